From an optimization exercise on the open Yosys and OpenROAD flow, aimed at small area; shortcuts taken in it are not production practice.
Where RTL was checked, it was by simulation tests only, not by an equivalence proof against the original.
Order is by start time. A run may have started before the one above it ended, and the first run may already hold edits.
Not every run is shown, and edits may drop behaviour that the tests do not exercise.
Only the layout flow was run in run 3; the RTL was not checked for function there.
Power and IR drop assume default switching activity.

File: design/flow/constraint.sdc
create_clock -name core_clock -period 14.0 [get_ports {clk}]
set_input_delay 2.8000 -clock core_clock [delete_from_list [all_inputs] [get_ports {clk}]]
set_output_delay 2.8000 -clock core_clock [all_outputs]
set_load 0.01 [all_outputs]
File: design/flow/design.v
module ata_identify_parser (
    input  wire [15:0] w0,
    input  wire [15:0] w47,
    input  wire [15:0] w49,
    input  wire [15:0] w53,
    input  wire [15:0] w59,
    input  wire [15:0] w60,
    input  wire [15:0] w61,
    input  wire [15:0] w80,
    input  wire [15:0] w83,
    input  wire [15:0] w88,
    input  wire [15:0] w100,
    input  wire [15:0] w101,
    input  wire [15:0] w102,
    input  wire [15:0] w103,
    input  wire [15:0] w117,
    input  wire [15:0] w118,
    output wire        ok,
    output wire [31:0] lower_max,
    output wire [31:0] upper_max,
    output wire [31:0] sector_size,
    output wire        has_multiple,
    output wire        has_dma,
    output wire        has_lba48,
    output wire        has_flush_ext,
    output wire [7:0]  max_multiple,
    output wire [7:0]  cur_multiple,
    output reg  [7:0]  max_ata,
    output reg  [7:0]  udma_sup,
    output reg  [7:0]  udma_sel
);
    assign ok = !w0[15] && w49[9] && w83[13];
    assign max_multiple = w47[7:0];
    assign has_multiple = (w47[7:0] != 8'd0);
    assign has_dma       = w49[8];
    assign has_lba48     = w83[10];
    assign has_flush_ext = w83[12];
    assign cur_multiple  = w59[8] ? w59[7:0] : 8'd0;
    wire ext_count = (w61 > 16'h0FFF);
    assign lower_max = ext_count ? {w101, w100} : {w61, w60};
    assign upper_max = ext_count ? {w103, w102} : 32'd0;
    integer i;
    always @(*) begin
        max_ata = 8'd0;
        if (w80 != 16'h0000 && w80 != 16'hFFFF) begin
            for (i = 2; i <= 8; i = i + 1)
                if (w80[i]) max_ata = i[7:0];
        end
    end
    wire [15:0] w88_eff = w53[2] ? w88 : 16'd0;
    wire [2:0]  udma_top = (max_ata >= 8'd8) ? 3'd6 : 3'd5;
    integer j;
    always @(*) begin
        udma_sup = 8'hFF;
        udma_sel = 8'hFF;
        if (w88_eff != 16'd0) begin
            for (j = 0; j <= 6; j = j + 1) begin
                if (j <= udma_top && w88_eff[j])     udma_sup = j[7:0];
                if (j <= udma_top && w88_eff[8 + j]) udma_sel = j[7:0];
            end
        end
    end
    wire [31:0] ss_words = {w118, w117};
    assign sector_size = (max_ata >= 8'd8 && ss_words != 32'd0) ? ss_words : 32'd256;
endmodule
module ata_pio_ctrl (
    input  wire        clk,
    input  wire        rst,
    input  wire        op_valid,
    output wire        op_ready,
    input  wire [7:0]  op_sel,
    input  wire [31:0] op_buf,
    input  wire [31:0] op_start,
    input  wire [31:0] op_count,
    input  wire [7:0]  op_arg,
    output reg         res_valid,
    output reg  [2:0]  res_code,
    output reg  [7:0]  res_value,
    output reg         ev_valid,
    input  wire        ev_ready,
    output reg  [3:0]  ev_kind,
    output reg  [31:0] ev_addr,
    output reg  [15:0] ev_wdata,
    input  wire [15:0] ev_rdata,
    output reg  [3:0]  tag,
    output reg         identified,
    output reg         int_enabled,
    output reg         selected_drive,
    output reg  [31:0] cursor_ptr,
    output reg  [31:0] remaining,
    output reg  [31:0] lower_max,
    output reg  [31:0] upper_max,
    output reg  [31:0] sector_size,
    output reg         has_multiple,
    output reg         has_dma,
    output reg         has_lba48,
    output reg         has_flush_ext,
    output reg  [7:0]  max_multiple,
    output reg  [7:0]  cur_multiple,
    output reg  [7:0]  max_ata,
    output reg  [7:0]  udma_sup,
    output reg  [7:0]  udma_sel
);
    localparam [15:0] IO_BASE   = 16'h01F0;
    localparam [15:0] CTRL_BASE = 16'h03F6;
    localparam [7:0]  IRQ_LINE  = 8'd14;
    localparam        DRIVE_INDEX = 1'b0;
    localparam [7:0]  MULTIPLE_REQUEST = 8'd8;
    localparam [18:0] WAIT_BUDGET       = 19'd3000;
    localparam [18:0] POLL_BUDGET       = 19'd100000;
    localparam [18:0] SELECT_BUDGET     = 19'd5;
    localparam [18:0] RESET_POLL_BUDGET = 19'd280000;
    localparam [4:0]  WAIT400_READS     = 5'd20;
    localparam [2:0]  RESET_HOLD_DELAYS = 3'd5;
    localparam [8:0]  DRAIN_BUDGET      = 9'd256;
    localparam [15:0] P_DATA     = IO_BASE + 16'd0;
    localparam [15:0] P_ERROR    = IO_BASE + 16'd1;
    localparam [15:0] P_COUNT    = IO_BASE + 16'd2;
    localparam [15:0] P_LBA_LO   = IO_BASE + 16'd3;
    localparam [15:0] P_LBA_MID  = IO_BASE + 16'd4;
    localparam [15:0] P_LBA_HI   = IO_BASE + 16'd5;
    localparam [15:0] P_DRVHEAD  = IO_BASE + 16'd6;
    localparam [15:0] P_STATUS   = IO_BASE + 16'd7;
    localparam [15:0] P_COMMAND  = IO_BASE + 16'd7;
    localparam [15:0] P_ALTSTATUS = CTRL_BASE;
    localparam [15:0] P_DEVCTL   = CTRL_BASE;
    localparam [3:0] K_R8 = 4'd0, K_R16 = 4'd1, K_W8 = 4'd2, K_W16 = 4'd3,
                     K_DLY = 4'd4, K_MR = 4'd5, K_MW = 4'd6, K_MASK = 4'd7,
                     K_UNMASK = 4'd8, K_EOI = 4'd9;
    localparam [2:0] R_OK = 3'd0, R_TIMEOUT = 3'd1, R_DEVERR = 3'd2,
                     R_PROTO = 3'd3, R_CAPABS = 3'd4, R_INVARG = 3'd5,
                     R_BUSY = 3'd6;
    localparam [3:0] T_NONE = 4'd0, T_READ = 4'd1, T_WRITE = 4'd2,
                     T_READ_MULT = 4'd3, T_WRITE_MULT = 4'd4,
                     T_SOFT_RESET = 4'd5, T_FLUSH = 4'd6, T_IDENTIFY = 4'd7,
                     T_SET_MULT = 4'd8;
    localparam [1:0] B_WAIT = 2'd0, B_POLL = 2'd1, B_SELECT = 2'd2, B_RESET = 2'd3;
    localparam [1:0] WB_BSY = 2'd0, WB_DRQ = 2'd1, WB_DRDY = 2'd2;
    localparam [6:0]
        S_IDLE     = 7'd0,
        S_EV       = 7'd1,
        S_RET      = 7'd2,
        S_DISPATCH = 7'd3,
        S_WB_START = 7'd4,
        S_WB_READ  = 7'd5,
        S_WB_CHK   = 7'd6,
        S_W4_READ  = 7'd7,
        S_W4_CHK   = 7'd8,
        S_IMM0     = 7'd9,
        S_IMM1     = 7'd10,
        S_IMM2     = 7'd11,
        S_FIN0     = 7'd12,
        S_FIN1     = 7'd13,
        S_CR1      = 7'd14,
        S_CR2      = 7'd15,
        S_CR3      = 7'd16,
        S_CR4      = 7'd17,
        S_XF0      = 7'd18,
        S_XF1      = 7'd19,
        S_XF_W     = 7'd20,
        S_XF_R2    = 7'd21,
        S_XF_W2    = 7'd22,
        S_XF_NX    = 7'd23,
        S_ID0      = 7'd24,
        S_ID1      = 7'd25,
        S_ID_W     = 7'd26,
        S_ID_W2    = 7'd27,
        S_ID_PARSE = 7'd28,
        S_CC0      = 7'd29,
        S_CC1      = 7'd30,
        S_CC2      = 7'd31,
        S_SD0      = 7'd32,
        S_SD1      = 7'd33,
        S_SD2      = 7'd34,
        S_SD3      = 7'd35,
        S_SD4      = 7'd36,
        S_SR0      = 7'd37,
        S_SR1      = 7'd38,
        S_SR_DLY   = 7'd39,
        S_SR2      = 7'd40,
        S_SR3      = 7'd41,
        S_SR4      = 7'd42,
        S_SR5      = 7'd43,
        S_SR6      = 7'd44,
        S_IF0      = 7'd45,
        S_IF1      = 7'd46,
        S_IF2      = 7'd47,
        S_IF3      = 7'd48,
        S_IF4      = 7'd49,
        S_IF5      = 7'd50,
        S_IF6      = 7'd51,
        S_IF7      = 7'd52,
        S_FL0      = 7'd53,
        S_FL1      = 7'd54,
        S_FL2      = 7'd55,
        S_FL3      = 7'd56,
        S_SM0      = 7'd57,
        S_SM1      = 7'd58,
        S_SM2      = 7'd59,
        S_SM3      = 7'd60,
        S_SM4      = 7'd61,
        S_SM5      = 7'd62,
        S_RW0      = 7'd63,
        S_RW1      = 7'd64,
        S_RW_TF    = 7'd65,
        S_RW2      = 7'd66,
        S_RW3      = 7'd67,
        S_PT0      = 7'd68,
        S_PT1      = 7'd69,
        S_PT2      = 7'd70,
        S_PT4      = 7'd71,
        S_PT5      = 7'd72,
        S_SI0      = 7'd73,
        S_ONE      = 7'd74,
        S_GE       = 7'd75,
        S_WBOP     = 7'd76,
        S_OKRET    = 7'd77,
        S_IR0      = 7'd78,
        S_IR1      = 7'd79,
        S_IR2      = 7'd80,
        S_IN_RB    = 7'd81,
        S_DR0      = 7'd82,
        S_DR1      = 7'd83,
        S_DR2      = 7'd84,
        S_DR3      = 7'd85;
    reg [6:0]  st;
    reg [6:0]  ev_next;
    reg [6:0]  leaf_ret;
    reg [6:0]  mid_ret;
    reg [15:0] rdq;           
    reg [7:0]  sel_q;
    reg [31:0] buf_q;
    reg [31:0] start_q;
    reg [31:0] count_q;
    reg [7:0]  arg_q;
    reg [2:0]  r;             
    reg [2:0]  p_save;        
    reg [7:0]  value_q;       
    reg        saved_int;     
    reg        sel_dev;       
    reg        init_mode;
    reg [1:0]  init_step;
    reg [8:0]  drain_k;
    reg [1:0]  wb_bitsel;
    reg        wb_tgt;
    reg [1:0]  wb_bsel;
    reg [18:0] wb_i;
    reg        wb_ok;
    reg [4:0]  w4_cnt;
    reg [2:0]  dly_cnt;
    reg [3:0]  tf_i;
    reg [39:0] words_left;
    reg [31:0] xf_addr;
    reg [7:0]  xf_n;
    reg [7:0]  id_idx;
    reg [15:0] iw0, iw47, iw49, iw53, iw59, iw60, iw61, iw80, iw83, iw88,
               iw100, iw101, iw102, iw103, iw117, iw118;
    wire [7:0] s = rdq[7:0];
    wire s_bsy  = s[7];
    wire s_drdy = s[6];
    wire s_df   = s[5];
    wire s_drq  = s[3];
    wire s_err  = s[0];
    wire s_failed = s_err | s_df;
    assign op_ready = (st == S_IDLE);
    wire        pf_ok;
    wire [31:0] pf_lower, pf_upper, pf_ssize;
    wire        pf_hasmult, pf_dma, pf_lba48, pf_flushext;
    wire [7:0]  pf_maxmult, pf_curmult, pf_maxata, pf_udsup, pf_udsel;
    ata_identify_parser u_parser (
        .w0(iw0), .w47(iw47), .w49(iw49), .w53(iw53), .w59(iw59),
        .w60(iw60), .w61(iw61), .w80(iw80), .w83(iw83), .w88(iw88),
        .w100(iw100), .w101(iw101), .w102(iw102), .w103(iw103),
        .w117(iw117), .w118(iw118),
        .ok(pf_ok), .lower_max(pf_lower), .upper_max(pf_upper),
        .sector_size(pf_ssize), .has_multiple(pf_hasmult), .has_dma(pf_dma),
        .has_lba48(pf_lba48), .has_flush_ext(pf_flushext),
        .max_multiple(pf_maxmult), .cur_multiple(pf_curmult),
        .max_ata(pf_maxata), .udma_sup(pf_udsup), .udma_sel(pf_udsel)
    );
    wire        is_write   = (sel_q == 8'h03);
    wire        mult_mode  = has_multiple && (cur_multiple != 8'd0);
    wire [15:0] count16    = count_q[15:0];
    wire        guard_ok   = identified && (tag == T_NONE);
    wire        count_bad  = (count_q == 32'd0) ||
                             (count_q > (has_lba48 ? 32'd65535 : 32'd255));
    reg  [32:0] limit;
    always @(*) begin
        limit = (upper_max != 32'd0) ? 33'h1_0000_0000 : {1'b0, lower_max};
        if (!has_lba48 && limit > 33'h0_1000_0000)
            limit = 33'h0_1000_0000;
    end
    wire [32:0] end_sector = {1'b0, start_q} + {1'b0, count_q};
    wire        bounds_bad = (end_sector > limit);
    wire [47:0] buf_words  = count16 * sector_size;
    wire [49:0] buf_end    = {18'd0, buf_q} + {1'b0, buf_words, 1'b0};
    wire        buffer_bad = (buf_q == 32'd0) || (buf_end[49:32] != 18'd0);
    wire [7:0]  rw_opcode = is_write ? (has_lba48 ? (mult_mode ? 8'h39 : 8'h34)
                                                  : (mult_mode ? 8'hC5 : 8'h30))
                                     : (has_lba48 ? (mult_mode ? 8'h29 : 8'h24)
                                                  : (mult_mode ? 8'hC4 : 8'h20));
    wire [3:0]  rw_tag    = is_write ? (mult_mode ? T_WRITE_MULT : T_WRITE)
                                     : (mult_mode ? T_READ_MULT  : T_READ);
    reg  [15:0] tf_port;
    reg  [7:0]  tf_data;
    always @(*) begin
        case (tf_i)
            4'd0: begin
                tf_port = P_DRVHEAD;
                tf_data = has_lba48 ? (8'hE0 | {3'b000, selected_drive, 4'h0})
                                    : (8'hE0 | {3'b000, selected_drive, start_q[27:24]});
            end
            4'd1: begin tf_port = P_COUNT;   tf_data = count_q[15:8];   end
            4'd2: begin tf_port = P_LBA_LO;  tf_data = start_q[31:24];  end
            4'd3: begin tf_port = P_LBA_MID; tf_data = 8'h00;           end
            4'd4: begin tf_port = P_LBA_HI;  tf_data = 8'h00;           end
            4'd5: begin tf_port = P_COUNT;   tf_data = count_q[7:0];    end
            4'd6: begin tf_port = P_LBA_LO;  tf_data = start_q[7:0];    end
            4'd7: begin tf_port = P_LBA_MID; tf_data = start_q[15:8];   end
            4'd8: begin tf_port = P_LBA_HI;  tf_data = start_q[23:16];  end
            default: begin tf_port = P_COMMAND; tf_data = rw_opcode;    end
        endcase
    end
    wire        xf_is_mult = (tag == T_READ_MULT) || (tag == T_WRITE_MULT);
    wire        xf_is_read = (tag == T_READ) || (tag == T_READ_MULT);
    wire        xf_is_data = (tag == T_READ) || (tag == T_WRITE) || xf_is_mult;
    wire [7:0]  unit_n     = !xf_is_mult ? 8'd1 :
                             (remaining < {24'd0, cur_multiple}) ? remaining[7:0] : cur_multiple;
    wire [39:0] unit_words = unit_n * sector_size;
    reg        wb_bitval;
    reg [18:0] wb_budget;
    always @(*) begin
        case (wb_bitsel)
            WB_BSY:  wb_bitval = s[7];
            WB_DRQ:  wb_bitval = s[3];
            default: wb_bitval = s[6];
        endcase
        case (wb_bsel)
            B_WAIT:   wb_budget = WAIT_BUDGET;
            B_POLL:   wb_budget = POLL_BUDGET;
            B_SELECT: wb_budget = SELECT_BUDGET;
            default:  wb_budget = RESET_POLL_BUDGET;
        endcase
    end
    wire [7:0] mult_req = (MULTIPLE_REQUEST < max_multiple) ? MULTIPLE_REQUEST : max_multiple;
    task ev;
        input [3:0]  k;
        input [31:0] a;
        input [15:0] d;
        input [6:0]  nxt;
        begin
            ev_valid <= 1'b1;
            ev_kind  <= k;
            ev_addr  <= a;
            ev_wdata <= d;
            ev_next  <= nxt;
            st       <= S_EV;
        end
    endtask
    task call_wb;
        input [1:0] bitsel;
        input       tgt;
        input [1:0] bsel;
        input [6:0] ret;
        begin
            wb_bitsel <= bitsel;
            wb_tgt    <= tgt;
            wb_bsel   <= bsel;
            wb_i      <= 19'd0;
            leaf_ret  <= ret;
            st        <= S_WB_START;
        end
    endtask
    task call_w4;
        input [6:0] ret;
        begin
            w4_cnt   <= 5'd0;
            leaf_ret <= ret;
            st       <= S_W4_READ;
        end
    endtask
    task call_mid;
        input [6:0] entry;
        input [6:0] ret;
        begin
            mid_ret <= ret;
            st      <= entry;
        end
    endtask
    task finish;
        input [2:0] code;
        begin
            r  <= code;
            st <= S_RET;
        end
    endtask
    task clear_cursor;
        begin
            cursor_ptr <= 32'd0;
            remaining  <= 32'd0;
        end
    endtask
    always @(posedge clk) begin
        if (rst) begin
            st             <= S_IDLE;
            ev_valid       <= 1'b0;
            res_valid      <= 1'b0;
            res_code       <= 3'd0;
            res_value      <= 8'd0;
            init_mode      <= 1'b0;
            init_step      <= 2'd0;
            tag            <= T_NONE;
            identified     <= 1'b0;
            int_enabled    <= 1'b0;
            selected_drive <= 1'b0;
            cursor_ptr     <= 32'd0;
            remaining      <= 32'd0;
            lower_max      <= 32'd0;
            upper_max      <= 32'd0;
            sector_size    <= 32'd0;
            has_multiple   <= 1'b0;
            has_dma        <= 1'b0;
            has_lba48      <= 1'b0;
            has_flush_ext  <= 1'b0;
            max_multiple   <= 8'd0;
            cur_multiple   <= 8'd0;
            max_ata        <= 8'd0;
            udma_sup       <= 8'd0;
            udma_sel       <= 8'd0;
        end else begin
            res_valid <= 1'b0;
            case (st)
            S_IDLE: begin
                if (op_valid) begin
                    sel_q     <= op_sel;
                    buf_q     <= op_buf;
                    start_q   <= op_start;
                    count_q   <= op_count;
                    arg_q     <= op_arg;
                    value_q   <= 8'd0;
                    init_mode <= 1'b0;
                    st        <= S_DISPATCH;
                end
            end
            S_DISPATCH: begin
                case (sel_q)
                    8'h01: begin                     
                        int_enabled <= 1'b0;
                        identified  <= 1'b0;
                        init_mode   <= 1'b1;
                        init_step   <= 2'd0;
                        ev(K_R8, {16'd0, P_ALTSTATUS}, 16'd0, S_SR0);
                    end
                    8'h02, 8'h03: st <= S_RW0;       
                    8'h04: begin                     
                        if (!guard_ok) finish(R_PROTO);
                        else call_mid(S_CR1, S_FL0);
                    end
                    8'h05: begin                     
                        if (tag != T_NONE) finish(R_PROTO);
                        else begin
                            int_enabled <= arg_q[0];
                            ev(K_W8, {16'd0, P_DEVCTL}, arg_q[0] ? 16'h00 : 16'h02, S_SI0);
                        end
                    end
                    8'h06: ev(K_R8, {16'd0, P_ERROR}, 16'd0, S_GE);        
                    8'h07: begin                     
                        if (tag != T_NONE) finish(R_PROTO);
                        else ev(K_R8, {16'd0, P_ALTSTATUS}, 16'd0, S_IF0);
                    end
                    8'h08: begin                     
                        sel_dev <= arg_q[0];
                        if (tag != T_NONE) finish(R_PROTO);
                        else ev(K_R8, {16'd0, P_ALTSTATUS}, 16'd0, S_SD0);
                    end
                    8'h09: ev(K_R8, {16'd0, P_ALTSTATUS}, 16'd0, S_SR0);   
                    8'h0A: call_wb(WB_BSY,  arg_q[0], B_WAIT, S_WBOP);    
                    8'h0B: call_wb(WB_DRQ,  arg_q[0], B_WAIT, S_WBOP);    
                    8'h0C: call_wb(WB_DRDY, arg_q[0], B_WAIT, S_WBOP);    
                    8'h0D, 8'h0E, 8'h0F:             
                        ev(K_R8, {16'd0, P_ALTSTATUS}, 16'd0, S_ONE);
                    8'h10: call_w4(S_OKRET);                                
                    8'h11: call_mid(S_XF0, S_RET);                          
                    8'h12: begin                     
                        if (!guard_ok) finish(R_PROTO);
                        else if (int_enabled) finish(R_PROTO);
                        else if (arg_q == 8'd0 || !has_multiple || arg_q > max_multiple)
                            finish(R_INVARG);
                        else call_mid(S_CR1, S_SM0);
                    end
                    8'h20: ev(K_R8, {16'd0, P_STATUS}, 16'd0, S_IR0);      
                    default: finish(R_INVARG);
                endcase
            end
            S_EV: begin
                if (ev_ready) begin
                    ev_valid <= 1'b0;
                    rdq      <= ev_rdata;
                    st       <= ev_next;
                end
            end
            S_RET: begin
                if (init_mode && r == R_OK) begin
                    case (init_step)
                        2'd0: begin                  
                            init_step <= 2'd1;
                            sel_dev   <= DRIVE_INDEX;
                            if (tag != T_NONE) finish(R_PROTO);
                            else ev(K_R8, {16'd0, P_ALTSTATUS}, 16'd0, S_SD0);
                        end
                        2'd1: begin                  
                            init_step <= 2'd2;
                            if (tag != T_NONE) finish(R_PROTO);
                            else ev(K_R8, {16'd0, P_ALTSTATUS}, 16'd0, S_IF0);
                        end
                        2'd2: begin                  
                            init_step <= 2'd3;
                            if (!has_multiple) begin
                                cur_multiple <= 8'd0;
                                finish(R_OK);
                            end else begin
                                arg_q <= mult_req;
                                if (!guard_ok) finish(R_PROTO);
                                else if (int_enabled) finish(R_PROTO);
                                else if (mult_req == 8'd0 || mult_req > max_multiple)
                                    finish(R_INVARG);
                                else call_mid(S_CR1, S_SM0);
                            end
                        end
                        default: begin               
                            init_mode <= 1'b0;
                            ev(K_R8, {16'd0, P_DRVHEAD}, 16'd0, S_IN_RB);
                        end
                    endcase
                end else begin
                    init_mode <= 1'b0;
                    res_valid <= 1'b1;
                    res_code  <= r;
                    res_value <= value_q;
                    st        <= S_IDLE;
                end
            end
            S_WB_START: begin
                if (wb_i != 19'd0) ev(K_DLY, 32'd0, 16'd0, S_WB_READ);
                else st <= S_WB_READ;
            end
            S_WB_READ: ev(K_R8, {16'd0, P_ALTSTATUS}, 16'd0, S_WB_CHK);
            S_WB_CHK: begin
                if (wb_bitval == wb_tgt) begin
                    wb_ok <= 1'b1;
                    st    <= leaf_ret;
                end else if (wb_i + 19'd1 == wb_budget) begin
                    wb_ok <= 1'b0;
                    st    <= leaf_ret;
                end else begin
                    wb_i <= wb_i + 19'd1;
                    st   <= S_WB_START;
                end
            end
            S_W4_READ: ev(K_R8, {16'd0, P_ALTSTATUS}, 16'd0, S_W4_CHK);
            S_W4_CHK: begin
                if (w4_cnt == WAIT400_READS - 5'd1) st <= leaf_ret;
                else begin
                    w4_cnt <= w4_cnt + 5'd1;
                    st     <= S_W4_READ;
                end
            end
            S_IMM0: call_w4(S_IMM1);
            S_IMM1: ev(K_R8, {16'd0, P_ALTSTATUS}, 16'd0, S_IMM2);
            S_IMM2: begin
                if (!s_bsy && s_err) begin
                    tag <= T_NONE;
                    clear_cursor;
                    r <= R_DEVERR;
                end else
                    r <= R_OK;
                st <= mid_ret;
            end
            S_FIN0: ev(K_R8, {16'd0, P_ALTSTATUS}, 16'd0, S_FIN1);
            S_FIN1: begin
                if (!s_bsy && !s_drq) begin
                    tag <= T_NONE;
                    clear_cursor;
                    r <= s_failed ? R_DEVERR : R_OK;
                end else
                    r <= R_PROTO;
                st <= mid_ret;
            end
            S_CR1: call_wb(WB_BSY, 1'b0, B_WAIT, S_CR2);
            S_CR2: begin
                if (!wb_ok) begin r <= R_TIMEOUT; st <= mid_ret; end
                else call_wb(WB_DRQ, 1'b0, B_WAIT, S_CR3);
            end
            S_CR3: begin
                if (!wb_ok) begin r <= R_TIMEOUT; st <= mid_ret; end
                else call_wb(WB_DRDY, 1'b1, B_WAIT, S_CR4);
            end
            S_CR4: begin
                r  <= wb_ok ? R_OK : R_TIMEOUT;
                st <= mid_ret;
            end
            S_XF0: begin
                if (!xf_is_data || remaining == 32'd0) begin
                    r  <= R_PROTO;
                    st <= mid_ret;
                end else
                    ev(K_R8, {16'd0, P_ALTSTATUS}, 16'd0, S_XF1);
            end
            S_XF1: begin
                if (s_bsy) begin
                    r  <= R_BUSY;
                    st <= mid_ret;
                end else if (!s_drq) begin
                    tag <= T_NONE;
                    clear_cursor;
                    r  <= s_failed ? R_DEVERR : R_PROTO;
                    st <= mid_ret;
                end else begin
                    xf_n       <= unit_n;
                    words_left <= unit_words;
                    xf_addr    <= cursor_ptr;
                    st         <= S_XF_W;
                end
            end
            S_XF_W: begin
                if (words_left == 40'd0) begin
                    cursor_ptr <= xf_addr;
                    remaining  <= remaining - {24'd0, xf_n};
                    r  <= R_OK;
                    st <= mid_ret;
                end else if (xf_is_read)
                    ev(K_R16, {16'd0, P_DATA}, 16'd0, S_XF_R2);
                else
                    ev(K_MR, xf_addr, 16'd0, S_XF_W2);
            end
            S_XF_R2: ev(K_MW, xf_addr, rdq, S_XF_NX);
            S_XF_W2: ev(K_W16, {16'd0, P_DATA}, rdq, S_XF_NX);
            S_XF_NX: begin
                xf_addr    <= xf_addr + 32'd2;
                words_left <= words_left - 40'd1;
                st         <= S_XF_W;
            end
            S_ID0: ev(K_R8, {16'd0, P_ALTSTATUS}, 16'd0, S_ID1);
            S_ID1: begin
                if (s_bsy) begin
                    r  <= R_BUSY;
                    st <= mid_ret;
                end else if (!s_drq) begin
                    tag <= T_NONE;
                    clear_cursor;
                    r  <= s_failed ? R_DEVERR : R_PROTO;
                    st <= mid_ret;
                end else begin
                    id_idx <= 8'd0;
                    st     <= S_ID_W;
                end
            end
            S_ID_W: ev(K_R16, {16'd0, P_DATA}, 16'd0, S_ID_W2);
            S_ID_W2: begin
                case (id_idx)
                    8'd0:   iw0   <= rdq;
                    8'd47:  iw47  <= rdq;
                    8'd49:  iw49  <= rdq;
                    8'd53:  iw53  <= rdq;
                    8'd59:  iw59  <= rdq;
                    8'd60:  iw60  <= rdq;
                    8'd61:  iw61  <= rdq;
                    8'd80:  iw80  <= rdq;
                    8'd83:  iw83  <= rdq;
                    8'd88:  iw88  <= rdq;
                    8'd100: iw100 <= rdq;
                    8'd101: iw101 <= rdq;
                    8'd102: iw102 <= rdq;
                    8'd103: iw103 <= rdq;
                    8'd117: iw117 <= rdq;
                    8'd118: iw118 <= rdq;
                    default: ;
                endcase
                if (id_idx == 8'd255) st <= S_ID_PARSE;
                else begin
                    id_idx <= id_idx + 8'd1;
                    st     <= S_ID_W;
                end
            end
            S_ID_PARSE: begin
                if (!pf_ok) begin
                    identified <= 1'b0;
                    r <= R_CAPABS;
                end else begin
                    lower_max     <= pf_lower;
                    upper_max     <= pf_upper;
                    sector_size   <= pf_ssize;
                    has_multiple  <= pf_hasmult;
                    has_dma       <= pf_dma;
                    has_lba48     <= pf_lba48;
                    has_flush_ext <= pf_flushext;
                    max_multiple  <= pf_maxmult;
                    cur_multiple  <= pf_curmult;
                    max_ata       <= pf_maxata;
                    udma_sup      <= pf_udsup;
                    udma_sel      <= pf_udsel;
                    identified    <= 1'b1;
                    r <= R_OK;
                end
                st <= mid_ret;
            end
            S_CC0: call_w4(S_CC1);
            S_CC1: ev(K_R8, {16'd0, P_ALTSTATUS}, 16'd0, S_CC2);
            S_CC2: begin
                if (!s_bsy && !s_drq) begin
                    tag <= T_NONE;
                    clear_cursor;
                end
                st <= mid_ret;
            end
            S_SD0: begin
                if (s_bsy || s_drq) finish(R_PROTO);
                else ev(K_W8, {16'd0, P_DRVHEAD}, {8'd0, 3'b111, sel_dev, 4'h0}, S_SD1);
            end
            S_SD1: call_w4(S_SD2);
            S_SD2: call_wb(WB_BSY, 1'b0, B_SELECT, S_SD3);
            S_SD3: begin
                if (!wb_ok) finish(R_TIMEOUT);
                else ev(K_R8, {16'd0, P_ALTSTATUS}, 16'd0, S_SD4);
            end
            S_SD4: begin
                if (s_failed) finish(R_DEVERR);
                else begin
                    selected_drive <= sel_dev;
                    finish(R_OK);
                end
            end
            S_SR0: begin
                if (s_bsy) finish(R_PROTO);
                else begin
                    saved_int   <= int_enabled;
                    int_enabled <= 1'b0;
                    tag         <= T_SOFT_RESET;
                    ev(K_W8, {16'd0, P_DEVCTL}, 16'h06, S_SR1);
                end
            end
            S_SR1: begin
                dly_cnt <= 3'd0;
                st      <= S_SR_DLY;
            end
            S_SR_DLY: begin
                if (dly_cnt == RESET_HOLD_DELAYS)
                    ev(K_W8, {16'd0, P_DEVCTL}, 16'h02, S_SR2);
                else begin
                    dly_cnt <= dly_cnt + 3'd1;
                    ev(K_DLY, 32'd0, 16'd0, S_SR_DLY);
                end
            end
            S_SR2: call_w4(S_SR3);
            S_SR3: call_wb(WB_BSY, 1'b0, B_RESET, S_SR4);
            S_SR4: begin
                if (!wb_ok) begin
                    tag <= T_NONE;
                    clear_cursor;
                    finish(R_TIMEOUT);
                end else
                    ev(K_R8, {16'd0, P_ALTSTATUS}, 16'd0, S_SR5);
            end
            S_SR5: begin
                if (s_failed) begin
                    tag <= T_NONE;
                    clear_cursor;
                    finish(R_DEVERR);
                end else begin
                    int_enabled <= saved_int;
                    ev(K_W8, {16'd0, P_DEVCTL}, saved_int ? 16'h00 : 16'h02, S_SR6);
                end
            end
            S_SR6: begin
                selected_drive <= 1'b0;
                tag <= T_NONE;
                clear_cursor;
                finish(R_OK);
            end
            S_IF0: begin
                if (s_bsy || s_drq || !s_drdy) finish(R_PROTO);
                else ev(K_W8, {16'd0, P_COMMAND}, 16'hEC, S_IF1);
            end
            S_IF1: begin
                tag <= T_IDENTIFY;
                call_mid(S_IMM0, S_IF2);
            end
            S_IF2: begin
                if (r != R_OK) st <= S_RET;
                else if (int_enabled) finish(R_OK);
                else call_wb(WB_BSY, 1'b0, B_POLL, S_IF3);
            end
            S_IF3: begin
                if (!wb_ok) finish(R_TIMEOUT);
                else call_mid(S_ID0, S_IF4);
            end
            S_IF4: begin
                p_save <= r;
                if (r == R_BUSY) st <= S_RET;
                else if (tag == T_NONE) st <= S_RET;
                else call_w4(S_IF5);
            end
            S_IF5: call_wb(WB_BSY, 1'b0, B_POLL, S_IF6);
            S_IF6: begin
                if (!wb_ok) finish(R_TIMEOUT);
                else call_mid(S_FIN0, S_IF7);
            end
            S_IF7: begin
                if (p_save != R_OK) finish(p_save);
                else st <= S_RET;
            end
            S_FL0: begin
                if (r != R_OK) st <= S_RET;
                else ev(K_W8, {16'd0, P_COMMAND}, 16'hE7, S_FL1);
            end
            S_FL1: begin
                tag <= T_FLUSH;
                call_mid(S_IMM0, S_FL2);
            end
            S_FL2: begin
                if (r != R_OK) st <= S_RET;
                else if (int_enabled) finish(R_OK);
                else call_wb(WB_BSY, 1'b0, B_POLL, S_FL3);
            end
            S_FL3: begin
                if (!wb_ok) finish(R_TIMEOUT);
                else call_mid(S_FIN0, S_RET);
            end
            S_SM0: begin
                if (r != R_OK) st <= S_RET;
                else ev(K_W8, {16'd0, P_COUNT}, {8'd0, arg_q}, S_SM1);
            end
            S_SM1: ev(K_W8, {16'd0, P_COMMAND}, 16'hC6, S_SM2);
            S_SM2: begin
                tag <= T_SET_MULT;
                call_mid(S_IMM0, S_SM3);
            end
            S_SM3: begin
                if (r != R_OK) st <= S_RET;
                else call_wb(WB_BSY, 1'b0, B_POLL, S_SM4);
            end
            S_SM4: begin
                if (!wb_ok) finish(R_TIMEOUT);
                else call_mid(S_FIN0, S_SM5);
            end
            S_SM5: begin
                if (r == R_OK) cur_multiple <= arg_q;
                st <= S_RET;
            end
            S_RW0: begin
                if (!guard_ok)       finish(R_PROTO);
                else if (count_bad)  finish(R_INVARG);
                else if (bounds_bad) finish(R_INVARG);
                else if (buffer_bad) finish(R_INVARG);
                else call_mid(S_CR1, S_RW1);
            end
            S_RW1: begin
                if (r != R_OK) st <= S_RET;
                else begin
                    tf_i <= 4'd0;
                    st   <= S_RW_TF;
                end
            end
            S_RW_TF: begin
                ev(K_W8, {16'd0, tf_port}, {8'd0, tf_data},
                   (tf_i == 4'd9) ? S_RW2 : S_RW_TF);
                tf_i <= (tf_i == 4'd0 && !has_lba48) ? 4'd5 : tf_i + 4'd1;
            end
            S_RW2: begin
                tag        <= rw_tag;
                cursor_ptr <= buf_q;
                remaining  <= count_q;
                call_mid(S_IMM0, S_RW3);
            end
            S_RW3: begin
                if (r != R_OK) st <= S_RET;
                else if (int_enabled) finish(R_OK);
                else st <= S_PT0;
            end
            S_PT0: call_wb(WB_BSY, 1'b0, B_POLL, S_PT1);
            S_PT1: begin
                if (!wb_ok) finish(R_TIMEOUT);
                else call_mid(S_XF0, S_PT2);
            end
            S_PT2: begin
                if (r != R_OK) st <= S_RET;
                else if (remaining == 32'd0) call_w4(S_PT4);
                else call_w4(S_PT0);
            end
            S_PT4: call_wb(WB_BSY, 1'b0, B_POLL, S_PT5);
            S_PT5: begin
                if (!wb_ok) finish(R_TIMEOUT);
                else call_mid(S_FIN0, S_RET);
            end
            S_SI0: ev(arg_q[0] ? K_UNMASK : K_MASK, {24'd0, IRQ_LINE}, 16'd0, S_OKRET);
            S_OKRET: finish(R_OK);
            S_ONE: begin
                case (sel_q)
                    8'h0D:   value_q <= {7'd0, s_bsy};
                    8'h0E:   value_q <= {7'd0, s_drq};
                    default: value_q <= {7'd0, s_failed};
                endcase
                finish(R_OK);
            end
            S_GE: begin
                value_q <= s;
                finish(R_OK);
            end
            S_WBOP: finish(wb_ok ? R_OK : R_TIMEOUT);
            S_IR0: begin
                if (s_err || s_df) begin
                    r  <= R_DEVERR;
                    st <= S_IR2;
                end else begin
                    case (tag)
                        T_READ, T_WRITE, T_READ_MULT, T_WRITE_MULT: begin
                            if (remaining != 32'd0) call_mid(S_XF0, S_IR1);
                            else begin r <= R_OK; st <= S_IR1; end
                        end
                        T_SOFT_RESET, T_FLUSH, T_SET_MULT: begin
                            r  <= R_OK;
                            st <= S_IR1;
                        end
                        T_IDENTIFY: call_mid(S_ID0, S_IR1);
                        default: begin
                            r  <= R_PROTO;
                            st <= S_IR2;
                        end
                    endcase
                end
            end
            S_IR1: begin
                if (r == R_OK && tag != T_NONE) call_mid(S_CC0, S_IR2);
                else st <= S_IR2;
            end
            S_IR2: ev(K_EOI, {24'd0, IRQ_LINE}, 16'd0, S_RET);
            S_IN_RB: begin
                if (s[4] != DRIVE_INDEX) finish(R_PROTO);
                else ev(K_R8, {16'd0, P_STATUS}, 16'd0, S_DR0);
            end
            S_DR0: begin
                drain_k <= 9'd0;
                st      <= S_DR1;
            end
            S_DR1: begin
                if (drain_k == DRAIN_BUDGET) finish(R_OK);
                else ev(K_R8, {16'd0, P_ALTSTATUS}, 16'd0, S_DR2);
            end
            S_DR2: begin
                if (!s_drq) finish(R_OK);
                else ev(K_R16, {16'd0, P_DATA}, 16'd0, S_DR3);
            end
            S_DR3: begin
                drain_k <= drain_k + 9'd1;
                st      <= S_DR1;
            end
            default: st <= S_IDLE;
            endcase
        end
    end
endmodule
File: design/flow/run.sh
#!/bin/bash
# synth_recipe.tcl (not shown) runs the flow's synth.tcl, then flattens the netlist and writes it again
# the make line also repeats each setting of config.mk as NAME=value (left out here)
make -C /OpenROAD-flow-scripts/flow DESIGN_CONFIG=/design/flow/config.mk WORK_HOME=/design/flow/orfs CLKGATE_MAP_FILE= SYNTH_SCRIPT=/design/flow/synth_recipe.tcl finish
File: design/flow/config.mk
export PLATFORM = sky130hd
export DESIGN_NAME = ata_pio_ctrl
export DESIGN_NICKNAME = ata_pio_ctrl
export VERILOG_FILES = /design/flow/design.v
export SDC_FILE = /design/flow/constraint.sdc
export NUM_CORES = 4
export LEC_CHECK = 0
export CAP_MARGIN = 20
export CORE_MARGIN = 2
export CORE_UTILIZATION = 40
export PLACE_DENSITY = 0.6
export SLEW_MARGIN = 20
==> results.json, run 1 <==
{
  "outcome": "complete, no violations",
  "clock_latency_ps": 770,
  "slowest_stage": "dfxtp_1",
  "cts_setup_buffers": 0,
  "crit_top_cell": "fa_1",
  "setup_viol": 0,
  "slew_headroom_pct": 20.3,
  "holdPathStages": 2,
  "initial_utilization_pct": 40.3,
  "antenna_found_initial": 33,
  "track_usage_pct": 31.1,
  "grt_setup_unrepaired": "no",
  "min_path_type": "reg2reg",
  "final_cells": 9315,
  "ys_warn_count": 2,
  "ys_seq_area_share_pct": 32.1,
  "cts-root-buf": "clkbuf_16",
  "wl_met2_microns": 112000,
  "worst_setup_path_end_kind": "flip-flop",
  "powerDensity_nw_per_um2": 96.6,
  "dr.pass1.iters": 6,
  "synthFlopType": "edfxtp_1",
  "crit_buf_inv": 5,
  "routed.top_layer": "met5",
  "max_freq_mhz": 93.9,
  "hp-start": "res_value[5]",
  "cpPeakStageDelay_ps": 1050,
  "rr_endpoint": "mid_ret[5]",
  "syn_inst": 6907,
  "gp_congestion": 1.04,
  "critPathKind": "reg2reg",
  "vdd.ir_drop.worst_uv": 104,
  "post-route-min-period_ps": 10650,
  "cp_max_fo": 26,
  "ctsResizeCount": 0,
  "io_buffers": 404,
  "postSynth.asyncResetShare_pct": 0,
  "cts_buffer_depth": 3,
  "path_delay_family": "adder cells",
  "fin_worst_skew_ps": 83.4,
  "syn_area_per_cell_sq_um": 9.25,
  "fillers": 15300,
  "die_x_microns": 404,
  "antenna_left": 0,
  "reg2reg_from": "sector_size[5]",
  "wl_met3_microns": 23600,
  "fin_crit_sh_pct": 76.1,
  "ios": 409,
  "wl_per_cell_microns": 27.5,
  "cap_violations": 0,
  "drt_wl_total_microns": 256000,
  "worstMarginPinSlew_ps": 1190,
  "layout-drive-gt1-share_pct": 5.51,
  "grt_pass1_vias": 54500,
  "overflow": 0,
  "cp.required_ps": 14360,
  "p_leak_nw": 28.4,
  "synthesis.area_sq_um": 63900,
  "whs_endpoint": "res_value[5]",
  "areaGrowthSynthToFinish_pct": 14.9,
  "vias": 54700,
  "num_rows": 146,
  "grt_max_degree": 84,
  "numCtsBuffers": 89,
  "rr_worst_depth": 35,
  "route.layer.met1.wl_microns": 108000,
  "cp.arrival_ps": 11010,
  "cts_tree": "built",
  "clk_pin_slew_worst_paths_ps": 60,
  "fin_hold_ws_ps": 461,
  "post-dp-hpwl_microns": 192000,
  "numPlacedInstances": 9141,
  "grt_pass1_wl_microns": 375000,
  "vias_per_cell": 5.87,
  "cts.sinks": 757,
  "drt_iter0_drc": 5082,
  "coreArea_sq_um": 159000,
  "startpoint_type": "flip-flop",
  "fp.dieH_microns": 404,
  "nets": 8229,
  "setup_tns_ps": 0,
  "ys_ff_latch": 757,
  "hold_viol_final": 0,
  "drcViolationCount": 0,
  "synth.distinct_cells": 112,
  "ctsHoldBuffers": 0,
  "rrSetupSlack_ps": 3350,
  "cts-htree-levels": 3,
  "timing.final.max_slew_violations": 0,
  "die_area_sq_um": 163000,
  "synth-edff-count": 535
}
-- per-layer routing --
layer | GRT usage, % | up-vias
met5 | 0 | -
met4 | 13.4 | 28
met3 | 6.95 | 481
met2 | 46.9 | 2500
met1 | 43.0 | 27600
li1 | - | 24100
-- cells by family (layout without fill, tap and decap cells) --
logic type,after synthesis,in the layout,synth area share [%]
simple gates,2662,2662,19.9
compound gates,1232,1232,12.8
buf+inv,1083,1410,6.55
fa+ha+maj,937,937,25.4
flops,757,757,32.1
xor+xnor,216,216,2.96
mux,19,19,0.303
other cells,1,10,0.00587
-- power breakdown --
part / switching [mW] / internal, mW / leakage [nW]
sequential: 0.219 / 2.60 / 6.70
combinational: 1.21 / 0.590 / 20.2
clock: 1.09 / 1.37 / 1.48
total: 2.53 / 4.57 / 28.4
-- Yosys cell counts (48+ instances only) --
cell | n | area (sq um)
nor3_1 | 152 | 761
fa_1 | 600 | 12000
edfxtp_1 | 535 | 16100
o21ai_0 | 242 | 1210
a221oi_1 | 56 | 490
and3_1 | 59 | 369
nor2_1 | 501 | 1880
a211oi_1 | 48 | 360
clkbuf_1 | 356 | 1340
ha_1 | 337 | 4220
inv_1 | 676 | 2540
a21oi_1 | 365 | 1830
xor2_1 | 87 | 762
and2_1 | 391 | 2450
nand4_1 | 58 | 363
nor4_1 | 100 | 626
dfxtp_1 | 222 | 4440
a21o_1 | 74 | 556
nand3_1 | 189 | 946
nand2_1 | 981 | 3680
xnor2_1 | 129 | 1130
-- through the flow --
stage / area, sq um / total power [mW] / utilization [%] / setup WS [ps]
after floorplan: 63900 / 3.69 / - / 4540
after global placement: 70300 / 4.59 / 44.3 / 3460
after detailed placement: 70300 / 4.60 / 44.4 / 3300
after CTS: 73400 / 7.07 / 46.3 / 3270
after global routing: 73400 / 7.31 / 46.3 / 2600
final: 73400 / 7.09 / 46.3 / 3350
-- cell usage in the layout, fill, tap and decap left out, types with 189 or more instances in the layout --
cell type and count:
nand3_1 189, o21ai_0 242, ha_1 337, dfxtp_1 222, inv_1 676, nor2_1 485, edfxtp_1 535, and2_1 392
fa_1 600, a21oi_1 363, clkdlybuf4s50_1 403, nand2_1 979
-- how the worst max path moves through the flow --
stage	to	slack, ps	cells past startpoint	startpoint
after floorplan	mid_ret[0]	4540	35	count_q[12]
after global placement	mid_ret[2]	3460	35	sector_size[5]
after detailed placement	mid_ret[2]	3300	35	sector_size[5]
after CTS	mid_ret[0]	3270	35	sector_size[5]
after global routing	mid_ret[4]	2600	35	sector_size[5]
final	mid_ret[5]	3350	35	sector_size[5]
-- area by class of cell --
class                   count  area [sq um]  share of cell area, %
repair buffers            565          5260                   7.16
diodes                      6          15.0                 0.0205
flip-flops and latches    757         20500                   27.9
clock buffers             117          2410                   3.29
clock inverters            51           638                  0.869
inverters                 677          2540                   3.46
multi-input cells        5070         39400                   53.7
well taps                2072          2590                   3.53
-- worst reg2reg max path: cells and delay by family, from the launching register on --
kind | cells | cell delay, ps
flops | 1 | 1050
xor+xnor | 1 | 140
fa+ha+maj | 8 | 3920
compound gates | 11 | 2770
simple gates | 10 | 2170
buf+inv | 5 | 260
-- registers in the layout, indices dropped and copies added (netlist names), 19 cells and up --
register,count
lower_max,32
cursor_ptr,32
buf_q,32
upper_max,32
words_left,40
start_q,32
ev_addr,32
remaining,32
count_q,32
xf_addr,32
sector_size,32
wb_i,19
==> inputs of run 2 (changes only) <==
==> design/flow/design.v (replaced) <==
module ata_identify_parser (
    input  wire [15:0] w80,         
    input  wire [15:0] w88,         
    input  wire        w53_2,       
    input  wire        ata8,        
    output reg  [3:0]  max_ata,     
    output reg  [2:0]  udma_sup,    
    output reg  [2:0]  udma_sel     
);
    always @(*) begin
        max_ata = 4'd0;
        if (w80 != 16'h0000 && w80 != 16'hFFFF) begin
            if      (w80[8]) max_ata = 4'd8;
            else if (w80[7]) max_ata = 4'd7;
            else if (w80[6]) max_ata = 4'd6;
            else if (w80[5]) max_ata = 4'd5;
            else if (w80[4]) max_ata = 4'd4;
            else if (w80[3]) max_ata = 4'd3;
            else if (w80[2]) max_ata = 4'd2;
        end
    end
    wire [6:0] sup = {w88[6] & ata8, w88[5:0]};
    wire [6:0] sel = {w88[14] & ata8, w88[13:8]};
    always @(*) begin
        udma_sup = 3'd7;
        udma_sel = 3'd7;
        if (w53_2 && w88 != 16'd0) begin
            if      (sup[6]) udma_sup = 3'd6;
            else if (sup[5]) udma_sup = 3'd5;
            else if (sup[4]) udma_sup = 3'd4;
            else if (sup[3]) udma_sup = 3'd3;
            else if (sup[2]) udma_sup = 3'd2;
            else if (sup[1]) udma_sup = 3'd1;
            else if (sup[0]) udma_sup = 3'd0;
            if      (sel[6]) udma_sel = 3'd6;
            else if (sel[5]) udma_sel = 3'd5;
            else if (sel[4]) udma_sel = 3'd4;
            else if (sel[3]) udma_sel = 3'd3;
            else if (sel[2]) udma_sel = 3'd2;
            else if (sel[1]) udma_sel = 3'd1;
            else if (sel[0]) udma_sel = 3'd0;
        end
    end
endmodule
module ata_pio_ctrl (
    input  wire        clk,
    input  wire        rst,
    input  wire        op_valid,
    output wire        op_ready,
    input  wire [7:0]  op_sel,
    input  wire [31:0] op_buf,
    input  wire [31:0] op_start,
    input  wire [31:0] op_count,
    input  wire [7:0]  op_arg,
    output reg         res_valid,
    output wire [2:0]  res_code,
    output wire [7:0]  res_value,
    output reg         ev_valid,
    input  wire        ev_ready,
    output reg  [3:0]  ev_kind,
    output wire [31:0] ev_addr,
    output wire [15:0] ev_wdata,
    input  wire [15:0] ev_rdata,
    output reg  [3:0]  tag,
    output reg         identified,
    output reg         int_enabled,
    output reg         selected_drive,
    output reg  [31:0] cursor_ptr,
    output wire [31:0] remaining,
    output reg  [31:0] lower_max,
    output reg  [31:0] upper_max,
    output reg  [31:0] sector_size,
    output wire        has_multiple,
    output reg         has_dma,
    output reg         has_lba48,
    output reg         has_flush_ext,
    output reg  [7:0]  max_multiple,
    output reg  [7:0]  cur_multiple,
    output wire [7:0]  max_ata,
    output wire [7:0]  udma_sup,
    output wire [7:0]  udma_sel
);
    localparam [3:0] K_R8 = 4'd0, K_R16 = 4'd1, K_W8 = 4'd2, K_W16 = 4'd3,
                     K_DLY = 4'd4, K_MR = 4'd5, K_MW = 4'd6, K_MASK = 4'd7,
                     K_UNMASK = 4'd8, K_EOI = 4'd9;
    localparam [2:0] R_OK = 3'd0, R_TIMEOUT = 3'd1, R_DEVERR = 3'd2,
                     R_PROTO = 3'd3, R_CAPABS = 3'd4, R_INVARG = 3'd5,
                     R_BUSY = 3'd6;
    localparam [3:0] T_NONE = 4'd0, T_READ = 4'd1, T_WRITE = 4'd2,
                     T_READ_MULT = 4'd3, T_WRITE_MULT = 4'd4,
                     T_SOFT_RESET = 4'd5, T_FLUSH = 4'd6, T_IDENTIFY = 4'd7,
                     T_SET_MULT = 4'd8;
    localparam [3:0] O_OTHER = 4'd0, O_IF = 4'd1, O_FL = 4'd2, O_SM = 4'd3,
                     O_RD = 4'd4, O_WR = 4'd5, O_XF = 4'd6, O_IR = 4'd7,
                     O_GE = 4'd8, O_BSY = 4'd9, O_DRQ = 4'd10, O_FAIL = 4'd11,
                     O_WBSY = 4'd12, O_WDRQ = 4'd13, O_WDRDY = 4'd14;
    localparam [5:0]
        S_IDLE = 6'd0,
        S_SR_A = 6'd1,  S_SR_B = 6'd2,  S_SR_C = 6'd3,  S_SR_D = 6'd4,
        S_SR_E = 6'd5,  S_SR_F = 6'd6,  S_SR_G = 6'd7,  S_SR_H = 6'd8,
        S_SD_A = 6'd9,  S_SD_B = 6'd10, S_SD_C = 6'd11, S_SD_D = 6'd12,
        S_SD_E = 6'd13,
        S_IF_A = 6'd14, S_IF_B = 6'd15,
        S_IM_A = 6'd16, S_IM_B = 6'd17,
        S_CR_A = 6'd18, S_CR_B = 6'd19, S_CR_C = 6'd20,
        S_FL_D = 6'd21, S_SM_D = 6'd22, S_SM_E = 6'd23, S_TF = 6'd24,
        S_PW_X = 6'd25, S_PW_F = 6'd26, S_W4P = 6'd27, S_FN_A = 6'd28,
        S_XF_A = 6'd29, S_XF_1 = 6'd30, S_XF_2 = 6'd31,
        S_ID_A = 6'd32, S_ID_W = 6'd33,
        S_SI_A = 6'd34, S_SI_B = 6'd35,
        S_GE_A = 6'd36, S_ONE_A = 6'd37, S_WB_OP = 6'd38, S_W4_OP = 6'd39,
        S_IR_A = 6'd40, S_CC_A = 6'd41, S_CC_B = 6'd42, S_EOI = 6'd43,
        S_IN_A = 6'd44, S_IN_B = 6'd45, S_DR_A = 6'd46, S_DR_B = 6'd47,
        S_HB = 6'd48;
    reg [5:0]  st;
    reg [3:0]  opc;
    reg        init;          
    reg [2:0]  r;             
    reg [31:0] cnt;           
    reg [7:0]  arg;           
    reg [15:0] rdq;           
    reg [31:0] start_q;
    reg        saved_int;
    reg [15:0] rem;
    reg        ok;
    reg [7:0]  s_mm, s_cm;
    reg        s_dma, s_u53, s_ext;
    reg [31:0] s_lo;
    reg [3:0]  s_ata;
    reg [3:0]  ata;
    assign max_ata = {4'd0, ata};
    assign op_ready  = (st == S_IDLE);
    assign res_code  = r;
    assign remaining = {16'd0, rem};
    assign has_multiple = (max_multiple != 8'd0);
    reg [2:0] usup, usel;
    assign udma_sup = {{5{&usup}}, usup};
    assign udma_sel = {{5{&usel}}, usel};
    assign res_value = (opc == O_GE)   ? rdq[7:0] :
                       (opc == O_BSY)  ? {7'd0, rdq[7]} :
                       (opc == O_DRQ)  ? {7'd0, rdq[3]} :
                       (opc == O_FAIL) ? {7'd0, rdq[0] | rdq[5]} : 8'd0;
    wire [7:0] s = ev_rdata[7:0];
    wire s_bsy  = s[7];
    wire s_drdy = s[6];
    wire s_drq  = s[3];
    wire s_err  = s[0];
    wire s_failed = s[0] | s[5];
    wire fire = ev_valid & ev_ready;
    wire [3:0] p_ata;
    wire [2:0] p_usup, p_usel;
    ata_identify_parser u_parser (
        .w80(ev_rdata), .w88(ev_rdata), .w53_2(s_u53), .ata8(ata[3]),
        .max_ata(p_ata), .udma_sup(p_usup), .udma_sel(p_usel)
    );
    wire        hb      = (st == S_HB);
    wire        hb_bit  = rem[~arg[3:0]];
    wire [32:0] add_a   = hb ? {cnt, 1'b0} : {1'b0, cnt};
    wire [32:0] add_b   = (hb && hb_bit) ? {1'b0, sector_size} : 33'd0;
    wire [32:0] sum     = add_a + add_b + {32'd0, ~hb};
    wire        hb_bad  = (sum > {2'b00, ~cursor_ptr[31:1]});
    wire        guard_ok  = identified && (tag == T_NONE);
    wire        count_bad = (op_count == 32'd0) ||
                            (op_count > (has_lba48 ? 32'd65535 : 32'd255));
    reg  [32:0] limit;
    always @(*) begin
        limit = (upper_max != 32'd0) ? 33'h1_0000_0000 : {1'b0, lower_max};
        if (!has_lba48 && limit > 33'h0_1000_0000)
            limit = 33'h0_1000_0000;
    end
    wire [32:0] end_sector = {1'b0, op_start} + {17'd0, op_count[15:0]};
    wire        rw_bad     = count_bad || (end_sector > limit) || (op_buf == 32'd0);
    wire        mult_mode = has_multiple && (cur_multiple != 8'd0);
    wire        is_write  = (opc == O_WR);
    wire [7:0]  rw_opcode = is_write ? (has_lba48 ? (mult_mode ? 8'h39 : 8'h34)
                                                  : (mult_mode ? 8'hC5 : 8'h30))
                                     : (has_lba48 ? (mult_mode ? 8'h29 : 8'h24)
                                                  : (mult_mode ? 8'hC4 : 8'h20));
    wire [3:0]  rw_tag    = is_write ? (mult_mode ? T_WRITE_MULT : T_WRITE)
                                     : (mult_mode ? T_READ_MULT  : T_READ);
    wire xf_is_mult = (tag == T_READ_MULT) || (tag == T_WRITE_MULT);
    wire xf_is_read = (tag == T_READ) || (tag == T_READ_MULT);
    wire xf_is_data = (tag == T_READ) || (tag == T_WRITE) || xf_is_mult;
    wire [7:0] mult_req = (max_multiple > 8'd8) ? 8'd8 : max_multiple;
    reg        wb_st;         
    reg        wb_bit;
    reg        wb_tgt;
    reg        wb_last;       
    always @(*) begin
        wb_st   = 1'b1;
        wb_bit  = s_bsy;
        wb_tgt  = 1'b0;
        wb_last = (cnt[19:0] == 20'd5998);                   
        case (st)
            S_SR_F: wb_last = (cnt[19:0] == 20'd559998);     
            S_SD_D: wb_last = (cnt[19:0] == 20'd8);          
            S_CR_A: ;
            S_CR_B: wb_bit = s_drq;
            S_CR_C: begin wb_bit = s_drdy; wb_tgt = 1'b1; end
            S_PW_X, S_PW_F: wb_last = (cnt[19:0] == 20'd199998);   
            S_WB_OP: begin
                wb_tgt = arg[0];
                wb_bit = (opc == O_WDRQ) ? s_drq : (opc == O_WDRDY) ? s_drdy : s_bsy;
            end
            default: wb_st = 1'b0;
        endcase
    end
    wire wb_hit = (wb_bit == wb_tgt);
    reg  [15:0] port;
    reg         mem;
    reg  [7:0]  wd;
    always @(*) begin
        ev_valid = 1'b1;
        ev_kind  = K_R8;
        port     = 16'h03F6;
        mem      = 1'b0;
        wd       = 8'h00;
        case (st)
            S_SR_B: begin ev_kind = K_W8; wd = 8'h06; end
            S_SR_C: ev_kind = K_DLY;
            S_SR_D: begin ev_kind = K_W8; wd = 8'h02; end
            S_SR_H: begin ev_kind = K_W8; wd = saved_int ? 8'h00 : 8'h02; end
            S_SD_B: begin ev_kind = K_W8; port = 16'h01F6; wd = {3'b111, arg[0], 4'h0}; end
            S_IF_B: begin ev_kind = K_W8; port = 16'h01F7; wd = 8'hEC; end
            S_FL_D: begin ev_kind = K_W8; port = 16'h01F7; wd = 8'hE7; end
            S_SM_D: begin ev_kind = K_W8; port = 16'h01F2; wd = arg; end
            S_SM_E: begin ev_kind = K_W8; port = 16'h01F7; wd = 8'hC6; end
            S_TF: begin
                ev_kind = K_W8;
                case (cnt[3:0])
                    4'd0: begin port = 16'h01F6;
                          wd = {3'b111, selected_drive, has_lba48 ? 4'h0 : start_q[27:24]}; end
                    4'd1: begin port = 16'h01F2; wd = rem[15:8];       end
                    4'd2: begin port = 16'h01F3; wd = start_q[31:24];  end
                    4'd3: begin port = 16'h01F4; wd = 8'h00;           end
                    4'd4: begin port = 16'h01F5; wd = 8'h00;           end
                    4'd5: begin port = 16'h01F2; wd = rem[7:0];        end
                    4'd6: begin port = 16'h01F3; wd = start_q[7:0];    end
                    4'd7: begin port = 16'h01F4; wd = start_q[15:8];   end
                    4'd8: begin port = 16'h01F5; wd = start_q[23:16];  end
                    default: begin port = 16'h01F7; wd = rw_opcode;    end
                endcase
            end
            S_XF_1: begin
                if (xf_is_read) begin ev_kind = K_R16; port = 16'h01F0; end
                else begin ev_kind = K_MR; mem = 1'b1; end
            end
            S_XF_2: begin
                wd = rdq[7:0];
                if (xf_is_read) begin ev_kind = K_MW; mem = 1'b1; end
                else begin ev_kind = K_W16; port = 16'h01F0; end
            end
            S_ID_W, S_DR_B: begin ev_kind = K_R16; port = 16'h01F0; end
            S_SI_A: begin ev_kind = K_W8; wd = arg[0] ? 8'h00 : 8'h02; end
            S_SI_B: begin ev_kind = arg[0] ? K_UNMASK : K_MASK; port = 16'd14; end
            S_GE_A: port = 16'h01F1;
            S_IR_A, S_IN_B: port = 16'h01F7;
            S_IN_A: port = 16'h01F6;
            S_EOI:  begin ev_kind = K_EOI; port = 16'd14; end
            S_IDLE, S_HB: ev_valid = 1'b0;
            default: if (wb_st && cnt[0]) ev_kind = K_DLY;
        endcase
    end
    assign ev_addr  = mem ? cursor_ptr : {16'd0, port};
    assign ev_wdata = {rdq[15:8], wd};
    task go;
        input [5:0] nxt;
        begin
            st  <= nxt;
            cnt <= 32'd0;
        end
    endtask
    task finish;
        input [2:0] code;
        begin
            r         <= code;
            res_valid <= 1'b1;
            st        <= S_IDLE;
        end
    endtask
    task clear_cursor;
        begin
            cursor_ptr <= 32'd0;
            rem        <= 16'd0;
        end
    endtask
    task sub_err;
        input [2:0] code;
        begin
            if (opc == O_IR) begin
                r <= code;
                go(S_EOI);
            end else
                finish(code);
        end
    endtask
    task negotiate;
        begin
            if (!has_multiple) begin
                cur_multiple <= 8'd0;
                go(S_IN_A);
            end else begin
                arg <= mult_req;
                opc <= O_SM;
                go(S_CR_A);
            end
        end
    endtask
    always @(posedge clk) begin
        if (rst) begin
            st             <= S_IDLE;
            res_valid      <= 1'b0;
            cnt            <= 32'd0;
            tag            <= T_NONE;
            identified     <= 1'b0;
            int_enabled    <= 1'b0;
            selected_drive <= 1'b0;
            cursor_ptr     <= 32'd0;
            rem            <= 16'd0;
            lower_max      <= 32'd0;
            upper_max      <= 32'd0;
            sector_size    <= 32'd0;
            has_dma        <= 1'b0;
            has_lba48      <= 1'b0;
            has_flush_ext  <= 1'b0;
            max_multiple   <= 8'd0;
            cur_multiple   <= 8'd0;
            ata            <= 4'd0;
            usup           <= 3'd0;
            usel           <= 3'd0;
        end else begin
            res_valid <= 1'b0;
            if (fire) rdq <= ev_rdata;
            if (wb_st) begin
                if (fire) begin
                    if (cnt[0]) cnt <= sum[31:0];
                    else if (wb_hit) begin
                        case (st)
                            S_SR_F:  go(S_SR_G);
                            S_SD_D:  go(S_SD_E);
                            S_CR_A:  go(S_CR_B);
                            S_CR_B:  go(S_CR_C);
                            S_CR_C:  go((opc == O_FL) ? S_FL_D : (opc == O_SM) ? S_SM_D : S_TF);
                            S_PW_X:  go((opc == O_IF) ? S_ID_A : S_XF_A);
                            S_PW_F:  go(S_FN_A);
                            default: finish(R_OK);
                        endcase
                    end else if (wb_last) begin
                        if (st == S_SR_F) begin
                            tag <= T_NONE;
                            clear_cursor;
                        end
                        if (st == S_CR_A || st == S_CR_B || st == S_CR_C)
                            clear_cursor;
                        finish(R_TIMEOUT);
                    end else
                        cnt <= sum[31:0];
                end
            end else
            case (st)
            S_IDLE: begin
                if (op_valid) begin
                    start_q <= op_start;
                    arg     <= (op_sel == 8'h01) ? 8'd0 : op_arg;
                    init    <= (op_sel == 8'h01);
                    cnt     <= 32'd0;
                    opc     <= O_OTHER;
                    case (op_sel)
                        8'h01: begin                     
                            int_enabled <= 1'b0;
                            identified  <= 1'b0;
                            st <= S_SR_A;
                        end
                        8'h02, 8'h03: begin              
                            opc <= (op_sel == 8'h03) ? O_WR : O_RD;
                            if (!guard_ok) finish(R_PROTO);
                            else if (rw_bad) finish(R_INVARG);
                            else begin
                                cursor_ptr <= op_buf;
                                rem        <= op_count[15:0];
                                arg        <= 8'd0;
                                st         <= S_HB;
                            end
                        end
                        8'h04: begin                     
                            opc <= O_FL;
                            if (!guard_ok) finish(R_PROTO);
                            else st <= S_CR_A;
                        end
                        8'h05: begin                     
                            if (tag != T_NONE) finish(R_PROTO);
                            else begin
                                int_enabled <= op_arg[0];
                                st <= S_SI_A;
                            end
                        end
                        8'h06: begin opc <= O_GE; st <= S_GE_A; end
                        8'h07: begin                     
                            opc <= O_IF;
                            if (tag != T_NONE) finish(R_PROTO);
                            else st <= S_IF_A;
                        end
                        8'h08: begin                     
                            if (tag != T_NONE) finish(R_PROTO);
                            else st <= S_SD_A;
                        end
                        8'h09: st <= S_SR_A;
                        8'h0A: begin opc <= O_WBSY;  st <= S_WB_OP; end
                        8'h0B: begin opc <= O_WDRQ;  st <= S_WB_OP; end
                        8'h0C: begin opc <= O_WDRDY; st <= S_WB_OP; end
                        8'h0D: begin opc <= O_BSY;  st <= S_ONE_A; end
                        8'h0E: begin opc <= O_DRQ;  st <= S_ONE_A; end
                        8'h0F: begin opc <= O_FAIL; st <= S_ONE_A; end
                        8'h10: st <= S_W4_OP;
                        8'h11: begin                     
                            opc <= O_XF;
                            if (!xf_is_data || rem == 16'd0) finish(R_PROTO);
                            else st <= S_XF_A;
                        end
                        8'h12: begin                     
                            opc <= O_SM;
                            if (!guard_ok || int_enabled) finish(R_PROTO);
                            else if (op_arg == 8'd0 || !has_multiple || op_arg > max_multiple)
                                finish(R_INVARG);
                            else st <= S_CR_A;
                        end
                        8'h20: begin opc <= O_IR; st <= S_IR_A; end
                        default: finish(R_INVARG);
                    endcase
                end
            end
            S_HB: begin
                if (hb_bad) begin
                    clear_cursor;
                    finish(R_INVARG);
                end else begin
                    cnt <= sum[31:0];
                    arg <= arg + 8'd1;
                    if (arg[3:0] == 4'd15) go(S_CR_A);
                end
            end
            S_SR_A: if (fire) begin
                if (s_bsy) finish(R_PROTO);
                else begin
                    saved_int   <= int_enabled;
                    int_enabled <= 1'b0;
                    tag         <= T_SOFT_RESET;
                    go(S_SR_B);
                end
            end
            S_SR_B: if (fire) go(S_SR_C);
            S_SR_C: if (fire) begin
                if (cnt[2:0] == 3'd4) go(S_SR_D);
                else cnt <= sum[31:0];
            end
            S_SR_D: if (fire) go(S_SR_E);
            S_SR_G: if (fire) begin
                if (s_failed) begin
                    tag <= T_NONE;
                    clear_cursor;
                    finish(R_DEVERR);
                end else begin
                    int_enabled <= saved_int;
                    go(S_SR_H);
                end
            end
            S_SR_H: if (fire) begin
                selected_drive <= 1'b0;
                tag <= T_NONE;
                clear_cursor;
                if (init) go(S_SD_A);
                else finish(R_OK);
            end
            S_SD_A: if (fire) begin
                if (s_bsy || s_drq) finish(R_PROTO);
                else go(S_SD_B);
            end
            S_SD_B: if (fire) go(S_SD_C);
            S_SD_E: if (fire) begin
                if (s_failed) finish(R_DEVERR);
                else begin
                    selected_drive <= arg[0];
                    if (init) begin
                        opc <= O_IF;
                        go(S_IF_A);
                    end else
                        finish(R_OK);
                end
            end
            S_IF_A: if (fire) begin
                if (s_bsy || s_drq || !s_drdy) finish(R_PROTO);
                else go(S_IF_B);
            end
            S_IF_B: if (fire) begin
                tag <= T_IDENTIFY;
                go(S_IM_A);
            end
            S_FL_D: if (fire) begin
                tag <= T_FLUSH;
                go(S_IM_A);
            end
            S_SM_D: if (fire) go(S_SM_E);
            S_SM_E: if (fire) begin
                tag <= T_SET_MULT;
                go(S_IM_A);
            end
            S_TF: if (fire) begin
                if (cnt[3:0] == 4'd9) begin
                    tag <= rw_tag;
                    go(S_IM_A);
                end else if (cnt[3:0] == 4'd0 && !has_lba48)
                    cnt <= 32'd5;
                else
                    cnt <= sum[31:0];
            end
            S_IM_B: if (fire) begin
                if (!s_bsy && s_err) begin
                    tag <= T_NONE;
                    clear_cursor;
                    finish(R_DEVERR);
                end else if (opc == O_SM) go(S_PW_F);
                else if (int_enabled) finish(R_OK);
                else if (opc == O_FL) go(S_PW_F);
                else go(S_PW_X);
            end
            S_FN_A: if (fire) begin : fn
                reg [2:0] code;
                if (!s_bsy && !s_drq) begin
                    tag <= T_NONE;
                    clear_cursor;
                    code = s_failed ? R_DEVERR : R_OK;
                end else
                    code = R_PROTO;
                if (opc == O_IF && !ok) code = R_CAPABS;
                if (opc == O_SM && code == R_OK) cur_multiple <= arg;
                if (init && code == R_OK) begin
                    if (opc == O_IF) negotiate;
                    else go(S_IN_A);
                end else
                    finish(code);
            end
            S_XF_A: if (fire) begin
                if (s_bsy) sub_err(R_BUSY);
                else if (!s_drq) begin
                    tag <= T_NONE;
                    clear_cursor;
                    sub_err(s_failed ? R_DEVERR : R_PROTO);
                end else begin
                    arg <= 8'd0;
                    go(S_XF_1);
                end
            end
            S_XF_1: if (fire) st <= S_XF_2;
            S_XF_2: if (fire) begin
                cursor_ptr <= cursor_ptr + 32'd2;
                st <= S_XF_1;
                if (sum[31:0] == sector_size) begin
                    cnt <= 32'd0;
                    rem <= rem - 16'd1;
                    arg <= arg + 8'd1;
                    if (!xf_is_mult || rem == 16'd1 || arg + 8'd1 == cur_multiple) begin
                        case (opc)
                            O_IR:    begin r <= R_OK; go(S_CC_A); end
                            O_XF:    finish(R_OK);
                            default: go(S_W4P);
                        endcase
                    end
                end else
                    cnt <= sum[31:0];
            end
            S_ID_A: if (fire) begin
                if (s_bsy) sub_err(R_BUSY);
                else if (!s_drq) begin
                    tag <= T_NONE;
                    clear_cursor;
                    sub_err(s_failed ? R_DEVERR : R_PROTO);
                end else
                    go(S_ID_W);
            end
            S_ID_W: if (fire) begin
                case (cnt[7:0])
                    8'd0:   ok    <= !ev_rdata[15];
                    8'd47:  s_mm  <= ev_rdata[7:0];
                    8'd49:  begin ok <= ok & ev_rdata[9]; s_dma <= ev_rdata[8]; end
                    8'd53:  s_u53 <= ev_rdata[2];
                    8'd59:  s_cm  <= ev_rdata[8] ? ev_rdata[7:0] : 8'd0;
                    8'd60:  s_lo[15:0] <= ev_rdata;
                    8'd61:  begin s_lo[31:16] <= ev_rdata; s_ext <= (ev_rdata[15:12] != 4'd0); end
                    8'd80:  s_ata <= p_ata;
                    8'd83: begin
                        ok <= ok & ev_rdata[13];
                        if (ok & ev_rdata[13]) begin
                            max_multiple  <= s_mm;
                            has_dma       <= s_dma;
                            cur_multiple  <= s_cm;
                            lower_max     <= s_lo;
                            upper_max     <= 32'd0;
                            ata           <= s_ata;
                            has_lba48     <= ev_rdata[10];
                            has_flush_ext <= ev_rdata[12];
                        end
                    end
                    8'd88:  if (ok) begin usup <= p_usup; usel <= p_usel; end
                    8'd100: if (ok && s_ext) lower_max[15:0]  <= ev_rdata;
                    8'd101: if (ok && s_ext) lower_max[31:16] <= ev_rdata;
                    8'd102: if (ok && s_ext) upper_max[15:0]  <= ev_rdata;
                    8'd103: if (ok && s_ext) upper_max[31:16] <= ev_rdata;
                    8'd117: if (ok) sector_size[15:0] <= ev_rdata;
                    8'd118: if (ok) sector_size <= (ata[3] && {ev_rdata, sector_size[15:0]} != 32'd0)
                                                   ? {ev_rdata, sector_size[15:0]} : 32'd256;
                    default: ;
                endcase
                if (cnt[7:0] == 8'd255) begin
                    identified <= ok;
                    case (opc)
                        O_IR: begin
                            if (ok) begin r <= R_OK; go(S_CC_A); end
                            else begin r <= R_CAPABS; go(S_EOI); end
                        end
                        default: go(S_W4P);
                    endcase
                end else
                    cnt <= sum[31:0];
            end
            S_SR_E, S_SD_C, S_IM_A, S_W4P, S_CC_A, S_W4_OP: if (fire) begin
                if (cnt[4:0] == 5'd19) begin
                    case (st)
                        S_SR_E:  go(S_SR_F);
                        S_SD_C:  go(S_SD_D);
                        S_IM_A:  go(S_IM_B);
                        S_W4P:   go((rem != 16'd0) ? S_PW_X : S_PW_F);
                        S_CC_A:  go(S_CC_B);
                        default: finish(R_OK);
                    endcase
                end else
                    cnt <= sum[31:0];
            end
            S_SI_A: if (fire) go(S_SI_B);
            S_SI_B, S_GE_A, S_ONE_A: if (fire) finish(R_OK);
            S_IR_A: if (fire) begin
                if (s_err || s_failed) begin
                    r <= R_DEVERR;
                    go(S_EOI);
                end else begin
                    case (tag)
                        T_READ, T_WRITE, T_READ_MULT, T_WRITE_MULT: begin
                            if (rem != 16'd0) go(S_XF_A);
                            else begin r <= R_OK; go(S_CC_A); end
                        end
                        T_SOFT_RESET, T_FLUSH, T_SET_MULT: begin
                            r <= R_OK;
                            go(S_CC_A);
                        end
                        T_IDENTIFY: go(S_ID_A);
                        default: begin
                            r <= R_PROTO;
                            go(S_EOI);
                        end
                    endcase
                end
            end
            S_CC_B: if (fire) begin
                if (!s_bsy && !s_drq) begin
                    tag <= T_NONE;
                    clear_cursor;
                end
                go(S_EOI);
            end
            S_EOI: if (fire) begin
                res_valid <= 1'b1;
                st        <= S_IDLE;
            end
            S_IN_A: if (fire) begin
                if (s[4]) finish(R_PROTO);
                else go(S_IN_B);
            end
            S_IN_B: if (fire) go(S_DR_A);
            S_DR_A: if (fire) begin
                if (!s_drq) finish(R_OK);
                else st <= S_DR_B;
            end
            S_DR_B: if (fire) begin
                if (cnt[7:0] == 8'd255) finish(R_OK);
                else begin
                    cnt <= sum[31:0];
                    st  <= S_DR_A;
                end
            end
            default: st <= S_IDLE;
            endcase
        end
    end
endmodule
==> run 2 against run 1 <==
  * Largest power group is now combinational cells
  * Count of clock-buffer cells in the layout decreased by 57
  * Worst hold slack improved by 11 ps
  * Global-route usage increased by 3.2 points
  * Still clean on timing, DRC and antenna
  * Worst setup slack improved by 1300 ps
  * Cell count decreased by 50%
  * Synthesized cell count decreased by 49%
  * Highest routed layer unchanged
  * First-iteration DRC count decreased by 19%
  * Synthesized area decreased by 58%
  * Design area decreased by 55%
==> results.json, run 2 <==
{
  "fin_crit_sh_pct": 66.7,
  "wl_per_cell_microns": 26.6,
  "max_freq_mhz": 107,
  "synthFlopType": "dfxtp_1",
  "yosysTopAreaCell": "dfxtp_1",
  "ios": 409,
  "vias_per_cell": 6.37,
  "clock_latency_ps": 610,
  "nets": 4046,
  "num_rows": 95,
  "layout-drive-gt1-share_pct": 6.33,
  "grt.met1_usage_pct": 45.9,
  "fin_worst_skew_ps": 31.7,
  "areaGrowthSynthToFinish_pct": 21.1,
  "grt_use_met2_pct": 52.8,
  "vias": 29800,
  "antenna_found_initial": 2,
  "synth-edff-count": 121,
  "coreArea_sq_um": 67000,
  "ys_warn_count": 2,
  "cpPeakStageDelay_ps": 650,
  "cp.required_ps": 14420,
  "cts.sinks": 340,
  "hold_viol_final": 0,
  "slew_headroom_pct": 23.1,
  "final_cell_mix": "nand2_1, clkdlybuf4s50_1, nor2_1",
  "overflow": 0,
  "ys_seq_area_share_pct": 29.6,
  "ff_latch_area_sq_um": 8020,
  "slowest_stage": "o21ai_1",
  "ctsResizeCount": 0,
  "grt_pass1_vias": 27900,
  "cp.arrival_ps": 9770,
  "ctsHoldBuffers": 0,
  "initial_utilization_pct": 40.4,
  "cts-root-buf": "clkbuf_16",
  "synth_common_cells": "nand2_1, nor2_1, a21oi_1, dfxtp_1, o21ai_0",
  "cts_buffer_depth": 3,
  "track_usage_pct": 34.3,
  "drt_iter0_drc": 4093,
  "syn_area_per_cell_sq_um": 7.64,
  "ys_ff_latch": 340,
  "post-route-min-period_ps": 9340,
  "die_area_sq_um": 69800,
  "timing.final.max_slew_violations": 0,
  "p_leak_nw": 12.0,
  "setup_tns_ps": 0,
  "outcome": "complete, no violations",
  "gp_congestion": 1.07,
  "synth.distinct_cells": 113,
  "worst_setup_path_end_kind": "flip-flop",
  "io_buffers": 388,
  "fillers": 6706,
  "crit_top_cell": "a21oi_1",
  "multi_input_area_sq_um": 17600,
  "yosysMostFrequentCell": "nand2_1",
  "drt_wl_total_microns": 124000,
  "antenna_left": 0,
  "die_x_microns": 264,
  "min_path_type": "reg2reg",
  "setup_viol": 0,
  "synth_area_leaders": "dfxtp_1, edfxtp_1, nand2_1, ha_1, a21oi_1",
  "met3_usage_pct": 7.46,
  "syn_inst": 3543,
  "numCtsBuffers": 42,
  "mostFrequentLayoutCell": "nand2_1",
  "grt.busiest_layer": "met2",
  "yosys.area.top_type_share_pct": 16.2,
  "dr.pass1.iters": 8,
  "cap_violations": 0,
  "fp.dieH_microns": 264,
  "cts-htree-levels": 2,
  "cts_tree": "built",
  "critPathKind": "in2reg",
  "grt_pass1_wl_microns": 184000,
  "post-dp-hpwl_microns": 91900,
  "powerDensity_nw_per_um2": 133,
  "vdd.ir_drop.worst_uv": 93.2,
  "startpoint_type": "input port",
  "cts_setup_buffers": 0,
  "synthesis.area_sq_um": 27100,
  "grt_max_degree": 89,
  "postSynth.asyncResetShare_pct": 0,
  "antenna_cells": 0,
  "grt_setup_unrepaired": "no",
  "drcViolationCount": 0,
  "final_core_util_pct": 48.9,
  "cp_max_fo": 34,
  "worstMarginPinSlew_ps": 1140,
  "clk_pin_slew_worst_paths_ps": 60
}
-- run 2: cell types whose count changed after synthesis, moves of 165 or more --
| cell | change |
|---|---|
| inv_1 | -605 |
| fa_1 | -597 |
| nand2_1 | -506 |
| edfxtp_1 | -414 |
| and2_1 | -339 |
| ha_1 | -202 |
| clkbuf_1 | -165 |
-- run 2: layout make-up --
type	instances	share of cell area [%]
Clock buffer	60	3.66
Clock inverter	16	0.534
Inverter	75	0.859
Multi-Input combinational cell	2859	53.7
Sequential cell	340	24.5
Tap cell	873	3.33
Timing Repair Buffer	458	13.5
-- run 2: cells by family after synthesis --
logic type                 Yosys count  synth area share (%)
AOI/OAI and AO/OA                  986                  24.1
and+or+nand+nor                   1542                  27.5
adders and majority gates          138                  6.46
xor gates and xnor gates           123                  4.09
muxes                               50                  2.15
DFF                                340                  29.6
buffers and inverters              363                  6.03
other                                1                0.0139
-- run 2: worst paths after layout --
kind	end	cells after the start	slack [ps]	from
worst max-delay path	cursor_ptr[19]	27	4660	op_count[0]
worst min-delay path	upper_max[9]	2	470	upper_max[9]
worst max register to register	cursor_ptr[19]	26	4870	st[5]
worst min register to register	upper_max[9]	2	470	upper_max[9]
-- run 2: power by group --
group / switching, mW / internal, mW / total, mW / leakage, nW
clock: 0.485 / 0.623 / 1.11 / 0.665
combinational: 1.24 / 0.658 / 1.90 / 8.42
sequential: 0.212 / 1.13 / 1.34 / 2.87
-- run 2: stage by stage --
step                area [sq um]  hold slack (ps)  instances  worst slack [ps]  total power [mW]
floorplan                  27100              439       3562              5650              2.45
global placement           31400              460       4605              4300              3.18
detailed placement         31400              461       4605              4220              3.18
CTS                        32800              475       4681              4810              4.29
global route               32800              488       4681              4170              4.52
finish                     32800              472       4681              4660              4.35
-- run 2: critical path, delay by kind of cell --
family | cells | cell delay [ps]
AO/OA/AOI/OAI | 18 | 4470
XOR/XNOR | 1 | 180
adder cells (fa/ha/maj) | 3 | 970
buffers and inverters | 3 | 1100
AND/OR/NAND/NOR | 2 | 220
-- run 2: per-layer routing --
layer	part of all wire, %	wire length, microns
met1	41	51000
met2	44	54500
met3	10	12600
met4	5.1	6310
met5	0.0080	10
==> inputs of run 3 (changes only) <==
--- a/design/flow/design.v
+++ b/design/flow/design.v
@@ -118,14 +118,13 @@
     reg [2:0]  r;             
     reg [31:0] cnt;           
     reg [7:0]  arg;           
-    reg [15:0] rdq;           
-    reg [31:0] start_q;
+    reg [31:0] start_q;       
+    wire [15:0] rdq = start_q[15:0];
     reg        saved_int;
     reg [15:0] rem;
     reg        ok;
     reg [7:0]  s_mm, s_cm;
     reg        s_dma, s_u53, s_ext;
-    reg [31:0] s_lo;
     reg [3:0]  s_ata;
     reg [3:0]  ata;
     assign max_ata = {4'd0, ata};
@@ -162,14 +161,14 @@
     wire        guard_ok  = identified && (tag == T_NONE);
     wire        count_bad = (op_count == 32'd0) ||
                             (op_count > (has_lba48 ? 32'd65535 : 32'd255));
-    reg  [32:0] limit;
-    always @(*) begin
-        limit = (upper_max != 32'd0) ? 33'h1_0000_0000 : {1'b0, lower_max};
-        if (!has_lba48 && limit > 33'h0_1000_0000)
-            limit = 33'h0_1000_0000;
-    end
     wire [32:0] end_sector = {1'b0, op_start} + {17'd0, op_count[15:0]};
-    wire        rw_bad     = count_bad || (end_sector > limit) || (op_buf == 32'd0);
+    wire        over32     = end_sector[32] && (end_sector[31:0] != 32'd0);
+    wire        over28     = (end_sector[32:29] != 4'd0) ||
+                             (end_sector[28] && end_sector[27:0] != 28'd0);
+    wire        over_low   = (end_sector > {1'b0, lower_max});
+    wire        bounds_bad = ((upper_max != 32'd0) ? over32 : over_low) ||
+                             (!has_lba48 && over28);
+    wire        rw_bad     = count_bad || bounds_bad || (op_buf == 32'd0);
     wire        mult_mode = has_multiple && (cur_multiple != 8'd0);
     wire        is_write  = (opc == O_WR);
     wire [7:0]  rw_opcode = is_write ? (has_lba48 ? (mult_mode ? 8'h39 : 8'h34)
@@ -330,7 +329,8 @@
             usel           <= 3'd0;
         end else begin
             res_valid <= 1'b0;
-            if (fire) rdq <= ev_rdata;
+            if (fire && (st == S_XF_1 || st == S_GE_A || st == S_ONE_A))
+                start_q[15:0] <= ev_rdata;
             if (wb_st) begin
                 if (fire) begin
                     if (cnt[0]) cnt <= sum[31:0];
@@ -584,8 +584,8 @@
                     8'd49:  begin ok <= ok & ev_rdata[9]; s_dma <= ev_rdata[8]; end
                     8'd53:  s_u53 <= ev_rdata[2];
                     8'd59:  s_cm  <= ev_rdata[8] ? ev_rdata[7:0] : 8'd0;
-                    8'd60:  s_lo[15:0] <= ev_rdata;
-                    8'd61:  begin s_lo[31:16] <= ev_rdata; s_ext <= (ev_rdata[15:12] != 4'd0); end
+                    8'd60:  start_q[15:0] <= ev_rdata;
+                    8'd61:  begin start_q[31:16] <= ev_rdata; s_ext <= (ev_rdata[15:12] != 4'd0); end
                     8'd80:  s_ata <= p_ata;
                     8'd83: begin
                         ok <= ok & ev_rdata[13];
@@ -593,21 +593,25 @@
                             max_multiple  <= s_mm;
                             has_dma       <= s_dma;
                             cur_multiple  <= s_cm;
-                            lower_max     <= s_lo;
-                            upper_max     <= 32'd0;
                             ata           <= s_ata;
                             has_lba48     <= ev_rdata[10];
                             has_flush_ext <= ev_rdata[12];
                         end
                     end
                     8'd88:  if (ok) begin usup <= p_usup; usel <= p_usel; end
-                    8'd100: if (ok && s_ext) lower_max[15:0]  <= ev_rdata;
-                    8'd101: if (ok && s_ext) lower_max[31:16] <= ev_rdata;
-                    8'd102: if (ok && s_ext) upper_max[15:0]  <= ev_rdata;
-                    8'd103: if (ok && s_ext) upper_max[31:16] <= ev_rdata;
-                    8'd117: if (ok) sector_size[15:0] <= ev_rdata;
-                    8'd118: if (ok) sector_size <= (ata[3] && {ev_rdata, sector_size[15:0]} != 32'd0)
-                                                   ? {ev_rdata, sector_size[15:0]} : 32'd256;
+                    8'd100: if (s_ext) start_q[15:0]  <= ev_rdata;
+                    8'd101: if (s_ext) start_q[31:16] <= ev_rdata;
+                    8'd102: if (ok) begin
+                                lower_max <= start_q;
+                                upper_max[15:0] <= s_ext ? ev_rdata : 16'd0;
+                            end
+                    8'd103: if (ok) upper_max[31:16] <= s_ext ? ev_rdata : 16'd0;
+                    8'd117: if (ok) sector_size[15:0] <= ata[3] ? ev_rdata : 16'h0100;
+                    8'd118: if (ok) begin
+                                sector_size[31:16] <= ata[3] ? ev_rdata : 16'd0;
+                                if (ata[3] && ev_rdata == 16'd0 && sector_size[15:0] == 16'd0)
+                                    sector_size[8] <= 1'b1;
+                            end
                     default: ;
                 endcase
                 if (cnt[7:0] == 8'd255) begin
==> design/flow/flow/run.sh (new file) <==
#!/bin/bash
set -uo pipefail
FLOWDIR=$PWD/flow
bash standard.sh SYNTH_SCRIPT=$FLOWDIR/area_synth.tcl \
  "BUFFER_PORTS_ARGS=-buffer_cell sky130_fd_sc_hd__buf_1" finish > make_finish.log 2>&1
status=$?
cp orfs/logs/sky130hd/ata_pio_ctrl/base/*.log . 2>/dev/null || true
exit $status
==> design/flow/flow/area.abc (new file) <==
strash
&get -n
&fraig -x
&put
scorr
dc2
strash
&get -n
&dch -f
&nf -R 1000
&put
strash
&get -n
&dch -f
&nf -R 1000
&put
strash
&get -n
&dch -f
&nf -R 1000
&put
strash
&get -n
&nf -R 1000
&put
==> design/flow/flow/area_synth.tcl (new file) <==
# The standard flow's synthesis script with an area-oriented ABC mapping script.
proc synth {args} { yosys synth -nofsm -noshare {*}$args }
set ::area_abc_script [file join [file dirname [info script]] area.abc]
proc abc {args} {
  set i [lsearch -exact $args -script]
  if { $i >= 0 } { lset args [expr { $i + 1 }] $::area_abc_script }
  yosys abc {*}$args
}
source $::env(SCRIPTS_DIR)/synth.tcl
# left out here: clear keep_hierarchy, flatten, clean up, hide names made inside functions, write 1_2_yosys.v
==> design/flow/standard.sh (new file) <==
#!/bin/bash
# synth_recipe.tcl (not shown) runs the flow's synth.tcl, then flattens the netlist and writes it again
# the make line also repeats each setting of config.mk as NAME=value (left out here)
make -C /OpenROAD-flow-scripts/flow DESIGN_CONFIG=/design/flow/config.mk WORK_HOME=/design/flow/orfs CLKGATE_MAP_FILE= SYNTH_SCRIPT=/design/flow/synth_recipe.tcl "${@:-finish}"
removed: design/flow/run.sh
==> run 3 against run 2 <==
  * Critical path depth rose by 19
  * Sequential power fell by 16%
  * Clock skew fell by 1.7 ps
  * Maximum frequency fell by 22%
  * Largest cell class unchanged
  * Highest routed layer unchanged
==> results.json, run 3 <==
{
  "grt_pass1_wl_microns": 151000,
  "critPathKind": "reg2reg",
  "ys_warn_count": 2,
  "antenna_left": 0,
  "layout-drive-gt1-share_pct": 4.14,
  "initial_utilization_pct": 40.7,
  "clk_pin_slew_worst_paths_ps": 60,
  "max_freq_mhz": 83.0,
  "drt_iter0_drc": 3148,
  "yosysMostFrequentCell": "nor2_1",
  "ys_seq_area_share_pct": 31.3,
  "overflow": 0,
  "io_buffers": 388,
  "grt_pass1_vias": 22600,
  "final_cells": 3870,
  "netSwitchingFraction_pct": 44.0,
  "grt_setup_unrepaired": "no",
  "vdd.ir_drop.worst_uv": 117,
  "die_x_microns": 233,
  "yosysTopAreaCell": "dfxtp_1",
  "startpoint_type": "flip-flop",
  "timing.final.max_slew_violations": 0,
  "path_delay_family": "compound AO/OA/AOI/OAI gates",
  "crit_top_cell": "a21o_1",
  "p_leak_nw": 9.58,
  "outcome": "complete, no violations",
  "synth.distinct_cells": 66,
  "cp.arrival_ps": 12550,
  "worstMarginPinSlew_ps": 1110,
  "ys_ff_latch": 292,
  "syn_area_per_cell_sq_um": 7.78,
  "crit_buf_inv": 4,
  "p_sw_mw": 1.55,
  "vias_per_cell": 6.40,
  "track_usage_pct": 36.9,
  "nets": 3427,
  "mostFrequentLayoutCell": "nor2_1",
  "synth_common_cells": "nor2_1, nand2_1, dfxtp_1, a21oi_1, o21ai_0",
  "wl_per_cell_microns": 26.8,
  "combPwrFrac_pct": 39.5,
  "powerDensity_nw_per_um2": 142,
  "setup_viol": 0,
  "ctsResizeCount": 0,
  "drcViolationCount": 0,
  "slew_headroom_pct": 25.9,
  "fin_worst_skew_ps": 29.9,
  "gp_congestion": 1.00,
  "worst_setup_path_end_kind": "flip-flop",
  "numPlacedInstances": 3799,
  "vias": 24800,
  "final_core_util_pct": 48.2,
  "fin_area_sq_um": 24900,
  "min_path_type": "reg2reg",
  "ctsHoldBuffers": 0,
  "cpPeakStageDelay_ps": 800,
  "areaGrowthSynthToFinish_pct": 18.5,
  "num_rows": 83,
  "syn_inst": 2698,
  "cts_setup_buffers": 0,
  "synth_area_leaders": "dfxtp_1, edfxtp_1, ha_1, nor2_1, nand2_1",
  "postSynth.asyncResetShare_pct": 0,
  "cts_buffer_depth": 3,
  "fp.dieH_microns": 233,
  "drt_wl_total_microns": 104000,
  "setup_tns_ps": 0,
  "power_frac_seq_pct": 31.8,
  "cts_tree": "built",
  "coreArea_sq_um": 51600,
  "clock_latency_ps": 590,
  "cp_max_fo": 41,
  "slowest_stage": "a2111oi_0",
  "fin_crit_sh_pct": 86.1,
  "dr.pass1.iters": 8,
  "yosys.area.top_type_share_pct": 20.9,
  "post-dp-hpwl_microns": 79800,
  "cp.required_ps": 14500,
  "cts.sinks": 292,
  "die_area_sq_um": 54400,
  "ios": 409,
  "p_int_mw": 1.97,
  "synthFlopType": "dfxtp_1",
  "cap_violations": 0,
  "synthesis.area_sq_um": 21000,
  "cts-root-buf": "clkbuf_16",
  "synth-edff-count": 73,
  "cts-htree-levels": 2,
  "hold_viol_final": 0,
  "p_clk_share_pct": 28.7,
  "numCtsBuffers": 37,
  "final_cell_mix": "nor2_1, buf_1, nand2_1",
  "antenna_found_initial": 6,
  "grt_max_degree": 152,
  "place_area_sq_um": 23600,
  "fillers": 5268,
  "post-route-min-period_ps": 12050
}
run 3: path summary, 6_finish.rpt:
kind                   to  startpoint  slack [ps]  depth (start not counted)
setup reg to reg  cnt[20]       st[1]        1950                         46
setup / recovery  cnt[20]       st[1]        1950                         46
hold reg to reg    ata[2]      ata[2]         460                          2
hold / removal     ata[2]      ata[2]         460                          2
run 3: cells by family after synthesis:
group | count (synthesis) | synth area share [%]
AO/OA/AOI/OAI | 766 | 24.0
XOR/XNOR | 113 | 4.71
adder cells (fa/ha/maj) | 137 | 8.27
buffers and inverters | 124 | 2.88
flip-flops | 292 | 31.3
multiplexers | 6 | 0.584
other | 1 | 0.0179
AND/OR/NAND/NOR | 1259 | 28.2
run 3: layout make-up:
class / instances / area [sq um] / share of cell area [%]
Antenna cell: 3 / 7.51 / 0.0302
Clock buffer: 56 / 1110 / 4.46
Clock inverter: 12 / 161 / 0.649
Inverter: 87 / 327 / 1.31
Multi-Input combinational cell: 2301 / 14000 / 56.2
Sequential cell: 292 / 6580 / 26.4
Tap cell: 680 / 851 / 3.42
Timing Repair Buffer: 439 / 1860 / 7.46
run 3: worst reg2reg max path, delay by kind of cell, from the launching register on:
| kind | cells | cell delay [ps] |
|---|---|---|
| compound gates | 22 | 5790 |
| flops | 1 | 510 |
| simple gates | 17 | 3450 |
| fa+ha+maj | 2 | 530 |
| buf+inv | 4 | 1470 |
| xor+xnor | 1 | 240 |
run 3: stage by stage:
step	total power [mW]	setup slack, ps	hold slack, ps
floorplan	1.89	262	471
global placement	2.46	2300	460
detailed placement	2.47	2250	462
CTS	3.48	2200	470
global route	3.67	1180	493
finish	3.52	1950	464
run 3: power groups by stage:
stage	registers [mW]	clock network (mW)	logic [mW]
after detailed placement	1.13	0	1.34
after global placement	1.13	0	1.33
after global routing	1.13	1.05	1.50
after floorplan	1.07	0	0.823
after CTS	1.11	1.02	1.35
final	1.12	1.01	1.39
run 3: routing by layer:
metal	vias to the layer above	global-route usage (%)	wire length, microns
li1	11100	-	-
met1	12000	50.3	43700
met2	1366	57.9	46300
met3	248	6.34	9570
met4	4	14.9	4370
met5	-	0	36
==> inputs of run 4 (changes only) <==
--- a/design/flow/design.v
+++ b/design/flow/design.v
@@ -123,9 +123,12 @@
     reg        saved_int;
     reg [15:0] rem;
     reg        ok;
-    reg [7:0]  s_mm, s_cm;
-    reg        s_dma, s_u53, s_ext;
-    reg [3:0]  s_ata;
+    wire [7:0] s_mm  = cnt[15:8];
+    wire [7:0] s_cm  = cnt[23:16];
+    wire [3:0] s_ata = cnt[27:24];
+    wire       s_dma = cnt[28];
+    wire       s_u53 = cnt[29];
+    wire       s_ext = cnt[30];
     reg [3:0]  ata;
     assign max_ata = {4'd0, ata};
     assign op_ready  = (st == S_IDLE);
@@ -578,15 +581,16 @@
                     go(S_ID_W);
             end
             S_ID_W: if (fire) begin
+                cnt <= sum[31:0];
                 case (cnt[7:0])
                     8'd0:   ok    <= !ev_rdata[15];
-                    8'd47:  s_mm  <= ev_rdata[7:0];
-                    8'd49:  begin ok <= ok & ev_rdata[9]; s_dma <= ev_rdata[8]; end
-                    8'd53:  s_u53 <= ev_rdata[2];
-                    8'd59:  s_cm  <= ev_rdata[8] ? ev_rdata[7:0] : 8'd0;
+                    8'd47:  cnt[15:8]  <= ev_rdata[7:0];
+                    8'd49:  begin ok <= ok & ev_rdata[9]; cnt[28] <= ev_rdata[8]; end
+                    8'd53:  cnt[29] <= ev_rdata[2];
+                    8'd59:  cnt[23:16] <= ev_rdata[8] ? ev_rdata[7:0] : 8'd0;
                     8'd60:  start_q[15:0] <= ev_rdata;
-                    8'd61:  begin start_q[31:16] <= ev_rdata; s_ext <= (ev_rdata[15:12] != 4'd0); end
-                    8'd80:  s_ata <= p_ata;
+                    8'd61:  begin start_q[31:16] <= ev_rdata; cnt[30] <= (ev_rdata[15:12] != 4'd0); end
+                    8'd80:  cnt[27:24] <= p_ata;
                     8'd83: begin
                         ok <= ok & ev_rdata[13];
                         if (ok & ev_rdata[13]) begin
@@ -623,8 +627,7 @@
                         end
                         default: go(S_W4P);
                     endcase
-                end else
-                    cnt <= sum[31:0];
+                end
             end
             S_SR_E, S_SD_C, S_IM_A, S_W4P, S_CC_A, S_W4_OP: if (fire) begin
                 if (cnt[4:0] == 5'd19) begin
==> design/flow/flow/run.sh (replaced) <==
#!/bin/bash
# The standard layout (standard.sh), with these changes:
#  - synthesis maps the logic with an area-oriented ABC script (area.abc)
#    and leaves adders to ABC instead of mapping them to adder cells; the
#    rest of synthesis is the standard flow's own script, so the registers are the
#    standard synthesis's;
#  - every port still gets a buffer, the smallest one (buf_1);
#  - clock tree synthesis adds no dummy loads.
# Each tool's output stays in this folder (make_finish.log and ORFS's logs).
set -uo pipefail
F=$PWD/flow
bash standard.sh SYNTH_SCRIPT=$F/area_synth.tcl ADDER_MAP_FILE= \
  "BUFFER_PORTS_ARGS=-buffer_cell sky130_fd_sc_hd__buf_1" \
  "CTS_ARGS=-sink_clustering_enable -repair_clock_nets -dont_use_dummy_load" \
  finish > make_finish.log 2>&1
status=$?
mkdir -p orfs_logs
cp orfs/logs/sky130hd/ata_pio_ctrl/base/*.log orfs_logs/ 2>/dev/null || true
exit $status
==> run 4 against run 3 <==
  * Still clean on timing, DRC and antenna
  * Maximum frequency is 9.4% lower
  * Register-to-register slack worse by 90 ps
  * Total power is 4.2% lower
  * Clock power is 21% lower
  * Worst setup slack worse by 1300 ps
==> results.json, run 4 <==
{
  "startpoint_type": "input port",
  "final_cells": 3823,
  "ios": 409,
  "drt_iter0_drc": 3300,
  "vdd.ir_drop.worst_uv": 89.6,
  "postSynth.asyncResetShare_pct": 0,
  "synth.area.mux_share_pct": 1.84,
  "path_delay_family": "adder cells",
  "synth_common_cells": "nor2_1, nand2_1, o21ai_0, dfxtp_1, a21oi_1",
  "synth-adder-area-share_pct": 1.22,
  "cts_buffer_depth": 3,
  "io_buffers": 388,
  "areaGrowthSynthToFinish_pct": 18.5,
  "initial_utilization_pct": 40.4,
  "clk_pin_slew_worst_paths_ps": 50,
  "min_path_type": "reg2reg",
  "grt_max_degree": 64,
  "ys_ff_latch": 269,
  "cts-htree-levels": 2,
  "synthSimpleGateAreaFrac_pct": 30.4,
  "cap_violations": 0,
  "timing.final.max_slew_violations": 0,
  "fp.dieH_microns": 226,
  "slowest_stage": "a2111oi_1",
  "cp.required_ps": 14480,
  "hold_viol_final": 0,
  "vias_per_cell": 6.64,
  "outcome": "complete, no violations",
  "syn_inst": 2678,
  "wl_per_cell_microns": 27.6,
  "final_core_util_pct": 47.8,
  "drt_wl_total_microns": 105000,
  "yosys.area.top_type_share_pct": 22.3,
  "max_freq_mhz": 75.2,
  "grt_setup_unrepaired": "no",
  "cts_tree": "built",
  "fin_crit_sh_pct": 95.0,
  "setup_tns_ps": 0,
  "die_x_microns": 226,
  "crit_top_cell": "maj3_1",
  "synthFlopType": "dfxtp_1",
  "ctsResizeCount": 0,
  "cp_max_fo": 22,
  "p_leak_nw": 7.74,
  "crit_buf_inv": 4,
  "place_area_sq_um": 22400,
  "synth_compound_area_share_pct": 28.7,
  "synth-edff-count": 50,
  "dr.pass1.iters": 8,
  "layout-drive-gt1-share_pct": 4.37,
  "numPlacedInstances": 3784,
  "vias": 25400,
  "ctsHoldBuffers": 0,
  "grt_pass1_vias": 23100,
  "post-route-min-period_ps": 13310,
  "track_usage_pct": 39.8,
  "fin_area_sq_um": 23300,
  "grt_pass1_wl_microns": 152000,
  "worst_setup_path_end_kind": "flip-flop",
  "cts.sinks": 269,
  "overflow": 0,
  "cpPeakStageDelay_ps": 610,
  "ys_warn_count": 2,
  "fin_worst_skew_ps": 39.7,
  "ys_seq_area_share_pct": 29.9,
  "clock_latency_ps": 570,
  "powerDensity_nw_per_um2": 145,
  "slew_headroom_pct": 17.6,
  "setup_viol": 0,
  "cts_setup_buffers": 0,
  "antenna_found_initial": 4,
  "post-dp-hpwl_microns": 79200,
  "cp.arrival_ps": 13790,
  "num_rows": 81,
  "drcViolationCount": 0,
  "coreArea_sq_um": 48700,
  "synth_area_leaders": "dfxtp_1, nor2_1, edfxtp_1, o21ai_0, nand2_1",
  "cts-root-buf": "clkbuf_16",
  "gp_congestion": 1.00,
  "synth-xor-area-share_pct": 5.48,
  "power_mw": 3.38,
  "synthesis.area_sq_um": 19700,
  "synth.distinct_cells": 69,
  "nets": 3290,
  "numCtsBuffers": 36,
  "yosysMostFrequentCell": "nor2_1",
  "yosysTopAreaCell": "dfxtp_1",
  "syn_area_per_cell_sq_um": 7.35,
  "synth_comb_area_leader": "simple AND/OR/NAND/NOR gates",
  "mostFrequentLayoutCell": "nor2_1",
  "critPathKind": "in2reg",
  "die_area_sq_um": 51000,
  "worstMarginPinSlew_ps": 1230,
  "antenna_left": 0,
  "final_cell_mix": "nor2_1, buf_1, nand2_1"
}
==> run 4: kinds of logic (layout without fill, tap and decap cells) <==
family,count (synthesis),count (layout)
multiplexers,30,30
XOR/XNOR,123,123
other,1,23
AND/OR/NAND/NOR,1272,1272
adder cells (fa/ha/maj),24,24
AO/OA/AOI/OAI,870,870
flip-flops,269,269
buffers and inverters,89,548
==> run 4: report_power, final <==
group          internal [mW]  switching, mW  total (mW)  leakage, nW
sequential             0.909          0.208        1.12         2.25
clock                  0.450          0.348       0.797        0.444
combinational          0.460           1.00        1.46         5.05
total                   1.82           1.56        3.38         7.74
==> run 4: worst reg2reg max path, delay by kind of cell (launching register included) <==
kind | cells | cell delay (ps)
adder cells (fa/ha/maj) | 3 | 1110
AO/OA/AOI/OAI | 24 | 6400
AND/OR/NAND/NOR | 16 | 3140
XOR/XNOR | 1 | 240
flip-flops | 1 | 460
buffers and inverters | 3 | 690
==> run 4: routing by layer <==
layer	routed length, microns	global-route usage [%]	part of all wire, %	up-vias
met5	13	0	0.012	-
met4	5310	18.2	5.0	2
met3	12700	10.8	12	304
met2	45400	60.7	43	1721
met1	41900	52.3	40	12200
li1	-	-	-	11200
==> run 4: area by class of cell <==
class | count | area [sq um]
fill | 5111 | 25400
multi-input combinational | 2339 | 13500
sequential | 269 | 5890
timing repair buffer | 460 | 2020
clock buffer | 36 | 901
tap | 664 | 831
inverter | 52 | 195
antenna | 3 | 7.51
==> run 4: metrics by stage <==
stage	hold WS [ps]	setup WS, ps
finish	490	694
global route	511	42.9
CTS	493	631
detailed placement	479	109
global placement	474	200
floorplan	453	387
==> run 4: worst paths after layout <==
path                               startpoint              to  slack [ps]  depth (start not counted)
worst max-delay path              op_count[1]  cursor_ptr[18]         690                         37
worst min register to register  has_flush_ext   has_flush_ext         490                          2
worst min-delay path            has_flush_ext   has_flush_ext         490                          2
worst max register to register          st[2]         cnt[10]        1860                         47
==> inputs of run 5 (changes only) <==
--- a/design/flow/design.v
+++ b/design/flow/design.v
@@ -111,7 +111,7 @@
         S_GE_A = 6'd36, S_ONE_A = 6'd37, S_WB_OP = 6'd38, S_W4_OP = 6'd39,
         S_IR_A = 6'd40, S_CC_A = 6'd41, S_CC_B = 6'd42, S_EOI = 6'd43,
         S_IN_A = 6'd44, S_IN_B = 6'd45, S_DR_A = 6'd46, S_DR_B = 6'd47,
-        S_HB = 6'd48;
+        S_HB = 6'd48, S_BND = 6'd49;
     reg [5:0]  st;
     reg [3:0]  opc;
     reg        init;          
@@ -164,14 +164,14 @@
     wire        guard_ok  = identified && (tag == T_NONE);
     wire        count_bad = (op_count == 32'd0) ||
                             (op_count > (has_lba48 ? 32'd65535 : 32'd255));
-    wire [32:0] end_sector = {1'b0, op_start} + {17'd0, op_count[15:0]};
+    wire [32:0] end_sector = {1'b0, start_q} + {17'd0, rem};
     wire        over32     = end_sector[32] && (end_sector[31:0] != 32'd0);
     wire        over28     = (end_sector[32:29] != 4'd0) ||
                              (end_sector[28] && end_sector[27:0] != 28'd0);
     wire        over_low   = (end_sector > {1'b0, lower_max});
     wire        bounds_bad = ((upper_max != 32'd0) ? over32 : over_low) ||
                              (!has_lba48 && over28);
-    wire        rw_bad     = count_bad || bounds_bad || (op_buf == 32'd0);
+    wire        rw_bad     = count_bad || (op_buf == 32'd0);
     wire        mult_mode = has_multiple && (cur_multiple != 8'd0);
     wire        is_write  = (opc == O_WR);
     wire [7:0]  rw_opcode = is_write ? (has_lba48 ? (mult_mode ? 8'h39 : 8'h34)
@@ -259,7 +259,7 @@
             S_IR_A, S_IN_B: port = 16'h01F7;
             S_IN_A: port = 16'h01F6;
             S_EOI:  begin ev_kind = K_EOI; port = 16'd14; end
-            S_IDLE, S_HB: ev_valid = 1'b0;
+            S_IDLE, S_HB, S_BND: ev_valid = 1'b0;
             default: if (wb_st && cnt[0]) ev_kind = K_DLY;
         endcase
     end
@@ -382,7 +382,7 @@
                                 cursor_ptr <= op_buf;
                                 rem        <= op_count[15:0];
                                 arg        <= 8'd0;
-                                st         <= S_HB;
+                                st         <= S_BND;
                             end
                         end
                         8'h04: begin                     
@@ -432,6 +432,13 @@
                     endcase
                 end
             end
+            S_BND: begin
+                if (bounds_bad) begin
+                    clear_cursor;
+                    finish(R_INVARG);
+                end else
+                    st <= S_HB;
+            end
             S_HB: begin
                 if (hb_bad) begin
                     clear_cursor;
==> design/flow/flow/run.sh (replaced) <==
#!/bin/bash
# The standard layout (standard.sh), with these changes:
#  - every port still gets a buffer, the smallest one (buf_1);
#  - clock tree synthesis uses clkbuf_4 and adds no dummy loads.
# Each tool's output stays in this folder (make_finish.log and ORFS's logs).
set -uo pipefail
F=$PWD/flow
bash standard.sh SYNTH_SCRIPT=$F/area_synth.tcl ADDER_MAP_FILE= \
  "BUFFER_PORTS_ARGS=-buffer_cell sky130_fd_sc_hd__buf_1" \
  "CTS_ARGS=-sink_clustering_enable -repair_clock_nets -dont_use_dummy_load -buf_list sky130_fd_sc_hd__clkbuf_4" \
  finish > make_finish.log 2>&1
status=$?
mkdir -p orfs_logs
cp orfs/logs/sky130hd/ata_pio_ctrl/base/*.log orfs_logs/ 2>/dev/null || true
exit $status
==> design/flow/flow/area.abc (replaced) <==
strash
&get -n
&fraig -x
&deepsyn -T 60
&put
strash
&get -n
&dch -f
&nf -R 1000
&put
==> run 5 against run 4 <==
  * Non-clock buffer count rose by 258
  * Synthesized cell count fell by 15%
  * Via count fell by 8.9%
  * Design area rose by 3.3%
  * Flip-flop and latch count did not move
  * Largest cell class unchanged
  * Synthesized area fell by 9.5%
  * Die area fell by 9.3%
  * Now fails the layout checks on negative setup slack
  * Clock skew rose by 35 ps
  * Critical path depth rose by 59
  * Total power fell by 2.7%
  * Sequential share of layout area fell by 0.82 points
==> results.json, run 5 <==
{
  "wl_per_cell_microns": 26.8,
  "grt.busiest_layer": "met2",
  "cts-htree-levels": 3,
  "fin_area_sq_um": 24100,
  "hold_viol_final": 0,
  "cts_tree": "built",
  "antenna_left": 0,
  "track_usage_pct": 40.0,
  "yosysMostFrequentCell": "nand2_1",
  "ys_seq_area_share_pct": 33.1,
  "multi_input_area_sq_um": 12500,
  "yosys.area.top_type_share_pct": 24.6,
  "synth-edff-count": 50,
  "syn_area_per_cell_sq_um": 7.79,
  "met3_usage_pct": 10.6,
  "clk_pin_slew_worst_paths_ps": 60,
  "coreArea_sq_um": 44100,
  "initial_utilization_pct": 40.4,
  "cpPeakStageDelay_ps": 470,
  "synth.distinct_cells": 66,
  "nets": 3197,
  "fillers": 4305,
  "fin_hold_ws_ps": 482,
  "cp_max_fo": 5,
  "overflow": 0,
  "drt_iter0_drc": 2800,
  "postSynth.asyncResetShare_pct": 0,
  "synth_common_cells": "nand2_1, nor2_1, dfxtp_1, o21ai_0, a21oi_1",
  "grt.met1_usage_pct": 51.7,
  "place_area_sq_um": 22100,
  "min_path_type": "reg2reg",
  "final_cell_mix": "buf_1, nand2_1, buf_4",
  "cts.sinks": 269,
  "timing.final.max_slew_violations": 0,
  "mostFrequentLayoutCell": "buf_1",
  "num_rows": 77,
  "synthesis.area_sq_um": 17800,
  "cts-root-buf": "clkbuf_4",
  "startpoint_type": "flip-flop",
  "post-dp-hpwl_microns": 72300,
  "ys_ff_latch": 269,
  "antenna_found_initial": 5,
  "vias_per_cell": 6.31,
  "syn_inst": 2286,
  "p_leak_nw": 9.16,
  "dr.pass1.iters": 12,
  "grt_use_met2_pct": 61.3,
  "areaGrowthSynthToFinish_pct": 35.3,
  "fp.dieH_microns": 215,
  "setup_viol": 92,
  "drt_wl_total_microns": 98100,
  "worst_setup_path_end_kind": "flip-flop",
  "critPathKind": "reg2reg",
  "cp.required_ps": 14700,
  "yosysTopAreaCell": "dfxtp_1",
  "fin_worst_skew_ps": 74.8,
  "max_freq_mhz": 61.5,
  "powerDensity_nw_per_um2": 136,
  "die_x_microns": 215,
  "cp.arrival_ps": 16970,
  "layout-drive-gt1-share_pct": 19.3,
  "fin_crit_sh_pct": 116,
  "grt_pass1_wl_microns": 140000,
  "violations": "negative setup slack",
  "grt_max_degree": 49,
  "setup_ws_ps": -2270,
  "vias": 23100,
  "synthFlopType": "dfxtp_1",
  "grt_setup_unrepaired": "yes",
  "die_area_sq_um": 46200,
  "synth_area_leaders": "dfxtp_1, edfxtp_1, nand2_1, a22o_1, nor2_1",
  "power_mw": 3.29,
  "vdd.ir_drop.worst_uv": 88.2,
  "drcViolationCount": 0,
  "outcome": "failed layout checks",
  "gp_congestion": 1.00,
  "cap_violations": 0,
  "slew_headroom_pct": 15.6,
  "grt_pass1_vias": 21600,
  "numCtsBuffers": 76,
  "clock_latency_ps": 850,
  "io_buffers": 388,
  "slowest_stage": "edfxtp_1",
  "ys_warn_count": 2,
  "ff_latch_area_sq_um": 5890,
  "cts_buffer_depth": 3,
  "ios": 409,
  "post-route-min-period_ps": 16270,
  "worstMarginPinSlew_ps": 1260
}
run 5: cell types whose count changed after synthesis, sizes merged, moves of 45 or more:
cell	before	now
nand4	76	31
nor2	440	277
a21oi	215	135
o21ai	234	141
a22o	6	120
a211oi	93	16
run 5: final timing paths:
path	start	endpoint	slack, ps	cells after the start
max	arg[0]	cursor_ptr[30]	-2270	96
min	has_flush_ext	has_flush_ext	480	1
max reg2reg	arg[0]	cursor_ptr[30]	-2270	96
min reg2reg	has_flush_ext	has_flush_ext	480	1
run 5: cells by family (layout without fill, tap and decap cells):
family | after synthesis | in the layout | share of synthesized area (%)
other | 1 | 25 | 0.0211
xor gates and xnor gates | 121 | 121 | 5.95
buffers and inverters | 89 | 846 | 2.66
muxes | 20 | 20 | 1.26
and+or+nand+nor | 1058 | 1058 | 28.1
AOI/OAI and AO/OA | 682 | 683 | 26.3
DFF | 269 | 269 | 33.1
adders and majority gates | 46 | 46 | 2.59
run 5: final cells by class:
type                    count  area share (%)
flip-flops and latches    269            24.4
clock buffers              76            2.37
diodes                      5          0.0519
multi-input cells        1948            51.9
inverters                  52           0.810
well taps                 592            3.07
repair buffers            718            17.3
run 5: stage by stage:
stage          setup slack [ps]  utilization (%)  cells  TNS, ps
2_1_floorplan             -2150                -   2305   -23570
3_3_place_gp              -2060             50.0   3491   -35500
3_5_place_dp              -2630             50.0   3491   -82440
4_1_cts                   -1960             52.8   3622   -31910
5_1_grt                   -3010             54.6   3659  -122830
6_report                  -2270             54.6   3660   -55060
run 5: worst max-delay path: cells and delay by family (launching register included):
kind / cells / cell delay, ps
AND/OR/NAND/NOR: 42 / 5800
AO/OA/AOI/OAI: 35 / 5500
adder cells (fa/ha/maj): 9 / 2850
XOR/XNOR: 7 / 1140
flip-flops: 1 / 470
buffers and inverters: 3 / 350
run 5: repair_timing:
| item | CTS | global route |
|---|---|---|
| endpoints found under the hold margin | 0 | 0 |
| resized for setup | 70 | 119 |
| setup endpoints to repair | 97 | 98 |
| setup buffers | 56 | 31 |
| pin swaps | 72 | 81 |
| hold buffers | 0 | 0 |
| cloned | 1 | 3 |
run 5: power breakdown:
part | internal (mW) | leakage [nW] | switching, mW | total [mW]
combinational | 0.611 | 6.57 | 1.04 | 1.65
sequential | 0.897 | 2.24 | 0.157 | 1.05
clock | 0.245 | 0.350 | 0.333 | 0.579
total | 1.75 | 9.16 | 1.53 | 3.29
run 5: per-layer routing:
layer	routed length [microns]	share of wire, %	vias to the layer above
met5	13	0.013	-
met4	5810	5.9	2
met3	11100	11	333
met2	42300	43	1539
met1	38900	40	11100
li1	-	-	10200
==> inputs of run 6 (changes only) <==
==> design/flow/flow/run.sh (replaced) <==
#!/bin/bash
# The standard layout (standard.sh), with these changes:
#  - every port still gets a buffer, the smallest one (buf_1);
#  - pass-through outputs get no extra synthesis buffer (SYNTH_INSBUF=0);
#  - clock tree synthesis uses clkbuf_4 and adds no dummy loads.
# Each tool's output stays in this folder (make_finish.log and ORFS's logs).
set -uo pipefail
F=$PWD/flow
bash standard.sh SYNTH_SCRIPT=$F/area_synth.tcl ADDER_MAP_FILE= \
  "BUFFER_PORTS_ARGS=-buffer_cell sky130_fd_sc_hd__buf_1" \
  "CTS_ARGS=-sink_clustering_enable -repair_clock_nets -dont_use_dummy_load -buf_list sky130_fd_sc_hd__clkbuf_4" \
  SYNTH_INSBUF=0 finish > make_finish.log 2>&1
status=$?
mkdir -p orfs_logs
cp orfs/logs/sky130hd/ata_pio_ctrl/base/*.log orfs_logs/ 2>/dev/null || true
exit $status
==> run 6 against run 5 <==
  * Critical path depth is 7 higher
  * Total power is 0.19% higher
  * Design area is 1.0% higher
  * Still fails the layout checks on negative setup slack
==> results.json, run 6 <==
{
  "yosysMostFrequentCell": "nand2_1",
  "layout-drive-gt1-share_pct": 19.4,
  "ys_seq_area_share_pct": 33.6,
  "synth-edff-count": 50,
  "dp_worst_setup_slack_ps": -2690,
  "outcome": "failed layout checks",
  "cp_max_fo": 5,
  "die_area_sq_um": 45500,
  "grt_pass1_wl_microns": 141000,
  "synth_common_cells": "nand2_1, nor2_1, dfxtp_1, o21ai_0, a21oi_1",
  "initial_utilization_pct": 40.6,
  "nets": 3227,
  "fin_worst_skew_ps": 84.7,
  "fin_area_sq_um": 24300,
  "grt_pass1_vias": 21600,
  "final_core_util_pct": 56.4,
  "postSynth.asyncResetShare_pct": 0,
  "cp.required_ps": 14750,
  "worstMarginPinSlew_ps": 1180,
  "areaGrowthSynthToFinish_pct": 38.8,
  "cp.arrival_ps": 17460,
  "antenna_left": 0,
  "ys_warn_count": 2,
  "drt_wl_total_microns": 100000,
  "synth.distinct_cells": 65,
  "worst_setup_path_end_kind": "flip-flop",
  "p_leak_nw": 9.30,
  "post-route-min-period_ps": 16710,
  "clock_latency_ps": 870,
  "vdd.ir_drop.worst_uv": 99.0,
  "cap_violations": 0,
  "crit_buf_inv": 4,
  "slew_headroom_pct": 21.2,
  "post-dp-hpwl_microns": 72700,
  "coreArea_sq_um": 43200,
  "synth_area_leaders": "dfxtp_1, edfxtp_1, nand2_1, a22o_1, nor2_1",
  "yosys.area.top_type_share_pct": 25.0,
  "powerDensity_nw_per_um2": 135,
  "vias_per_cell": 6.40,
  "setup_viol": 98,
  "grt_max_degree": 49,
  "syn_area_per_cell_sq_um": 7.79,
  "fillers": 4111,
  "synthesis.area_sq_um": 17500,
  "yosysTopAreaCell": "dfxtp_1",
  "cpPeakStageDelay_ps": 420,
  "cts_buffer_depth": 3,
  "fin_crit_sh_pct": 119,
  "fp.dieH_microns": 213,
  "power_mw": 3.29,
  "wl_per_cell_microns": 27.2,
  "cts_tree": "built",
  "cts-htree-levels": 3,
  "io_buffers": 388,
  "drcViolationCount": 0,
  "drt_iter0_drc": 2726,
  "cts.sinks": 269,
  "gp_congestion": 1.04,
  "die_x_microns": 213,
  "num_rows": 76,
  "wl_met3_microns": 11700,
  "antenna_found_initial": 3,
  "startpoint_type": "flip-flop",
  "numCtsBuffers": 77,
  "track_usage_pct": 42.2,
  "route.layer.met1.wl_microns": 38400,
  "crit_top_cell": "and3_4",
  "min_path_type": "reg2reg",
  "grt_setup_unrepaired": "yes",
  "final_cell_mix": "buf_1, buf_4, nand2_1",
  "overflow": 0,
  "wl_met2_microns": 43500,
  "mostFrequentLayoutCell": "buf_1",
  "ios": 409,
  "max_freq_mhz": 59.8,
  "cts-root-buf": "clkbuf_4",
  "syn_inst": 2249,
  "routed.top_layer": "met5",
  "place_area_sq_um": 22000,
  "dr.pass1.iters": 9,
  "timing.final.max_slew_violations": 0,
  "clk_pin_slew_worst_paths_ps": 60,
  "hold_viol_final": 0,
  "setup_ws_ps": -2710,
  "vias": 23600,
  "slowest_stage": "edfxtp_1",
  "violations": "negative setup slack",
  "synthFlopType": "dfxtp_1",
  "critPathKind": "reg2reg",
  "ys_ff_latch": 269,
  "ctsHoldBuffers": 0,
  "path_delay_family": "simple AND/OR/NAND/NOR gates"
}
==> run 6: cell count changes after synthesis <==
cell / change
buf_4: -37
==> run 6: cell type report <==
type / instances / area (sq um) / share of cell area [%]
antenna: 6 / 15.0 / 0.0617
clock buffer: 77 / 578 / 2.38
inverter: 52 / 198 / 0.812
multi-input combinational: 1948 / 12400 / 51.1
sequential: 269 / 5890 / 24.2
tap: 585 / 732 / 3.01
timing repair buffer: 747 / 4490 / 18.4
==> run 6: worst register-to-register path: cells and delay by family, from the launching register on <==
family                     cells  cell delay, ps
and+or+nand+nor               46            6790
xor gates and xnor gates       9            1550
DFF                            1             420
AOI/OAI and AO/OA             42            6700
adders and majority gates      2             660
buffers and inverters          4             490
==> run 6: through the flow <==
step | std cells | setup TNS, ps | hold WS [ps]
5_1_grt | 3683 | -176030 | 519
4_1_cts | 3630 | -35100 | 491
6_report | 3684 | -101800 | 490
2_1_floorplan | 2268 | -23570 | 466
3_5_place_dp | 3480 | -88000 | 478
3_3_place_gp | 3480 | -39810 | 472
==> run 6: power by group <==
| group | leakage [nW] | internal [mW] | total (mW) | switching [mW] |
|---|---|---|---|---|
| clock network | 0.354 | 0.248 | 0.575 | 0.327 |
| logic | 6.71 | 0.622 | 1.67 | 1.05 |
| registers | 2.24 | 0.897 | 1.05 | 0.150 |
| total | 9.30 | 1.77 | 3.29 | 1.52 |
==> run 6: final timing paths <==
path | depth (start not counted) | slack, ps | startpoint | endpoint
setup reg to reg | 103 | -2710 | arg[1] | cursor_ptr[31]
hold / removal | 1 | 490 | ata[0] | ata[0]
hold reg to reg | 1 | 490 | ata[0] | ata[0]
setup / recovery | 103 | -2710 | arg[1] | cursor_ptr[31]
==> run 6: layer usage <==
layer / up-vias / track usage (%)
met4: 2 / 23.3
li1: 10200 / -
met3: 359 / 11.7
met1: 11300 / 54.1
met5: - / 0
met2: 1665 / 64.3
==> run 6: logic make-up after synthesis <==
kind of cell / after synthesis / synth area share, %
other cells: 1 / 0.0214
compound gates: 682 / 26.7
xor+xnor: 121 / 6.05
flops: 269 / 33.6
mux: 20 / 1.28
fa+ha+maj: 46 / 2.63
buf+inv: 52 / 1.11
simple gates: 1058 / 28.6
==> run 6: timing repair <==
item                                    in CTS  in global routing
resized for setup                          106                 76
endpoints found under the setup margin      98                 98
pin swaps                                   93                 83
setup buffers                               70                 50
cloned                                       7                  0
==> inputs of run 7 (changes only) <==
--- a/design/flow/design.v
+++ b/design/flow/design.v
@@ -111,18 +111,19 @@
         S_GE_A = 6'd36, S_ONE_A = 6'd37, S_WB_OP = 6'd38, S_W4_OP = 6'd39,
         S_IR_A = 6'd40, S_CC_A = 6'd41, S_CC_B = 6'd42, S_EOI = 6'd43,
         S_IN_A = 6'd44, S_IN_B = 6'd45, S_DR_A = 6'd46, S_DR_B = 6'd47,
-        S_HB = 6'd48, S_BND = 6'd49;
+        S_HB = 6'd48, S_BND = 6'd49, S_BND2 = 6'd50;
     reg [5:0]  st;
     reg [3:0]  opc;
     reg        init;          
     reg [2:0]  r;             
     reg [31:0] cnt;           
+    reg        ovf;           
     reg [7:0]  arg;           
     reg [31:0] start_q;       
     wire [15:0] rdq = start_q[15:0];
     reg        saved_int;
     reg [15:0] rem;
-    reg        ok;
+    wire       ok = identified;
     wire [7:0] s_mm  = cnt[15:8];
     wire [7:0] s_cm  = cnt[23:16];
     wire [3:0] s_ata = cnt[27:24];
@@ -156,19 +157,23 @@
         .max_ata(p_ata), .udma_sup(p_usup), .udma_sel(p_usel)
     );
     wire        hb      = (st == S_HB);
-    wire        hb_bit  = rem[~arg[3:0]];
-    wire [32:0] add_a   = hb ? {cnt, 1'b0} : {1'b0, cnt};
-    wire [32:0] add_b   = (hb && hb_bit) ? {1'b0, sector_size} : 33'd0;
-    wire [32:0] sum     = add_a + add_b + {32'd0, ~hb};
-    wire        hb_bad  = (sum > {2'b00, ~cursor_ptr[31:1]});
+    wire        hb_bit  = rem[15];    
+    wire        bnd     = (st == S_BND);
+    wire [32:0] add_a   = hb ? {cnt, 1'b0} : bnd ? {1'b0, start_q} : {1'b0, cnt};
+    wire [32:0] add_b   = (hb && hb_bit) ? {1'b0, sector_size} :
+                          bnd ? {17'd0, rem} : 33'd0;
+    wire [32:0] sum     = add_a + add_b + {32'd0, ~hb & ~bnd};
+    wire        bnd2    = (st == S_BND2);
+    wire        acc_gt  = ({ovf, cnt} > {1'b0, bnd2 ? lower_max : {1'b0, ~cursor_ptr[31:1]}});
+    wire        hb_bad  = acc_gt;
     wire        guard_ok  = identified && (tag == T_NONE);
     wire        count_bad = (op_count == 32'd0) ||
                             (op_count > (has_lba48 ? 32'd65535 : 32'd255));
-    wire [32:0] end_sector = {1'b0, start_q} + {17'd0, rem};
+    wire [32:0] end_sector = {ovf, cnt};
     wire        over32     = end_sector[32] && (end_sector[31:0] != 32'd0);
     wire        over28     = (end_sector[32:29] != 4'd0) ||
                              (end_sector[28] && end_sector[27:0] != 28'd0);
-    wire        over_low   = (end_sector > {1'b0, lower_max});
+    wire        over_low   = acc_gt;
     wire        bounds_bad = ((upper_max != 32'd0) ? over32 : over_low) ||
                              (!has_lba48 && over28);
     wire        rw_bad     = count_bad || (op_buf == 32'd0);
@@ -259,7 +264,7 @@
             S_IR_A, S_IN_B: port = 16'h01F7;
             S_IN_A: port = 16'h01F6;
             S_EOI:  begin ev_kind = K_EOI; port = 16'd14; end
-            S_IDLE, S_HB, S_BND: ev_valid = 1'b0;
+            S_IDLE, S_HB, S_BND, S_BND2: ev_valid = 1'b0;
             default: if (wb_st && cnt[0]) ev_kind = K_DLY;
         endcase
     end
@@ -433,20 +438,30 @@
                 end
             end
             S_BND: begin
+                cnt <= sum[31:0];
+                ovf <= sum[32];
+                st  <= S_BND2;
+            end
+            S_BND2: begin
                 if (bounds_bad) begin
                     clear_cursor;
                     finish(R_INVARG);
-                end else
-                    st <= S_HB;
+                end else begin
+                    ovf <= 1'b0;
+                    go(S_HB);
+                end
             end
             S_HB: begin
                 if (hb_bad) begin
                     clear_cursor;
                     finish(R_INVARG);
-                end else begin
+                end else if (arg[4])
+                    go(S_CR_A);
+                else begin
                     cnt <= sum[31:0];
+                    ovf <= sum[32];
+                    rem <= {rem[14:0], rem[15]};
                     arg <= arg + 8'd1;
-                    if (arg[3:0] == 4'd15) go(S_CR_A);
                 end
             end
             S_SR_A: if (fire) begin
@@ -560,11 +575,14 @@
                     go(S_XF_1);
                 end
             end
-            S_XF_1: if (fire) st <= S_XF_2;
+            S_XF_1: if (fire) begin
+                cnt <= sum[31:0];
+                st  <= S_XF_2;
+            end
             S_XF_2: if (fire) begin
                 cursor_ptr <= cursor_ptr + 32'd2;
                 st <= S_XF_1;
-                if (sum[31:0] == sector_size) begin
+                if (cnt == sector_size) begin
                     cnt <= 32'd0;
                     rem <= rem - 16'd1;
                     arg <= arg + 8'd1;
@@ -575,8 +593,7 @@
                             default: go(S_W4P);
                         endcase
                     end
-                end else
-                    cnt <= sum[31:0];
+                end
             end
             S_ID_A: if (fire) begin
                 if (s_bsy) sub_err(R_BUSY);
@@ -590,16 +607,16 @@
             S_ID_W: if (fire) begin
                 cnt <= sum[31:0];
                 case (cnt[7:0])
-                    8'd0:   ok    <= !ev_rdata[15];
+                    8'd0:   identified <= !ev_rdata[15];
                     8'd47:  cnt[15:8]  <= ev_rdata[7:0];
-                    8'd49:  begin ok <= ok & ev_rdata[9]; cnt[28] <= ev_rdata[8]; end
+                    8'd49:  begin identified <= ok & ev_rdata[9]; cnt[28] <= ev_rdata[8]; end
                     8'd53:  cnt[29] <= ev_rdata[2];
                     8'd59:  cnt[23:16] <= ev_rdata[8] ? ev_rdata[7:0] : 8'd0;
                     8'd60:  start_q[15:0] <= ev_rdata;
                     8'd61:  begin start_q[31:16] <= ev_rdata; cnt[30] <= (ev_rdata[15:12] != 4'd0); end
                     8'd80:  cnt[27:24] <= p_ata;
                     8'd83: begin
-                        ok <= ok & ev_rdata[13];
+                        identified <= ok & ev_rdata[13];
                         if (ok & ev_rdata[13]) begin
                             max_multiple  <= s_mm;
                             has_dma       <= s_dma;
@@ -626,7 +643,6 @@
                     default: ;
                 endcase
                 if (cnt[7:0] == 8'd255) begin
-                    identified <= ok;
                     case (opc)
                         O_IR: begin
                             if (ok) begin r <= R_OK; go(S_CC_A); end
==> design/flow/flow/run.sh (replaced) <==
#!/bin/bash
# The standard layout (standard.sh), with these changes:
#  - every port still gets a buffer, the smallest one (buf_1);
#  - clock tree synthesis uses clkbuf_4 and adds no dummy loads.
# Each tool's output stays in this folder (make_finish.log and ORFS's logs).
set -uo pipefail
F=$PWD/flow
bash standard.sh SYNTH_SCRIPT=$F/area_synth.tcl ADDER_MAP_FILE= \
  "BUFFER_PORTS_ARGS=-buffer_cell sky130_fd_sc_hd__buf_1" \
  "CTS_ARGS=-sink_clustering_enable -repair_clock_nets -dont_use_dummy_load -buf_list sky130_fd_sc_hd__clkbuf_4" \
  finish > make_finish.log 2>&1
status=$?
mkdir -p orfs_logs
cp orfs/logs/sky130hd/ata_pio_ctrl/base/*.log orfs_logs/ 2>/dev/null || true
exit $status
==> run 7 against run 6 <==
  * Now clean on timing, DRC and antenna
  * Total power fell by 7.3%
  * Die area fell by 1.6%
  * Flip-flop and latch count did not move
  * Clock power rose by 2%
  * Non-clock buffer count fell by 287
  * Cell count fell by 11%
  * Critical path depth fell by 56
  * Clock skew rose by 3.9 ps
  * Routed wire length rose by 2.8%
  * Sequential power rose by 9.5%
==> results.json, run 7 <==
{
  "startpoint_type": "flip-flop",
  "cts_buffer_depth": 3,
  "yosys.area.top_type_share_pct": 25.4,
  "io_buffers": 388,
  "synth.distinct_cells": 61,
  "ys_ff_latch": 269,
  "mostFrequentLayoutCell": "buf_1",
  "gp_congestion": 1.02,
  "final_cell_mix": "buf_1, nand2_1, nor2_1",
  "min_path_type": "reg2reg",
  "fillers": 4464,
  "drcViolationCount": 0,
  "post-dp-hpwl_microns": 78000,
  "multi_input_area_sq_um": 11000,
  "hold_viol_final": 0,
  "cts-root-buf": "clkbuf_4",
  "track_usage_pct": 45.0,
  "grt_pass1_wl_microns": 145000,
  "syn_inst": 2219,
  "fin_worst_skew_ps": 88.6,
  "yosysMostFrequentCell": "nand2_1",
  "post-route-min-period_ps": 12330,
  "cts-htree-levels": 3,
  "layout-drive-gt1-share_pct": 6.07,
  "num_rows": 76,
  "slew_headroom_pct": 19.9,
  "antenna_left": 0,
  "setup_ws_ps": 1670,
  "antenna_found_initial": 9,
  "vias": 22500,
  "cts_setup_buffers": 0,
  "clock_latency_ps": 860,
  "fp.dieH_microns": 212,
  "path_delay_family": "adder cells",
  "die_area_sq_um": 44800,
  "numCtsBuffers": 77,
  "grt_max_degree": 61,
  "power_mw": 3.05,
  "setup_viol": 0,
  "ios": 409,
  "grt_pass1_vias": 20600,
  "max_freq_mhz": 81.1,
  "synthFlopType": "dfxtp_1",
  "grt_setup_unrepaired": "no",
  "fin_crit_sh_pct": 88.0,
  "ff_latch_area_sq_um": 5890,
  "cts.sinks": 269,
  "worst_setup_path_end_kind": "flip-flop",
  "p_leak_nw": 7.15,
  "areaGrowthSynthToFinish_pct": 18.2,
  "nets": 2871,
  "timing.final.max_slew_violations": 0,
  "vias_per_cell": 6.84,
  "cpPeakStageDelay_ps": 700,
  "cp.arrival_ps": 12990,
  "setup_tns_ps": 0,
  "synth-edff-count": 50,
  "overflow": 0,
  "crit_top_cell": "maj3_1",
  "cp.required_ps": 14670,
  "critPathKind": "reg2reg",
  "coreArea_sq_um": 42800,
  "ctsHoldBuffers": 0,
  "cts_tree": "built",
  "synthesis.area_sq_um": 17200,
  "wl_per_cell_microns": 31.3,
  "yosysTopAreaCell": "dfxtp_1",
  "ys_warn_count": 2,
  "cap_violations": 0,
  "slowest_stage": "dfxtp_1",
  "outcome": "complete, no violations",
  "synth_area_leaders": "dfxtp_1, edfxtp_1, a22o_1, nand2_1, nor2_1",
  "crit_buf_inv": 2,
  "dp_worst_setup_slack_ps": 1970,
  "postSynth.asyncResetShare_pct": 0,
  "ys_seq_area_share_pct": 34.1,
  "vdd.ir_drop.worst_uv": 77.3,
  "drt_wl_total_microns": 103000,
  "dr.pass1.iters": 6,
  "clk_pin_slew_worst_paths_ps": 60,
  "synth_common_cells": "nand2_1, nor2_1, dfxtp_1, o21ai_0, a22o_1",
  "initial_utilization_pct": 40.3,
  "powerDensity_nw_per_um2": 150,
  "die_x_microns": 212,
  "syn_area_per_cell_sq_um": 7.77,
  "drt_iter0_drc": 3218,
  "cp_max_fo": 37,
  "worstMarginPinSlew_ps": 1200,
  "ctsResizeCount": 0
}
## run 7: cells by family after synthesis
| family | count (synthesis) | synth area share, % |
|---|---|---|
| AOI/OAI and AO/OA | 757 | 30.5 |
| xor gates and xnor gates | 81 | 4.20 |
| adders and majority gates | 17 | 0.987 |
| buffers and inverters | 99 | 2.98 |
| DFF | 269 | 34.1 |
| muxes | 1 | 0.0581 |
| other | 1 | 0.0218 |
| and+or+nand+nor | 994 | 27.1 |
## run 7: worst register-to-register path, delay by kind of cell, from the launching register on
kind / cells / cell delay (ps)
compound gates: 15 / 2920
fa+ha+maj: 15 / 5780
buf+inv: 2 / 500
flops: 1 / 700
simple gates: 15 / 2280
## run 7: final cells by class
class                   instances  area share (%)
multi-input cells            1870            53.9
flip-flops and latches        269            28.9
repair buffers                460            9.80
well taps                     546            3.35
clock buffers                  77            2.84
inverters                      61            1.12
diodes                          6          0.0737
## run 7: per-layer routing
metal	vias up	track usage (%)	wire length [microns]
met5	-	0	54
met4	6	28.1	6780
met3	373	12.8	12700
met2	1789	66.9	43800
met1	10800	57.5	39400
li1	9557	-	-
## run 7: per-stage QoR
step / area (sq um) / std cells / hold WS, ps / util (%)
2_1_floorplan: 17300 / 2238 / 469 / -
3_3_place_gp: 19800 / 3206 / 464 / 46.2
3_5_place_dp: 19800 / 3206 / 464 / 46.2
4_1_cts: 20300 / 3283 / 481 / 47.6
5_1_grt: 20400 / 3286 / 497 / 47.6
6_report: 20400 / 3289 / 477 / 47.6
## run 7: path summary, 6_finish.rpt
kind,from,cells past startpoint,end,slack (ps)
worst max-delay path,st[3],47,ovf,1670
worst min-delay path,has_flush_ext,1,has_flush_ext,480
worst min register to register,has_flush_ext,1,has_flush_ext,480
worst max register to register,st[3],47,ovf,1670
## run 7: power breakdown
group	switching, mW	leakage, nW	internal, mW
logic	0.935	4.55	0.380
clock network	0.337	0.354	0.249
registers	0.240	2.24	0.911
total	1.51	7.15	1.54
==> inputs of run 8 (changes only) <==
==> design/flow/flow/run.sh (replaced) <==
#!/bin/bash
# The standard layout (standard.sh), with these changes:
#  - pass-through outputs get no extra synthesis buffer (SYNTH_INSBUF=0);
#  - every port still gets a buffer, the smallest one (buf_1);
#  - clock tree synthesis uses clkbuf_4, clusters up to 8 sinks within
#    60 um per leaf buffer, and adds no dummy loads.
# Each tool's output stays in this folder (make_finish.log and ORFS's logs).
set -uo pipefail
F=$PWD/flow
bash standard.sh SYNTH_SCRIPT=$F/area_synth.tcl ADDER_MAP_FILE= SYNTH_INSBUF=0 \
  "BUFFER_PORTS_ARGS=-buffer_cell sky130_fd_sc_hd__buf_1" \
  "CTS_ARGS=-sink_clustering_enable -repair_clock_nets -dont_use_dummy_load -buf_list sky130_fd_sc_hd__clkbuf_4 -sink_clustering_size 8 -sink_clustering_max_diameter 60" \
  finish > make_finish.log 2>&1
status=$?
mkdir -p orfs_logs
cp orfs/logs/sky130hd/ata_pio_ctrl/base/*.log orfs_logs/ 2>/dev/null || true
exit $status
==> run 8 against run 7 <==
  * Design area fell by 1.3%
  * Still clean on timing, DRC and antenna
  * Register-to-register slack worse by 60 ps
  * Non-clock buffer count stayed put
  * Worst setup slack got worse by 60 ps
  * Largest cell class unchanged
  * Synthesized cell count shrank 1.7%
  * Maximum frequency shrank 0.48%
  * Critical path depth is the same
  * Cell count shrank 1.3%
  * Synthesized area fell by 1.7%
  * Global-route usage up 0.23 points
  * Sequential share of layout area rose by 0.39 points
==> results.json, run 8 <==
{
  "slew_headroom_pct": 23.9,
  "ctsHoldBuffers": 0,
  "cp_max_fo": 24,
  "grt_pass1_vias": 20500,
  "power_frac_seq_pct": 39.0,
  "hp-start": "has_flush_ext",
  "cts-root-buf": "clkbuf_4",
  "postSynth.asyncResetShare_pct": 0,
  "layout-drive-gt1-share_pct": 4.88,
  "p_clk_share_pct": 15.1,
  "antenna_left": 0,
  "grt_pass1_wl_microns": 145000,
  "post-dp-hpwl_microns": 78900,
  "die_area_sq_um": 44000,
  "p_int_mw": 1.44,
  "ys_seq_area_share_pct": 34.7,
  "ios": 409,
  "drt_wl_total_microns": 104000,
  "p_sw_mw": 1.52,
  "cp.arrival_ps": 13030,
  "syn_inst": 2181,
  "nets": 2838,
  "cap_violations": 0,
  "ff_latch_area_sq_um": 5890,
  "clock_latency_ps": 830,
  "ys_warn_count": 2,
  "hold_viol_final": 0,
  "num_rows": 75,
  "syn_area_per_cell_sq_um": 7.77,
  "ctsResizeCount": 0,
  "p_leak_nw": 6.99,
  "rr_worst_depth": 47,
  "setup_viol": 0,
  "slowest_stage": "dfxtp_1",
  "cts_buffer_depth": 3,
  "grt.met1_usage_pct": 57.7,
  "netSwitchingFraction_pct": 51.3,
  "synth_common_cells": "nand2_1, nor2_1, dfxtp_1, o21ai_0, a22o_1",
  "crit_top_cell": "maj3_1",
  "synth_area_leaders": "dfxtp_1, edfxtp_1, a22o_1, nand2_1, nor2_1",
  "combPwrFrac_pct": 45.9,
  "post-route-min-period_ps": 12390,
  "setup_tns_ps": 0,
  "overflow": 0,
  "yosysTopAreaCell": "dfxtp_1",
  "coreArea_sq_um": 41900,
  "outcome": "complete, no violations",
  "critPathKind": "reg2reg",
  "vias": 22300,
  "synth.distinct_cells": 60,
  "worst_setup_path_end_kind": "flip-flop",
  "min_path_type": "reg2reg",
  "multi_input_area_sq_um": 11000,
  "ys_ff_latch": 269,
  "final_core_util_pct": 48.0,
  "holdPathStages": 1,
  "met3_usage_pct": 11.0,
  "mostFrequentLayoutCell": "buf_1",
  "yosysMostFrequentCell": "nand2_1",
  "max_freq_mhz": 80.7,
  "fp.dieH_microns": 210,
  "reg2reg_from": "st[3]",
  "cpPeakStageDelay_ps": 510,
  "startpoint": "st[3]",
  "clk_pin_slew_worst_paths_ps": 90,
  "place_area_sq_um": 19700,
  "grt_max_degree": 63,
  "cts-htree-levels": 2,
  "areaGrowthSynthToFinish_pct": 18.6,
  "grt.busiest_layer": "met2",
  "drt_iter0_drc": 3523,
  "vias_per_cell": 6.88,
  "cts_setup_buffers": 0,
  "powerDensity_nw_per_um2": 147,
  "synthesis.area_sq_um": 17000,
  "dr.pass1.iters": 7,
  "fin_hold_ws_ps": 480,
  "final_cell_mix": "buf_1, nand2_1, nor2_1",
  "gp_congestion": 1.09,
  "cp.required_ps": 14650,
  "vdd.ir_drop.worst_uv": 69.7,
  "die_x_microns": 210,
  "fillers": 4357,
  "grt_use_met2_pct": 67.7,
  "fin_worst_skew_ps": 90.6,
  "synthFlopType": "dfxtp_1",
  "worstMarginPinSlew_ps": 1130,
  "startpoint_type": "flip-flop",
  "fin_area_sq_um": 20100,
  "numCtsBuffers": 44,
  "fin_crit_sh_pct": 88.5,
  "cts_tree": "built",
  "initial_utilization_pct": 40.5,
  "yosys.area.top_type_share_pct": 25.9,
  "track_usage_pct": 45.3,
  "timing.final.max_slew_violations": 0,
  "drcViolationCount": 0,
  "io_buffers": 388,
  "synth-edff-count": 50,
  "antenna_found_initial": 5,
  "wl_per_cell_microns": 31.9,
  "cts.sinks": 269,
  "grt_setup_unrepaired": "no"
}
[run 8: cell types whose count changed after synthesis, sizes merged]
cell,previous run,this run
buf,38,0
[run 8: area by class of cell]
class / count / area share (%)
diodes: 2 / 0.0249
clock buffers: 44 / 1.64
inverters: 61 / 1.14
multi-input cells: 1870 / 54.6
flip-flops and latches: 269 / 29.3
well taps: 539 / 3.35
repair buffers: 460 / 9.94
[run 8: path summary, 6_finish.rpt]
path	slack [ps]	to
worst max-delay path	1610	ovf
worst max register to register	1610	ovf
worst min-delay path	480	has_flush_ext
worst min register to register	480	has_flush_ext
[run 8: power groups by stage]
stage / combinational [mW] / clock (mW) / sequential (mW)
floorplan: 0.675 / 0 / 1.08
global placement: 1.30 / 0 / 1.15
detailed placement: 1.29 / 0 / 1.15
CTS: 1.30 / 0.445 / 1.14
global route: 1.42 / 0.475 / 1.15
finish: 1.36 / 0.446 / 1.16
[run 8: logic make-up after synthesis]
family / count (synthesis) / share of synthesized area, %
flops: 269 / 34.7
buf+inv: 61 / 1.35
compound gates: 757 / 31.0
simple gates: 994 / 27.6
fa+ha+maj: 17 / 1.00
other cells: 1 / 0.0221
mux: 1 / 0.0590
xor+xnor: 81 / 4.27
[run 8: layer usage]
metal  vias up  share of wire [%]  wire length, microns
li1       9488                  -                     -
met1     10700                 38                 38800
met2      1769                 42                 43700
met3       415                 12                 12500
met4         6                8.1                  8380
met5         -              0.036                    37
[run 8: worst max-delay path, delay by kind of cell (launching register included)]
kind | cells | cell delay, ps
AOI/OAI and AO/OA | 16 | 3000
adders and majority gates | 15 | 5800
buffers and inverters | 1 | 250
DFF | 1 | 510
and+or+nand+nor | 15 | 2710
[run 8: through the flow]
stage / power [mW] / instances / worst slack [ps]
2_1_floorplan: 1.75 / 2200 / 2390
3_3_place_gp: 2.44 / 3198 / 2030
3_5_place_dp: 2.45 / 3198 / 1720
4_1_cts: 2.88 / 3242 / 1750
5_1_grt: 3.05 / 3245 / 664
6_report: 2.96 / 3245 / 1610
==> inputs of run 9 (changes only) <==
--- a/design/flow/config.mk
+++ b/design/flow/config.mk
@@ -7,6 +7,6 @@
 export LEC_CHECK = 0
 export CAP_MARGIN = 20
 export CORE_MARGIN = 2
-export CORE_UTILIZATION = 40
-export PLACE_DENSITY = 0.6
+export CORE_UTILIZATION = 50
+export PLACE_DENSITY = 0.68
 export SLEW_MARGIN = 20
==> run 9 against run 8 <==
  * Combinational power barely moved
  * Global-route usage rose by 9.3 points
  * Design area fell by 0.56%
  * Largest cell class unchanged
  * Non-clock buffer count fell by 1
  * Total power fell by 0.37%
  * Die area fell by 20%
  * First-iteration DRC count rose by 18%
  * Count of clock-buffer cells in the layout fell by 1
==> results.json, run 9 <==
{
  "ys_seq_area_share_pct": 34.7,
  "cts-htree-levels": 2,
  "p_leak_nw": 6.99,
  "max_freq_mhz": 79.8,
  "mostFrequentLayoutCell": "buf_1",
  "io_buffers": 388,
  "hold_viol_final": 0,
  "die_area_sq_um": 35400,
  "slew_headroom_pct": 14.6,
  "path_delay_family": "adder cells",
  "yosysTopAreaCell": "dfxtp_1",
  "post-dp-hpwl_microns": 75000,
  "synth_common_cells": "nand2_1, nor2_1, dfxtp_1, o21ai_0, a22o_1",
  "setup_tns_ps": 0,
  "crit_buf_inv": 1,
  "synthFlopType": "dfxtp_1",
  "clk_pin_slew_worst_paths_ps": 100,
  "antenna_left": 0,
  "ctsHoldBuffers": 0,
  "track_usage_pct": 54.6,
  "syn_inst": 2181,
  "initial_utilization_pct": 50.7,
  "yosysMostFrequentCell": "nand2_1",
  "layout-drive-gt1-share_pct": 4.92,
  "grt_pass1_vias": 21700,
  "cts.sinks": 269,
  "cp.required_ps": 14610,
  "die_x_microns": 188,
  "overflow": 0,
  "ys_ff_latch": 269,
  "drt_wl_total_microns": 100000,
  "ios": 409,
  "fp.dieH_microns": 188,
  "powerDensity_nw_per_um2": 148,
  "cts-root-buf": "clkbuf_4",
  "antenna_found_initial": 7,
  "vias": 23400,
  "vdd.ir_drop.worst_uv": 101,
  "cpPeakStageDelay_ps": 530,
  "power_mw": 2.95,
  "synth_area_leaders": "dfxtp_1, edfxtp_1, a22o_1, nand2_1, nor2_1",
  "cts_setup_buffers": 0,
  "worst_setup_path_end_kind": "flip-flop",
  "areaGrowthSynthToFinish_pct": 18.0,
  "grt_pass1_wl_microns": 143000,
  "postSynth.asyncResetShare_pct": 0,
  "critical_path_cell_count": 47,
  "numCtsBuffers": 43,
  "drcViolationCount": 0,
  "synth.distinct_cells": 60,
  "clock_latency_ps": 820,
  "drt_iter0_drc": 4143,
  "cts_tree": "built",
  "fin_crit_sh_pct": 89.6,
  "synth-edff-count": 50,
  "ctsResizeCount": 0,
  "timing.final.max_slew_violations": 0,
  "crit_top_cell": "maj3_1",
  "synthesis.area_sq_um": 17000,
  "yosys.area.top_type_share_pct": 25.9,
  "syn_area_per_cell_sq_um": 7.77,
  "num_rows": 67,
  "wl_per_cell_microns": 31.8,
  "min_path_type": "reg2reg",
  "gp_congestion": 1.10,
  "numPlacedInstances": 3106,
  "cp.arrival_ps": 13150,
  "cap_violations": 0,
  "place_area_sq_um": 19600,
  "cp_max_fo": 24,
  "dr.pass1.iters": 10,
  "grt_setup_unrepaired": "no",
  "ys_warn_count": 2,
  "outcome": "complete, no violations",
  "setup_viol": 0,
  "fin_area_sq_um": 20000,
  "nets": 2836,
  "grt_max_degree": 63,
  "vias_per_cell": 7.43,
  "critPathKind": "reg2reg",
  "final_cell_mix": "buf_1, nand2_1, nor2_1",
  "post-route-min-period_ps": 12540,
  "coreArea_sq_um": 33400,
  "holdPathStages": 1,
  "startpoint_type": "flip-flop",
  "cts_buffer_depth": 3,
  "rr_worst_depth": 47,
  "final_cells": 3156,
  "worstMarginPinSlew_ps": 1280,
  "fin_worst_skew_ps": 79.7,
  "slowest_stage": "dfxtp_1"
}
-- run 9: path summary, 6_finish.rpt --
| path | slack [ps] | from | to |
|---|---|---|---|
| worst max-delay path | 1460 | st[3] | ovf |
| worst min-delay path | 500 | usup[2] | usup[2] |
| worst max register to register | 1460 | st[3] | ovf |
| worst min register to register | 500 | usup[2] | usup[2] |
-- run 9: stage by stage --
step / hold WS [ps] / worst slack (ps) / utilization [%]
final: 500 / 1460 / 59.8
after global routing: 525 / 642 / 59.8
after CTS: 499 / 1670 / 59.6
after detailed placement: 467 / 1750 / 58.7
after global placement: 464 / 2080 / 58.7
after floorplan: 469 / 2390 / -
-- run 9: layer usage --
layer	GRT usage (%)	routed length, microns
met5	0	27
met4	45.7	11100
met3	20.1	15800
met2	79.1	40300
met1	64.0	33300
-- run 9: final cells by class --
class | count | area (sq um)
clock buffer | 43 | 323
timing repair buffer | 459 | 1990
antenna | 6 | 15.0
inverter | 61 | 229
fill | 2973 | 13500
sequential | 269 | 5890
multi-input combinational | 1870 | 11000
tap | 448 | 561
-- run 9: cells by family (layout without fill, tap and decap cells) --
kind of cell	Yosys count	in the layout	share of synthesized area, %
flip-flops	269	269	34.7
buffers and inverters	61	563	1.35
AO/OA/AOI/OAI	757	757	31.0
multiplexers	1	1	0.0590
AND/OR/NAND/NOR	994	994	27.6
other	1	26	0.0221
XOR/XNOR	81	81	4.27
adder cells (fa/ha/maj)	17	17	1.00
-- run 9: power by group --
part	internal, mW	switching, mW
Sequential	0.908	0.237
Clock	0.141	0.299
Combinational	0.395	0.971
==> inputs of run 10 (changes only) <==
--- a/design/flow/config.mk
+++ b/design/flow/config.mk
@@ -7,6 +7,6 @@
 export LEC_CHECK = 0
 export CAP_MARGIN = 20
 export CORE_MARGIN = 2
-export CORE_UTILIZATION = 50
-export PLACE_DENSITY = 0.68
+export CORE_UTILIZATION = 60
+export PLACE_DENSITY = 0.75
 export SLEW_MARGIN = 20
==> run 10 against run 9 <==
  * Core utilization up 11 points
  * Combinational power down 5%
  * Routed wire length shrank 11%
  * Largest cell class unchanged
==> results.json, run 10 <==
{
  "outcome": "complete, no violations",
  "grt_pass1_vias": 21100,
  "setup_viol": 0,
  "ctsResizeCount": 0,
  "dp_worst_setup_slack_ps": 1480,
  "yosys.area.top_type_share_pct": 25.9,
  "num_rows": 61,
  "antenna_found_initial": 9,
  "cts_buffer_depth": 3,
  "coreArea_sq_um": 27800,
  "cts.sinks": 269,
  "clk_pin_slew_worst_paths_ps": 110,
  "fin_crit_sh_pct": 92.2,
  "nets": 2816,
  "synthFlopType": "dfxtp_1",
  "startpoint_type": "flip-flop",
  "ctsHoldBuffers": 0,
  "grt_pass1_wl_microns": 129000,
  "final_core_util_pct": 71.0,
  "vdd.ir_drop.worst_uv": 86.4,
  "worstMarginPinSlew_ps": 1300,
  "antenna_left": 0,
  "layout-drive-gt1-share_pct": 3.95,
  "cts_tree": "built",
  "whs_endpoint": "has_flush_ext",
  "cts-root-buf": "clkbuf_4",
  "timing.final.max_slew_violations": 0,
  "fin_worst_skew_ps": 102,
  "slowest_stage": "dfxtp_1",
  "crit_top_cell": "maj3_1",
  "synth.area.mux_share_pct": 0.0590,
  "synth_common_cells": "nand2_1, nor2_1, dfxtp_1, o21ai_0, a22o_1",
  "vias": 23400,
  "track_usage_pct": 58.4,
  "cts_setup_buffers": 0,
  "synth-xor-area-share_pct": 4.27,
  "synth.distinct_cells": 60,
  "syn_inst": 2181,
  "cap_violations": 0,
  "drcViolationCount": 0,
  "powerDensity_nw_per_um2": 146,
  "initial_utilization_pct": 61.0,
  "grt_max_degree": 59,
  "ys_ff_latch": 269,
  "yosysMostFrequentCell": "nand2_1",
  "syn_area_per_cell_sq_um": 7.77,
  "post-dp-hpwl_microns": 64900,
  "overflow": 0,
  "synthesis.area_sq_um": 17000,
  "p_leak_nw": 6.88,
  "wl_per_cell_microns": 29.3,
  "die_x_microns": 172,
  "cp_max_fo": 25,
  "holdPathStages": 1,
  "ys_warn_count": 2,
  "hp-start": "has_flush_ext",
  "slew_headroom_pct": 12.3,
  "vias_per_cell": 7.63,
  "reg2reg_from": "st[4]",
  "yosysTopAreaCell": "dfxtp_1",
  "synth_comb_area_leader": "compound AO/OA/AOI/OAI gates",
  "cp.required_ps": 14550,
  "cp.arrival_ps": 13460,
  "hold_viol_final": 0,
  "rr_endpoint": "ovf",
  "die_area_sq_um": 29600,
  "final_cell_mix": "buf_1, nand2_1, nor2_1",
  "final_cells": 3065,
  "numPlacedInstances": 3017,
  "fp.dieH_microns": 172,
  "synth_area_leaders": "dfxtp_1, edfxtp_1, a22o_1, nand2_1, nor2_1",
  "setup_tns_ps": 0,
  "dr.pass1.iters": 11,
  "clock_latency_ps": 740,
  "drt_wl_total_microns": 89700,
  "max_freq_mhz": 77.5,
  "numCtsBuffers": 41,
  "synth-edff-count": 50,
  "worst_setup_path_end_kind": "flip-flop",
  "synth_compound_area_share_pct": 31.0,
  "mostFrequentLayoutCell": "buf_1",
  "post-route-min-period_ps": 12910,
  "rrSetupSlack_ps": 1090,
  "ys_seq_area_share_pct": 34.7,
  "gp_congestion": 1.25,
  "critPathKind": "reg2reg",
  "min_path_type": "reg2reg",
  "drt_iter0_drc": 4971,
  "cpPeakStageDelay_ps": 900,
  "rr_worst_depth": 46,
  "cts-htree-levels": 2,
  "synth-adder-area-share_pct": 1.00,
  "ios": 409,
  "postSynth.asyncResetShare_pct": 0,
  "setup_ws_ps": 1090,
  "io_buffers": 388,
  "areaGrowthSynthToFinish_pct": 16.3,
  "synthSimpleGateAreaFrac_pct": 27.6,
  "grt_setup_unrepaired": "no"
}
## run 10: final cells by class
cell class              count  area [sq um]
well taps                 378           473
clock buffers              41           308
multi-input cells        1870         11000
flip-flops and latches    269          5890
inverters                  61           229
diodes                      5          12.5
repair buffers            441          1850
fillers                  2305          8060
## run 10: where the power goes
part           total (mW)  internal (mW)  switching (mW)
sequential           1.16          0.909           0.256
combinational        1.30          0.374           0.928
clock               0.422          0.134           0.288
total                2.89           1.42            1.47
## run 10: layer usage
metal / track usage, % / vias up / routed length (microns)
met5: 1.74 / - / 134
met4: 49.4 / 8 / 10500
met3: 28.5 / 915 / 17000
met2: 79.4 / 2677 / 33900
met1: 68.3 / 10400 / 28200
li1: - / 9419 / -
## run 10: worst max path at each step
stage / from / end / slack (ps)
floorplan: st[4] / ovf / 2390
global placement: st[4] / ovf / 1770
detailed placement: st[4] / ovf / 1480
global route: st[3] / ovf / 440
CTS: st[4] / ovf / 1430
finish: st[4] / ovf / 1090
## run 10: cells by family after synthesis
family,Yosys count
mux,1
buf+inv,61
fa+ha+maj,17
xor+xnor,81
compound gates,757
simple gates,994
other cells,1
flops,269
## run 10: through the flow
stage / area [sq um] / hold WS [ps] / total power [mW]
floorplan: 17000 / 469 / 1.75
global placement: 19400 / 460 / 2.31
detailed placement: 19400 / 454 / 2.33
CTS: 19700 / 483 / 2.73
global route: 19700 / 507 / 2.94
finish: 19700 / 486 / 2.89
## run 10: worst max-delay path, delay by kind of cell (launching register included)
kind | cells | cell delay [ps]
AO/OA/AOI/OAI | 16 | 3160
adder cells (fa/ha/maj) | 15 | 5850
buffers and inverters | 1 | 290
flip-flops | 1 | 900
AND/OR/NAND/NOR | 14 | 2520

==> re-timing with driven ports <==
The results above use ideal ports. As a check the final layouts listed here were re-extracted and re-timed, cells and wires unchanged.
Step 1 (the two cells are an assumption about what drives the block):
set clk [get_ports {clk}]
set_driving_cell -lib_cell sky130_fd_sc_hd__clkbuf_16 $clk
set_driving_cell -lib_cell sky130_fd_sc_hd__buf_2 [delete_from_list [all_inputs] $clk]
Step 2 moves the port delays by t, midway between the first and last clock arrival at a register: inputs arrive t later, outputs are due t later. That takes back most of the time a late clock gives input paths.
Three values: ideal, step 1, step 2; two values: the first two.
run | t, ns | setup slack, ns | worst register clock-pin slew, ns
run 1 | 0.798 | 3.351 / 3.351 / 3.351 | 0.08 / 0.08
run 2 | 0.667 | 4.656 / 4.705 / 4.039 | 0.07 / 0.07
run 3 | 0.638 | 1.951 / 1.951 / 1.951 | 0.07 / 0.07
run 4 | 0.610 | 0.694 / 0.739 / 0.129 | 0.06 / 0.06
run 5 | 0.875 | -2.267 / -2.267 / -2.267 | 0.07 / 0.07
run 6 | 0.885 | -2.710 / -2.710 / -2.710 | 0.07 / 0.07
run 7 | 0.875 | 1.674 / 1.674 / 1.674 | 0.07 / 0.07
run 8 | 0.843 | 1.614 / 1.614 / 1.614 | 0.11 / 0.11
run 9 | 0.835 | 1.463 / 1.463 / 1.463 | 0.11 / 0.11
run 10 | 0.745 | 1.091 / 1.091 / 1.091 | 0.12 / 0.12
For run 2, which loses most, drivers alone change the setup slack by +0.049 ns; drivers and shift together by -0.617 ns.
